What follows belongs to an exercise in optimizing a design on an open flow for small area; a production flow would make more cautious choices. At most, simulation tests tie the RTL to the original design; equivalence was not proved. The runs stand in the order in which they began. Some may have run side by side, so a run need not build on the results above it, and the first need not be the original design. Some runs may be left out. An edit can pass the tests and still lose a function that they never use. Only the layout flow was run in run 2; the RTL was not checked for function there. Power and IR drop assume default switching activity.

===== flow/config.mk =====
export PLATFORM = sky130hd
export DESIGN_NAME = cgra_grid
export DESIGN_NICKNAME = cgra_grid
export VERILOG_FILES = /design/flow/design.v
export SDC_FILE = /design/flow/constraint.sdc
export NUM_CORES = 8
export LEC_CHECK = 0
export CAP_MARGIN = 20
export CORE_MARGIN = 2
export CORE_UTILIZATION = 30
export PLACE_DENSITY = 0.35
export SLEW_MARGIN = 20

===== flow/constraint.sdc =====
create_clock -name core_clock -period 150.0 [get_ports {clk}]
set_input_delay 30.0000 -clock core_clock [delete_from_list [all_inputs] [get_ports {clk}]]
set_output_delay 30.0000 -clock core_clock [all_outputs]
set_load 0.01 [all_outputs]

===== flow/design.v =====
module cgra_sel (
    input  wire [2:0]   sel,
    input  wire [3:0]   xin_v,
    input  wire [127:0] xin_d,
    input  wire         alu_v,
    input  wire [31:0]  alu_d,
    input  wire         reg_v,
    input  wire [31:0]  reg_d,
    output reg          v,
    output reg  [31:0]  d
);
    always @* begin
        case (sel)
            3'd0: begin v = xin_v[1]; d = xin_d[1*32 +: 32]; end
            3'd1: begin v = xin_v[3]; d = xin_d[3*32 +: 32]; end
            3'd2: begin v = xin_v[2]; d = xin_d[2*32 +: 32]; end
            3'd3: begin v = xin_v[0]; d = xin_d[0*32 +: 32]; end
            3'd4: begin v = alu_v;    d = alu_d;             end
            3'd5: begin v = reg_v;    d = reg_d;             end
            default: begin v = 1'b0;  d = 32'd0;             end
        endcase
    end
endmodule
module cgra_alu (
    input  wire        fire,
    input  wire [4:0]  opcode,
    input  wire        a_v,
    input  wire [31:0] a,
    input  wire        b_v,
    input  wire [31:0] b,
    output reg         res_v,
    output reg  [31:0] res,
    output reg         err,
    output reg  [2:0]  err_code
);
    localparam OP_NOP = 5'd0,  OP_ADD = 5'd1,  OP_SUB = 5'd2,  OP_MUL = 5'd3,
               OP_DIV = 5'd5,  OP_LS  = 5'd8,  OP_RS  = 5'd9,  OP_ARS = 5'd10,
               OP_AND = 5'd11, OP_OR  = 5'd12, OP_XOR = 5'd13, OP_SEL = 5'd16,
               OP_CMP = 5'd18, OP_CLT = 5'd19, OP_CGT = 5'd21;
    wire [31:0] a_mag = a[31] ? (~a + 32'd1) : a;
    wire [31:0] b_mag = b[31] ? (~b + 32'd1) : b;
    wire [31:0] q_mag = a_mag / b_mag;
    wire [31:0] quot  = (a[31] ^ b[31]) ? (~q_mag + 32'd1) : q_mag;
    wire [4:0] sh = b[4:0];
    wire both = a_v & b_v;
    always @* begin
        res_v    = 1'b0;
        res      = 32'd0;
        err      = 1'b0;
        err_code = 3'd0;
        if (fire) begin
            case (opcode)
                OP_NOP: ;
                OP_ADD, OP_SUB, OP_MUL, OP_DIV, OP_LS, OP_RS, OP_ARS,
                OP_AND, OP_OR, OP_XOR, OP_CMP, OP_CLT, OP_CGT: begin
                    if (!both) begin
                        err = 1'b1; err_code = 3'd5;
                    end else if (opcode == OP_DIV && b == 32'd0) begin
                        err = 1'b1; err_code = 3'd6;
                    end else begin
                        res_v = 1'b1;
                        case (opcode)
                            OP_ADD:  res = a + b;
                            OP_SUB:  res = a - b;
                            OP_MUL:  res = a * b;
                            OP_DIV:  res = quot;
                            OP_LS:   res = a << sh;
                            OP_RS:   res = a >> sh;
                            OP_ARS:  res = $signed(a) >>> sh;
                            OP_AND:  res = a & b;
                            OP_OR:   res = a | b;
                            OP_XOR:  res = a ^ b;
                            OP_CMP:  res = {31'd0, a == b};
                            OP_CLT:  res = {31'd0, $signed(a) < $signed(b)};
                            default: res = {31'd0, $signed(a) > $signed(b)};
                        endcase
                    end
                end
                OP_SEL: begin
                    if (both) begin
                        err = 1'b1; err_code = 3'd4;
                    end else if (!a_v && !b_v) begin
                        err = 1'b1; err_code = 3'd5;
                    end else begin
                        res_v = 1'b1;
                        res   = a_v ? a : b;
                    end
                end
                5'd6, 5'd7, 5'd14, 5'd15: ;  
                default: begin                 
                    err = 1'b1; err_code = 3'd7;
                end
            endcase
        end
    end
endmodule
module cgra_tile (
    input  wire         clk,
    input  wire         rst,
    input  wire         commit,      
    input  wire [63:0]  instr,
    input  wire [3:0]   in_v,        
    input  wire [127:0] in_d,
    output reg  [3:0]   out_v,       
    output reg  [127:0] out_d,
    output wire         err,
    output wire [2:0]   err_code,
    input  wire [2:0]   dbg_reg,     
    output reg          dbg_v,
    output reg  [31:0]  dbg_d
);
    wire        npb    = instr[63];
    wire [4:0]  opcode = instr[34:30];
    wire        twen   = instr[25];
    wire [3:0]  wen    = {instr[29], instr[27], instr[26], instr[28]};  
    wire [3:0]  nb     = {instr[24], instr[22], instr[21], instr[23]};  
    wire [2:0]  s_pred = instr[20:18];
    wire [2:0]  s_op1  = instr[17:15];
    wire [2:0]  s_op2  = instr[14:12];
    wire [2:0]  s_n    = instr[11:9];
    wire [2:0]  s_w    = instr[8:6];
    wire [2:0]  s_s    = instr[5:3];
    wire [2:0]  s_e    = instr[2:0];
    reg  [3:0]   r_v;
    reg  [127:0] r_d;
    reg          t_v;
    reg  [31:0]  t_d;
    wire [3:0]   xin_v;
    wire [127:0] xin_d;
    genvar g;
    generate
        for (g = 0; g < 4; g = g + 1) begin : slot
            assign xin_v[g]          = nb[g] ? r_v[g]          : in_v[g];
            assign xin_d[g*32 +: 32] = nb[g] ? r_d[g*32 +: 32] : in_d[g*32 +: 32];
        end
    endgenerate
    wire p_v, a_v, b_v;
    wire [31:0] p_d, a_d, b_d;
    cgra_sel u_pred (.sel(s_pred), .xin_v(xin_v), .xin_d(xin_d), .alu_v(1'b0), .alu_d(32'd0),
                     .reg_v(t_v), .reg_d(t_d), .v(p_v), .d(p_d));
    cgra_sel u_op1  (.sel(s_op1),  .xin_v(xin_v), .xin_d(xin_d), .alu_v(1'b0), .alu_d(32'd0),
                     .reg_v(t_v), .reg_d(t_d), .v(a_v), .d(a_d));
    cgra_sel u_op2  (.sel(s_op2),  .xin_v(xin_v), .xin_d(xin_d), .alu_v(1'b0), .alu_d(32'd0),
                     .reg_v(t_v), .reg_d(t_d), .v(b_v), .d(b_d));
    wire fire = p_v & ((p_d != 32'd0) ^ npb);
    wire        alu_v;
    wire [31:0] alu_d;
    cgra_alu u_alu (.fire(fire), .opcode(opcode), .a_v(a_v), .a(a_d), .b_v(b_v), .b(b_d),
                    .res_v(alu_v), .res(alu_d), .err(err), .err_code(err_code));
    wire [3:0]   nxt_v;
    wire [127:0] nxt_d;
    cgra_sel u_on (.sel(s_n), .xin_v(xin_v), .xin_d(xin_d), .alu_v(alu_v), .alu_d(alu_d),
                   .reg_v(t_v), .reg_d(t_d), .v(nxt_v[0]), .d(nxt_d[0*32 +: 32]));
    cgra_sel u_oe (.sel(s_e), .xin_v(xin_v), .xin_d(xin_d), .alu_v(alu_v), .alu_d(alu_d),
                   .reg_v(t_v), .reg_d(t_d), .v(nxt_v[1]), .d(nxt_d[1*32 +: 32]));
    cgra_sel u_ow (.sel(s_w), .xin_v(xin_v), .xin_d(xin_d), .alu_v(alu_v), .alu_d(alu_d),
                   .reg_v(t_v), .reg_d(t_d), .v(nxt_v[2]), .d(nxt_d[2*32 +: 32]));
    cgra_sel u_os (.sel(s_s), .xin_v(xin_v), .xin_d(xin_d), .alu_v(alu_v), .alu_d(alu_d),
                   .reg_v(t_v), .reg_d(t_d), .v(nxt_v[3]), .d(nxt_d[3*32 +: 32]));
    integer i;
    always @(posedge clk) begin
        if (rst) begin
            r_v   <= 4'd0;
            t_v   <= 1'b0;
            out_v <= 4'd0;
        end else if (commit) begin
            for (i = 0; i < 4; i = i + 1) begin
                if (wen[i]) begin
                    r_v[i]          <= in_v[i];
                    r_d[i*32 +: 32] <= in_d[i*32 +: 32];
                end
            end
            if (twen && alu_v) begin
                t_v <= 1'b1;
                t_d <= alu_d;
            end
            out_v <= nxt_v;
            out_d <= nxt_d;
        end
    end
    always @* begin
        case (dbg_reg)
            3'd0: begin dbg_v = r_v[0]; dbg_d = r_d[0*32 +: 32]; end
            3'd1: begin dbg_v = r_v[1]; dbg_d = r_d[1*32 +: 32]; end
            3'd2: begin dbg_v = r_v[2]; dbg_d = r_d[2*32 +: 32]; end
            3'd3: begin dbg_v = r_v[3]; dbg_d = r_d[3*32 +: 32]; end
            3'd4: begin dbg_v = t_v;    dbg_d = t_d;             end
            default: begin dbg_v = 1'b0; dbg_d = 32'd0;         end
        endcase
    end
endmodule
module cgra_grid (
    input  wire                   clk,
    input  wire                   rst,
    input  wire                   step,
    input  wire [255:0] instr,
    input  wire [1:0]             n_in_v,
    input  wire [63:0] n_in_d,
    input  wire [1:0]             s_in_v,
    input  wire [63:0] s_in_d,
    input  wire [1:0]             w_in_v,
    input  wire [63:0] w_in_d,
    input  wire [1:0]             e_in_v,
    input  wire [63:0] e_in_d,
    output wire [1:0]             n_out_v,
    output wire [63:0] n_out_d,
    output wire [1:0]             s_out_v,
    output wire [63:0] s_out_d,
    output wire [1:0]             w_out_v,
    output wire [63:0] w_out_d,
    output wire [1:0]             e_out_v,
    output wire [63:0] e_out_d,
    output reg                    faulted,
    output reg  [2:0]             fault_code,
    output reg  [0:0]             fault_row,
    output reg  [0:0]             fault_col,
    input  wire [1:0]             dbg_tile,
    input  wire [2:0]             dbg_reg,
    output wire                   dbg_v,
    output wire [31:0]            dbg_d
);
    localparam ROWS = 2;
    localparam COLS = 2;
    localparam NT   = ROWS * COLS;
    wire [NT*4-1:0]   t_out_v;
    wire [NT*128-1:0] t_out_d;
    wire [NT*4-1:0]   t_in_v;
    wire [NT*128-1:0] t_in_d;
    wire [NT-1:0]     t_err;
    wire [NT*3-1:0]   t_err_code;
    wire [NT-1:0]     t_dbg_v;
    wire [NT*32-1:0]  t_dbg_d;
    wire any_err = |t_err;
    wire commit  = step & ~faulted & ~any_err;
    genvar r, c;
    generate
        for (r = 0; r < ROWS; r = r + 1) begin : row
            for (c = 0; c < COLS; c = c + 1) begin : col
                localparam T = r * COLS + c;
                if (r > 0) begin : gn
                    assign t_in_v[T*4+0]            = t_out_v[(T-COLS)*4+3];
                    assign t_in_d[(T*4+0)*32 +: 32] = t_out_d[((T-COLS)*4+3)*32 +: 32];
                end else begin : en
                    assign t_in_v[T*4+0]            = n_in_v[c];
                    assign t_in_d[(T*4+0)*32 +: 32] = n_in_d[c*32 +: 32];
                    assign n_out_v[c]               = t_out_v[T*4+0];
                    assign n_out_d[c*32 +: 32]      = t_out_d[(T*4+0)*32 +: 32];
                end
                if (c < COLS-1) begin : ge
                    assign t_in_v[T*4+1]            = t_out_v[(T+1)*4+2];
                    assign t_in_d[(T*4+1)*32 +: 32] = t_out_d[((T+1)*4+2)*32 +: 32];
                end else begin : ee
                    assign t_in_v[T*4+1]            = e_in_v[r];
                    assign t_in_d[(T*4+1)*32 +: 32] = e_in_d[r*32 +: 32];
                    assign e_out_v[r]               = t_out_v[T*4+1];
                    assign e_out_d[r*32 +: 32]      = t_out_d[(T*4+1)*32 +: 32];
                end
                if (c > 0) begin : gw
                    assign t_in_v[T*4+2]            = t_out_v[(T-1)*4+1];
                    assign t_in_d[(T*4+2)*32 +: 32] = t_out_d[((T-1)*4+1)*32 +: 32];
                end else begin : ew
                    assign t_in_v[T*4+2]            = w_in_v[r];
                    assign t_in_d[(T*4+2)*32 +: 32] = w_in_d[r*32 +: 32];
                    assign w_out_v[r]               = t_out_v[T*4+2];
                    assign w_out_d[r*32 +: 32]      = t_out_d[(T*4+2)*32 +: 32];
                end
                if (r < ROWS-1) begin : gs
                    assign t_in_v[T*4+3]            = t_out_v[(T+COLS)*4+0];
                    assign t_in_d[(T*4+3)*32 +: 32] = t_out_d[((T+COLS)*4+0)*32 +: 32];
                end else begin : es
                    assign t_in_v[T*4+3]            = s_in_v[c];
                    assign t_in_d[(T*4+3)*32 +: 32] = s_in_d[c*32 +: 32];
                    assign s_out_v[c]               = t_out_v[T*4+3];
                    assign s_out_d[c*32 +: 32]      = t_out_d[(T*4+3)*32 +: 32];
                end
                cgra_tile u_tile (
                    .clk      (clk),
                    .rst      (rst),
                    .commit   (commit),
                    .instr    (instr[T*64 +: 64]),
                    .in_v     (t_in_v[T*4 +: 4]),
                    .in_d     (t_in_d[T*128 +: 128]),
                    .out_v    (t_out_v[T*4 +: 4]),
                    .out_d    (t_out_d[T*128 +: 128]),
                    .err      (t_err[T]),
                    .err_code (t_err_code[T*3 +: 3]),
                    .dbg_reg  (dbg_reg),
                    .dbg_v    (t_dbg_v[T]),
                    .dbg_d    (t_dbg_d[T*32 +: 32])
                );
            end
        end
    endgenerate
    integer k;
    reg [2:0] first_code;
    reg [1:0] first_idx;
    always @* begin
        first_code = 3'd0;
        first_idx  = 2'd0;
        for (k = NT-1; k >= 0; k = k - 1) begin
            if (t_err[k]) begin
                first_code = t_err_code[k*3 +: 3];
                first_idx  = k[1:0];
            end
        end
    end
    always @(posedge clk) begin
        if (rst) begin
            faulted    <= 1'b0;
            fault_code <= 3'd0;
            fault_row  <= 1'd0;
            fault_col  <= 1'd0;
        end else if (step && !faulted && any_err) begin
            faulted    <= 1'b1;
            fault_code <= first_code;
            fault_row  <= first_idx[1];
            fault_col  <= first_idx[0];
        end
    end
    assign dbg_v = t_dbg_v[dbg_tile];
    assign dbg_d = t_dbg_d[dbg_tile*32 +: 32];
endmodule

===== flow/run.sh =====
#!/bin/bash
# synth_recipe.tcl (not shown) runs the flow's synth.tcl, then flattens the netlist and writes it again
# the make line also repeats each setting of config.mk as NAME=value (left out here)
make -C /OpenROAD-flow-scripts/flow DESIGN_CONFIG=/design/flow/config.mk WORK_HOME=/design/flow/orfs CLKGATE_MAP_FILE= SYNTH_SCRIPT=/design/flow/synth_recipe.tcl finish

==> results.yml, run 1 <==
setup_path:
  slowest_stage: "o311ai_1"
  crit_path_end_kind: "flip-flop"
  required_ns: 150.61
  arrival_ns: 144.75
  path_buf_inv: 32
  path_max_fanout: 32
  critPathLaunchType: "input pin"
  critPathKind: "input pin to flip-flop"
  slowest_delay_ns: 0.97
  path_delay_family: "compound AO/OA/AOI/OAI gates"
  crit_top_cell: "o21a_1"
grt:
  grt_overflow_total: 0
  antenna_found_initial: 403
  groute.usage.overall: 0.382
  grt_pass1_vias: 309000
  grt_pass1_wl_um: 2670000
  grt_max_degree: 104
logic_synthesis:
  ys_ff_latch: 1194
  syn_avg_cell_area_um2: 7.72
  ys_types: 130
  ys.flop_type: "edfxtp_1"
  yosysWarningCount: 4
  seq_area_frac_synth: 0.119
  async_flop_share: 0
  netlist_area_um2: 297000
  syn_inst: 38500
  synth-edff-count: 1152
drt:
  drt_iter0_markers: 38900
  drc_errors: 0
  via_count: 323000
  via_per_inst: 6.17
  wl_um: 1990000
  ant_nets: 0
  avgRoutedWirePerCell_um: 38.0
  drtPass1Iterations: 10
sta:
  fmax_mhz: 6.94
  finalSetupViolations: 0
  slew_violations: 0
  timing_hold_violations_final: 0
  worst_pin_slew_ns: 1.33
  finClkSkew_ns: 0.134
  relSlewSlack: 0.104
  post-route-period-util: 0.961
  fin_ws_ns: 5.86
  min_period_ns: 144.14
pwr:
  ir_worst_vdd_mv: 0.0415
  leakagePower_nw: 141
  finalPower_w: 0.00565
  power.density_nw_per_um2: 17.0
clocking:
  tritoncts: "built"
  htree_num_levels: 4
  cts.sinks: 1194
  clk_latency_ns: 0.98
  clockRootBuffer: "clkbuf_16"
  cts_inserted_buffers: 159
  hold_buffers: 0
  clockBufferDepth: 4
  clk_pin_slew_ns: 0.06
job:
  max_cap_violations: 0
placement:
  place_congestion: 1.03
  dpl.hpwl_um: 1570000
  dpl.cell_count: 51700
  pre_cts_ws_ns: 7.35
  io_buffers: 718
floorplan:
  dieHeight_um: 999
  io_pins: 831
  die-area_um2: 999000
  die_w_um: 999
  fp.coreArea_um2: 988000
  core.rowCount: 365
  start_util: 0.301
cells_and_area:
  seq_area_um2: 35400
  fillers: 106000
  final_common_cell: "nand2_1"
  final_nets: 43900
  stdcell_count: 52300
  synthToLayoutAreaGrowth_pct: 11.8
  layout_common_cells: "nand2_1 (4578), nor2_1 (3911), ha_1 (3014)"
  multi_input_area_um2: 242000
  drive_gt1_frac: 0.102
outcome:
  status: "no timing/DRC/antenna violations"
hold_path:
  hold_class: "flip-flop to flip-flop"
## through the flow
stage	utilization	hold slack, ns	TNS [ns]	instance area, µm²
after floorplan	-	0.426	0	297000
after global placement	0.330	0.436	0	326000
after detailed placement	0.330	0.440	0	326000
after CTS	0.335	0.420	0	331000
after global routing	0.336	0.435	-0.0396	332000
final	0.336	0.436	0	332000
## power by group
part / internal [W] / total (W) / switching (W)
combinational: 0.00179 / 0.00482 / 0.00303
sequential: 0.000383 / 0.000395 / 0.0000126
clock: 0.000241 / 0.000434 / 0.000194
## path summary, 6_finish.rpt
path / cells after the start / from / slack [ns] / end
worst min register to register: 0 / row[0].col[0].u_tile.out_d[111]$_DFFE_PP_ / 0.44 / row[1].col[0].u_tile.r_d[15]$_DFFE_PP_
worst max register to register: 377 / row[1].col[1].u_tile.out_d[4]$_DFFE_PP_ / 35.82 / row[0].col[1].u_tile.out_d[120]$_DFFE_PP_
worst min-delay path: 0 / row[0].col[0].u_tile.out_d[111]$_DFFE_PP_ / 0.44 / row[1].col[0].u_tile.r_d[15]$_DFFE_PP_
worst max-delay path: 378 / instr[76] / 5.86 / row[0].col[1].u_tile.out_d[120]$_DFFE_PP_
## per-layer routing
| layer | part of all wire | routed length (µm) | track usage |
|---|---|---|---|
| met1 | 0.41 | 810000 | 0.486 |
| met2 | 0.42 | 838000 | 0.574 |
| met3 | 0.096 | 192000 | 0.106 |
| met4 | 0.076 | 150000 | 0.235 |
| met5 | 0.00050 | 999 | 0.000803 |
## cell usage after synthesis (308+ instances only)
cell,n,area share
mux2i_1,929,0.031
a31oi_1,508,0.011
nor2_1,3937,0.050
nand2_1,4579,0.058
o21ai_0,2172,0.037
buf_1,449,0.0057
edfxtp_1,1152,0.12
o22ai_1,442,0.0093
mux2_2,448,0.017
xnor2_1,1290,0.038
nor2b_1,343,0.0072
a221o_1,340,0.011
a21oi_1,2328,0.039
or3_1,383,0.0081
xor2_1,483,0.014
o21a_1,750,0.019
ha_1,3016,0.13
nand2b_1,309,0.0065
inv_1,2923,0.037
nand4_1,393,0.0083
fa_1,1640,0.11
nand3_1,671,0.011
a211oi_1,308,0.0078
clkbuf_1,1637,0.021
a21o_1,600,0.015
nor3_1,1163,0.020
mux4_2,476,0.036
## cell families (layout without fill, tap and decap cells)
family | after synthesis | in the layout | synth area share
buffers and inverters | 5506 | 5803 | 0.0739
other | 0 | 318 | 0
xor gates and xnor gates | 1778 | 1778 | 0.0525
muxes | 1863 | 1863 | 0.0848
and+or+nand+nor | 13100 | 13100 | 0.200
DFF | 1194 | 1194 | 0.119
AOI/OAI and AO/OA | 10400 | 10400 | 0.232
adders and majority gates | 4656 | 4656 | 0.237
## sequential cells by signal (all words and copies together) (netlist names)
| name | flops |
|---|---|
| row.col.u_tile.t_d | 128 |
| row.col.u_tile.r_d | 512 |
| fault_code | 3 |
| row.col.u_tile.out_d | 512 |
| row.col.u_tile.out_v | 16 |
| fault_row | 1 |
| faulted | 1 |
| row.col.u_tile.t_v | 4 |
| row.col.u_tile.r_v | 16 |
| fault_col | 1 |
## final cells by class
cell class / instances / area share
inverter: 2987 / 0.0338
multi-input combinational: 31800 / 0.729
timing repair buffer: 2528 / 0.0620
sequential: 1194 / 0.107
antenna: 318 / 0.00239
clock inverter: 99 / 0.00391
clock buffer: 189 / 0.0126
tap: 13200 / 0.0497
## repair_timing
item,CTS,global route
setup buffers,0,0
endpoints found under the setup margin,0,37
gates resized for setup,0,5
--- run 2: outline of the changes from run 1 ---
flow/design.v: 322 -> 5471 lines; modules unchanged: 0
  g_inv: new, 1 line
  g_nand2: new, 1 line
  g_nand3: new, 1 line
  g_nand4: new, 1 line
  g_or2: new, 1 line
  g_and2: new, 1 line
  g_nor2: new, 1 line
  g_xor2: new, 1 line
  g_xnor2: new, 1 line
  g_oai21: new, 1 line
  g_a21o: new, 1 line
  g_and4bb: new, 1 line
  g_mux2: new, 1 line
  g_a221o: new, 3 lines
  g_a32oi: new, 3 lines
  g_a22oi: new, 3 lines
  g_a222oi: new, 3 lines
  cgra_mux6: new, 21 lines
  cgra_mux6h: new, 20 lines
  cgra_sel: edited, 23 -> 17 lines
  cgra_alu: edited, 73 -> 161 lines
  cgra_arr: new, 4972 lines, shown in part
  cgra_tile: edited, 95 -> 77 lines
  cgra_grid: edited, 131 -> 178 lines
==> module g_inv as of run 2 <==
module g_inv    (input a, output y); assign y = ~a; endmodule
==> module g_nand2 as of run 2 <==
module g_nand2  (input a, input b, output y); assign y = ~(a & b); endmodule
==> module g_nand3 as of run 2 <==
module g_nand3  (input a, input b, input c, output y); assign y = ~(a & b & c); endmodule
==> module g_nand4 as of run 2 <==
module g_nand4  (input a, input b, input c, input d, output y); assign y = ~(a & b & c & d); endmodule
==> module g_or2 as of run 2 <==
module g_or2    (input a, input b, output y); assign y = a | b; endmodule
==> module g_and2 as of run 2 <==
module g_and2   (input a, input b, output y); assign y = a & b; endmodule
==> module g_nor2 as of run 2 <==
module g_nor2   (input a, input b, output y); assign y = ~(a | b); endmodule
==> module g_xor2 as of run 2 <==
module g_xor2   (input a, input b, output y); assign y = a ^ b; endmodule
==> module g_xnor2 as of run 2 <==
module g_xnor2  (input a, input b, output y); assign y = ~(a ^ b); endmodule
==> module g_oai21 as of run 2 <==
module g_oai21  (input a1, input a2, input b1, output y); assign y = ~((a1 | a2) & b1); endmodule
==> module g_a21o as of run 2 <==
module g_a21o   (input a1, input a2, input b1, output y); assign y = (a1 & a2) | b1; endmodule
==> module g_and4bb as of run 2 <==
module g_and4bb (input a_n, input b_n, input c, input d, output y); assign y = ~a_n & ~b_n & c & d; endmodule
==> module g_mux2 as of run 2 <==
module g_mux2   (input a0, input a1, input s, output y); assign y = s ? a1 : a0; endmodule
==> module g_a221o as of run 2 <==
module g_a221o  (input a1, input a2, input b1, input b2, input c1, output y);
    assign y = (a1 & a2) | (b1 & b2) | c1;
endmodule
==> module g_a32oi as of run 2 <==
module g_a32oi  (input a1, input a2, input a3, input b1, input b2, output y);
    assign y = ~((a1 & a2 & a3) | (b1 & b2));
endmodule
==> module g_a22oi as of run 2 <==
module g_a22oi  (input a1, input a2, input b1, input b2, output y);
    assign y = ~((a1 & a2) | (b1 & b2));
endmodule
==> module g_a222oi as of run 2 <==
module g_a222oi (input a1, input a2, input b1, input b2, input c1, input c2, output y);
    assign y = ~((a1 & a2) | (b1 & b2) | (c1 & c2));
endmodule
==> module cgra_mux6 as of run 2 <==
module cgra_mux6 #(parameter N = 6) (
    input  wire [5:0]   s,
    input  wire [191:0] d,
    output wire [31:0]  y
);
    genvar i;
    generate
        for (i = 0; i < 32; i = i + 1) begin : b
            wire lo, hi;
            g_a222oi u_lo (.a1(s[0]), .a2(d[0*32+i]), .b1(s[1]), .b2(d[1*32+i]),
                           .c1(s[2]), .c2(d[2*32+i]), .y(lo));
            if (N == 6) begin : h6
                g_a222oi u_hi (.a1(s[3]), .a2(d[3*32+i]), .b1(s[4]), .b2(d[4*32+i]),
                               .c1(s[5]), .c2(d[5*32+i]), .y(hi));
            end else begin : h5
                g_a22oi  u_hi (.a1(s[3]), .a2(d[3*32+i]), .b1(s[4]), .b2(d[4*32+i]), .y(hi));
            end
            g_nand2 u_o (.a(lo), .b(hi), .y(y[i]));
        end
    endgenerate
endmodule
==> module cgra_mux6h as of run 2 <==
module cgra_mux6h (
    input  wire [5:0]   s,
    input  wire [191:0] d,
    input  wire         hs,
    input  wire [31:0]  h,
    output wire [31:0]  y
);
    genvar i;
    generate
        for (i = 0; i < 32; i = i + 1) begin : b
            wire lo, hi, hh;
            g_a222oi u_lo (.a1(s[0]), .a2(d[0*32+i]), .b1(s[1]), .b2(d[1*32+i]),
                           .c1(s[2]), .c2(d[2*32+i]), .y(lo));
            g_a222oi u_hi (.a1(s[3]), .a2(d[3*32+i]), .b1(s[4]), .b2(d[4*32+i]),
                           .c1(s[5]), .c2(d[5*32+i]), .y(hi));
            g_nand2  u_h  (.a(hs), .b(h[i]), .y(hh));
            g_nand3  u_o  (.a(lo), .b(hi), .c(hh), .y(y[i]));
        end
    endgenerate
endmodule
==> module cgra_sel as of run 2 <==
module cgra_sel (
    input  wire [2:0]   sel,
    input  wire [3:0]   xin_v,
    input  wire         alu_v,
    input  wire         reg_v,
    output wire [5:0]   oh,
    output wire         v
);
    assign oh[0] = (sel == 3'd0);
    assign oh[1] = (sel == 3'd1);
    assign oh[2] = (sel == 3'd2);
    assign oh[3] = (sel == 3'd3);
    assign oh[4] = (sel == 3'd4);
    assign oh[5] = (sel == 3'd5);
    assign v = (oh[0] & xin_v[1]) | (oh[1] & xin_v[3]) | (oh[2] & xin_v[2]) | (oh[3] & xin_v[0]) |
               (oh[4] & alu_v) | (oh[5] & reg_v);
endmodule
==> module cgra_alu as of run 2 <==
module cgra_alu (
    input  wire        fire,
    input  wire [4:0]  opcode,
    input  wire        a_v,
    input  wire [31:0] a,
    input  wire        b_v,
    input  wire [31:0] b,
    output wire        res_v,
    output wire [31:0] res,
    output wire        err,
    output wire [2:0]  err_code
);
    wire op_add = (opcode == 5'd1);
    wire op_sub = (opcode == 5'd2);
    wire op_mul = (opcode == 5'd3);
    wire op_div = (opcode == 5'd5);
    wire op_ls  = (opcode == 5'd8);
    wire op_rs  = (opcode == 5'd9);
    wire op_ars = (opcode == 5'd10);
    wire op_and = (opcode == 5'd11);
    wire op_or  = (opcode == 5'd12);
    wire op_xor = (opcode == 5'd13);
    wire op_sel = (opcode == 5'd16);
    wire op_cmp = (opcode == 5'd18);
    wire op_clt = (opcode == 5'd19);
    wire op_cgt = (opcode == 5'd21);
    wire two_op = op_add | op_sub | op_mul | op_div | op_ls | op_rs | op_ars |
                  op_and | op_or | op_xor | op_cmp | op_clt | op_cgt;
    wire nop_like = (opcode == 5'd0) | (opcode == 5'd6) | (opcode == 5'd7) |
                    (opcode == 5'd14) | (opcode == 5'd15);
    wire both = a_v & b_v;
    wire bz   = (b == 32'd0);
    wire e_miss = two_op ? ~both : (op_sel & ~a_v & ~b_v);
    wire e_amb  = op_sel & both;
    wire e_div0 = op_div & both & bz;
    wire e_uns  = ~two_op & ~op_sel & ~nop_like;
    assign err      = fire & (e_miss | e_amb | e_div0 | e_uns);
    assign err_code = e_uns ? 3'd7 : e_miss ? 3'd5 : e_amb ? 3'd4 : 3'd6;
    assign res_v    = fire & ~err & (two_op | op_sel);
    wire shift = op_ls | op_rs | op_ars;
    wire rev   = op_rs | op_ars;
    wire mulm  = op_mul | shift;
    wire sublk = op_sub | op_cmp | op_clt | op_cgt;
    wire sa    = a[31];
    wire sb    = b[31];
    wire inv   = op_div ? ~sb : sublk;
    wire sela  = op_sel & a_v;           
    wire selb  = op_sel & ~a_v;          
    wire mnr   = mulm & ~rev;            
    wire nmw   = ~mulm & ~sela;          
    wire nmul  = ~mulm;
    wire ml    = op_mul;
    wire [3:0] lo4 = {b[1:0] == 2'd3, b[1:0] == 2'd2, b[1:0] == 2'd1, b[1:0] == 2'd0};
    wire [7:0] hi8;
    wire [31:0] Ap, Bp;
    genvar i;
    generate
        for (i = 0; i < 8; i = i + 1) begin : g_hi
            assign hi8[i] = shift & (b[4:2] == i);
        end
        for (i = 0; i < 32; i = i + 1) begin : g_ab
            wire bx, apn;
            g_xor2   u_bx (.a(b[i]), .b(inv), .y(bx));
            g_a222oi u_ap (.a1(rev), .a2(a[31-i]), .b1(mnr), .b2(a[i]), .c1(nmw), .c2(bx), .y(apn));
            g_inv    u_ai (.a(apn), .y(Ap[i]));
            g_a221o  u_bp (.a1(lo4[i%4]), .a2(hi8[i/4]), .b1(ml), .b2(b[i]), .c1(nmul), .y(Bp[i]));
        end
    endgenerate
    wire cin = inv & ~mulm;
    wire aneg = op_div & sa;
    wire z    = ~(mulm | selb);
    wire [31:0] alow;    
    assign alow[0] = 1'b0;
    generate
        for (i = 1; i < 32; i = i + 1) begin : g_alow
            assign alow[i] = alow[i-1] | a[i-1];
        end
    endgenerate
    wire [31:0] initn;
    generate
        for (i = 0; i < 32; i = i + 1) begin : g_init
            wire ng, am;
            g_nand2 u_n (.a(aneg), .b(alow[i]), .y(ng));
            g_xnor2 u_x (.a(a[i]), .b(ng), .y(am));      
            g_nand2 u_z (.a(z), .b(am), .y(initn[i]));
        end
    endgenerate
    wire [31:0] bxs = b ^ {32{sb}};
    wire [32:0] hz;      
    wire [32:0] nzl;     
    assign hz[32] = 1'b1;
    assign nzl[0] = 1'b0;
    generate
        for (i = 31; i >= 0; i = i - 1) begin : g_hz
            assign hz[i] = hz[i+1] & ~bxs[i];
        end
        for (i = 1; i <= 32; i = i + 1) begin : g_nzl
            assign nzl[i] = nzl[i-1] | b[i-1];
        end
    endgenerate
    wire [31:0] df;
    assign df[0] = 1'b0;
    generate
        for (i = 1; i < 32; i = i + 1) begin : g_df
            assign df[i] = op_div & hz[32-i] & (~sb | nzl[32-i]);
        end
    endgenerate
    wire [31:0] r0, cout;
    wire [31:1] qa;
    cgra_arr u_arr (.Ap(Ap), .Bp(Bp), .cin(cin), .initn(initn), .df(df),
                    .mulm(mulm), .q0m(~op_div), .r0(r0), .cout(cout), .q(qa));
    wire [31:0] qm = {qa, cout[0]};
    wire        qneg = sa ^ sb;
    wire [31:0] qh;      
    assign qh[0] = 1'b0;
    assign qh[1] = 1'b0;
    assign qh[2] = 1'b0;
    generate
        for (i = 3; i < 32; i = i + 1) begin : g_qh
            assign qh[i] = qh[i-1] | qm[i-1];
        end
    endgenerate
    wire [31:0] quot;
    generate
        for (i = 0; i < 32; i = i + 1) begin : g_q
            wire ql, ng;
            if (i == 0) begin : q0
                assign ql = 1'b0;
            end else if (i == 1) begin : q1
                assign ql = qm[0];
            end else begin : qn
                assign ql = qh[i] | qm[1] | qm[0];
            end
            g_nand2 u_n (.a(qneg), .b(ql), .y(ng));
            g_xnor2 u_x (.a(qm[i]), .b(ng), .y(quot[i]));
        end
    endgenerate
    wire eq = (r0 == 32'd0);
    wire lt = (sa ^ sb) ? sa : ~cout[0];
    wire gt = ~lt & ~eq;
    wire flag = (op_cmp & eq) | (op_clt & lt) | (op_cgt & gt);
    wire s_r0  = op_add | op_sub | op_mul | op_ls | op_sel;
    wire f3    = op_and | op_or;             
    wire f12   = op_or | op_xor;             
    wire fill  = op_ars & sa;
    wire [4:0] sh = b[4:0];
    generate
        for (i = 0; i < 32; i = i + 1) begin : g_res
            wire n1, n2, n3, xb;
            g_a222oi u_m (.a1(s_r0), .a2(r0[i]), .b1(rev), .b2(r0[31-i]), .c1(op_div), .c2(quot[i]), .y(n1));
            g_xor2   u_x (.a(a[i]), .b(b[i]), .y(xb));
            g_a32oi  u_l (.a1(f3), .a2(a[i]), .a3(b[i]), .b1(f12), .b2(xb), .y(n2));
            if (i == 0) begin : r_0
                assign n3 = ~flag;
            end else begin : r_n
                assign n3 = ~(fill & (sh >= 32 - i));
            end
            g_nand3  u_o (.a(n1), .b(n2), .c(n3), .y(res[i]));
        end
    endgenerate
endmodule
==> module cgra_arr as of run 2, first 41 of 4972 lines <==
module cgra_arr (
    input  wire [31:0] Ap,
    input  wire [31:0] Bp,
    input  wire        cin,
    input  wire [31:0] initn,
    input  wire [31:0] df,
    input  wire        mulm,
    input  wire        q0m,
    output wire [31:0] r0,
    output wire [31:0] cout,
    output wire [31:1] q
);
    wire q31;
    wire y31_0, g31_0, p31_0, t31_0, u31_0, c31_1, R31_31;
    g_nand2 uy31_0 (.a(Ap[0]), .b(Bp[31]), .y(y31_0));
    g_nor2  ug31_0 (.a(initn[31]), .b(y31_0), .y(g31_0));
    g_nand2 up31_0 (.a(initn[31]), .b(y31_0), .y(p31_0));
    g_oai21 uc31_0 (.a1(cin), .a2(g31_0), .b1(p31_0), .y(c31_1));
    g_xnor2 ut31_0 (.a(y31_0), .b(cin), .y(t31_0));
    g_nand2 uu31_0 (.a(q31), .b(t31_0), .y(u31_0));
    g_xor2  ur31_0 (.a(initn[31]), .b(u31_0), .y(R31_31));
    assign cout[31] = ~c31_1;
    assign q31 = mulm | (df[31] & cout[31]);
    assign q[31] = q31;
    wire q30;
    wire y30_0, g30_0, p30_0, t30_0, u30_0, c30_1, R30_30;
    g_nand2 uy30_0 (.a(Ap[0]), .b(Bp[30]), .y(y30_0));
    g_nor2  ug30_0 (.a(initn[30]), .b(y30_0), .y(g30_0));
    g_nand2 up30_0 (.a(initn[30]), .b(y30_0), .y(p30_0));
    g_oai21 uc30_0 (.a1(cin), .a2(g30_0), .b1(p30_0), .y(c30_1));
    g_xnor2 ut30_0 (.a(y30_0), .b(cin), .y(t30_0));
    g_nand2 uu30_0 (.a(q30), .b(t30_0), .y(u30_0));
    g_xor2  ur30_0 (.a(initn[30]), .b(u30_0), .y(R30_30));
    wire y30_1, g30_1, p30_1, t30_1, u30_1, c30_2, R30_31;
    g_and2  uy30_1 (.a(Ap[1]), .b(Bp[30]), .y(y30_1));
    g_nand2 ug30_1 (.a(R31_31), .b(y30_1), .y(g30_1));
    g_nor2  up30_1 (.a(R31_31), .b(y30_1), .y(p30_1));
    g_oai21 uc30_1 (.a1(p30_1), .a2(c30_1), .b1(g30_1), .y(c30_2));
    g_xnor2 ut30_1 (.a(y30_1), .b(c30_1), .y(t30_1));
    g_nand2 uu30_1 (.a(q30), .b(t30_1), .y(u30_1));
    g_xor2  ur30_1 (.a(R31_31), .b(u30_1), .y(R30_31));
==> module cgra_tile as of run 2 <==
module cgra_tile (
    input  wire [63:0]  instr,
    input  wire [3:0]   in_v,        
    input  wire [127:0] in_d,
    input  wire [3:0]   r_v,         
    input  wire [127:0] r_d,
    input  wire         t_v,         
    input  wire [31:0]  t_d,
    input  wire         commit,      
    input  wire [127:0] o_d,         
    output wire [3:0]   nxt_v,       
    output wire [127:0] nxt_d,       
    output wire         alu_v,
    output wire [31:0]  alu_d,
    output wire         err,
    output wire [2:0]   err_code
);
    wire        npb    = instr[63];
    wire [4:0]  opcode = instr[34:30];
    wire [3:0]  nb     = {instr[24], instr[22], instr[21], instr[23]};  
    wire [2:0]  s_pred = instr[20:18];
    wire [2:0]  s_op1  = instr[17:15];
    wire [2:0]  s_op2  = instr[14:12];
    wire [2:0]  s_n    = instr[11:9];
    wire [2:0]  s_w    = instr[8:6];
    wire [2:0]  s_s    = instr[5:3];
    wire [2:0]  s_e    = instr[2:0];
    wire [3:0]   xin_v;
    wire [127:0] xin_d;
    wire [3:0]   xin_nz;
    genvar g, i;
    generate
        for (g = 0; g < 4; g = g + 1) begin : slot
            assign xin_v[g] = nb[g] ? r_v[g] : in_v[g];
            for (i = 0; i < 32; i = i + 1) begin : b
                g_mux2 u_m (.a0(in_d[g*32+i]), .a1(r_d[g*32+i]), .s(nb[g]), .y(xin_d[g*32+i]));
            end
            assign xin_nz[g] = |xin_d[g*32 +: 32];
        end
    endgenerate
    wire [159:0] src = {t_d, xin_d[0*32 +: 32], xin_d[2*32 +: 32], xin_d[3*32 +: 32], xin_d[1*32 +: 32]};
    reg p_v, p_nz;
    always @* begin
        case (s_pred)
            3'd0: begin p_v = xin_v[1]; p_nz = xin_nz[1]; end
            3'd1: begin p_v = xin_v[3]; p_nz = xin_nz[3]; end
            3'd2: begin p_v = xin_v[2]; p_nz = xin_nz[2]; end
            3'd3: begin p_v = xin_v[0]; p_nz = xin_nz[0]; end
            3'd5: begin p_v = t_v;      p_nz = |t_d;      end
            default: begin p_v = 1'b0;  p_nz = 1'b0;      end
        endcase
    end
    wire fire = p_v & (p_nz ^ npb);
    wire [5:0] oh1, oh2;
    wire a_v, b_v;
    wire [31:0] a_d, b_d;
    cgra_sel u_s1 (.sel(s_op1), .xin_v(xin_v), .alu_v(1'b0), .reg_v(t_v), .oh(oh1), .v(a_v));
    cgra_sel u_s2 (.sel(s_op2), .xin_v(xin_v), .alu_v(1'b0), .reg_v(t_v), .oh(oh2), .v(b_v));
    cgra_mux6 #(.N(5)) u_m1 (.s({1'b0, oh1[5], oh1[3:0]}), .d({32'd0, src}), .y(a_d));
    cgra_mux6 #(.N(5)) u_m2 (.s({1'b0, oh2[5], oh2[3:0]}), .d({32'd0, src}), .y(b_d));
    cgra_alu u_alu (.fire(fire), .opcode(opcode), .a_v(a_v), .a(a_d), .b_v(b_v), .b(b_d),
                    .res_v(alu_v), .res(alu_d), .err(err), .err_code(err_code));
    wire [191:0] osrc = {t_d, alu_d, xin_d[0*32 +: 32], xin_d[2*32 +: 32], xin_d[3*32 +: 32], xin_d[1*32 +: 32]};
    wire [2:0] s_out [0:3];
    assign s_out[0] = s_n;
    assign s_out[1] = s_e;
    assign s_out[2] = s_w;
    assign s_out[3] = s_s;
    generate
        for (g = 0; g < 4; g = g + 1) begin : port
            wire [5:0] oh;
            cgra_sel u_s (.sel(s_out[g]), .xin_v(xin_v), .alu_v(alu_v), .reg_v(t_v), .oh(oh), .v(nxt_v[g]));
            cgra_mux6h u_m (.s(oh & {6{commit}}), .d(osrc), .hs(~commit), .h(o_d[g*32 +: 32]),
                            .y(nxt_d[g*32 +: 32]));
        end
    endgenerate
endmodule
==> module cgra_grid as of run 2 <==
module cgra_grid (
    input  wire                   clk,
    input  wire                   rst,
    input  wire                   step,
    input  wire [255:0] instr,
    input  wire [1:0]             n_in_v,
    input  wire [63:0] n_in_d,
    input  wire [1:0]             s_in_v,
    input  wire [63:0] s_in_d,
    input  wire [1:0]             w_in_v,
    input  wire [63:0] w_in_d,
    input  wire [1:0]             e_in_v,
    input  wire [63:0] e_in_d,
    output wire [1:0]             n_out_v,
    output wire [63:0] n_out_d,
    output wire [1:0]             s_out_v,
    output wire [63:0] s_out_d,
    output wire [1:0]             w_out_v,
    output wire [63:0] w_out_d,
    output wire [1:0]             e_out_v,
    output wire [63:0] e_out_d,
    output reg                    faulted,
    output reg  [2:0]             fault_code,
    output reg  [0:0]             fault_row,
    output reg  [0:0]             fault_col,
    input  wire [1:0]             dbg_tile,
    input  wire [2:0]             dbg_reg,
    output wire                   dbg_v,
    output wire [31:0]            dbg_d
);
    reg [15:0]  rv;      
    reg [511:0] rd;
    reg [3:0]   tv;      
    reg [127:0] td;
    reg [15:0]  ov;      
    reg [511:0] od;
    wire [15:0]  in_v;
    wire [511:0] in_d;
    wire [15:0]  nxt_v;
    wire [511:0] nxt_d;
    wire [3:0]   alu_v;
    wire [127:0] alu_d;
    wire [3:0]   t_err;
    wire [11:0]  t_err_code;
    assign in_v[0*4+0] = n_in_v[0];   assign in_d[(0*4+0)*32 +: 32] = n_in_d[0 +: 32];
    assign in_v[1*4+0] = n_in_v[1];   assign in_d[(1*4+0)*32 +: 32] = n_in_d[32 +: 32];
    assign in_v[2*4+0] = ov[0*4+3];   assign in_d[(2*4+0)*32 +: 32] = od[(0*4+3)*32 +: 32];
    assign in_v[3*4+0] = ov[1*4+3];   assign in_d[(3*4+0)*32 +: 32] = od[(1*4+3)*32 +: 32];
    assign in_v[0*4+1] = ov[1*4+2];   assign in_d[(0*4+1)*32 +: 32] = od[(1*4+2)*32 +: 32];
    assign in_v[1*4+1] = e_in_v[0];   assign in_d[(1*4+1)*32 +: 32] = e_in_d[0 +: 32];
    assign in_v[2*4+1] = ov[3*4+2];   assign in_d[(2*4+1)*32 +: 32] = od[(3*4+2)*32 +: 32];
    assign in_v[3*4+1] = e_in_v[1];   assign in_d[(3*4+1)*32 +: 32] = e_in_d[32 +: 32];
    assign in_v[0*4+2] = w_in_v[0];   assign in_d[(0*4+2)*32 +: 32] = w_in_d[0 +: 32];
    assign in_v[1*4+2] = ov[0*4+1];   assign in_d[(1*4+2)*32 +: 32] = od[(0*4+1)*32 +: 32];
    assign in_v[2*4+2] = w_in_v[1];   assign in_d[(2*4+2)*32 +: 32] = w_in_d[32 +: 32];
    assign in_v[3*4+2] = ov[2*4+1];   assign in_d[(3*4+2)*32 +: 32] = od[(2*4+1)*32 +: 32];
    assign in_v[0*4+3] = ov[2*4+0];   assign in_d[(0*4+3)*32 +: 32] = od[(2*4+0)*32 +: 32];
    assign in_v[1*4+3] = ov[3*4+0];   assign in_d[(1*4+3)*32 +: 32] = od[(3*4+0)*32 +: 32];
    assign in_v[2*4+3] = s_in_v[0];   assign in_d[(2*4+3)*32 +: 32] = s_in_d[0 +: 32];
    assign in_v[3*4+3] = s_in_v[1];   assign in_d[(3*4+3)*32 +: 32] = s_in_d[32 +: 32];
    assign n_out_v = {ov[1*4+0], ov[0*4+0]};
    assign n_out_d = {od[(1*4+0)*32 +: 32], od[(0*4+0)*32 +: 32]};
    assign e_out_v = {ov[3*4+1], ov[1*4+1]};
    assign e_out_d = {od[(3*4+1)*32 +: 32], od[(1*4+1)*32 +: 32]};
    assign w_out_v = {ov[2*4+2], ov[0*4+2]};
    assign w_out_d = {od[(2*4+2)*32 +: 32], od[(0*4+2)*32 +: 32]};
    assign s_out_v = {ov[3*4+3], ov[2*4+3]};
    assign s_out_d = {od[(3*4+3)*32 +: 32], od[(2*4+3)*32 +: 32]};
    wire any_err = |t_err;
    wire commit  = step & ~faulted & ~any_err;
    genvar t;
    generate
        for (t = 0; t < 4; t = t + 1) begin : tile
            cgra_tile u_tile (
                .instr    (instr[t*64 +: 64]),
                .in_v     (in_v[t*4 +: 4]),
                .in_d     (in_d[t*128 +: 128]),
                .r_v      (rv[t*4 +: 4]),
                .r_d      (rd[t*128 +: 128]),
                .t_v      (tv[t]),
                .t_d      (td[t*32 +: 32]),
                .commit   (commit),
                .o_d      (od[t*128 +: 128]),
                .nxt_v    (nxt_v[t*4 +: 4]),
                .nxt_d    (nxt_d[t*128 +: 128]),
                .alu_v    (alu_v[t]),
                .alu_d    (alu_d[t*32 +: 32]),
                .err      (t_err[t]),
                .err_code (t_err_code[t*3 +: 3])
            );
        end
    endgenerate
    wire [15:0] wen;
    wire [3:0]  twen;
    generate
        for (t = 0; t < 4; t = t + 1) begin : we
            assign wen[t*4 +: 4] = {instr[t*64+29], instr[t*64+27], instr[t*64+26], instr[t*64+28]};
            assign twen[t]       = instr[t*64+25] & alu_v[t];
        end
    endgenerate
    integer i;
    always @(posedge clk) begin
        for (i = 0; i < 16; i = i + 1) begin
            if (rst)
                rv[i] <= 1'b0;
            else if (commit && wen[i])
                rv[i] <= in_v[i];
            if (commit && wen[i])
                rd[i*32 +: 32] <= in_d[i*32 +: 32];
        end
        for (i = 0; i < 4; i = i + 1) begin
            if (rst)
                tv[i] <= 1'b0;
            else if (commit && twen[i])
                tv[i] <= 1'b1;
            if (commit && twen[i])
                td[i*32 +: 32] <= alu_d[i*32 +: 32];
        end
        if (rst)
            ov <= 16'd0;
        else if (commit)
            ov <= nxt_v;
        od <= nxt_d;
    end
    wire [1:0] first_idx  = t_err[0] ? 2'd0 : t_err[1] ? 2'd1 : t_err[2] ? 2'd2 : 2'd3;
    wire [2:0] first_code = t_err[0] ? t_err_code[0 +: 3] : t_err[1] ? t_err_code[3 +: 3] :
                            t_err[2] ? t_err_code[6 +: 3] : t_err_code[9 +: 3];
    always @(posedge clk) begin
        if (rst)
            faulted <= 1'b0;
        else if (step && !faulted && any_err)
            faulted <= 1'b1;
        if (!rst && step && !faulted && any_err) begin
            fault_code <= first_code;
            fault_row  <= first_idx[1];
            fault_col  <= first_idx[0];
        end
    end
    wire [19:0] dsel;
    wire [639:0] dsrc;
    generate
        for (t = 0; t < 4; t = t + 1) begin : dbg
            genvar r;
            for (r = 0; r < 5; r = r + 1) begin : reg_
                assign dsel[t*5+r] = (dbg_tile == t) & (dbg_reg == r);
                if (r < 4) begin : c
                    assign dsrc[(t*5+r)*32 +: 32] = rd[(t*4+r)*32 +: 32];
                end else begin : tr
                    assign dsrc[(t*5+r)*32 +: 32] = td[t*32 +: 32];
                end
            end
        end
    endgenerate
    assign dbg_v = |(dsel & {tv[3], rv[15:12], tv[2], rv[11:8], tv[1], rv[7:4], tv[0], rv[3:0]});
    genvar k;
    generate
        for (k = 0; k < 32; k = k + 1) begin : dbgb
            wire [6:0] n;
            g_a222oi u0 (.a1(dsel[0]),  .a2(dsrc[0*32+k]),  .b1(dsel[1]),  .b2(dsrc[1*32+k]),
                         .c1(dsel[2]),  .c2(dsrc[2*32+k]),  .y(n[0]));
            g_a222oi u1 (.a1(dsel[3]),  .a2(dsrc[3*32+k]),  .b1(dsel[4]),  .b2(dsrc[4*32+k]),
                         .c1(dsel[5]),  .c2(dsrc[5*32+k]),  .y(n[1]));
            g_a222oi u2 (.a1(dsel[6]),  .a2(dsrc[6*32+k]),  .b1(dsel[7]),  .b2(dsrc[7*32+k]),
                         .c1(dsel[8]),  .c2(dsrc[8*32+k]),  .y(n[2]));
            g_a222oi u3 (.a1(dsel[9]),  .a2(dsrc[9*32+k]),  .b1(dsel[10]), .b2(dsrc[10*32+k]),
                         .c1(dsel[11]), .c2(dsrc[11*32+k]), .y(n[3]));
            g_a222oi u4 (.a1(dsel[12]), .a2(dsrc[12*32+k]), .b1(dsel[13]), .b2(dsrc[13*32+k]),
                         .c1(dsel[14]), .c2(dsrc[14*32+k]), .y(n[4]));
            g_a222oi u5 (.a1(dsel[15]), .a2(dsrc[15*32+k]), .b1(dsel[16]), .b2(dsrc[16*32+k]),
                         .c1(dsel[17]), .c2(dsrc[17*32+k]), .y(n[5]));
            g_a22oi  u6 (.a1(dsel[18]), .a2(dsrc[18*32+k]), .b1(dsel[19]), .b2(dsrc[19*32+k]), .y(n[6]));
            wire lo, hi;
            g_nand4 u7 (.a(n[0]), .b(n[1]), .c(n[2]), .d(n[3]), .y(lo));
            g_nand3 u8 (.a(n[4]), .b(n[5]), .c(n[6]), .y(hi));
            g_or2   u9 (.a(lo), .b(hi), .y(dbg_d[k]));
        end
    endgenerate
endmodule
--- a/flow/config.mk
+++ b/flow/config.mk
@@ -6,7 +6,10 @@
 export NUM_CORES = 8
 export LEC_CHECK = 0
+export ABC_AREA = 0
+export ABC_CLOCK_PERIOD_IN_PS = 150000
 export CAP_MARGIN = 20
 export CORE_MARGIN = 2
-export CORE_UTILIZATION = 30
-export PLACE_DENSITY = 0.35
+export CORE_UTILIZATION = 35
+export PLACE_DENSITY = 0.45
 export SLEW_MARGIN = 20
+export SYNTH_HIERARCHICAL = 1
==> results.yml, run 2 <==
pwr:
  p_sw_w: 0.00296
  switching_share: 0.590
  comb_power_share: 0.820
  finalPower_w: 0.00502
  leakagePower_nw: 76.2
  pwr-share-clk: 0.077
  seq_power_share: 0.104
  ir_worst_vdd_mv: 0.0189
  p_int_w: 0.00206
  power.density_nw_per_um2: 23.7
setup_path:
  path_max_fanout: 32
  slowest_delay_ns: 0.85
  ff2ff_path_depth: 432
  timing.rr.end: "od[30]$_DFF_P_"
  slowest_stage: "nor4_1"
  crit_top_cell: "o21ai_1"
  r2r-start: "od[223]$_DFF_P_"
  rrSetupSlack_ns: 57.27
  critPathKind: "input pin to flip-flop"
  required_ns: 150.67
  critPathLaunchType: "input pin"
  crit_path_end_kind: "flip-flop"
  arrival_ns: 123.14
clocking:
  clockBufferDepth: 4
  clk_pin_slew_ns: 0.06
  tritoncts: "built"
  clockRootBuffer: "clkbuf_16"
  cts_resized: 0
  cts.sinks: 1194
  postCtsSetupBuffers: 0
  hold_buffers: 0
  clk_latency_ns: 0.92
  cts_inserted_buffers: 150
  htree_num_levels: 4
sta:
  fmax_mhz: 8.17
  timing_hold_violations_final: 0
  post-route-period-util: 0.816
  fin_tns_setup_ns: 0
  finalSetupViolations: 0
  rsz0062_at_grt: "false"
  relSlewSlack: 0.0822
  min_period_ns: 122.47
  slew_violations: 0
  worst_pin_slew_ns: 1.38
  finClkSkew_ns: 0.116
grt:
  grt_pass1_vias: 195000
  grt_overflow_total: 0
  groute.usage.overall: 0.383
  antenna_found_initial: 272
  grt-busiest-layer: "met2"
  grt_max_degree: 83
  met1_usage: 0.458
  met2_usage: 0.555
  grtUsageMet3: 0.139
  grt_pass1_wl_um: 1520000
drt:
  ant_nets: 0
  drt_iter0_markers: 37600
  wl_um: 1100000
  avgRoutedWirePerCell_um: 31.7
  via_count: 217000
  drc_errors: 0
  drtPass1Iterations: 19
  via_per_inst: 6.24
logic_synthesis:
  syn_inst: 26300
  syn_avg_cell_area_um2: 7.17
  yosysWarningCount: 8
  netlist_area_um2: 189000
floorplan:
  start_util: 0.351
  core.rowCount: 269
  fp.coreArea_um2: 536000
  io_pins: 831
  die-area_um2: 544000
  dieHeight_um: 738
  die_w_um: 738
placement:
  io_buffers: 718
  place_congestion: 1.02
  dpl.hpwl_um: 830000
  dpl_cell_area_um2: 206000
outcome:
  status: "no timing/DRC/antenna violations"
cells_and_area:
  final_area_um2: 212000
  synthToLayoutAreaGrowth_pct: 12.5
  reg_top3: "od: 512 flops, rd: 512 flops, td: 128 flops"
  layout_common_cells: "nand2_1 (6692), o21ai_1 (2880), xnor2_1 (2440)"
  final_nets: 27800
  final_common_cell: "nand2_1"
  drive_gt1_frac: 0.0891
hold_path:
  timing.hold.worst_path_depth: 2
  hold_class: "flip-flop to flip-flop"
  min_to: "ov[0]$_SDFFE_PP0P_"
  holdCritStartpoint: "ov[0]$_SDFFE_PP0P_"
job:
  max_cap_violations: 0
run 2: cell types whose count changed in the layout (fill, tap and decap cells not counted), moves of 1829 or more:
cell,change
ha_1,-3010
o21ai_1,+2742
inv_1,-2256
a21oi_1,-2207
nand2_1,+2114
o21ai_0,-1984
xor2_1,+1829
run 2: cell type report:
class                      count  area, µm²
fill                       56500     324000
multi-input combinational  24000     153000
sequential                  1194      30400
timing repair buffer        1264      11300
tap                         7181       8980
clock buffer                 219       4290
inverter                     665       2510
antenna                      266        666
clock inverter                45        523
run 2: per-stage QoR:
step | worst slack (ns) | std cells | util | hold WS, ns
floorplan | 48.21 | 26300 | - | 0.430
global placement | 26.98 | 34300 | 0.385 | 0.447
detailed placement | 27.21 | 34300 | 0.385 | 0.448
CTS | 27.55 | 34500 | 0.394 | 0.451
global route | 20.42 | 34700 | 0.394 | 0.475
finish | 27.53 | 34800 | 0.395 | 0.461
run 2: metal layers:
metal  wire, µm  vias to the layer above
met1     420000                   104000
met2     446000                    12600
met3     134000                     3004
met4     103000                      124
li1           -                    97700
met5        775                        -
run 2: critical path, delay by kind of cell:
| family | cells | cell delay (ns) |
|---|---|---|
| multiplexers | 1 | 0.41 |
| buffers and inverters | 27 | 6.01 |
| AO/OA/AOI/OAI | 293 | 63.53 |
| AND/OR/NAND/NOR | 80 | 12.87 |
| XOR/XNOR | 33 | 9.84 |
run 2: worst max path at each step:
stage / startpoint / end / slack, ns / depth (start not counted)
4_1_cts: instr[22] / od[30]$_DFF_P_ / 27.55 / 440
3_5_place_dp: instr[22] / od[30]$_DFF_P_ / 27.21 / 440
6_report: instr[22] / od[30]$_DFF_P_ / 27.53 / 434
2_1_floorplan: instr[12] / od[114]$_DFF_P_ / 48.21 / 401
3_3_place_gp: instr[22] / od[94]$_DFF_P_ / 26.98 / 444
5_1_grt: instr[22] / od[94]$_DFF_P_ / 20.42 / 442
run 2: power groups by stage:
stage,sequential [W],combinational [W],clock (W)
finish,0.000521,0.00411,0.000385
global route,0.000515,0.00445,0.000394
CTS,0.000510,0.00404,0.000382
detailed placement,0.000517,0.00401,0
global placement,0.000516,0.00400,0
floorplan,0.000455,0.00305,0
==> run 3: too many edits to list; what changed since run 2 <==
flow/design.v: 5471 -> 5651 lines; modules unchanged: 17
  g_mux2i: new, 1 line
  g_nand2b: new, 1 line
  g_and3: new, 1 line
  g_or3: new, 1 line
  g_o21bai: new, 1 line
  g_a22o: new, 3 lines
  cgra_mux6: edited, 21 -> 25 lines
  cgra_alu: edited, 161 -> 167 lines
  cgra_arr: edited, 4972 -> 5136 lines, shown in part
  cgra_tile: edited, 77 -> 79 lines
  cgra_grid: edited, 178 -> 178 lines
  removed: g_mux2, g_a22oi
==> module g_mux2i as of run 3 <==
module g_mux2i  (input a0, input a1, input s, output y); assign y = ~(s ? a1 : a0); endmodule
==> module g_nand2b as of run 3 <==
module g_nand2b (input a_n, input b, output y); assign y = ~(~a_n & b); endmodule
==> module g_and3 as of run 3 <==
module g_and3   (input a, input b, input c, output y); assign y = a & b & c; endmodule
==> module g_or3 as of run 3 <==
module g_or3    (input a, input b, input c, output y); assign y = a | b | c; endmodule
==> module g_o21bai as of run 3 <==
module g_o21bai (input a1, input a2, input b1_n, output y); assign y = ~((a1 | a2) & ~b1_n); endmodule
==> module g_a22o as of run 3 <==
module g_a22o   (input a1, input a2, input b1, input b2, output y);
    assign y = (a1 & a2) | (b1 & b2);
endmodule
==> module cgra_mux6, changes in run 3 <==
@@ -14,7 +14,11 @@
                                .c1(s[5]), .c2(d[5*32+i]), .y(hi));
             end else begin : h5
-                g_a22oi  u_hi (.a1(s[3]), .a2(d[3*32+i]), .b1(s[4]), .b2(d[4*32+i]), .y(hi));
+                g_a22o   u_hi (.a1(s[3]), .a2(d[3*32+i]), .b1(s[4]), .b2(d[4*32+i]), .y(hi));
             end
-            g_nand2 u_o (.a(lo), .b(hi), .y(y[i]));
+            if (N == 6) begin : o6
+                g_nand2  u_o (.a(lo), .b(hi), .y(y[i]));
+            end else begin : o5
+                g_nand2b u_o (.a_n(hi), .b(lo), .y(y[i]));    
+            end
         end
     endgenerate
==> module cgra_alu, changes in run 3 <==
@@ -53,5 +53,5 @@
     wire [3:0] lo4 = {b[1:0] == 2'd3, b[1:0] == 2'd2, b[1:0] == 2'd1, b[1:0] == 2'd0};
     wire [7:0] hi8;
-    wire [31:0] Ap, Bp;
+    wire [31:0] Ap, Apn, Bp, Bpn;
     genvar i;
     generate
@@ -60,9 +60,14 @@
         end
         for (i = 0; i < 32; i = i + 1) begin : g_ab
-            wire bx, apn;
+            wire bx;
             g_xor2   u_bx (.a(b[i]), .b(inv), .y(bx));
-            g_a222oi u_ap (.a1(rev), .a2(a[31-i]), .b1(mnr), .b2(a[i]), .c1(nmw), .c2(bx), .y(apn));
-            g_inv    u_ai (.a(apn), .y(Ap[i]));
+            g_a222oi u_ap (.a1(rev), .a2(a[31-i]), .b1(mnr), .b2(a[i]), .c1(nmw), .c2(bx), .y(Apn[i]));
+            if (i % 2 == 0) begin : ev    
+                g_inv u_ai (.a(Apn[i]), .y(Ap[i]));
+            end else begin : od
+                assign Ap[i] = 1'b0;
+            end
             g_a221o  u_bp (.a1(lo4[i%4]), .a2(hi8[i/4]), .b1(ml), .b2(b[i]), .c1(nmul), .y(Bp[i]));
+            g_inv    u_bi (.a(Bp[i]), .y(Bpn[i]));
         end
     endgenerate
@@ -106,9 +111,10 @@
         end
     endgenerate
-    wire [31:0] r0, cout;
+    wire [31:0] r0;
+    wire        cout0;
     wire [31:1] qa;
-    cgra_arr u_arr (.Ap(Ap), .Bp(Bp), .cin(cin), .initn(initn), .df(df),
-                    .mulm(mulm), .q0m(~op_div), .r0(r0), .cout(cout), .q(qa));
-    wire [31:0] qm = {qa, cout[0]};
+    cgra_arr u_arr (.Ap(Ap), .Apn(Apn), .Bp(Bp), .Bpn(Bpn), .cin(cin), .initn(initn), .df(df), .ndf(~df),
+                    .mulm(mulm), .q0m(~op_div), .r0(r0), .cout0(cout0), .q(qa));
+    wire [31:0] qm = {qa, cout0};
     wire        qneg = sa ^ sb;
     wire [31:0] qh;      
@@ -137,5 +143,5 @@
     endgenerate
     wire eq = (r0 == 32'd0);
-    wire lt = (sa ^ sb) ? sa : ~cout[0];
+    wire lt = (sa ^ sb) ? sa : ~cout0;
     wire gt = ~lt & ~eq;
     wire flag = (op_cmp & eq) | (op_clt & lt) | (op_cgt & gt);
==> module cgra_arr, changes in run 3, first 46 of 2908 lines <==
@@ -1,12 +1,15 @@
 module cgra_arr (
     input  wire [31:0] Ap,
+    input  wire [31:0] Apn,
     input  wire [31:0] Bp,
+    input  wire [31:0] Bpn,
     input  wire        cin,
     input  wire [31:0] initn,
     input  wire [31:0] df,
+    input  wire [31:0] ndf,
     input  wire        mulm,
     input  wire        q0m,
     output wire [31:0] r0,
-    output wire [31:0] cout,
+    output wire        cout0,
     output wire [31:1] q
 );
@@ -20,6 +23,5 @@
     g_nand2 uu31_0 (.a(q31), .b(t31_0), .y(u31_0));
     g_xor2  ur31_0 (.a(initn[31]), .b(u31_0), .y(R31_31));
-    assign cout[31] = ~c31_1;
-    assign q31 = mulm | (df[31] & cout[31]);
+    g_o21bai uq31 (.a1(c31_1), .a2(ndf[31]), .b1_n(mulm), .y(q31));
     assign q[31] = q31;
     wire q30;
@@ -33,5 +35,5 @@
     g_xor2  ur30_0 (.a(initn[30]), .b(u30_0), .y(R30_30));
     wire y30_1, g30_1, p30_1, t30_1, u30_1, c30_2, R30_31;
-    g_and2  uy30_1 (.a(Ap[1]), .b(Bp[30]), .y(y30_1));
+    g_nor2  uy30_1 (.a(Apn[1]), .b(Bpn[30]), .y(y30_1));
     g_nand2 ug30_1 (.a(R31_31), .b(y30_1), .y(g30_1));
     g_nor2  up30_1 (.a(R31_31), .b(y30_1), .y(p30_1));
@@ -40,6 +42,5 @@
     g_nand2 uu30_1 (.a(q30), .b(t30_1), .y(u30_1));
     g_xor2  ur30_1 (.a(R31_31), .b(u30_1), .y(R30_31));
-    assign cout[30] = c30_2;
-    assign q30 = mulm | (df[30] & cout[30]);
+    g_a21o  uq30 (.a1(df[30]), .a2(c30_2), .b1(mulm), .y(q30));
     assign q[30] = q30;
     wire q29;
@@ -53,5 +54,5 @@
     g_xor2  ur29_0 (.a(initn[29]), .b(u29_0), .y(R29_29));
     wire y29_1, g29_1, p29_1, t29_1, u29_1, c29_2, R29_30;
-    g_and2  uy29_1 (.a(Ap[1]), .b(Bp[29]), .y(y29_1));
+    g_nor2  uy29_1 (.a(Apn[1]), .b(Bpn[29]), .y(y29_1));
     g_nand2 ug29_1 (.a(R30_30), .b(y29_1), .y(g29_1));
==> module cgra_tile, changes in run 3 <==
@@ -34,5 +34,7 @@
             assign xin_v[g] = nb[g] ? r_v[g] : in_v[g];
             for (i = 0; i < 32; i = i + 1) begin : b
-                g_mux2 u_m (.a0(in_d[g*32+i]), .a1(r_d[g*32+i]), .s(nb[g]), .y(xin_d[g*32+i]));
+                wire xn;
+                g_mux2i u_m (.a0(in_d[g*32+i]), .a1(r_d[g*32+i]), .s(nb[g]), .y(xn));
+                g_inv   u_i (.a(xn), .y(xin_d[g*32+i]));
             end
             assign xin_nz[g] = |xin_d[g*32 +: 32];
==> module cgra_grid, changes in run 3 <==
@@ -156,5 +156,5 @@
     generate
         for (k = 0; k < 32; k = k + 1) begin : dbgb
-            wire [6:0] n;
+            wire [6:0] n;    
             g_a222oi u0 (.a1(dsel[0]),  .a2(dsrc[0*32+k]),  .b1(dsel[1]),  .b2(dsrc[1*32+k]),
                          .c1(dsel[2]),  .c2(dsrc[2*32+k]),  .y(n[0]));
@@ -169,9 +169,9 @@
             g_a222oi u5 (.a1(dsel[15]), .a2(dsrc[15*32+k]), .b1(dsel[16]), .b2(dsrc[16*32+k]),
                          .c1(dsel[17]), .c2(dsrc[17*32+k]), .y(n[5]));
-            g_a22oi  u6 (.a1(dsel[18]), .a2(dsrc[18*32+k]), .b1(dsel[19]), .b2(dsrc[19*32+k]), .y(n[6]));
+            g_a22o   u6 (.a1(dsel[18]), .a2(dsrc[18*32+k]), .b1(dsel[19]), .b2(dsrc[19*32+k]), .y(n[6]));
             wire lo, hi;
             g_nand4 u7 (.a(n[0]), .b(n[1]), .c(n[2]), .d(n[3]), .y(lo));
-            g_nand3 u8 (.a(n[4]), .b(n[5]), .c(n[6]), .y(hi));
-            g_or2   u9 (.a(lo), .b(hi), .y(dbg_d[k]));
+            g_nand2 u8 (.a(n[4]), .b(n[5]), .y(hi));
+            g_or3   u9 (.a(lo), .b(hi), .c(n[6]), .y(dbg_d[k]));
         end
     endgenerate
--- a/flow/config.mk
+++ b/flow/config.mk
@@ -10,6 +10,7 @@
 export CAP_MARGIN = 20
 export CORE_MARGIN = 2
-export CORE_UTILIZATION = 35
-export PLACE_DENSITY = 0.45
+export CORE_UTILIZATION = 40
+export CTS_BUF_LIST = sky130_fd_sc_hd__clkbuf_4
+export PLACE_DENSITY = 0.5
 export SLEW_MARGIN = 20
 export SYNTH_HIERARCHICAL = 1
==> results.yml, run 3 <==
cells_and_area:
  layout_common_cells: "nand2_1 (6475), nor2_1 (3718), o21ai_1 (2880)"
  fillers: 48200
  reg_top3: "od: 512 flops, rd: 512 flops, td: 128 flops"
  synthToLayoutAreaGrowth_pct: 11.9
  final_nets: 28900
  drive_gt1_frac: 0.0568
  final_common_cell: "nand2_1"
logic_synthesis:
  syn_avg_cell_area_um2: 6.77
  netlist_area_um2: 184000
  syn_inst: 27200
  yosysWarningCount: 8
grt:
  grt_pass1_vias: 195000
  grt_max_degree: 72
  antenna_found_initial: 208
  grt_pass1_wl_um: 1430000
  grt_overflow_total: 0
  groute.usage.overall: 0.419
pwr:
  leakagePower_nw: 80.6
  finalPower_w: 0.00494
  power.density_nw_per_um2: 24.0
  ir_worst_vdd_mv: 0.0248
sta:
  min_period_ns: 118.25
  fmax_mhz: 8.46
  slew_violations: 13
  rsz0062_at_grt: "false"
  finalSetupViolations: 0
  post-route-period-util: 0.788
  worst_pin_slew_ns: 1.64
  timing_hold_violations_final: 0
  fin_tns_setup_ns: 0
  hold_slack_ns: 0.419
  relSlewSlack: -0.0990
  finClkSkew_ns: 0.134
floorplan:
  dieHeight_um: 682
  die_w_um: 682
  core.rowCount: 249
  die-area_um2: 465000
  start_util: 0.401
  fp.coreArea_um2: 459000
  io_pins: 831
setup_path:
  crit_top_cell: "o21ai_1"
  slowest_delay_ns: 0.99
  critPathKind: "input pin to flip-flop"
  path_max_fanout: 33
  arrival_ns: 119.40
  crit_path_end_kind: "flip-flop"
  slowest_stage: "a222oi_1"
  critPathLaunchType: "input pin"
  required_ns: 151.15
placement:
  place_congestion: 1.07
  dpl.hpwl_um: 776000
  io_buffers: 718
clocking:
  clockBufferDepth: 4
  clk_latency_ns: 1.33
  tritoncts: "built"
  htree_num_levels: 5
  postCtsSetupBuffers: 0
  cts_inserted_buffers: 318
  clockRootBuffer: "clkbuf_4"
  cts.sinks: 1194
  hold_buffers: 0
  cts_resized: 0
  clk_pin_slew_ns: 0.08
outcome:
  so.violations: "max-capacitance violations, max-slew violations"
  status: "failed layout checks"
drt:
  drtPass1Iterations: 21
  wl_um: 1040000
  drc_errors: 0
  avgRoutedWirePerCell_um: 29.7
  ant_nets: 0
  via_per_inst: 6.35
  via_count: 222000
  drt_iter0_markers: 42600
hold_path:
  hold_class: "flip-flop to flip-flop"
job:
  max_cap_violations: 1
## run 3: through the flow
| step | utilization | worst slack [ns] | cells | instance area, µm² |
|---|---|---|---|---|
| after floorplan | - | 44.26 | 27200 | 184000 |
| after global routing | 0.448 | 24.78 | 34900 | 206000 |
| after CTS | 0.447 | 32.49 | 34800 | 205000 |
| after global placement | 0.438 | 32.17 | 34200 | 201000 |
| final | 0.448 | 31.75 | 35000 | 206000 |
| after detailed placement | 0.438 | 31.65 | 34200 | 201000 |
## run 3: critical path, delay by kind of cell
kind,cells,cell delay [ns]
and+or+nand+nor,83,12.81
buffers and inverters,18,5.12
muxes,1,0.28
xor gates and xnor gates,33,10.28
AOI/OAI and AO/OA,299,60.50
## run 3: path summary, 6_finish.rpt
kind	startpoint	to	slack [ns]	cells after the start
setup / recovery	instr[85]	od[184]$_DFF_P_	31.75	434
hold / removal	od[203]$_DFF_P_	rd[43]$_DFFE_PP_	0.42	0
setup reg to reg	od[393]$_DFF_P_	od[184]$_DFF_P_	60.77	430
hold reg to reg	od[203]$_DFF_P_	rd[43]$_DFFE_PP_	0.42	0
## run 3: power by group
part	internal, W	switching, W	total (W)
clock network	0.000164	0.000169	0.000333
registers	0.000415	0.000112	0.000527
logic	0.00134	0.00274	0.00408
total	0.00192	0.00302	0.00494
## run 3: layer usage
layer / wire length (µm) / share of wire / GRT usage / up-vias
li1: - / - / - / 100000
met1: 396000 / 0.38 / 0.519 / 105000
met2: 410000 / 0.39 / 0.583 / 14800
met3: 145000 / 0.14 / 0.169 / 2712
met4: 85400 / 0.082 / 0.298 / 70
met5: 1740 / 0.0017 / 0.0194 / -
## run 3: area by class of cell
class / instances / area (µm²) / area share
Timing Repair Buffer: 1294 / 11500 / 0.0557
Sequential cell: 1194 / 30400 / 0.148
Clock inverter: 65 / 428 / 0.00208
Tap cell: 6149 / 7690 / 0.0374
Clock buffer: 511 / 3840 / 0.0186
Inverter: 1201 / 4530 / 0.0220
Multi-Input combinational cell: 24400 / 147000 / 0.714
Antenna cell: 224 / 561 / 0.00272
==> run 4, diff against run 3 <==
--- a/flow/design.v
+++ b/flow/design.v
@@ -1306,16 +1306,8 @@
     g_nand2 ug16_3 (.a(R17_19), .b(y16_3), .y(g16_3));
     g_nor2  up16_3 (.a(R17_19), .b(y16_3), .y(p16_3));
+    g_oai21 uc16_3 (.a1(p16_3), .a2(c16_3), .b1(g16_3), .y(c16_4));
     g_xnor2 ut16_3 (.a(y16_3), .b(c16_3), .y(t16_3));
     g_nand2 uu16_3 (.a(q16), .b(t16_3), .y(u16_3));
     g_xor2  ur16_3 (.a(R17_19), .b(u16_3), .y(R16_19));
-    wire ng0_16_0, G1_16_0, nG2_16_0, G3_16_0, T_16_0;
-    g_inv   ub0_16_0 (.a(g16_0), .y(ng0_16_0));
-    g_oai21 ub1_16_0 (.a1(p16_1), .a2(ng0_16_0), .b1(g16_1), .y(G1_16_0));
-    g_oai21 ub2_16_0 (.a1(G1_16_0), .a2(g16_2), .b1(p16_2), .y(nG2_16_0));
-    g_oai21 ub3_16_0 (.a1(p16_3), .a2(nG2_16_0), .b1(g16_3), .y(G3_16_0));
-    wire pn13_16_0;
-    g_nor2  ubn_16_0 (.a(p16_1), .b(p16_3), .y(pn13_16_0));
-    g_and3  ubt_16_0 (.a(pn13_16_0), .b(p16_0), .c(p16_2), .y(T_16_0));
-    g_a21o  ubc_16_0 (.a1(T_16_0), .a2(cin), .b1(G3_16_0), .y(c16_4));
     wire y16_4, g16_4, p16_4, t16_4, u16_4, c16_5, R16_20;
     g_nand2 uy16_4 (.a(Ap[4]), .b(Bp[16]), .y(y16_4));
@@ -1346,16 +1338,8 @@
     g_nand2 ug16_7 (.a(R17_23), .b(y16_7), .y(g16_7));
     g_nor2  up16_7 (.a(R17_23), .b(y16_7), .y(p16_7));
+    g_oai21 uc16_7 (.a1(p16_7), .a2(c16_7), .b1(g16_7), .y(c16_8));
     g_xnor2 ut16_7 (.a(y16_7), .b(c16_7), .y(t16_7));
     g_nand2 uu16_7 (.a(q16), .b(t16_7), .y(u16_7));
     g_xor2  ur16_7 (.a(R17_23), .b(u16_7), .y(R16_23));
-    wire ng0_16_4, G1_16_4, nG2_16_4, G3_16_4, T_16_4;
-    g_inv   ub0_16_4 (.a(g16_4), .y(ng0_16_4));
-    g_oai21 ub1_16_4 (.a1(p16_5), .a2(ng0_16_4), .b1(g16_5), .y(G1_16_4));
-    g_oai21 ub2_16_4 (.a1(G1_16_4), .a2(g16_6), .b1(p16_6), .y(nG2_16_4));
-    g_oai21 ub3_16_4 (.a1(p16_7), .a2(nG2_16_4), .b1(g16_7), .y(G3_16_4));
-    wire pn13_16_4;
-    g_nor2  ubn_16_4 (.a(p16_5), .b(p16_7), .y(pn13_16_4));
-    g_and3  ubt_16_4 (.a(pn13_16_4), .b(p16_4), .c(p16_6), .y(T_16_4));
-    g_a21o  ubc_16_4 (.a1(T_16_4), .a2(c16_4), .b1(G3_16_4), .y(c16_8));
     wire y16_8, g16_8, p16_8, t16_8, u16_8, c16_9, R16_24;
     g_nand2 uy16_8 (.a(Ap[8]), .b(Bp[16]), .y(y16_8));
@@ -1386,16 +1370,8 @@
     g_nand2 ug16_11 (.a(R17_27), .b(y16_11), .y(g16_11));
     g_nor2  up16_11 (.a(R17_27), .b(y16_11), .y(p16_11));
+    g_oai21 uc16_11 (.a1(p16_11), .a2(c16_11), .b1(g16_11), .y(c16_12));
     g_xnor2 ut16_11 (.a(y16_11), .b(c16_11), .y(t16_11));
     g_nand2 uu16_11 (.a(q16), .b(t16_11), .y(u16_11));
     g_xor2  ur16_11 (.a(R17_27), .b(u16_11), .y(R16_27));
-    wire ng0_16_8, G1_16_8, nG2_16_8, G3_16_8, T_16_8;
-    g_inv   ub0_16_8 (.a(g16_8), .y(ng0_16_8));
-    g_oai21 ub1_16_8 (.a1(p16_9), .a2(ng0_16_8), .b1(g16_9), .y(G1_16_8));
-    g_oai21 ub2_16_8 (.a1(G1_16_8), .a2(g16_10), .b1(p16_10), .y(nG2_16_8));
-    g_oai21 ub3_16_8 (.a1(p16_11), .a2(nG2_16_8), .b1(g16_11), .y(G3_16_8));
-    wire pn13_16_8;
-    g_nor2  ubn_16_8 (.a(p16_9), .b(p16_11), .y(pn13_16_8));
-    g_and3  ubt_16_8 (.a(pn13_16_8), .b(p16_8), .c(p16_10), .y(T_16_8));
-    g_a21o  ubc_16_8 (.a1(T_16_8), .a2(c16_8), .b1(G3_16_8), .y(c16_12));
     wire y16_12, g16_12, p16_12, t16_12, u16_12, c16_13, R16_28;
     g_nand2 uy16_12 (.a(Ap[12]), .b(Bp[16]), .y(y16_12));
@@ -1426,16 +1402,8 @@
     g_nand2 ug16_15 (.a(R17_31), .b(y16_15), .y(g16_15));
     g_nor2  up16_15 (.a(R17_31), .b(y16_15), .y(p16_15));
+    g_oai21 uc16_15 (.a1(p16_15), .a2(c16_15), .b1(g16_15), .y(c16_16));
     g_xnor2 ut16_15 (.a(y16_15), .b(c16_15), .y(t16_15));
     g_nand2 uu16_15 (.a(q16), .b(t16_15), .y(u16_15));
     g_xor2  ur16_15 (.a(R17_31), .b(u16_15), .y(R16_31));
-    wire ng0_16_12, G1_16_12, nG2_16_12, G3_16_12, T_16_12;
-    g_inv   ub0_16_12 (.a(g16_12), .y(ng0_16_12));
-    g_oai21 ub1_16_12 (.a1(p16_13), .a2(ng0_16_12), .b1(g16_13), .y(G1_16_12));
-    g_oai21 ub2_16_12 (.a1(G1_16_12), .a2(g16_14), .b1(p16_14), .y(nG2_16_12));
-    g_oai21 ub3_16_12 (.a1(p16_15), .a2(nG2_16_12), .b1(g16_15), .y(G3_16_12));
-    wire pn13_16_12;
-    g_nor2  ubn_16_12 (.a(p16_13), .b(p16_15), .y(pn13_16_12));
-    g_and3  ubt_16_12 (.a(pn13_16_12), .b(p16_12), .c(p16_14), .y(T_16_12));
-    g_a21o  ubc_16_12 (.a1(T_16_12), .a2(c16_12), .b1(G3_16_12), .y(c16_16));
     g_a21o  uq16 (.a1(df[16]), .a2(c16_16), .b1(mulm), .y(q16));
     assign q[16] = q16;
@@ -1469,16 +1437,8 @@
     g_nand2 ug15_3 (.a(R16_18), .b(y15_3), .y(g15_3));
     g_nor2  up15_3 (.a(R16_18), .b(y15_3), .y(p15_3));
+    g_oai21 uc15_3 (.a1(p15_3), .a2(c15_3), .b1(g15_3), .y(c15_4));
     g_xnor2 ut15_3 (.a(y15_3), .b(c15_3), .y(t15_3));
     g_nand2 uu15_3 (.a(q15), .b(t15_3), .y(u15_3));
     g_xor2  ur15_3 (.a(R16_18), .b(u15_3), .y(R15_18));
-    wire ng0_15_0, G1_15_0, nG2_15_0, G3_15_0, T_15_0;
-    g_inv   ub0_15_0 (.a(g15_0), .y(ng0_15_0));
-    g_oai21 ub1_15_0 (.a1(p15_1), .a2(ng0_15_0), .b1(g15_1), .y(G1_15_0));
-    g_oai21 ub2_15_0 (.a1(G1_15_0), .a2(g15_2), .b1(p15_2), .y(nG2_15_0));
-    g_oai21 ub3_15_0 (.a1(p15_3), .a2(nG2_15_0), .b1(g15_3), .y(G3_15_0));
-    wire pn13_15_0;
-    g_nor2  ubn_15_0 (.a(p15_1), .b(p15_3), .y(pn13_15_0));
-    g_and3  ubt_15_0 (.a(pn13_15_0), .b(p15_0), .c(p15_2), .y(T_15_0));
-    g_a21o  ubc_15_0 (.a1(T_15_0), .a2(cin), .b1(G3_15_0), .y(c15_4));
     wire y15_4, g15_4, p15_4, t15_4, u15_4, c15_5, R15_19;
     g_nand2 uy15_4 (.a(Ap[4]), .b(Bp[15]), .y(y15_4));
@@ -1509,16 +1469,8 @@
     g_nand2 ug15_7 (.a(R16_22), .b(y15_7), .y(g15_7));
     g_nor2  up15_7 (.a(R16_22), .b(y15_7), .y(p15_7));
+    g_oai21 uc15_7 (.a1(p15_7), .a2(c15_7), .b1(g15_7), .y(c15_8));
     g_xnor2 ut15_7 (.a(y15_7), .b(c15_7), .y(t15_7));
     g_nand2 uu15_7 (.a(q15), .b(t15_7), .y(u15_7));
     g_xor2  ur15_7 (.a(R16_22), .b(u15_7), .y(R15_22));
-    wire ng0_15_4, G1_15_4, nG2_15_4, G3_15_4, T_15_4;
-    g_inv   ub0_15_4 (.a(g15_4), .y(ng0_15_4));
-    g_oai21 ub1_15_4 (.a1(p15_5), .a2(ng0_15_4), .b1(g15_5), .y(G1_15_4));
-    g_oai21 ub2_15_4 (.a1(G1_15_4), .a2(g15_6), .b1(p15_6), .y(nG2_15_4));
-    g_oai21 ub3_15_4 (.a1(p15_7), .a2(nG2_15_4), .b1(g15_7), .y(G3_15_4));
-    wire pn13_15_4;
-    g_nor2  ubn_15_4 (.a(p15_5), .b(p15_7), .y(pn13_15_4));
-    g_and3  ubt_15_4 (.a(pn13_15_4), .b(p15_4), .c(p15_6), .y(T_15_4));
-    g_a21o  ubc_15_4 (.a1(T_15_4), .a2(c15_4), .b1(G3_15_4), .y(c15_8));
     wire y15_8, g15_8, p15_8, t15_8, u15_8, c15_9, R15_23;
     g_nand2 uy15_8 (.a(Ap[8]), .b(Bp[15]), .y(y15_8));
@@ -1549,16 +1501,8 @@
     g_nand2 ug15_11 (.a(R16_26), .b(y15_11), .y(g15_11));
     g_nor2  up15_11 (.a(R16_26), .b(y15_11), .y(p15_11));
+    g_oai21 uc15_11 (.a1(p15_11), .a2(c15_11), .b1(g15_11), .y(c15_12));
     g_xnor2 ut15_11 (.a(y15_11), .b(c15_11), .y(t15_11));
     g_nand2 uu15_11 (.a(q15), .b(t15_11), .y(u15_11));
     g_xor2  ur15_11 (.a(R16_26), .b(u15_11), .y(R15_26));
-    wire ng0_15_8, G1_15_8, nG2_15_8, G3_15_8, T_15_8;
-    g_inv   ub0_15_8 (.a(g15_8), .y(ng0_15_8));
-    g_oai21 ub1_15_8 (.a1(p15_9), .a2(ng0_15_8), .b1(g15_9), .y(G1_15_8));
-    g_oai21 ub2_15_8 (.a1(G1_15_8), .a2(g15_10), .b1(p15_10), .y(nG2_15_8));
-    g_oai21 ub3_15_8 (.a1(p15_11), .a2(nG2_15_8), .b1(g15_11), .y(G3_15_8));
-    wire pn13_15_8;
-    g_nor2  ubn_15_8 (.a(p15_9), .b(p15_11), .y(pn13_15_8));
-    g_and3  ubt_15_8 (.a(pn13_15_8), .b(p15_8), .c(p15_10), .y(T_15_8));
-    g_a21o  ubc_15_8 (.a1(T_15_8), .a2(c15_8), .b1(G3_15_8), .y(c15_12));
     wire y15_12, g15_12, p15_12, t15_12, u15_12, c15_13, R15_27;
     g_nand2 uy15_12 (.a(Ap[12]), .b(Bp[15]), .y(y15_12));
@@ -1589,16 +1533,8 @@
     g_nand2 ug15_15 (.a(R16_30), .b(y15_15), .y(g15_15));
     g_nor2  up15_15 (.a(R16_30), .b(y15_15), .y(p15_15));
+    g_oai21 uc15_15 (.a1(p15_15), .a2(c15_15), .b1(g15_15), .y(c15_16));
     g_xnor2 ut15_15 (.a(y15_15), .b(c15_15), .y(t15_15));
     g_nand2 uu15_15 (.a(q15), .b(t15_15), .y(u15_15));
     g_xor2  ur15_15 (.a(R16_30), .b(u15_15), .y(R15_30));
-    wire ng0_15_12, G1_15_12, nG2_15_12, G3_15_12, T_15_12;
-    g_inv   ub0_15_12 (.a(g15_12), .y(ng0_15_12));
-    g_oai21 ub1_15_12 (.a1(p15_13), .a2(ng0_15_12), .b1(g15_13), .y(G1_15_12));
-    g_oai21 ub2_15_12 (.a1(G1_15_12), .a2(g15_14), .b1(p15_14), .y(nG2_15_12));
-    g_oai21 ub3_15_12 (.a1(p15_15), .a2(nG2_15_12), .b1(g15_15), .y(G3_15_12));
-    wire pn13_15_12;
-    g_nor2  ubn_15_12 (.a(p15_13), .b(p15_15), .y(pn13_15_12));
-    g_and3  ubt_15_12 (.a(pn13_15_12), .b(p15_12), .c(p15_14), .y(T_15_12));
-    g_a21o  ubc_15_12 (.a1(T_15_12), .a2(c15_12), .b1(G3_15_12), .y(c15_16));
     wire y15_16, g15_16, p15_16, t15_16, u15_16, c15_17, R15_31;
     g_nand2 uy15_16 (.a(Ap[16]), .b(Bp[15]), .y(y15_16));
@@ -1640,16 +1576,8 @@
     g_nand2 ug14_3 (.a(R15_17), .b(y14_3), .y(g14_3));
     g_nor2  up14_3 (.a(R15_17), .b(y14_3), .y(p14_3));
+    g_oai21 uc14_3 (.a1(p14_3), .a2(c14_3), .b1(g14_3), .y(c14_4));
     g_xnor2 ut14_3 (.a(y14_3), .b(c14_3), .y(t14_3));
     g_nand2 uu14_3 (.a(q14), .b(t14_3), .y(u14_3));
     g_xor2  ur14_3 (.a(R15_17), .b(u14_3), .y(R14_17));
-    wire ng0_14_0, G1_14_0, nG2_14_0, G3_14_0, T_14_0;
-    g_inv   ub0_14_0 (.a(g14_0), .y(ng0_14_0));
-    g_oai21 ub1_14_0 (.a1(p14_1), .a2(ng0_14_0), .b1(g14_1), .y(G1_14_0));
-    g_oai21 ub2_14_0 (.a1(G1_14_0), .a2(g14_2), .b1(p14_2), .y(nG2_14_0));
-    g_oai21 ub3_14_0 (.a1(p14_3), .a2(nG2_14_0), .b1(g14_3), .y(G3_14_0));
-    wire pn13_14_0;
-    g_nor2  ubn_14_0 (.a(p14_1), .b(p14_3), .y(pn13_14_0));
-    g_and3  ubt_14_0 (.a(pn13_14_0), .b(p14_0), .c(p14_2), .y(T_14_0));
-    g_a21o  ubc_14_0 (.a1(T_14_0), .a2(cin), .b1(G3_14_0), .y(c14_4));
     wire y14_4, g14_4, p14_4, t14_4, u14_4, c14_5, R14_18;
     g_nand2 uy14_4 (.a(Ap[4]), .b(Bp[14]), .y(y14_4));
@@ -1680,16 +1608,8 @@
     g_nand2 ug14_7 (.a(R15_21), .b(y14_7), .y(g14_7));
     g_nor2  up14_7 (.a(R15_21), .b(y14_7), .y(p14_7));
+    g_oai21 uc14_7 (.a1(p14_7), .a2(c14_7), .b1(g14_7), .y(c14_8));
     g_xnor2 ut14_7 (.a(y14_7), .b(c14_7), .y(t14_7));
     g_nand2 uu14_7 (.a(q14), .b(t14_7), .y(u14_7));
     g_xor2  ur14_7 (.a(R15_21), .b(u14_7), .y(R14_21));
-    wire ng0_14_4, G1_14_4, nG2_14_4, G3_14_4, T_14_4;
-    g_inv   ub0_14_4 (.a(g14_4), .y(ng0_14_4));
-    g_oai21 ub1_14_4 (.a1(p14_5), .a2(ng0_14_4), .b1(g14_5), .y(G1_14_4));
-    g_oai21 ub2_14_4 (.a1(G1_14_4), .a2(g14_6), .b1(p14_6), .y(nG2_14_4));
-    g_oai21 ub3_14_4 (.a1(p14_7), .a2(nG2_14_4), .b1(g14_7), .y(G3_14_4));
-    wire pn13_14_4;
-    g_nor2  ubn_14_4 (.a(p14_5), .b(p14_7), .y(pn13_14_4));
-    g_and3  ubt_14_4 (.a(pn13_14_4), .b(p14_4), .c(p14_6), .y(T_14_4));
-    g_a21o  ubc_14_4 (.a1(T_14_4), .a2(c14_4), .b1(G3_14_4), .y(c14_8));
     wire y14_8, g14_8, p14_8, t14_8, u14_8, c14_9, R14_22;
     g_nand2 uy14_8 (.a(Ap[8]), .b(Bp[14]), .y(y14_8));
@@ -1720,16 +1640,8 @@
     g_nand2 ug14_11 (.a(R15_25), .b(y14_11), .y(g14_11));
     g_nor2  up14_11 (.a(R15_25), .b(y14_11), .y(p14_11));
+    g_oai21 uc14_11 (.a1(p14_11), .a2(c14_11), .b1(g14_11), .y(c14_12));
     g_xnor2 ut14_11 (.a(y14_11), .b(c14_11), .y(t14_11));
     g_nand2 uu14_11 (.a(q14), .b(t14_11), .y(u14_11));
     g_xor2  ur14_11 (.a(R15_25), .b(u14_11), .y(R14_25));
-    wire ng0_14_8, G1_14_8, nG2_14_8, G3_14_8, T_14_8;
-    g_inv   ub0_14_8 (.a(g14_8), .y(ng0_14_8));
-    g_oai21 ub1_14_8 (.a1(p14_9), .a2(ng0_14_8), .b1(g14_9), .y(G1_14_8));
-    g_oai21 ub2_14_8 (.a1(G1_14_8), .a2(g14_10), .b1(p14_10), .y(nG2_14_8));
-    g_oai21 ub3_14_8 (.a1(p14_11), .a2(nG2_14_8), .b1(g14_11), .y(G3_14_8));
-    wire pn13_14_8;
-    g_nor2  ubn_14_8 (.a(p14_9), .b(p14_11), .y(pn13_14_8));
-    g_and3  ubt_14_8 (.a(pn13_14_8), .b(p14_8), .c(p14_10), .y(T_14_8));
-    g_a21o  ubc_14_8 (.a1(T_14_8), .a2(c14_8), .b1(G3_14_8), .y(c14_12));
     wire y14_12, g14_12, p14_12, t14_12, u14_12, c14_13, R14_26;
     g_nand2 uy14_12 (.a(Ap[12]), .b(Bp[14]), .y(y14_12));
@@ -1760,16 +1672,8 @@
     g_nand2 ug14_15 (.a(R15_29), .b(y14_15), .y(g14_15));
     g_nor2  up14_15 (.a(R15_29), .b(y14_15), .y(p14_15));
+    g_oai21 uc14_15 (.a1(p14_15), .a2(c14_15), .b1(g14_15), .y(c14_16));
     g_xnor2 ut14_15 (.a(y14_15), .b(c14_15), .y(t14_15));
     g_nand2 uu14_15 (.a(q14), .b(t14_15), .y(u14_15));
     g_xor2  ur14_15 (.a(R15_29), .b(u14_15), .y(R14_29));
-    wire ng0_14_12, G1_14_12, nG2_14_12, G3_14_12, T_14_12;
-    g_inv   ub0_14_12 (.a(g14_12), .y(ng0_14_12));
-    g_oai21 ub1_14_12 (.a1(p14_13), .a2(ng0_14_12), .b1(g14_13), .y(G1_14_12));
-    g_oai21 ub2_14_12 (.a1(G1_14_12), .a2(g14_14), .b1(p14_14), .y(nG2_14_12));
-    g_oai21 ub3_14_12 (.a1(p14_15), .a2(nG2_14_12), .b1(g14_15), .y(G3_14_12));
-    wire pn13_14_12;
-    g_nor2  ubn_14_12 (.a(p14_13), .b(p14_15), .y(pn13_14_12));
-    g_and3  ubt_14_12 (.a(pn13_14_12), .b(p14_12), .c(p14_14), .y(T_14_12));
-    g_a21o  ubc_14_12 (.a1(T_14_12), .a2(c14_12), .b1(G3_14_12), .y(c14_16));
     wire y14_16, g14_16, p14_16, t14_16, u14_16, c14_17, R14_30;
     g_nand2 uy14_16 (.a(Ap[16]), .b(Bp[14]), .y(y14_16));
@@ -1819,16 +1723,8 @@
     g_nand2 ug13_3 (.a(R14_16), .b(y13_3), .y(g13_3));
     g_nor2  up13_3 (.a(R14_16), .b(y13_3), .y(p13_3));
+    g_oai21 uc13_3 (.a1(p13_3), .a2(c13_3), .b1(g13_3), .y(c13_4));
     g_xnor2 ut13_3 (.a(y13_3), .b(c13_3), .y(t13_3));
     g_nand2 uu13_3 (.a(q13), .b(t13_3), .y(u13_3));
     g_xor2  ur13_3 (.a(R14_16), .b(u13_3), .y(R13_16));
-    wire ng0_13_0, G1_13_0, nG2_13_0, G3_13_0, T_13_0;
-    g_inv   ub0_13_0 (.a(g13_0), .y(ng0_13_0));
-    g_oai21 ub1_13_0 (.a1(p13_1), .a2(ng0_13_0), .b1(g13_1), .y(G1_13_0));
-    g_oai21 ub2_13_0 (.a1(G1_13_0), .a2(g13_2), .b1(p13_2), .y(nG2_13_0));
-    g_oai21 ub3_13_0 (.a1(p13_3), .a2(nG2_13_0), .b1(g13_3), .y(G3_13_0));
-    wire pn13_13_0;
-    g_nor2  ubn_13_0 (.a(p13_1), .b(p13_3), .y(pn13_13_0));
-    g_and3  ubt_13_0 (.a(pn13_13_0), .b(p13_0), .c(p13_2), .y(T_13_0));
-    g_a21o  ubc_13_0 (.a1(T_13_0), .a2(cin), .b1(G3_13_0), .y(c13_4));
     wire y13_4, g13_4, p13_4, t13_4, u13_4, c13_5, R13_17;
     g_nand2 uy13_4 (.a(Ap[4]), .b(Bp[13]), .y(y13_4));
@@ -1859,16 +1755,8 @@
     g_nand2 ug13_7 (.a(R14_20), .b(y13_7), .y(g13_7));
     g_nor2  up13_7 (.a(R14_20), .b(y13_7), .y(p13_7));
+    g_oai21 uc13_7 (.a1(p13_7), .a2(c13_7), .b1(g13_7), .y(c13_8));
     g_xnor2 ut13_7 (.a(y13_7), .b(c13_7), .y(t13_7));
     g_nand2 uu13_7 (.a(q13), .b(t13_7), .y(u13_7));
     g_xor2  ur13_7 (.a(R14_20), .b(u13_7), .y(R13_20));
-    wire ng0_13_4, G1_13_4, nG2_13_4, G3_13_4, T_13_4;
-    g_inv   ub0_13_4 (.a(g13_4), .y(ng0_13_4));
-    g_oai21 ub1_13_4 (.a1(p13_5), .a2(ng0_13_4), .b1(g13_5), .y(G1_13_4));
-    g_oai21 ub2_13_4 (.a1(G1_13_4), .a2(g13_6), .b1(p13_6), .y(nG2_13_4));
-    g_oai21 ub3_13_4 (.a1(p13_7), .a2(nG2_13_4), .b1(g13_7), .y(G3_13_4));
-    wire pn13_13_4;
-    g_nor2  ubn_13_4 (.a(p13_5), .b(p13_7), .y(pn13_13_4));
-    g_and3  ubt_13_4 (.a(pn13_13_4), .b(p13_4), .c(p13_6), .y(T_13_4));
-    g_a21o  ubc_13_4 (.a1(T_13_4), .a2(c13_4), .b1(G3_13_4), .y(c13_8));
     wire y13_8, g13_8, p13_8, t13_8, u13_8, c13_9, R13_21;
     g_nand2 uy13_8 (.a(Ap[8]), .b(Bp[13]), .y(y13_8));
@@ -1899,16 +1787,8 @@
     g_nand2 ug13_11 (.a(R14_24), .b(y13_11), .y(g13_11));
     g_nor2  up13_11 (.a(R14_24), .b(y13_11), .y(p13_11));
+    g_oai21 uc13_11 (.a1(p13_11), .a2(c13_11), .b1(g13_11), .y(c13_12));
     g_xnor2 ut13_11 (.a(y13_11), .b(c13_11), .y(t13_11));
     g_nand2 uu13_11 (.a(q13), .b(t13_11), .y(u13_11));
     g_xor2  ur13_11 (.a(R14_24), .b(u13_11), .y(R13_24));
-    wire ng0_13_8, G1_13_8, nG2_13_8, G3_13_8, T_13_8;
-    g_inv   ub0_13_8 (.a(g13_8), .y(ng0_13_8));
-    g_oai21 ub1_13_8 (.a1(p13_9), .a2(ng0_13_8), .b1(g13_9), .y(G1_13_8));
-    g_oai21 ub2_13_8 (.a1(G1_13_8), .a2(g13_10), .b1(p13_10), .y(nG2_13_8));
-    g_oai21 ub3_13_8 (.a1(p13_11), .a2(nG2_13_8), .b1(g13_11), .y(G3_13_8));
-    wire pn13_13_8;
-    g_nor2  ubn_13_8 (.a(p13_9), .b(p13_11), .y(pn13_13_8));
-    g_and3  ubt_13_8 (.a(pn13_13_8), .b(p13_8), .c(p13_10), .y(T_13_8));
-    g_a21o  ubc_13_8 (.a1(T_13_8), .a2(c13_8), .b1(G3_13_8), .y(c13_12));
     wire y13_12, g13_12, p13_12, t13_12, u13_12, c13_13, R13_25;
     g_nand2 uy13_12 (.a(Ap[12]), .b(Bp[13]), .y(y13_12));
@@ -1939,16 +1819,8 @@
     g_nand2 ug13_15 (.a(R14_28), .b(y13_15), .y(g13_15));
     g_nor2  up13_15 (.a(R14_28), .b(y13_15), .y(p13_15));
+    g_oai21 uc13_15 (.a1(p13_15), .a2(c13_15), .b1(g13_15), .y(c13_16));
     g_xnor2 ut13_15 (.a(y13_15), .b(c13_15), .y(t13_15));
     g_nand2 uu13_15 (.a(q13), .b(t13_15), .y(u13_15));
     g_xor2  ur13_15 (.a(R14_28), .b(u13_15), .y(R13_28));
-    wire ng0_13_12, G1_13_12, nG2_13_12, G3_13_12, T_13_12;
-    g_inv   ub0_13_12 (.a(g13_12), .y(ng0_13_12));
-    g_oai21 ub1_13_12 (.a1(p13_13), .a2(ng0_13_12), .b1(g13_13), .y(G1_13_12));
-    g_oai21 ub2_13_12 (.a1(G1_13_12), .a2(g13_14), .b1(p13_14), .y(nG2_13_12));
-    g_oai21 ub3_13_12 (.a1(p13_15), .a2(nG2_13_12), .b1(g13_15), .y(G3_13_12));
-    wire pn13_13_12;
-    g_nor2  ubn_13_12 (.a(p13_13), .b(p13_15), .y(pn13_13_12));
-    g_and3  ubt_13_12 (.a(pn13_13_12), .b(p13_12), .c(p13_14), .y(T_13_12));
-    g_a21o  ubc_13_12 (.a1(T_13_12), .a2(c13_12), .b1(G3_13_12), .y(c13_16));
     wire y13_16, g13_16, p13_16, t13_16, u13_16, c13_17, R13_29;
     g_nand2 uy13_16 (.a(Ap[16]), .b(Bp[13]), .y(y13_16));
@@ -2006,16 +1878,8 @@
     g_nand2 ug12_3 (.a(R13_15), .b(y12_3), .y(g12_3));
     g_nor2  up12_3 (.a(R13_15), .b(y12_3), .y(p12_3));
+    g_oai21 uc12_3 (.a1(p12_3), .a2(c12_3), .b1(g12_3), .y(c12_4));
     g_xnor2 ut12_3 (.a(y12_3), .b(c12_3), .y(t12_3));
     g_nand2 uu12_3 (.a(q12), .b(t12_3), .y(u12_3));
     g_xor2  ur12_3 (.a(R13_15), .b(u12_3), .y(R12_15));
-    wire ng0_12_0, G1_12_0, nG2_12_0, G3_12_0, T_12_0;
-    g_inv   ub0_12_0 (.a(g12_0), .y(ng0_12_0));
-    g_oai21 ub1_12_0 (.a1(p12_1), .a2(ng0_12_0), .b1(g12_1), .y(G1_12_0));
-    g_oai21 ub2_12_0 (.a1(G1_12_0), .a2(g12_2), .b1(p12_2), .y(nG2_12_0));
-    g_oai21 ub3_12_0 (.a1(p12_3), .a2(nG2_12_0), .b1(g12_3), .y(G3_12_0));
-    wire pn13_12_0;
-    g_nor2  ubn_12_0 (.a(p12_1), .b(p12_3), .y(pn13_12_0));
-    g_and3  ubt_12_0 (.a(pn13_12_0), .b(p12_0), .c(p12_2), .y(T_12_0));
-    g_a21o  ubc_12_0 (.a1(T_12_0), .a2(cin), .b1(G3_12_0), .y(c12_4));
     wire y12_4, g12_4, p12_4, t12_4, u12_4, c12_5, R12_16;
     g_nand2 uy12_4 (.a(Ap[4]), .b(Bp[12]), .y(y12_4));
@@ -2046,16 +1910,8 @@
     g_nand2 ug12_7 (.a(R13_19), .b(y12_7), .y(g12_7));
     g_nor2  up12_7 (.a(R13_19), .b(y12_7), .y(p12_7));
+    g_oai21 uc12_7 (.a1(p12_7), .a2(c12_7), .b1(g12_7), .y(c12_8));
     g_xnor2 ut12_7 (.a(y12_7), .b(c12_7), .y(t12_7));
     g_nand2 uu12_7 (.a(q12), .b(t12_7), .y(u12_7));
     g_xor2  ur12_7 (.a(R13_19), .b(u12_7), .y(R12_19));
-    wire ng0_12_4, G1_12_4, nG2_12_4, G3_12_4, T_12_4;
-    g_inv   ub0_12_4 (.a(g12_4), .y(ng0_12_4));
-    g_oai21 ub1_12_4 (.a1(p12_5), .a2(ng0_12_4), .b1(g12_5), .y(G1_12_4));
-    g_oai21 ub2_12_4 (.a1(G1_12_4), .a2(g12_6), .b1(p12_6), .y(nG2_12_4));
-    g_oai21 ub3_12_4 (.a1(p12_7), .a2(nG2_12_4), .b1(g12_7), .y(G3_12_4));
-    wire pn13_12_4;
-    g_nor2  ubn_12_4 (.a(p12_5), .b(p12_7), .y(pn13_12_4));
-    g_and3  ubt_12_4 (.a(pn13_12_4), .b(p12_4), .c(p12_6), .y(T_12_4));
-    g_a21o  ubc_12_4 (.a1(T_12_4), .a2(c12_4), .b1(G3_12_4), .y(c12_8));
     wire y12_8, g12_8, p12_8, t12_8, u12_8, c12_9, R12_20;
     g_nand2 uy12_8 (.a(Ap[8]), .b(Bp[12]), .y(y12_8));
@@ -2086,16 +1942,8 @@
     g_nand2 ug12_11 (.a(R13_23), .b(y12_11), .y(g12_11));
     g_nor2  up12_11 (.a(R13_23), .b(y12_11), .y(p12_11));
+    g_oai21 uc12_11 (.a1(p12_11), .a2(c12_11), .b1(g12_11), .y(c12_12));
     g_xnor2 ut12_11 (.a(y12_11), .b(c12_11), .y(t12_11));
     g_nand2 uu12_11 (.a(q12), .b(t12_11), .y(u12_11));
     g_xor2  ur12_11 (.a(R13_23), .b(u12_11), .y(R12_23));
-    wire ng0_12_8, G1_12_8, nG2_12_8, G3_12_8, T_12_8;
-    g_inv   ub0_12_8 (.a(g12_8), .y(ng0_12_8));
-    g_oai21 ub1_12_8 (.a1(p12_9), .a2(ng0_12_8), .b1(g12_9), .y(G1_12_8));
-    g_oai21 ub2_12_8 (.a1(G1_12_8), .a2(g12_10), .b1(p12_10), .y(nG2_12_8));
-    g_oai21 ub3_12_8 (.a1(p12_11), .a2(nG2_12_8), .b1(g12_11), .y(G3_12_8));
-    wire pn13_12_8;
-    g_nor2  ubn_12_8 (.a(p12_9), .b(p12_11), .y(pn13_12_8));
-    g_and3  ubt_12_8 (.a(pn13_12_8), .b(p12_8), .c(p12_10), .y(T_12_8));
-    g_a21o  ubc_12_8 (.a1(T_12_8), .a2(c12_8), .b1(G3_12_8), .y(c12_12));
     wire y12_12, g12_12, p12_12, t12_12, u12_12, c12_13, R12_24;
     g_nand2 uy12_12 (.a(Ap[12]), .b(Bp[12]), .y(y12_12));
@@ -2126,16 +1974,8 @@
     g_nand2 ug12_15 (.a(R13_27), .b(y12_15), .y(g12_15));
     g_nor2  up12_15 (.a(R13_27), .b(y12_15), .y(p12_15));
+    g_oai21 uc12_15 (.a1(p12_15), .a2(c12_15), .b1(g12_15), .y(c12_16));
     g_xnor2 ut12_15 (.a(y12_15), .b(c12_15), .y(t12_15));
     g_nand2 uu12_15 (.a(q12), .b(t12_15), .y(u12_15));
     g_xor2  ur12_15 (.a(R13_27), .b(u12_15), .y(R12_27));
-    wire ng0_12_12, G1_12_12, nG2_12_12, G3_12_12, T_12_12;
-    g_inv   ub0_12_12 (.a(g12_12), .y(ng0_12_12));
-    g_oai21 ub1_12_12 (.a1(p12_13), .a2(ng0_12_12), .b1(g12_13), .y(G1_12_12));
-    g_oai21 ub2_12_12 (.a1(G1_12_12), .a2(g12_14), .b1(p12_14), .y(nG2_12_12));
-    g_oai21 ub3_12_12 (.a1(p12_15), .a2(nG2_12_12), .b1(g12_15), .y(G3_12_12));
-    wire pn13_12_12;
-    g_nor2  ubn_12_12 (.a(p12_13), .b(p12_15), .y(pn13_12_12));
-    g_and3  ubt_12_12 (.a(pn13_12_12), .b(p12_12), .c(p12_14), .y(T_12_12));
-    g_a21o  ubc_12_12 (.a1(T_12_12), .a2(c12_12), .b1(G3_12_12), .y(c12_16));
     wire y12_16, g12_16, p12_16, t12_16, u12_16, c12_17, R12_28;
     g_nand2 uy12_16 (.a(Ap[16]), .b(Bp[12]), .y(y12_16));
@@ -2166,16 +2006,8 @@
     g_nand2 ug12_19 (.a(R13_31), .b(y12_19), .y(g12_19));
     g_nor2  up12_19 (.a(R13_31), .b(y12_19), .y(p12_19));
+    g_oai21 uc12_19 (.a1(p12_19), .a2(c12_19), .b1(g12_19), .y(c12_20));
     g_xnor2 ut12_19 (.a(y12_19), .b(c12_19), .y(t12_19));
     g_nand2 uu12_19 (.a(q12), .b(t12_19), .y(u12_19));
     g_xor2  ur12_19 (.a(R13_31), .b(u12_19), .y(R12_31));
-    wire ng0_12_16, G1_12_16, nG2_12_16, G3_12_16, T_12_16;
-    g_inv   ub0_12_16 (.a(g12_16), .y(ng0_12_16));
-    g_oai21 ub1_12_16 (.a1(p12_17), .a2(ng0_12_16), .b1(g12_17), .y(G1_12_16));
-    g_oai21 ub2_12_16 (.a1(G1_12_16), .a2(g12_18), .b1(p12_18), .y(nG2_12_16));
-    g_oai21 ub3_12_16 (.a1(p12_19), .a2(nG2_12_16), .b1(g12_19), .y(G3_12_16));
-    wire pn13_12_16;
-    g_nor2  ubn_12_16 (.a(p12_17), .b(p12_19), .y(pn13_12_16));
-    g_and3  ubt_12_16 (.a(pn13_12_16), .b(p12_16), .c(p12_18), .y(T_12_16));
-    g_a21o  ubc_12_16 (.a1(T_12_16), .a2(c12_16), .b1(G3_12_16), .y(c12_20));
     g_a21o  uq12 (.a1(df[12]), .a2(c12_20), .b1(mulm), .y(q12));
     assign q[12] = q12;
@@ -2209,16 +2041,8 @@
     g_nand2 ug11_3 (.a(R12_14), .b(y11_3), .y(g11_3));
     g_nor2  up11_3 (.a(R12_14), .b(y11_3), .y(p11_3));
+    g_oai21 uc11_3 (.a1(p11_3), .a2(c11_3), .b1(g11_3), .y(c11_4));
     g_xnor2 ut11_3 (.a(y11_3), .b(c11_3), .y(t11_3));
     g_nand2 uu11_3 (.a(q11), .b(t11_3), .y(u11_3));
     g_xor2  ur11_3 (.a(R12_14), .b(u11_3), .y(R11_14));
-    wire ng0_11_0, G1_11_0, nG2_11_0, G3_11_0, T_11_0;
-    g_inv   ub0_11_0 (.a(g11_0), .y(ng0_11_0));
-    g_oai21 ub1_11_0 (.a1(p11_1), .a2(ng0_11_0), .b1(g11_1), .y(G1_11_0));
-    g_oai21 ub2_11_0 (.a1(G1_11_0), .a2(g11_2), .b1(p11_2), .y(nG2_11_0));
-    g_oai21 ub3_11_0 (.a1(p11_3), .a2(nG2_11_0), .b1(g11_3), .y(G3_11_0));
-    wire pn13_11_0;
-    g_nor2  ubn_11_0 (.a(p11_1), .b(p11_3), .y(pn13_11_0));
-    g_and3  ubt_11_0 (.a(pn13_11_0), .b(p11_0), .c(p11_2), .y(T_11_0));
-    g_a21o  ubc_11_0 (.a1(T_11_0), .a2(cin), .b1(G3_11_0), .y(c11_4));
     wire y11_4, g11_4, p11_4, t11_4, u11_4, c11_5, R11_15;
     g_nand2 uy11_4 (.a(Ap[4]), .b(Bp[11]), .y(y11_4));
@@ -2249,16 +2073,8 @@
     g_nand2 ug11_7 (.a(R12_18), .b(y11_7), .y(g11_7));
     g_nor2  up11_7 (.a(R12_18), .b(y11_7), .y(p11_7));
+    g_oai21 uc11_7 (.a1(p11_7), .a2(c11_7), .b1(g11_7), .y(c11_8));
     g_xnor2 ut11_7 (.a(y11_7), .b(c11_7), .y(t11_7));
     g_nand2 uu11_7 (.a(q11), .b(t11_7), .y(u11_7));
     g_xor2  ur11_7 (.a(R12_18), .b(u11_7), .y(R11_18));
-    wire ng0_11_4, G1_11_4, nG2_11_4, G3_11_4, T_11_4;
-    g_inv   ub0_11_4 (.a(g11_4), .y(ng0_11_4));
-    g_oai21 ub1_11_4 (.a1(p11_5), .a2(ng0_11_4), .b1(g11_5), .y(G1_11_4));
-    g_oai21 ub2_11_4 (.a1(G1_11_4), .a2(g11_6), .b1(p11_6), .y(nG2_11_4));
-    g_oai21 ub3_11_4 (.a1(p11_7), .a2(nG2_11_4), .b1(g11_7), .y(G3_11_4));
-    wire pn13_11_4;
-    g_nor2  ubn_11_4 (.a(p11_5), .b(p11_7), .y(pn13_11_4));
-    g_and3  ubt_11_4 (.a(pn13_11_4), .b(p11_4), .c(p11_6), .y(T_11_4));
-    g_a21o  ubc_11_4 (.a1(T_11_4), .a2(c11_4), .b1(G3_11_4), .y(c11_8));
     wire y11_8, g11_8, p11_8, t11_8, u11_8, c11_9, R11_19;
     g_nand2 uy11_8 (.a(Ap[8]), .b(Bp[11]), .y(y11_8));
@@ -2289,16 +2105,8 @@
     g_nand2 ug11_11 (.a(R12_22), .b(y11_11), .y(g11_11));
     g_nor2  up11_11 (.a(R12_22), .b(y11_11), .y(p11_11));
+    g_oai21 uc11_11 (.a1(p11_11), .a2(c11_11), .b1(g11_11), .y(c11_12));
     g_xnor2 ut11_11 (.a(y11_11), .b(c11_11), .y(t11_11));
     g_nand2 uu11_11 (.a(q11), .b(t11_11), .y(u11_11));
     g_xor2  ur11_11 (.a(R12_22), .b(u11_11), .y(R11_22));
-    wire ng0_11_8, G1_11_8, nG2_11_8, G3_11_8, T_11_8;
-    g_inv   ub0_11_8 (.a(g11_8), .y(ng0_11_8));
-    g_oai21 ub1_11_8 (.a1(p11_9), .a2(ng0_11_8), .b1(g11_9), .y(G1_11_8));
-    g_oai21 ub2_11_8 (.a1(G1_11_8), .a2(g11_10), .b1(p11_10), .y(nG2_11_8));
-    g_oai21 ub3_11_8 (.a1(p11_11), .a2(nG2_11_8), .b1(g11_11), .y(G3_11_8));
-    wire pn13_11_8;
-    g_nor2  ubn_11_8 (.a(p11_9), .b(p11_11), .y(pn13_11_8));
-    g_and3  ubt_11_8 (.a(pn13_11_8), .b(p11_8), .c(p11_10), .y(T_11_8));
-    g_a21o  ubc_11_8 (.a1(T_11_8), .a2(c11_8), .b1(G3_11_8), .y(c11_12));
     wire y11_12, g11_12, p11_12, t11_12, u11_12, c11_13, R11_23;
     g_nand2 uy11_12 (.a(Ap[12]), .b(Bp[11]), .y(y11_12));
@@ -2329,16 +2137,8 @@
     g_nand2 ug11_15 (.a(R12_26), .b(y11_15), .y(g11_15));
     g_nor2  up11_15 (.a(R12_26), .b(y11_15), .y(p11_15));
+    g_oai21 uc11_15 (.a1(p11_15), .a2(c11_15), .b1(g11_15), .y(c11_16));
     g_xnor2 ut11_15 (.a(y11_15), .b(c11_15), .y(t11_15));
     g_nand2 uu11_15 (.a(q11), .b(t11_15), .y(u11_15));
     g_xor2  ur11_15 (.a(R12_26), .b(u11_15), .y(R11_26));
-    wire ng0_11_12, G1_11_12, nG2_11_12, G3_11_12, T_11_12;
-    g_inv   ub0_11_12 (.a(g11_12), .y(ng0_11_12));
-    g_oai21 ub1_11_12 (.a1(p11_13), .a2(ng0_11_12), .b1(g11_13), .y(G1_11_12));
-    g_oai21 ub2_11_12 (.a1(G1_11_12), .a2(g11_14), .b1(p11_14), .y(nG2_11_12));
-    g_oai21 ub3_11_12 (.a1(p11_15), .a2(nG2_11_12), .b1(g11_15), .y(G3_11_12));
-    wire pn13_11_12;
-    g_nor2  ubn_11_12 (.a(p11_13), .b(p11_15), .y(pn13_11_12));
-    g_and3  ubt_11_12 (.a(pn13_11_12), .b(p11_12), .c(p11_14), .y(T_11_12));
-    g_a21o  ubc_11_12 (.a1(T_11_12), .a2(c11_12), .b1(G3_11_12), .y(c11_16));
     wire y11_16, g11_16, p11_16, t11_16, u11_16, c11_17, R11_27;
     g_nand2 uy11_16 (.a(Ap[16]), .b(Bp[11]), .y(y11_16));
@@ -2369,16 +2169,8 @@
     g_nand2 ug11_19 (.a(R12_30), .b(y11_19), .y(g11_19));
     g_nor2  up11_19 (.a(R12_30), .b(y11_19), .y(p11_19));
+    g_oai21 uc11_19 (.a1(p11_19), .a2(c11_19), .b1(g11_19), .y(c11_20));
     g_xnor2 ut11_19 (.a(y11_19), .b(c11_19), .y(t11_19));
     g_nand2 uu11_19 (.a(q11), .b(t11_19), .y(u11_19));
     g_xor2  ur11_19 (.a(R12_30), .b(u11_19), .y(R11_30));
-    wire ng0_11_16, G1_11_16, nG2_11_16, G3_11_16, T_11_16;
-    g_inv   ub0_11_16 (.a(g11_16), .y(ng0_11_16));
-    g_oai21 ub1_11_16 (.a1(p11_17), .a2(ng0_11_16), .b1(g11_17), .y(G1_11_16));
-    g_oai21 ub2_11_16 (.a1(G1_11_16), .a2(g11_18), .b1(p11_18), .y(nG2_11_16));
-    g_oai21 ub3_11_16 (.a1(p11_19), .a2(nG2_11_16), .b1(g11_19), .y(G3_11_16));
-    wire pn13_11_16;
-    g_nor2  ubn_11_16 (.a(p11_17), .b(p11_19), .y(pn13_11_16));
-    g_and3  ubt_11_16 (.a(pn13_11_16), .b(p11_16), .c(p11_18), .y(T_11_16));
-    g_a21o  ubc_11_16 (.a1(T_11_16), .a2(c11_16), .b1(G3_11_16), .y(c11_20));
     wire y11_20, g11_20, p11_20, t11_20, u11_20, c11_21, R11_31;
     g_nand2 uy11_20 (.a(Ap[20]), .b(Bp[11]), .y(y11_20));
@@ -2420,16 +2212,8 @@
     g_nand2 ug10_3 (.a(R11_13), .b(y10_3), .y(g10_3));
     g_nor2  up10_3 (.a(R11_13), .b(y10_3), .y(p10_3));
+    g_oai21 uc10_3 (.a1(p10_3), .a2(c10_3), .b1(g10_3), .y(c10_4));
     g_xnor2 ut10_3 (.a(y10_3), .b(c10_3), .y(t10_3));
     g_nand2 uu10_3 (.a(q10), .b(t10_3), .y(u10_3));
     g_xor2  ur10_3 (.a(R11_13), .b(u10_3), .y(R10_13));
-    wire ng0_10_0, G1_10_0, nG2_10_0, G3_10_0, T_10_0;
-    g_inv   ub0_10_0 (.a(g10_0), .y(ng0_10_0));
-    g_oai21 ub1_10_0 (.a1(p10_1), .a2(ng0_10_0), .b1(g10_1), .y(G1_10_0));
-    g_oai21 ub2_10_0 (.a1(G1_10_0), .a2(g10_2), .b1(p10_2), .y(nG2_10_0));
-    g_oai21 ub3_10_0 (.a1(p10_3), .a2(nG2_10_0), .b1(g10_3), .y(G3_10_0));
-    wire pn13_10_0;
-    g_nor2  ubn_10_0 (.a(p10_1), .b(p10_3), .y(pn13_10_0));
-    g_and3  ubt_10_0 (.a(pn13_10_0), .b(p10_0), .c(p10_2), .y(T_10_0));
-    g_a21o  ubc_10_0 (.a1(T_10_0), .a2(cin), .b1(G3_10_0), .y(c10_4));
     wire y10_4, g10_4, p10_4, t10_4, u10_4, c10_5, R10_14;
     g_nand2 uy10_4 (.a(Ap[4]), .b(Bp[10]), .y(y10_4));
@@ -2460,16 +2244,8 @@
     g_nand2 ug10_7 (.a(R11_17), .b(y10_7), .y(g10_7));
     g_nor2  up10_7 (.a(R11_17), .b(y10_7), .y(p10_7));
+    g_oai21 uc10_7 (.a1(p10_7), .a2(c10_7), .b1(g10_7), .y(c10_8));
     g_xnor2 ut10_7 (.a(y10_7), .b(c10_7), .y(t10_7));
     g_nand2 uu10_7 (.a(q10), .b(t10_7), .y(u10_7));
     g_xor2  ur10_7 (.a(R11_17), .b(u10_7), .y(R10_17));
-    wire ng0_10_4, G1_10_4, nG2_10_4, G3_10_4, T_10_4;
-    g_inv   ub0_10_4 (.a(g10_4), .y(ng0_10_4));
-    g_oai21 ub1_10_4 (.a1(p10_5), .a2(ng0_10_4), .b1(g10_5), .y(G1_10_4));
-    g_oai21 ub2_10_4 (.a1(G1_10_4), .a2(g10_6), .b1(p10_6), .y(nG2_10_4));
-    g_oai21 ub3_10_4 (.a1(p10_7), .a2(nG2_10_4), .b1(g10_7), .y(G3_10_4));
-    wire pn13_10_4;
-    g_nor2  ubn_10_4 (.a(p10_5), .b(p10_7), .y(pn13_10_4));
-    g_and3  ubt_10_4 (.a(pn13_10_4), .b(p10_4), .c(p10_6), .y(T_10_4));
-    g_a21o  ubc_10_4 (.a1(T_10_4), .a2(c10_4), .b1(G3_10_4), .y(c10_8));
     wire y10_8, g10_8, p10_8, t10_8, u10_8, c10_9, R10_18;
     g_nand2 uy10_8 (.a(Ap[8]), .b(Bp[10]), .y(y10_8));
@@ -2500,16 +2276,8 @@
     g_nand2 ug10_11 (.a(R11_21), .b(y10_11), .y(g10_11));
     g_nor2  up10_11 (.a(R11_21), .b(y10_11), .y(p10_11));
+    g_oai21 uc10_11 (.a1(p10_11), .a2(c10_11), .b1(g10_11), .y(c10_12));
     g_xnor2 ut10_11 (.a(y10_11), .b(c10_11), .y(t10_11));
     g_nand2 uu10_11 (.a(q10), .b(t10_11), .y(u10_11));
     g_xor2  ur10_11 (.a(R11_21), .b(u10_11), .y(R10_21));
-    wire ng0_10_8, G1_10_8, nG2_10_8, G3_10_8, T_10_8;
-    g_inv   ub0_10_8 (.a(g10_8), .y(ng0_10_8));
-    g_oai21 ub1_10_8 (.a1(p10_9), .a2(ng0_10_8), .b1(g10_9), .y(G1_10_8));
-    g_oai21 ub2_10_8 (.a1(G1_10_8), .a2(g10_10), .b1(p10_10), .y(nG2_10_8));
-    g_oai21 ub3_10_8 (.a1(p10_11), .a2(nG2_10_8), .b1(g10_11), .y(G3_10_8));
-    wire pn13_10_8;
-    g_nor2  ubn_10_8 (.a(p10_9), .b(p10_11), .y(pn13_10_8));
-    g_and3  ubt_10_8 (.a(pn13_10_8), .b(p10_8), .c(p10_10), .y(T_10_8));
-    g_a21o  ubc_10_8 (.a1(T_10_8), .a2(c10_8), .b1(G3_10_8), .y(c10_12));
     wire y10_12, g10_12, p10_12, t10_12, u10_12, c10_13, R10_22;
     g_nand2 uy10_12 (.a(Ap[12]), .b(Bp[10]), .y(y10_12));
@@ -2540,16 +2308,8 @@
     g_nand2 ug10_15 (.a(R11_25), .b(y10_15), .y(g10_15));
     g_nor2  up10_15 (.a(R11_25), .b(y10_15), .y(p10_15));
+    g_oai21 uc10_15 (.a1(p10_15), .a2(c10_15), .b1(g10_15), .y(c10_16));
     g_xnor2 ut10_15 (.a(y10_15), .b(c10_15), .y(t10_15));
     g_nand2 uu10_15 (.a(q10), .b(t10_15), .y(u10_15));
     g_xor2  ur10_15 (.a(R11_25), .b(u10_15), .y(R10_25));
-    wire ng0_10_12, G1_10_12, nG2_10_12, G3_10_12, T_10_12;
-    g_inv   ub0_10_12 (.a(g10_12), .y(ng0_10_12));
-    g_oai21 ub1_10_12 (.a1(p10_13), .a2(ng0_10_12), .b1(g10_13), .y(G1_10_12));
-    g_oai21 ub2_10_12 (.a1(G1_10_12), .a2(g10_14), .b1(p10_14), .y(nG2_10_12));
-    g_oai21 ub3_10_12 (.a1(p10_15), .a2(nG2_10_12), .b1(g10_15), .y(G3_10_12));
-    wire pn13_10_12;
-    g_nor2  ubn_10_12 (.a(p10_13), .b(p10_15), .y(pn13_10_12));
-    g_and3  ubt_10_12 (.a(pn13_10_12), .b(p10_12), .c(p10_14), .y(T_10_12));
-    g_a21o  ubc_10_12 (.a1(T_10_12), .a2(c10_12), .b1(G3_10_12), .y(c10_16));
     wire y10_16, g10_16, p10_16, t10_16, u10_16, c10_17, R10_26;
     g_nand2 uy10_16 (.a(Ap[16]), .b(Bp[10]), .y(y10_16));
@@ -2580,16 +2340,8 @@
     g_nand2 ug10_19 (.a(R11_29), .b(y10_19), .y(g10_19));
     g_nor2  up10_19 (.a(R11_29), .b(y10_19), .y(p10_19));
+    g_oai21 uc10_19 (.a1(p10_19), .a2(c10_19), .b1(g10_19), .y(c10_20));
     g_xnor2 ut10_19 (.a(y10_19), .b(c10_19), .y(t10_19));
     g_nand2 uu10_19 (.a(q10), .b(t10_19), .y(u10_19));
     g_xor2  ur10_19 (.a(R11_29), .b(u10_19), .y(R10_29));
-    wire ng0_10_16, G1_10_16, nG2_10_16, G3_10_16, T_10_16;
-    g_inv   ub0_10_16 (.a(g10_16), .y(ng0_10_16));
-    g_oai21 ub1_10_16 (.a1(p10_17), .a2(ng0_10_16), .b1(g10_17), .y(G1_10_16));
-    g_oai21 ub2_10_16 (.a1(G1_10_16), .a2(g10_18), .b1(p10_18), .y(nG2_10_16));
-    g_oai21 ub3_10_16 (.a1(p10_19), .a2(nG2_10_16), .b1(g10_19), .y(G3_10_16));
-    wire pn13_10_16;
-    g_nor2  ubn_10_16 (.a(p10_17), .b(p10_19), .y(pn13_10_16));
-    g_and3  ubt_10_16 (.a(pn13_10_16), .b(p10_16), .c(p10_18), .y(T_10_16));
-    g_a21o  ubc_10_16 (.a1(T_10_16), .a2(c10_16), .b1(G3_10_16), .y(c10_20));
     wire y10_20, g10_20, p10_20, t10_20, u10_20, c10_21, R10_30;
     g_nand2 uy10_20 (.a(Ap[20]), .b(Bp[10]), .y(y10_20));
@@ -2639,16 +2391,8 @@
     g_nand2 ug9_3 (.a(R10_12), .b(y9_3), .y(g9_3));
     g_nor2  up9_3 (.a(R10_12), .b(y9_3), .y(p9_3));
+    g_oai21 uc9_3 (.a1(p9_3), .a2(c9_3), .b1(g9_3), .y(c9_4));
     g_xnor2 ut9_3 (.a(y9_3), .b(c9_3), .y(t9_3));
     g_nand2 uu9_3 (.a(q9), .b(t9_3), .y(u9_3));
     g_xor2  ur9_3 (.a(R10_12), .b(u9_3), .y(R9_12));
-    wire ng0_9_0, G1_9_0, nG2_9_0, G3_9_0, T_9_0;
-    g_inv   ub0_9_0 (.a(g9_0), .y(ng0_9_0));
-    g_oai21 ub1_9_0 (.a1(p9_1), .a2(ng0_9_0), .b1(g9_1), .y(G1_9_0));
-    g_oai21 ub2_9_0 (.a1(G1_9_0), .a2(g9_2), .b1(p9_2), .y(nG2_9_0));
-    g_oai21 ub3_9_0 (.a1(p9_3), .a2(nG2_9_0), .b1(g9_3), .y(G3_9_0));
-    wire pn13_9_0;
-    g_nor2  ubn_9_0 (.a(p9_1), .b(p9_3), .y(pn13_9_0));
-    g_and3  ubt_9_0 (.a(pn13_9_0), .b(p9_0), .c(p9_2), .y(T_9_0));
-    g_a21o  ubc_9_0 (.a1(T_9_0), .a2(cin), .b1(G3_9_0), .y(c9_4));
     wire y9_4, g9_4, p9_4, t9_4, u9_4, c9_5, R9_13;
     g_nand2 uy9_4 (.a(Ap[4]), .b(Bp[9]), .y(y9_4));
@@ -2679,16 +2423,8 @@
     g_nand2 ug9_7 (.a(R10_16), .b(y9_7), .y(g9_7));
     g_nor2  up9_7 (.a(R10_16), .b(y9_7), .y(p9_7));
+    g_oai21 uc9_7 (.a1(p9_7), .a2(c9_7), .b1(g9_7), .y(c9_8));
     g_xnor2 ut9_7 (.a(y9_7), .b(c9_7), .y(t9_7));
     g_nand2 uu9_7 (.a(q9), .b(t9_7), .y(u9_7));
     g_xor2  ur9_7 (.a(R10_16), .b(u9_7), .y(R9_16));
-    wire ng0_9_4, G1_9_4, nG2_9_4, G3_9_4, T_9_4;
-    g_inv   ub0_9_4 (.a(g9_4), .y(ng0_9_4));
-    g_oai21 ub1_9_4 (.a1(p9_5), .a2(ng0_9_4), .b1(g9_5), .y(G1_9_4));
-    g_oai21 ub2_9_4 (.a1(G1_9_4), .a2(g9_6), .b1(p9_6), .y(nG2_9_4));
-    g_oai21 ub3_9_4 (.a1(p9_7), .a2(nG2_9_4), .b1(g9_7), .y(G3_9_4));
-    wire pn13_9_4;
-    g_nor2  ubn_9_4 (.a(p9_5), .b(p9_7), .y(pn13_9_4));
-    g_and3  ubt_9_4 (.a(pn13_9_4), .b(p9_4), .c(p9_6), .y(T_9_4));
-    g_a21o  ubc_9_4 (.a1(T_9_4), .a2(c9_4), .b1(G3_9_4), .y(c9_8));
     wire y9_8, g9_8, p9_8, t9_8, u9_8, c9_9, R9_17;
     g_nand2 uy9_8 (.a(Ap[8]), .b(Bp[9]), .y(y9_8));
@@ -2719,16 +2455,8 @@
     g_nand2 ug9_11 (.a(R10_20), .b(y9_11), .y(g9_11));
     g_nor2  up9_11 (.a(R10_20), .b(y9_11), .y(p9_11));
+    g_oai21 uc9_11 (.a1(p9_11), .a2(c9_11), .b1(g9_11), .y(c9_12));
     g_xnor2 ut9_11 (.a(y9_11), .b(c9_11), .y(t9_11));
     g_nand2 uu9_11 (.a(q9), .b(t9_11), .y(u9_11));
     g_xor2  ur9_11 (.a(R10_20), .b(u9_11), .y(R9_20));
-    wire ng0_9_8, G1_9_8, nG2_9_8, G3_9_8, T_9_8;
-    g_inv   ub0_9_8 (.a(g9_8), .y(ng0_9_8));
-    g_oai21 ub1_9_8 (.a1(p9_9), .a2(ng0_9_8), .b1(g9_9), .y(G1_9_8));
-    g_oai21 ub2_9_8 (.a1(G1_9_8), .a2(g9_10), .b1(p9_10), .y(nG2_9_8));
-    g_oai21 ub3_9_8 (.a1(p9_11), .a2(nG2_9_8), .b1(g9_11), .y(G3_9_8));
-    wire pn13_9_8;
-    g_nor2  ubn_9_8 (.a(p9_9), .b(p9_11), .y(pn13_9_8));
-    g_and3  ubt_9_8 (.a(pn13_9_8), .b(p9_8), .c(p9_10), .y(T_9_8));
-    g_a21o  ubc_9_8 (.a1(T_9_8), .a2(c9_8), .b1(G3_9_8), .y(c9_12));
     wire y9_12, g9_12, p9_12, t9_12, u9_12, c9_13, R9_21;
     g_nand2 uy9_12 (.a(Ap[12]), .b(Bp[9]), .y(y9_12));
@@ -2759,16 +2487,8 @@
     g_nand2 ug9_15 (.a(R10_24), .b(y9_15), .y(g9_15));
     g_nor2  up9_15 (.a(R10_24), .b(y9_15), .y(p9_15));
+    g_oai21 uc9_15 (.a1(p9_15), .a2(c9_15), .b1(g9_15), .y(c9_16));
     g_xnor2 ut9_15 (.a(y9_15), .b(c9_15), .y(t9_15));
     g_nand2 uu9_15 (.a(q9), .b(t9_15), .y(u9_15));
     g_xor2  ur9_15 (.a(R10_24), .b(u9_15), .y(R9_24));
-    wire ng0_9_12, G1_9_12, nG2_9_12, G3_9_12, T_9_12;
-    g_inv   ub0_9_12 (.a(g9_12), .y(ng0_9_12));
-    g_oai21 ub1_9_12 (.a1(p9_13), .a2(ng0_9_12), .b1(g9_13), .y(G1_9_12));
-    g_oai21 ub2_9_12 (.a1(G1_9_12), .a2(g9_14), .b1(p9_14), .y(nG2_9_12));
-    g_oai21 ub3_9_12 (.a1(p9_15), .a2(nG2_9_12), .b1(g9_15), .y(G3_9_12));
-    wire pn13_9_12;
-    g_nor2  ubn_9_12 (.a(p9_13), .b(p9_15), .y(pn13_9_12));
-    g_and3  ubt_9_12 (.a(pn13_9_12), .b(p9_12), .c(p9_14), .y(T_9_12));
-    g_a21o  ubc_9_12 (.a1(T_9_12), .a2(c9_12), .b1(G3_9_12), .y(c9_16));
     wire y9_16, g9_16, p9_16, t9_16, u9_16, c9_17, R9_25;
     g_nand2 uy9_16 (.a(Ap[16]), .b(Bp[9]), .y(y9_16));
@@ -2799,16 +2519,8 @@
     g_nand2 ug9_19 (.a(R10_28), .b(y9_19), .y(g9_19));
     g_nor2  up9_19 (.a(R10_28), .b(y9_19), .y(p9_19));
+    g_oai21 uc9_19 (.a1(p9_19), .a2(c9_19), .b1(g9_19), .y(c9_20));
     g_xnor2 ut9_19 (.a(y9_19), .b(c9_19), .y(t9_19));
     g_nand2 uu9_19 (.a(q9), .b(t9_19), .y(u9_19));
     g_xor2  ur9_19 (.a(R10_28), .b(u9_19), .y(R9_28));
-    wire ng0_9_16, G1_9_16, nG2_9_16, G3_9_16, T_9_16;
-    g_inv   ub0_9_16 (.a(g9_16), .y(ng0_9_16));
-    g_oai21 ub1_9_16 (.a1(p9_17), .a2(ng0_9_16), .b1(g9_17), .y(G1_9_16));
-    g_oai21 ub2_9_16 (.a1(G1_9_16), .a2(g9_18), .b1(p9_18), .y(nG2_9_16));
-    g_oai21 ub3_9_16 (.a1(p9_19), .a2(nG2_9_16), .b1(g9_19), .y(G3_9_16));
-    wire pn13_9_16;
-    g_nor2  ubn_9_16 (.a(p9_17), .b(p9_19), .y(pn13_9_16));
-    g_and3  ubt_9_16 (.a(pn13_9_16), .b(p9_16), .c(p9_18), .y(T_9_16));
-    g_a21o  ubc_9_16 (.a1(T_9_16), .a2(c9_16), .b1(G3_9_16), .y(c9_20));
     wire y9_20, g9_20, p9_20, t9_20, u9_20, c9_21, R9_29;
     g_nand2 uy9_20 (.a(Ap[20]), .b(Bp[9]), .y(y9_20));
--- a/flow/config.mk
+++ b/flow/config.mk
@@ -8,9 +8,8 @@
 export ABC_AREA = 0
 export ABC_CLOCK_PERIOD_IN_PS = 150000
-export CAP_MARGIN = 20
+export CAP_MARGIN = 35
 export CORE_MARGIN = 2
-export CORE_UTILIZATION = 40
-export CTS_BUF_LIST = sky130_fd_sc_hd__clkbuf_4
-export PLACE_DENSITY = 0.5
-export SLEW_MARGIN = 20
+export CORE_UTILIZATION = 35
+export PLACE_DENSITY = 0.45
+export SLEW_MARGIN = 35
 export SYNTH_HIERARCHICAL = 1
==> results.yml, run 4 <==
setup_path:
  arrival_ns: 132.67
  cp_num_cells: 513
  critPathKind: "input pin to flip-flop"
  path_buf_inv: 19
  path_delay_family: "compound AO/OA/AOI/OAI gates"
  cp-startpoint: "instr[151]"
  ff2ff_path_depth: 511
  slowest_delay_ns: 0.89
  rrSetupSlack_ns: 47.61
  r2r-start: "rd[260]$_DFFE_PP_"
  cp-endpoint: "od[345]$_DFF_P_"
  required_ns: 150.71
  timing.rr.end: "od[345]$_DFF_P_"
  slowest_stage: "mux2i_2"
  crit_top_cell: "o21ai_1"
  path_max_fanout: 33
  critPathLaunchType: "input pin"
  crit_path_end_kind: "flip-flop"
placement:
  place_congestion: 1.01
  pre_cts_ws_ns: 18.07
  dpl.hpwl_um: 790000
  io_buffers: 718
pwr:
  leakagePower_nw: 77.5
  comb_cell_power_w: 0.00396
  clock_net_power_w: 0.000357
  power-top-group: "combinational logic"
  p_int_w: 0.00191
  power.density_nw_per_um2: 23.9
  p_sw_w: 0.00293
  ir_worst_vdd_mv: 0.0318
  pwr-share-clk: 0.074
  seq_power_share: 0.109
  comb_power_share: 0.818
  seq_power_w: 0.000526
  switching_share: 0.606
clocking:
  clk_pin_slew_ns: 0.06
  clockRootBuffer: "clkbuf_16"
  cts_inserted_buffers: 139
  clockBufferDepth: 4
  postCtsSetupBuffers: 0
  htree_num_levels: 4
  cts_resized: 0
  tritoncts: "built"
  cts.sinks: 1194
  clk_latency_ns: 0.88
  hold_buffers: 0
sta:
  fmax_mhz: 7.58
  slew_violations: 0
  min_period_ns: 131.97
  finalSetupViolations: 0
  rsz0062_at_grt: "false"
  hold_slack_ns: 0.440
  fin_ws_ns: 18.03
  worst_pin_slew_ns: 1.45
  finClkSkew_ns: 0.0641
  fin_tns_setup_ns: 0
  relSlewSlack: 0.0327
  post-route-period-util: 0.880
  timing_hold_violations_final: 0
cells_and_area:
  final_nets: 27900
  final_common_cell: "nand2_1"
  layout_common_cells: "nand2_1 (6476), nor2_1 (3574), o21ai_1 (2592)"
  drive_gt1_frac: 0.0502
  synthToLayoutAreaGrowth_pct: 13.1
  reg_top3: "od: 512 flops, rd: 512 flops, td: 128 flops"
drt:
  ant_nets: 0
  wl_um: 1050000
  via_count: 213000
  drc_errors: 0
  drtPass1Iterations: 22
  avgRoutedWirePerCell_um: 30.4
  drt_iter0_markers: 38400
  via_per_inst: 6.19
logic_synthesis:
  syn_avg_cell_area_um2: 6.82
  yosysWarningCount: 8
  syn_inst: 26300
  netlist_area_um2: 179000
grt:
  grt_pass1_vias: 188000
  grt_pass1_wl_um: 1430000
  grt_overflow_total: 0
  antenna_found_initial: 215
  grt_max_degree: 96
  groute.usage.overall: 0.378
hold_path:
  holdCritStartpoint: "od[108]$_DFF_P_"
  timing.hold.worst_path_depth: 0
  hold_class: "flip-flop to flip-flop"
  min_to: "rd[268]$_DFFE_PP_"
floorplan:
  die_w_um: 720
  io_pins: 831
  die-area_um2: 518000
  dieHeight_um: 720
  start_util: 0.352
  core.rowCount: 262
  fp.coreArea_um2: 510000
job:
  max_cap_violations: 0
outcome:
  status: "no timing/DRC/antenna violations"
[run 4: worst max-delay path by stage]
stage                       to  depth (start not counted)  slack [ns]  startpoint
2_1_floorplan  od[126]$_DFF_P_                        495       31.96   instr[12]
3_3_place_gp   od[281]$_DFF_P_                        515       18.61  instr[151]
[run 4: cell type report]
class	instances	area, µm²
Timing Repair Buffer	1345	12000
Sequential cell	1194	30400
Clock buffer	193	3890
Multi-Input combinational cell	23600	143000
Inverter	1057	3980
Tap cell	6732	8420
Fill cell	54000	307000
Clock inverter	47	427
Antenna cell	220	551
[run 4: routing by layer]
metal	up-vias	global-route usage	wire (µm)
li1	96300	-	-
met1	101000	0.479	416000
met2	13000	0.528	413000
met3	2216	0.162	146000
met4	61	0.214	68500
met5	-	0.0319	1760
[run 4: power groups by stage]
stage	registers, W	logic [W]	clock network, W
global placement	0.000522	0.00380	0
floorplan	0.000455	0.00287	0
[run 4: through the flow]
stage          std cells   util  area, µm²  total power, W
6_report           34400  0.398     203000         0.00484
5_1_grt            34300  0.398     203000         0.00517
4_1_cts            34200  0.396     202000         0.00472
3_5_place_dp       34000  0.388     198000         0.00436
3_3_place_gp       33900  0.387     197000         0.00433
2_1_floorplan      26300      -     179000         0.00332
==> run 5, diff against run 4 <==
--- a/flow/design.v
+++ b/flow/design.v
@@ -1878,8 +1878,16 @@
     g_nand2 ug12_3 (.a(R13_15), .b(y12_3), .y(g12_3));
     g_nor2  up12_3 (.a(R13_15), .b(y12_3), .y(p12_3));
-    g_oai21 uc12_3 (.a1(p12_3), .a2(c12_3), .b1(g12_3), .y(c12_4));
     g_xnor2 ut12_3 (.a(y12_3), .b(c12_3), .y(t12_3));
     g_nand2 uu12_3 (.a(q12), .b(t12_3), .y(u12_3));
     g_xor2  ur12_3 (.a(R13_15), .b(u12_3), .y(R12_15));
+    wire ng0_12_0, G1_12_0, nG2_12_0, G3_12_0, T_12_0;
+    g_inv   ub0_12_0 (.a(g12_0), .y(ng0_12_0));
+    g_oai21 ub1_12_0 (.a1(p12_1), .a2(ng0_12_0), .b1(g12_1), .y(G1_12_0));
+    g_oai21 ub2_12_0 (.a1(G1_12_0), .a2(g12_2), .b1(p12_2), .y(nG2_12_0));
+    g_oai21 ub3_12_0 (.a1(p12_3), .a2(nG2_12_0), .b1(g12_3), .y(G3_12_0));
+    wire pn13_12_0;
+    g_nor2  ubn_12_0 (.a(p12_1), .b(p12_3), .y(pn13_12_0));
+    g_and3  ubt_12_0 (.a(pn13_12_0), .b(p12_0), .c(p12_2), .y(T_12_0));
+    g_a21o  ubc_12_0 (.a1(T_12_0), .a2(cin), .b1(G3_12_0), .y(c12_4));
     wire y12_4, g12_4, p12_4, t12_4, u12_4, c12_5, R12_16;
     g_nand2 uy12_4 (.a(Ap[4]), .b(Bp[12]), .y(y12_4));
@@ -1910,8 +1918,16 @@
     g_nand2 ug12_7 (.a(R13_19), .b(y12_7), .y(g12_7));
     g_nor2  up12_7 (.a(R13_19), .b(y12_7), .y(p12_7));
-    g_oai21 uc12_7 (.a1(p12_7), .a2(c12_7), .b1(g12_7), .y(c12_8));
     g_xnor2 ut12_7 (.a(y12_7), .b(c12_7), .y(t12_7));
     g_nand2 uu12_7 (.a(q12), .b(t12_7), .y(u12_7));
     g_xor2  ur12_7 (.a(R13_19), .b(u12_7), .y(R12_19));
+    wire ng0_12_4, G1_12_4, nG2_12_4, G3_12_4, T_12_4;
+    g_inv   ub0_12_4 (.a(g12_4), .y(ng0_12_4));
+    g_oai21 ub1_12_4 (.a1(p12_5), .a2(ng0_12_4), .b1(g12_5), .y(G1_12_4));
+    g_oai21 ub2_12_4 (.a1(G1_12_4), .a2(g12_6), .b1(p12_6), .y(nG2_12_4));
+    g_oai21 ub3_12_4 (.a1(p12_7), .a2(nG2_12_4), .b1(g12_7), .y(G3_12_4));
+    wire pn13_12_4;
+    g_nor2  ubn_12_4 (.a(p12_5), .b(p12_7), .y(pn13_12_4));
+    g_and3  ubt_12_4 (.a(pn13_12_4), .b(p12_4), .c(p12_6), .y(T_12_4));
+    g_a21o  ubc_12_4 (.a1(T_12_4), .a2(c12_4), .b1(G3_12_4), .y(c12_8));
     wire y12_8, g12_8, p12_8, t12_8, u12_8, c12_9, R12_20;
     g_nand2 uy12_8 (.a(Ap[8]), .b(Bp[12]), .y(y12_8));
@@ -1942,8 +1958,16 @@
     g_nand2 ug12_11 (.a(R13_23), .b(y12_11), .y(g12_11));
     g_nor2  up12_11 (.a(R13_23), .b(y12_11), .y(p12_11));
-    g_oai21 uc12_11 (.a1(p12_11), .a2(c12_11), .b1(g12_11), .y(c12_12));
     g_xnor2 ut12_11 (.a(y12_11), .b(c12_11), .y(t12_11));
     g_nand2 uu12_11 (.a(q12), .b(t12_11), .y(u12_11));
     g_xor2  ur12_11 (.a(R13_23), .b(u12_11), .y(R12_23));
+    wire ng0_12_8, G1_12_8, nG2_12_8, G3_12_8, T_12_8;
+    g_inv   ub0_12_8 (.a(g12_8), .y(ng0_12_8));
+    g_oai21 ub1_12_8 (.a1(p12_9), .a2(ng0_12_8), .b1(g12_9), .y(G1_12_8));
+    g_oai21 ub2_12_8 (.a1(G1_12_8), .a2(g12_10), .b1(p12_10), .y(nG2_12_8));
+    g_oai21 ub3_12_8 (.a1(p12_11), .a2(nG2_12_8), .b1(g12_11), .y(G3_12_8));
+    wire pn13_12_8;
+    g_nor2  ubn_12_8 (.a(p12_9), .b(p12_11), .y(pn13_12_8));
+    g_and3  ubt_12_8 (.a(pn13_12_8), .b(p12_8), .c(p12_10), .y(T_12_8));
+    g_a21o  ubc_12_8 (.a1(T_12_8), .a2(c12_8), .b1(G3_12_8), .y(c12_12));
     wire y12_12, g12_12, p12_12, t12_12, u12_12, c12_13, R12_24;
     g_nand2 uy12_12 (.a(Ap[12]), .b(Bp[12]), .y(y12_12));
@@ -1974,8 +1998,16 @@
     g_nand2 ug12_15 (.a(R13_27), .b(y12_15), .y(g12_15));
     g_nor2  up12_15 (.a(R13_27), .b(y12_15), .y(p12_15));
-    g_oai21 uc12_15 (.a1(p12_15), .a2(c12_15), .b1(g12_15), .y(c12_16));
     g_xnor2 ut12_15 (.a(y12_15), .b(c12_15), .y(t12_15));
     g_nand2 uu12_15 (.a(q12), .b(t12_15), .y(u12_15));
     g_xor2  ur12_15 (.a(R13_27), .b(u12_15), .y(R12_27));
+    wire ng0_12_12, G1_12_12, nG2_12_12, G3_12_12, T_12_12;
+    g_inv   ub0_12_12 (.a(g12_12), .y(ng0_12_12));
+    g_oai21 ub1_12_12 (.a1(p12_13), .a2(ng0_12_12), .b1(g12_13), .y(G1_12_12));
+    g_oai21 ub2_12_12 (.a1(G1_12_12), .a2(g12_14), .b1(p12_14), .y(nG2_12_12));
+    g_oai21 ub3_12_12 (.a1(p12_15), .a2(nG2_12_12), .b1(g12_15), .y(G3_12_12));
+    wire pn13_12_12;
+    g_nor2  ubn_12_12 (.a(p12_13), .b(p12_15), .y(pn13_12_12));
+    g_and3  ubt_12_12 (.a(pn13_12_12), .b(p12_12), .c(p12_14), .y(T_12_12));
+    g_a21o  ubc_12_12 (.a1(T_12_12), .a2(c12_12), .b1(G3_12_12), .y(c12_16));
     wire y12_16, g12_16, p12_16, t12_16, u12_16, c12_17, R12_28;
     g_nand2 uy12_16 (.a(Ap[16]), .b(Bp[12]), .y(y12_16));
@@ -2006,8 +2038,16 @@
     g_nand2 ug12_19 (.a(R13_31), .b(y12_19), .y(g12_19));
     g_nor2  up12_19 (.a(R13_31), .b(y12_19), .y(p12_19));
-    g_oai21 uc12_19 (.a1(p12_19), .a2(c12_19), .b1(g12_19), .y(c12_20));
     g_xnor2 ut12_19 (.a(y12_19), .b(c12_19), .y(t12_19));
     g_nand2 uu12_19 (.a(q12), .b(t12_19), .y(u12_19));
     g_xor2  ur12_19 (.a(R13_31), .b(u12_19), .y(R12_31));
+    wire ng0_12_16, G1_12_16, nG2_12_16, G3_12_16, T_12_16;
+    g_inv   ub0_12_16 (.a(g12_16), .y(ng0_12_16));
+    g_oai21 ub1_12_16 (.a1(p12_17), .a2(ng0_12_16), .b1(g12_17), .y(G1_12_16));
+    g_oai21 ub2_12_16 (.a1(G1_12_16), .a2(g12_18), .b1(p12_18), .y(nG2_12_16));
+    g_oai21 ub3_12_16 (.a1(p12_19), .a2(nG2_12_16), .b1(g12_19), .y(G3_12_16));
+    wire pn13_12_16;
+    g_nor2  ubn_12_16 (.a(p12_17), .b(p12_19), .y(pn13_12_16));
+    g_and3  ubt_12_16 (.a(pn13_12_16), .b(p12_16), .c(p12_18), .y(T_12_16));
+    g_a21o  ubc_12_16 (.a1(T_12_16), .a2(c12_16), .b1(G3_12_16), .y(c12_20));
     g_a21o  uq12 (.a1(df[12]), .a2(c12_20), .b1(mulm), .y(q12));
     assign q[12] = q12;
@@ -2041,8 +2081,16 @@
     g_nand2 ug11_3 (.a(R12_14), .b(y11_3), .y(g11_3));
     g_nor2  up11_3 (.a(R12_14), .b(y11_3), .y(p11_3));
-    g_oai21 uc11_3 (.a1(p11_3), .a2(c11_3), .b1(g11_3), .y(c11_4));
     g_xnor2 ut11_3 (.a(y11_3), .b(c11_3), .y(t11_3));
     g_nand2 uu11_3 (.a(q11), .b(t11_3), .y(u11_3));
     g_xor2  ur11_3 (.a(R12_14), .b(u11_3), .y(R11_14));
+    wire ng0_11_0, G1_11_0, nG2_11_0, G3_11_0, T_11_0;
+    g_inv   ub0_11_0 (.a(g11_0), .y(ng0_11_0));
+    g_oai21 ub1_11_0 (.a1(p11_1), .a2(ng0_11_0), .b1(g11_1), .y(G1_11_0));
+    g_oai21 ub2_11_0 (.a1(G1_11_0), .a2(g11_2), .b1(p11_2), .y(nG2_11_0));
+    g_oai21 ub3_11_0 (.a1(p11_3), .a2(nG2_11_0), .b1(g11_3), .y(G3_11_0));
+    wire pn13_11_0;
+    g_nor2  ubn_11_0 (.a(p11_1), .b(p11_3), .y(pn13_11_0));
+    g_and3  ubt_11_0 (.a(pn13_11_0), .b(p11_0), .c(p11_2), .y(T_11_0));
+    g_a21o  ubc_11_0 (.a1(T_11_0), .a2(cin), .b1(G3_11_0), .y(c11_4));
     wire y11_4, g11_4, p11_4, t11_4, u11_4, c11_5, R11_15;
     g_nand2 uy11_4 (.a(Ap[4]), .b(Bp[11]), .y(y11_4));
@@ -2073,8 +2121,16 @@
     g_nand2 ug11_7 (.a(R12_18), .b(y11_7), .y(g11_7));
     g_nor2  up11_7 (.a(R12_18), .b(y11_7), .y(p11_7));
-    g_oai21 uc11_7 (.a1(p11_7), .a2(c11_7), .b1(g11_7), .y(c11_8));
     g_xnor2 ut11_7 (.a(y11_7), .b(c11_7), .y(t11_7));
     g_nand2 uu11_7 (.a(q11), .b(t11_7), .y(u11_7));
     g_xor2  ur11_7 (.a(R12_18), .b(u11_7), .y(R11_18));
+    wire ng0_11_4, G1_11_4, nG2_11_4, G3_11_4, T_11_4;
+    g_inv   ub0_11_4 (.a(g11_4), .y(ng0_11_4));
+    g_oai21 ub1_11_4 (.a1(p11_5), .a2(ng0_11_4), .b1(g11_5), .y(G1_11_4));
+    g_oai21 ub2_11_4 (.a1(G1_11_4), .a2(g11_6), .b1(p11_6), .y(nG2_11_4));
+    g_oai21 ub3_11_4 (.a1(p11_7), .a2(nG2_11_4), .b1(g11_7), .y(G3_11_4));
+    wire pn13_11_4;
+    g_nor2  ubn_11_4 (.a(p11_5), .b(p11_7), .y(pn13_11_4));
+    g_and3  ubt_11_4 (.a(pn13_11_4), .b(p11_4), .c(p11_6), .y(T_11_4));
+    g_a21o  ubc_11_4 (.a1(T_11_4), .a2(c11_4), .b1(G3_11_4), .y(c11_8));
     wire y11_8, g11_8, p11_8, t11_8, u11_8, c11_9, R11_19;
     g_nand2 uy11_8 (.a(Ap[8]), .b(Bp[11]), .y(y11_8));
@@ -2105,8 +2161,16 @@
     g_nand2 ug11_11 (.a(R12_22), .b(y11_11), .y(g11_11));
     g_nor2  up11_11 (.a(R12_22), .b(y11_11), .y(p11_11));
-    g_oai21 uc11_11 (.a1(p11_11), .a2(c11_11), .b1(g11_11), .y(c11_12));
     g_xnor2 ut11_11 (.a(y11_11), .b(c11_11), .y(t11_11));
     g_nand2 uu11_11 (.a(q11), .b(t11_11), .y(u11_11));
     g_xor2  ur11_11 (.a(R12_22), .b(u11_11), .y(R11_22));
+    wire ng0_11_8, G1_11_8, nG2_11_8, G3_11_8, T_11_8;
+    g_inv   ub0_11_8 (.a(g11_8), .y(ng0_11_8));
+    g_oai21 ub1_11_8 (.a1(p11_9), .a2(ng0_11_8), .b1(g11_9), .y(G1_11_8));
+    g_oai21 ub2_11_8 (.a1(G1_11_8), .a2(g11_10), .b1(p11_10), .y(nG2_11_8));
+    g_oai21 ub3_11_8 (.a1(p11_11), .a2(nG2_11_8), .b1(g11_11), .y(G3_11_8));
+    wire pn13_11_8;
+    g_nor2  ubn_11_8 (.a(p11_9), .b(p11_11), .y(pn13_11_8));
+    g_and3  ubt_11_8 (.a(pn13_11_8), .b(p11_8), .c(p11_10), .y(T_11_8));
+    g_a21o  ubc_11_8 (.a1(T_11_8), .a2(c11_8), .b1(G3_11_8), .y(c11_12));
     wire y11_12, g11_12, p11_12, t11_12, u11_12, c11_13, R11_23;
     g_nand2 uy11_12 (.a(Ap[12]), .b(Bp[11]), .y(y11_12));
@@ -2137,8 +2201,16 @@
     g_nand2 ug11_15 (.a(R12_26), .b(y11_15), .y(g11_15));
     g_nor2  up11_15 (.a(R12_26), .b(y11_15), .y(p11_15));
-    g_oai21 uc11_15 (.a1(p11_15), .a2(c11_15), .b1(g11_15), .y(c11_16));
     g_xnor2 ut11_15 (.a(y11_15), .b(c11_15), .y(t11_15));
     g_nand2 uu11_15 (.a(q11), .b(t11_15), .y(u11_15));
     g_xor2  ur11_15 (.a(R12_26), .b(u11_15), .y(R11_26));
+    wire ng0_11_12, G1_11_12, nG2_11_12, G3_11_12, T_11_12;
+    g_inv   ub0_11_12 (.a(g11_12), .y(ng0_11_12));
+    g_oai21 ub1_11_12 (.a1(p11_13), .a2(ng0_11_12), .b1(g11_13), .y(G1_11_12));
+    g_oai21 ub2_11_12 (.a1(G1_11_12), .a2(g11_14), .b1(p11_14), .y(nG2_11_12));
+    g_oai21 ub3_11_12 (.a1(p11_15), .a2(nG2_11_12), .b1(g11_15), .y(G3_11_12));
+    wire pn13_11_12;
+    g_nor2  ubn_11_12 (.a(p11_13), .b(p11_15), .y(pn13_11_12));
+    g_and3  ubt_11_12 (.a(pn13_11_12), .b(p11_12), .c(p11_14), .y(T_11_12));
+    g_a21o  ubc_11_12 (.a1(T_11_12), .a2(c11_12), .b1(G3_11_12), .y(c11_16));
     wire y11_16, g11_16, p11_16, t11_16, u11_16, c11_17, R11_27;
     g_nand2 uy11_16 (.a(Ap[16]), .b(Bp[11]), .y(y11_16));
@@ -2169,8 +2241,16 @@
     g_nand2 ug11_19 (.a(R12_30), .b(y11_19), .y(g11_19));
     g_nor2  up11_19 (.a(R12_30), .b(y11_19), .y(p11_19));
-    g_oai21 uc11_19 (.a1(p11_19), .a2(c11_19), .b1(g11_19), .y(c11_20));
     g_xnor2 ut11_19 (.a(y11_19), .b(c11_19), .y(t11_19));
     g_nand2 uu11_19 (.a(q11), .b(t11_19), .y(u11_19));
     g_xor2  ur11_19 (.a(R12_30), .b(u11_19), .y(R11_30));
+    wire ng0_11_16, G1_11_16, nG2_11_16, G3_11_16, T_11_16;
+    g_inv   ub0_11_16 (.a(g11_16), .y(ng0_11_16));
+    g_oai21 ub1_11_16 (.a1(p11_17), .a2(ng0_11_16), .b1(g11_17), .y(G1_11_16));
+    g_oai21 ub2_11_16 (.a1(G1_11_16), .a2(g11_18), .b1(p11_18), .y(nG2_11_16));
+    g_oai21 ub3_11_16 (.a1(p11_19), .a2(nG2_11_16), .b1(g11_19), .y(G3_11_16));
+    wire pn13_11_16;
+    g_nor2  ubn_11_16 (.a(p11_17), .b(p11_19), .y(pn13_11_16));
+    g_and3  ubt_11_16 (.a(pn13_11_16), .b(p11_16), .c(p11_18), .y(T_11_16));
+    g_a21o  ubc_11_16 (.a1(T_11_16), .a2(c11_16), .b1(G3_11_16), .y(c11_20));
     wire y11_20, g11_20, p11_20, t11_20, u11_20, c11_21, R11_31;
     g_nand2 uy11_20 (.a(Ap[20]), .b(Bp[11]), .y(y11_20));
@@ -2212,8 +2292,16 @@
     g_nand2 ug10_3 (.a(R11_13), .b(y10_3), .y(g10_3));
     g_nor2  up10_3 (.a(R11_13), .b(y10_3), .y(p10_3));
-    g_oai21 uc10_3 (.a1(p10_3), .a2(c10_3), .b1(g10_3), .y(c10_4));
     g_xnor2 ut10_3 (.a(y10_3), .b(c10_3), .y(t10_3));
     g_nand2 uu10_3 (.a(q10), .b(t10_3), .y(u10_3));
     g_xor2  ur10_3 (.a(R11_13), .b(u10_3), .y(R10_13));
+    wire ng0_10_0, G1_10_0, nG2_10_0, G3_10_0, T_10_0;
+    g_inv   ub0_10_0 (.a(g10_0), .y(ng0_10_0));
+    g_oai21 ub1_10_0 (.a1(p10_1), .a2(ng0_10_0), .b1(g10_1), .y(G1_10_0));
+    g_oai21 ub2_10_0 (.a1(G1_10_0), .a2(g10_2), .b1(p10_2), .y(nG2_10_0));
+    g_oai21 ub3_10_0 (.a1(p10_3), .a2(nG2_10_0), .b1(g10_3), .y(G3_10_0));
+    wire pn13_10_0;
+    g_nor2  ubn_10_0 (.a(p10_1), .b(p10_3), .y(pn13_10_0));
+    g_and3  ubt_10_0 (.a(pn13_10_0), .b(p10_0), .c(p10_2), .y(T_10_0));
+    g_a21o  ubc_10_0 (.a1(T_10_0), .a2(cin), .b1(G3_10_0), .y(c10_4));
     wire y10_4, g10_4, p10_4, t10_4, u10_4, c10_5, R10_14;
     g_nand2 uy10_4 (.a(Ap[4]), .b(Bp[10]), .y(y10_4));
@@ -2244,8 +2332,16 @@
     g_nand2 ug10_7 (.a(R11_17), .b(y10_7), .y(g10_7));
     g_nor2  up10_7 (.a(R11_17), .b(y10_7), .y(p10_7));
-    g_oai21 uc10_7 (.a1(p10_7), .a2(c10_7), .b1(g10_7), .y(c10_8));
     g_xnor2 ut10_7 (.a(y10_7), .b(c10_7), .y(t10_7));
     g_nand2 uu10_7 (.a(q10), .b(t10_7), .y(u10_7));
     g_xor2  ur10_7 (.a(R11_17), .b(u10_7), .y(R10_17));
+    wire ng0_10_4, G1_10_4, nG2_10_4, G3_10_4, T_10_4;
+    g_inv   ub0_10_4 (.a(g10_4), .y(ng0_10_4));
+    g_oai21 ub1_10_4 (.a1(p10_5), .a2(ng0_10_4), .b1(g10_5), .y(G1_10_4));
+    g_oai21 ub2_10_4 (.a1(G1_10_4), .a2(g10_6), .b1(p10_6), .y(nG2_10_4));
+    g_oai21 ub3_10_4 (.a1(p10_7), .a2(nG2_10_4), .b1(g10_7), .y(G3_10_4));
+    wire pn13_10_4;
+    g_nor2  ubn_10_4 (.a(p10_5), .b(p10_7), .y(pn13_10_4));
+    g_and3  ubt_10_4 (.a(pn13_10_4), .b(p10_4), .c(p10_6), .y(T_10_4));
+    g_a21o  ubc_10_4 (.a1(T_10_4), .a2(c10_4), .b1(G3_10_4), .y(c10_8));
     wire y10_8, g10_8, p10_8, t10_8, u10_8, c10_9, R10_18;
     g_nand2 uy10_8 (.a(Ap[8]), .b(Bp[10]), .y(y10_8));
@@ -2276,8 +2372,16 @@
     g_nand2 ug10_11 (.a(R11_21), .b(y10_11), .y(g10_11));
     g_nor2  up10_11 (.a(R11_21), .b(y10_11), .y(p10_11));
-    g_oai21 uc10_11 (.a1(p10_11), .a2(c10_11), .b1(g10_11), .y(c10_12));
     g_xnor2 ut10_11 (.a(y10_11), .b(c10_11), .y(t10_11));
     g_nand2 uu10_11 (.a(q10), .b(t10_11), .y(u10_11));
     g_xor2  ur10_11 (.a(R11_21), .b(u10_11), .y(R10_21));
+    wire ng0_10_8, G1_10_8, nG2_10_8, G3_10_8, T_10_8;
+    g_inv   ub0_10_8 (.a(g10_8), .y(ng0_10_8));
+    g_oai21 ub1_10_8 (.a1(p10_9), .a2(ng0_10_8), .b1(g10_9), .y(G1_10_8));
+    g_oai21 ub2_10_8 (.a1(G1_10_8), .a2(g10_10), .b1(p10_10), .y(nG2_10_8));
+    g_oai21 ub3_10_8 (.a1(p10_11), .a2(nG2_10_8), .b1(g10_11), .y(G3_10_8));
+    wire pn13_10_8;
+    g_nor2  ubn_10_8 (.a(p10_9), .b(p10_11), .y(pn13_10_8));
+    g_and3  ubt_10_8 (.a(pn13_10_8), .b(p10_8), .c(p10_10), .y(T_10_8));
+    g_a21o  ubc_10_8 (.a1(T_10_8), .a2(c10_8), .b1(G3_10_8), .y(c10_12));
     wire y10_12, g10_12, p10_12, t10_12, u10_12, c10_13, R10_22;
     g_nand2 uy10_12 (.a(Ap[12]), .b(Bp[10]), .y(y10_12));
@@ -2308,8 +2412,16 @@
     g_nand2 ug10_15 (.a(R11_25), .b(y10_15), .y(g10_15));
     g_nor2  up10_15 (.a(R11_25), .b(y10_15), .y(p10_15));
-    g_oai21 uc10_15 (.a1(p10_15), .a2(c10_15), .b1(g10_15), .y(c10_16));
     g_xnor2 ut10_15 (.a(y10_15), .b(c10_15), .y(t10_15));
     g_nand2 uu10_15 (.a(q10), .b(t10_15), .y(u10_15));
     g_xor2  ur10_15 (.a(R11_25), .b(u10_15), .y(R10_25));
+    wire ng0_10_12, G1_10_12, nG2_10_12, G3_10_12, T_10_12;
+    g_inv   ub0_10_12 (.a(g10_12), .y(ng0_10_12));
+    g_oai21 ub1_10_12 (.a1(p10_13), .a2(ng0_10_12), .b1(g10_13), .y(G1_10_12));
+    g_oai21 ub2_10_12 (.a1(G1_10_12), .a2(g10_14), .b1(p10_14), .y(nG2_10_12));
+    g_oai21 ub3_10_12 (.a1(p10_15), .a2(nG2_10_12), .b1(g10_15), .y(G3_10_12));
+    wire pn13_10_12;
+    g_nor2  ubn_10_12 (.a(p10_13), .b(p10_15), .y(pn13_10_12));
+    g_and3  ubt_10_12 (.a(pn13_10_12), .b(p10_12), .c(p10_14), .y(T_10_12));
+    g_a21o  ubc_10_12 (.a1(T_10_12), .a2(c10_12), .b1(G3_10_12), .y(c10_16));
     wire y10_16, g10_16, p10_16, t10_16, u10_16, c10_17, R10_26;
     g_nand2 uy10_16 (.a(Ap[16]), .b(Bp[10]), .y(y10_16));
@@ -2340,8 +2452,16 @@
     g_nand2 ug10_19 (.a(R11_29), .b(y10_19), .y(g10_19));
     g_nor2  up10_19 (.a(R11_29), .b(y10_19), .y(p10_19));
-    g_oai21 uc10_19 (.a1(p10_19), .a2(c10_19), .b1(g10_19), .y(c10_20));
     g_xnor2 ut10_19 (.a(y10_19), .b(c10_19), .y(t10_19));
     g_nand2 uu10_19 (.a(q10), .b(t10_19), .y(u10_19));
     g_xor2  ur10_19 (.a(R11_29), .b(u10_19), .y(R10_29));
+    wire ng0_10_16, G1_10_16, nG2_10_16, G3_10_16, T_10_16;
+    g_inv   ub0_10_16 (.a(g10_16), .y(ng0_10_16));
+    g_oai21 ub1_10_16 (.a1(p10_17), .a2(ng0_10_16), .b1(g10_17), .y(G1_10_16));
+    g_oai21 ub2_10_16 (.a1(G1_10_16), .a2(g10_18), .b1(p10_18), .y(nG2_10_16));
+    g_oai21 ub3_10_16 (.a1(p10_19), .a2(nG2_10_16), .b1(g10_19), .y(G3_10_16));
+    wire pn13_10_16;
+    g_nor2  ubn_10_16 (.a(p10_17), .b(p10_19), .y(pn13_10_16));
+    g_and3  ubt_10_16 (.a(pn13_10_16), .b(p10_16), .c(p10_18), .y(T_10_16));
+    g_a21o  ubc_10_16 (.a1(T_10_16), .a2(c10_16), .b1(G3_10_16), .y(c10_20));
     wire y10_20, g10_20, p10_20, t10_20, u10_20, c10_21, R10_30;
     g_nand2 uy10_20 (.a(Ap[20]), .b(Bp[10]), .y(y10_20));
@@ -2391,8 +2511,16 @@
     g_nand2 ug9_3 (.a(R10_12), .b(y9_3), .y(g9_3));
     g_nor2  up9_3 (.a(R10_12), .b(y9_3), .y(p9_3));
-    g_oai21 uc9_3 (.a1(p9_3), .a2(c9_3), .b1(g9_3), .y(c9_4));
     g_xnor2 ut9_3 (.a(y9_3), .b(c9_3), .y(t9_3));
     g_nand2 uu9_3 (.a(q9), .b(t9_3), .y(u9_3));
     g_xor2  ur9_3 (.a(R10_12), .b(u9_3), .y(R9_12));
+    wire ng0_9_0, G1_9_0, nG2_9_0, G3_9_0, T_9_0;
+    g_inv   ub0_9_0 (.a(g9_0), .y(ng0_9_0));
+    g_oai21 ub1_9_0 (.a1(p9_1), .a2(ng0_9_0), .b1(g9_1), .y(G1_9_0));
+    g_oai21 ub2_9_0 (.a1(G1_9_0), .a2(g9_2), .b1(p9_2), .y(nG2_9_0));
+    g_oai21 ub3_9_0 (.a1(p9_3), .a2(nG2_9_0), .b1(g9_3), .y(G3_9_0));
+    wire pn13_9_0;
+    g_nor2  ubn_9_0 (.a(p9_1), .b(p9_3), .y(pn13_9_0));
+    g_and3  ubt_9_0 (.a(pn13_9_0), .b(p9_0), .c(p9_2), .y(T_9_0));
+    g_a21o  ubc_9_0 (.a1(T_9_0), .a2(cin), .b1(G3_9_0), .y(c9_4));
     wire y9_4, g9_4, p9_4, t9_4, u9_4, c9_5, R9_13;
     g_nand2 uy9_4 (.a(Ap[4]), .b(Bp[9]), .y(y9_4));
@@ -2423,8 +2551,16 @@
     g_nand2 ug9_7 (.a(R10_16), .b(y9_7), .y(g9_7));
     g_nor2  up9_7 (.a(R10_16), .b(y9_7), .y(p9_7));
-    g_oai21 uc9_7 (.a1(p9_7), .a2(c9_7), .b1(g9_7), .y(c9_8));
     g_xnor2 ut9_7 (.a(y9_7), .b(c9_7), .y(t9_7));
     g_nand2 uu9_7 (.a(q9), .b(t9_7), .y(u9_7));
     g_xor2  ur9_7 (.a(R10_16), .b(u9_7), .y(R9_16));
+    wire ng0_9_4, G1_9_4, nG2_9_4, G3_9_4, T_9_4;
+    g_inv   ub0_9_4 (.a(g9_4), .y(ng0_9_4));
+    g_oai21 ub1_9_4 (.a1(p9_5), .a2(ng0_9_4), .b1(g9_5), .y(G1_9_4));
+    g_oai21 ub2_9_4 (.a1(G1_9_4), .a2(g9_6), .b1(p9_6), .y(nG2_9_4));
+    g_oai21 ub3_9_4 (.a1(p9_7), .a2(nG2_9_4), .b1(g9_7), .y(G3_9_4));
+    wire pn13_9_4;
+    g_nor2  ubn_9_4 (.a(p9_5), .b(p9_7), .y(pn13_9_4));
+    g_and3  ubt_9_4 (.a(pn13_9_4), .b(p9_4), .c(p9_6), .y(T_9_4));
+    g_a21o  ubc_9_4 (.a1(T_9_4), .a2(c9_4), .b1(G3_9_4), .y(c9_8));
     wire y9_8, g9_8, p9_8, t9_8, u9_8, c9_9, R9_17;
     g_nand2 uy9_8 (.a(Ap[8]), .b(Bp[9]), .y(y9_8));
@@ -2455,8 +2591,16 @@
     g_nand2 ug9_11 (.a(R10_20), .b(y9_11), .y(g9_11));
     g_nor2  up9_11 (.a(R10_20), .b(y9_11), .y(p9_11));
-    g_oai21 uc9_11 (.a1(p9_11), .a2(c9_11), .b1(g9_11), .y(c9_12));
     g_xnor2 ut9_11 (.a(y9_11), .b(c9_11), .y(t9_11));
     g_nand2 uu9_11 (.a(q9), .b(t9_11), .y(u9_11));
     g_xor2  ur9_11 (.a(R10_20), .b(u9_11), .y(R9_20));
+    wire ng0_9_8, G1_9_8, nG2_9_8, G3_9_8, T_9_8;
+    g_inv   ub0_9_8 (.a(g9_8), .y(ng0_9_8));
+    g_oai21 ub1_9_8 (.a1(p9_9), .a2(ng0_9_8), .b1(g9_9), .y(G1_9_8));
+    g_oai21 ub2_9_8 (.a1(G1_9_8), .a2(g9_10), .b1(p9_10), .y(nG2_9_8));
+    g_oai21 ub3_9_8 (.a1(p9_11), .a2(nG2_9_8), .b1(g9_11), .y(G3_9_8));
+    wire pn13_9_8;
+    g_nor2  ubn_9_8 (.a(p9_9), .b(p9_11), .y(pn13_9_8));
+    g_and3  ubt_9_8 (.a(pn13_9_8), .b(p9_8), .c(p9_10), .y(T_9_8));
+    g_a21o  ubc_9_8 (.a1(T_9_8), .a2(c9_8), .b1(G3_9_8), .y(c9_12));
     wire y9_12, g9_12, p9_12, t9_12, u9_12, c9_13, R9_21;
     g_nand2 uy9_12 (.a(Ap[12]), .b(Bp[9]), .y(y9_12));
@@ -2487,8 +2631,16 @@
     g_nand2 ug9_15 (.a(R10_24), .b(y9_15), .y(g9_15));
     g_nor2  up9_15 (.a(R10_24), .b(y9_15), .y(p9_15));
-    g_oai21 uc9_15 (.a1(p9_15), .a2(c9_15), .b1(g9_15), .y(c9_16));
     g_xnor2 ut9_15 (.a(y9_15), .b(c9_15), .y(t9_15));
     g_nand2 uu9_15 (.a(q9), .b(t9_15), .y(u9_15));
     g_xor2  ur9_15 (.a(R10_24), .b(u9_15), .y(R9_24));
+    wire ng0_9_12, G1_9_12, nG2_9_12, G3_9_12, T_9_12;
+    g_inv   ub0_9_12 (.a(g9_12), .y(ng0_9_12));
+    g_oai21 ub1_9_12 (.a1(p9_13), .a2(ng0_9_12), .b1(g9_13), .y(G1_9_12));
+    g_oai21 ub2_9_12 (.a1(G1_9_12), .a2(g9_14), .b1(p9_14), .y(nG2_9_12));
+    g_oai21 ub3_9_12 (.a1(p9_15), .a2(nG2_9_12), .b1(g9_15), .y(G3_9_12));
+    wire pn13_9_12;
+    g_nor2  ubn_9_12 (.a(p9_13), .b(p9_15), .y(pn13_9_12));
+    g_and3  ubt_9_12 (.a(pn13_9_12), .b(p9_12), .c(p9_14), .y(T_9_12));
+    g_a21o  ubc_9_12 (.a1(T_9_12), .a2(c9_12), .b1(G3_9_12), .y(c9_16));
     wire y9_16, g9_16, p9_16, t9_16, u9_16, c9_17, R9_25;
     g_nand2 uy9_16 (.a(Ap[16]), .b(Bp[9]), .y(y9_16));
@@ -2519,8 +2671,16 @@
     g_nand2 ug9_19 (.a(R10_28), .b(y9_19), .y(g9_19));
     g_nor2  up9_19 (.a(R10_28), .b(y9_19), .y(p9_19));
-    g_oai21 uc9_19 (.a1(p9_19), .a2(c9_19), .b1(g9_19), .y(c9_20));
     g_xnor2 ut9_19 (.a(y9_19), .b(c9_19), .y(t9_19));
     g_nand2 uu9_19 (.a(q9), .b(t9_19), .y(u9_19));
     g_xor2  ur9_19 (.a(R10_28), .b(u9_19), .y(R9_28));
+    wire ng0_9_16, G1_9_16, nG2_9_16, G3_9_16, T_9_16;
+    g_inv   ub0_9_16 (.a(g9_16), .y(ng0_9_16));
+    g_oai21 ub1_9_16 (.a1(p9_17), .a2(ng0_9_16), .b1(g9_17), .y(G1_9_16));
+    g_oai21 ub2_9_16 (.a1(G1_9_16), .a2(g9_18), .b1(p9_18), .y(nG2_9_16));
+    g_oai21 ub3_9_16 (.a1(p9_19), .a2(nG2_9_16), .b1(g9_19), .y(G3_9_16));
+    wire pn13_9_16;
+    g_nor2  ubn_9_16 (.a(p9_17), .b(p9_19), .y(pn13_9_16));
+    g_and3  ubt_9_16 (.a(pn13_9_16), .b(p9_16), .c(p9_18), .y(T_9_16));
+    g_a21o  ubc_9_16 (.a1(T_9_16), .a2(c9_16), .b1(G3_9_16), .y(c9_20));
     wire y9_20, g9_20, p9_20, t9_20, u9_20, c9_21, R9_29;
     g_nand2 uy9_20 (.a(Ap[20]), .b(Bp[9]), .y(y9_20));
==> results.yml, run 5 <==
clocking:
  clk_latency_ns: 0.85
  cts_inserted_buffers: 121
  htree_num_levels: 3
  clockBufferDepth: 3
  clk_pin_slew_ns: 0.07
  postCtsSetupBuffers: 0
  clockRootBuffer: "clkbuf_16"
  cts_resized: 0
  hold_buffers: 0
  tritoncts: "built"
  cts.sinks: 1194
setup_path:
  required_ns: 150.69
  cp-startpoint: "instr[85]"
  r2r-start: "od[387]$_DFF_P_"
  cp-endpoint: "od[214]$_DFF_P_"
  rrSetupSlack_ns: 55.13
  slowest_stage: "or4_4"
  path_buf_inv: 19
  path_max_fanout: 33
  cp_num_cells: 473
  arrival_ns: 124.95
  critPathLaunchType: "input pin"
  crit_path_end_kind: "flip-flop"
  critPathKind: "input pin to flip-flop"
  crit_top_cell: "o21ai_1"
  ff2ff_path_depth: 471
  slowest_delay_ns: 0.70
  path_delay_family: "compound AO/OA/AOI/OAI gates"
  timing.rr.end: "od[214]$_DFF_P_"
pwr:
  seq_power_share: 0.106
  clock_net_power_w: 0.000345
  switching_share: 0.608
  pwr-share-clk: 0.070
  power-top-group: "combinational logic"
  seq_power_w: 0.000525
  leakagePower_nw: 79.2
  p_sw_w: 0.00299
  comb_cell_power_w: 0.00406
  ir_worst_vdd_mv: 0.0294
  comb_power_share: 0.823
  power.density_nw_per_um2: 23.9
  p_int_w: 0.00193
sta:
  fmax_mhz: 8.05
  min_period_ns: 124.26
  rsz0062_at_grt: "false"
  finalSetupViolations: 0
  post-route-period-util: 0.828
  hold_slack_ns: 0.470
  fin_tns_setup_ns: 0
  worst_pin_slew_ns: 1.32
  relSlewSlack: 0.119
  timing_hold_violations_final: 0
  slew_violations: 0
  finClkSkew_ns: 0.0505
hold_path:
  hold_class: "flip-flop to flip-flop"
  timing.hold.worst_path_depth: 0
  min_to: "rd[474]$_DFFE_PP_"
  holdCritStartpoint: "od[314]$_DFF_P_"
logic_synthesis:
  yosysWarningCount: 8
  netlist_area_um2: 182000
  syn_avg_cell_area_um2: 6.79
  syn_inst: 26800
grt:
  grt_pass1_wl_um: 1460000
  antenna_found_initial: 221
  grt_overflow_total: 0
  grt_pass1_vias: 192000
  grt_max_degree: 78
  groute.usage.overall: 0.379
placement:
  io_buffers: 718
  dpl.cell_count: 34700
  dpl.hpwl_um: 802000
  dpl_cell_area_um2: 201000
  place_congestion: 1.04
job:
  max_cap_violations: 0
cells_and_area:
  drive_gt1_frac: 0.0506
  final_common_cell: "nand2_1"
  final_core_util: 0.398
  final_nets: 28400
  final_area_um2: 206000
  synthToLayoutAreaGrowth_pct: 13.1
  layout_common_cells: "nand2_1 (6476), nor2_1 (3654), o21ai_1 (2752)"
  stdcell_count: 35100
  reg_top3: "od: 512 flops, rd: 512 flops, td: 128 flops"
drt:
  wl_um: 1060000
  drtPass1Iterations: 22
  via_per_inst: 6.18
  drc_errors: 0
  drt_iter0_markers: 40900
  avgRoutedWirePerCell_um: 30.3
  via_count: 217000
  ant_nets: 0
floorplan:
  dieHeight_um: 725
  io_pins: 831
  fp.coreArea_um2: 517000
  die-area_um2: 526000
  core.rowCount: 264
  die_w_um: 725
  start_util: 0.352
outcome:
  status: "no timing/DRC/antenna violations"
[run 5: cell type report]
type                            count  area [µm²]
Clock inverter                     74         796
Sequential cell                  1194       30400
Inverter                         1137        4280
Multi-Input combinational cell  24000      145000
Tap cell                         6916        8650
Clock buffer                      157        3370
Timing Repair Buffer             1379       12200
Antenna cell                      235         588
Fill cell                       55100      312000
[run 5: stage by stage]
step           power (W)  setup slack, ns
2_1_floorplan    0.00340            38.99
3_3_place_gp     0.00441            26.33
3_5_place_dp     0.00444            26.14
4_1_cts          0.00479            26.65
5_1_grt          0.00524            17.72
6_report         0.00493            25.74
[run 5: power by group through the flow]
stage	clock (W)	sequential, W	combinational, W
after floorplan	0	0.000455	0.00294
after global placement	0	0.000522	0.00389
[run 5: how the worst min path moves through the flow]
stage                        from           endpoint  cells after the start
floorplan         od[260]$_DFF_P_  rd[100]$_DFFE_PP_                      0
global placement  od[111]$_DFF_P_  rd[271]$_DFFE_PP_                      0
[run 5: layer usage]
layer,global-route usage,part of all wire,wire (µm)
met5,0.0346,0.0028,2970
met4,0.237,0.072,76800
met3,0.161,0.14,148000
met2,0.524,0.39,416000
met1,0.476,0.39,420000
==> run 6, diff against run 5 <==
--- a/flow/design.v
+++ b/flow/design.v
@@ -1878,16 +1878,8 @@
     g_nand2 ug12_3 (.a(R13_15), .b(y12_3), .y(g12_3));
     g_nor2  up12_3 (.a(R13_15), .b(y12_3), .y(p12_3));
+    g_oai21 uc12_3 (.a1(p12_3), .a2(c12_3), .b1(g12_3), .y(c12_4));
     g_xnor2 ut12_3 (.a(y12_3), .b(c12_3), .y(t12_3));
     g_nand2 uu12_3 (.a(q12), .b(t12_3), .y(u12_3));
     g_xor2  ur12_3 (.a(R13_15), .b(u12_3), .y(R12_15));
-    wire ng0_12_0, G1_12_0, nG2_12_0, G3_12_0, T_12_0;
-    g_inv   ub0_12_0 (.a(g12_0), .y(ng0_12_0));
-    g_oai21 ub1_12_0 (.a1(p12_1), .a2(ng0_12_0), .b1(g12_1), .y(G1_12_0));
-    g_oai21 ub2_12_0 (.a1(G1_12_0), .a2(g12_2), .b1(p12_2), .y(nG2_12_0));
-    g_oai21 ub3_12_0 (.a1(p12_3), .a2(nG2_12_0), .b1(g12_3), .y(G3_12_0));
-    wire pn13_12_0;
-    g_nor2  ubn_12_0 (.a(p12_1), .b(p12_3), .y(pn13_12_0));
-    g_and3  ubt_12_0 (.a(pn13_12_0), .b(p12_0), .c(p12_2), .y(T_12_0));
-    g_a21o  ubc_12_0 (.a1(T_12_0), .a2(cin), .b1(G3_12_0), .y(c12_4));
     wire y12_4, g12_4, p12_4, t12_4, u12_4, c12_5, R12_16;
     g_nand2 uy12_4 (.a(Ap[4]), .b(Bp[12]), .y(y12_4));
@@ -1918,16 +1910,8 @@
     g_nand2 ug12_7 (.a(R13_19), .b(y12_7), .y(g12_7));
     g_nor2  up12_7 (.a(R13_19), .b(y12_7), .y(p12_7));
+    g_oai21 uc12_7 (.a1(p12_7), .a2(c12_7), .b1(g12_7), .y(c12_8));
     g_xnor2 ut12_7 (.a(y12_7), .b(c12_7), .y(t12_7));
     g_nand2 uu12_7 (.a(q12), .b(t12_7), .y(u12_7));
     g_xor2  ur12_7 (.a(R13_19), .b(u12_7), .y(R12_19));
-    wire ng0_12_4, G1_12_4, nG2_12_4, G3_12_4, T_12_4;
-    g_inv   ub0_12_4 (.a(g12_4), .y(ng0_12_4));
-    g_oai21 ub1_12_4 (.a1(p12_5), .a2(ng0_12_4), .b1(g12_5), .y(G1_12_4));
-    g_oai21 ub2_12_4 (.a1(G1_12_4), .a2(g12_6), .b1(p12_6), .y(nG2_12_4));
-    g_oai21 ub3_12_4 (.a1(p12_7), .a2(nG2_12_4), .b1(g12_7), .y(G3_12_4));
-    wire pn13_12_4;
-    g_nor2  ubn_12_4 (.a(p12_5), .b(p12_7), .y(pn13_12_4));
-    g_and3  ubt_12_4 (.a(pn13_12_4), .b(p12_4), .c(p12_6), .y(T_12_4));
-    g_a21o  ubc_12_4 (.a1(T_12_4), .a2(c12_4), .b1(G3_12_4), .y(c12_8));
     wire y12_8, g12_8, p12_8, t12_8, u12_8, c12_9, R12_20;
     g_nand2 uy12_8 (.a(Ap[8]), .b(Bp[12]), .y(y12_8));
@@ -1958,16 +1942,8 @@
     g_nand2 ug12_11 (.a(R13_23), .b(y12_11), .y(g12_11));
     g_nor2  up12_11 (.a(R13_23), .b(y12_11), .y(p12_11));
+    g_oai21 uc12_11 (.a1(p12_11), .a2(c12_11), .b1(g12_11), .y(c12_12));
     g_xnor2 ut12_11 (.a(y12_11), .b(c12_11), .y(t12_11));
     g_nand2 uu12_11 (.a(q12), .b(t12_11), .y(u12_11));
     g_xor2  ur12_11 (.a(R13_23), .b(u12_11), .y(R12_23));
-    wire ng0_12_8, G1_12_8, nG2_12_8, G3_12_8, T_12_8;
-    g_inv   ub0_12_8 (.a(g12_8), .y(ng0_12_8));
-    g_oai21 ub1_12_8 (.a1(p12_9), .a2(ng0_12_8), .b1(g12_9), .y(G1_12_8));
-    g_oai21 ub2_12_8 (.a1(G1_12_8), .a2(g12_10), .b1(p12_10), .y(nG2_12_8));
-    g_oai21 ub3_12_8 (.a1(p12_11), .a2(nG2_12_8), .b1(g12_11), .y(G3_12_8));
-    wire pn13_12_8;
-    g_nor2  ubn_12_8 (.a(p12_9), .b(p12_11), .y(pn13_12_8));
-    g_and3  ubt_12_8 (.a(pn13_12_8), .b(p12_8), .c(p12_10), .y(T_12_8));
-    g_a21o  ubc_12_8 (.a1(T_12_8), .a2(c12_8), .b1(G3_12_8), .y(c12_12));
     wire y12_12, g12_12, p12_12, t12_12, u12_12, c12_13, R12_24;
     g_nand2 uy12_12 (.a(Ap[12]), .b(Bp[12]), .y(y12_12));
@@ -1998,16 +1974,8 @@
     g_nand2 ug12_15 (.a(R13_27), .b(y12_15), .y(g12_15));
     g_nor2  up12_15 (.a(R13_27), .b(y12_15), .y(p12_15));
+    g_oai21 uc12_15 (.a1(p12_15), .a2(c12_15), .b1(g12_15), .y(c12_16));
     g_xnor2 ut12_15 (.a(y12_15), .b(c12_15), .y(t12_15));
     g_nand2 uu12_15 (.a(q12), .b(t12_15), .y(u12_15));
     g_xor2  ur12_15 (.a(R13_27), .b(u12_15), .y(R12_27));
-    wire ng0_12_12, G1_12_12, nG2_12_12, G3_12_12, T_12_12;
-    g_inv   ub0_12_12 (.a(g12_12), .y(ng0_12_12));
-    g_oai21 ub1_12_12 (.a1(p12_13), .a2(ng0_12_12), .b1(g12_13), .y(G1_12_12));
-    g_oai21 ub2_12_12 (.a1(G1_12_12), .a2(g12_14), .b1(p12_14), .y(nG2_12_12));
-    g_oai21 ub3_12_12 (.a1(p12_15), .a2(nG2_12_12), .b1(g12_15), .y(G3_12_12));
-    wire pn13_12_12;
-    g_nor2  ubn_12_12 (.a(p12_13), .b(p12_15), .y(pn13_12_12));
-    g_and3  ubt_12_12 (.a(pn13_12_12), .b(p12_12), .c(p12_14), .y(T_12_12));
-    g_a21o  ubc_12_12 (.a1(T_12_12), .a2(c12_12), .b1(G3_12_12), .y(c12_16));
     wire y12_16, g12_16, p12_16, t12_16, u12_16, c12_17, R12_28;
     g_nand2 uy12_16 (.a(Ap[16]), .b(Bp[12]), .y(y12_16));
@@ -2038,16 +2006,8 @@
     g_nand2 ug12_19 (.a(R13_31), .b(y12_19), .y(g12_19));
     g_nor2  up12_19 (.a(R13_31), .b(y12_19), .y(p12_19));
+    g_oai21 uc12_19 (.a1(p12_19), .a2(c12_19), .b1(g12_19), .y(c12_20));
     g_xnor2 ut12_19 (.a(y12_19), .b(c12_19), .y(t12_19));
     g_nand2 uu12_19 (.a(q12), .b(t12_19), .y(u12_19));
     g_xor2  ur12_19 (.a(R13_31), .b(u12_19), .y(R12_31));
-    wire ng0_12_16, G1_12_16, nG2_12_16, G3_12_16, T_12_16;
-    g_inv   ub0_12_16 (.a(g12_16), .y(ng0_12_16));
-    g_oai21 ub1_12_16 (.a1(p12_17), .a2(ng0_12_16), .b1(g12_17), .y(G1_12_16));
-    g_oai21 ub2_12_16 (.a1(G1_12_16), .a2(g12_18), .b1(p12_18), .y(nG2_12_16));
-    g_oai21 ub3_12_16 (.a1(p12_19), .a2(nG2_12_16), .b1(g12_19), .y(G3_12_16));
-    wire pn13_12_16;
-    g_nor2  ubn_12_16 (.a(p12_17), .b(p12_19), .y(pn13_12_16));
-    g_and3  ubt_12_16 (.a(pn13_12_16), .b(p12_16), .c(p12_18), .y(T_12_16));
-    g_a21o  ubc_12_16 (.a1(T_12_16), .a2(c12_16), .b1(G3_12_16), .y(c12_20));
     g_a21o  uq12 (.a1(df[12]), .a2(c12_20), .b1(mulm), .y(q12));
     assign q[12] = q12;
@@ -2081,16 +2041,8 @@
     g_nand2 ug11_3 (.a(R12_14), .b(y11_3), .y(g11_3));
     g_nor2  up11_3 (.a(R12_14), .b(y11_3), .y(p11_3));
+    g_oai21 uc11_3 (.a1(p11_3), .a2(c11_3), .b1(g11_3), .y(c11_4));
     g_xnor2 ut11_3 (.a(y11_3), .b(c11_3), .y(t11_3));
     g_nand2 uu11_3 (.a(q11), .b(t11_3), .y(u11_3));
     g_xor2  ur11_3 (.a(R12_14), .b(u11_3), .y(R11_14));
-    wire ng0_11_0, G1_11_0, nG2_11_0, G3_11_0, T_11_0;
-    g_inv   ub0_11_0 (.a(g11_0), .y(ng0_11_0));
-    g_oai21 ub1_11_0 (.a1(p11_1), .a2(ng0_11_0), .b1(g11_1), .y(G1_11_0));
-    g_oai21 ub2_11_0 (.a1(G1_11_0), .a2(g11_2), .b1(p11_2), .y(nG2_11_0));
-    g_oai21 ub3_11_0 (.a1(p11_3), .a2(nG2_11_0), .b1(g11_3), .y(G3_11_0));
-    wire pn13_11_0;
-    g_nor2  ubn_11_0 (.a(p11_1), .b(p11_3), .y(pn13_11_0));
-    g_and3  ubt_11_0 (.a(pn13_11_0), .b(p11_0), .c(p11_2), .y(T_11_0));
-    g_a21o  ubc_11_0 (.a1(T_11_0), .a2(cin), .b1(G3_11_0), .y(c11_4));
     wire y11_4, g11_4, p11_4, t11_4, u11_4, c11_5, R11_15;
     g_nand2 uy11_4 (.a(Ap[4]), .b(Bp[11]), .y(y11_4));
@@ -2121,16 +2073,8 @@
     g_nand2 ug11_7 (.a(R12_18), .b(y11_7), .y(g11_7));
     g_nor2  up11_7 (.a(R12_18), .b(y11_7), .y(p11_7));
+    g_oai21 uc11_7 (.a1(p11_7), .a2(c11_7), .b1(g11_7), .y(c11_8));
     g_xnor2 ut11_7 (.a(y11_7), .b(c11_7), .y(t11_7));
     g_nand2 uu11_7 (.a(q11), .b(t11_7), .y(u11_7));
     g_xor2  ur11_7 (.a(R12_18), .b(u11_7), .y(R11_18));
-    wire ng0_11_4, G1_11_4, nG2_11_4, G3_11_4, T_11_4;
-    g_inv   ub0_11_4 (.a(g11_4), .y(ng0_11_4));
-    g_oai21 ub1_11_4 (.a1(p11_5), .a2(ng0_11_4), .b1(g11_5), .y(G1_11_4));
-    g_oai21 ub2_11_4 (.a1(G1_11_4), .a2(g11_6), .b1(p11_6), .y(nG2_11_4));
-    g_oai21 ub3_11_4 (.a1(p11_7), .a2(nG2_11_4), .b1(g11_7), .y(G3_11_4));
-    wire pn13_11_4;
-    g_nor2  ubn_11_4 (.a(p11_5), .b(p11_7), .y(pn13_11_4));
-    g_and3  ubt_11_4 (.a(pn13_11_4), .b(p11_4), .c(p11_6), .y(T_11_4));
-    g_a21o  ubc_11_4 (.a1(T_11_4), .a2(c11_4), .b1(G3_11_4), .y(c11_8));
     wire y11_8, g11_8, p11_8, t11_8, u11_8, c11_9, R11_19;
     g_nand2 uy11_8 (.a(Ap[8]), .b(Bp[11]), .y(y11_8));
@@ -2161,16 +2105,8 @@
     g_nand2 ug11_11 (.a(R12_22), .b(y11_11), .y(g11_11));
     g_nor2  up11_11 (.a(R12_22), .b(y11_11), .y(p11_11));
+    g_oai21 uc11_11 (.a1(p11_11), .a2(c11_11), .b1(g11_11), .y(c11_12));
     g_xnor2 ut11_11 (.a(y11_11), .b(c11_11), .y(t11_11));
     g_nand2 uu11_11 (.a(q11), .b(t11_11), .y(u11_11));
     g_xor2  ur11_11 (.a(R12_22), .b(u11_11), .y(R11_22));
-    wire ng0_11_8, G1_11_8, nG2_11_8, G3_11_8, T_11_8;
-    g_inv   ub0_11_8 (.a(g11_8), .y(ng0_11_8));
-    g_oai21 ub1_11_8 (.a1(p11_9), .a2(ng0_11_8), .b1(g11_9), .y(G1_11_8));
-    g_oai21 ub2_11_8 (.a1(G1_11_8), .a2(g11_10), .b1(p11_10), .y(nG2_11_8));
-    g_oai21 ub3_11_8 (.a1(p11_11), .a2(nG2_11_8), .b1(g11_11), .y(G3_11_8));
-    wire pn13_11_8;
-    g_nor2  ubn_11_8 (.a(p11_9), .b(p11_11), .y(pn13_11_8));
-    g_and3  ubt_11_8 (.a(pn13_11_8), .b(p11_8), .c(p11_10), .y(T_11_8));
-    g_a21o  ubc_11_8 (.a1(T_11_8), .a2(c11_8), .b1(G3_11_8), .y(c11_12));
     wire y11_12, g11_12, p11_12, t11_12, u11_12, c11_13, R11_23;
     g_nand2 uy11_12 (.a(Ap[12]), .b(Bp[11]), .y(y11_12));
@@ -2201,16 +2137,8 @@
     g_nand2 ug11_15 (.a(R12_26), .b(y11_15), .y(g11_15));
     g_nor2  up11_15 (.a(R12_26), .b(y11_15), .y(p11_15));
+    g_oai21 uc11_15 (.a1(p11_15), .a2(c11_15), .b1(g11_15), .y(c11_16));
     g_xnor2 ut11_15 (.a(y11_15), .b(c11_15), .y(t11_15));
     g_nand2 uu11_15 (.a(q11), .b(t11_15), .y(u11_15));
     g_xor2  ur11_15 (.a(R12_26), .b(u11_15), .y(R11_26));
-    wire ng0_11_12, G1_11_12, nG2_11_12, G3_11_12, T_11_12;
-    g_inv   ub0_11_12 (.a(g11_12), .y(ng0_11_12));
-    g_oai21 ub1_11_12 (.a1(p11_13), .a2(ng0_11_12), .b1(g11_13), .y(G1_11_12));
-    g_oai21 ub2_11_12 (.a1(G1_11_12), .a2(g11_14), .b1(p11_14), .y(nG2_11_12));
-    g_oai21 ub3_11_12 (.a1(p11_15), .a2(nG2_11_12), .b1(g11_15), .y(G3_11_12));
-    wire pn13_11_12;
-    g_nor2  ubn_11_12 (.a(p11_13), .b(p11_15), .y(pn13_11_12));
-    g_and3  ubt_11_12 (.a(pn13_11_12), .b(p11_12), .c(p11_14), .y(T_11_12));
-    g_a21o  ubc_11_12 (.a1(T_11_12), .a2(c11_12), .b1(G3_11_12), .y(c11_16));
     wire y11_16, g11_16, p11_16, t11_16, u11_16, c11_17, R11_27;
     g_nand2 uy11_16 (.a(Ap[16]), .b(Bp[11]), .y(y11_16));
@@ -2241,16 +2169,8 @@
     g_nand2 ug11_19 (.a(R12_30), .b(y11_19), .y(g11_19));
     g_nor2  up11_19 (.a(R12_30), .b(y11_19), .y(p11_19));
+    g_oai21 uc11_19 (.a1(p11_19), .a2(c11_19), .b1(g11_19), .y(c11_20));
     g_xnor2 ut11_19 (.a(y11_19), .b(c11_19), .y(t11_19));
     g_nand2 uu11_19 (.a(q11), .b(t11_19), .y(u11_19));
     g_xor2  ur11_19 (.a(R12_30), .b(u11_19), .y(R11_30));
-    wire ng0_11_16, G1_11_16, nG2_11_16, G3_11_16, T_11_16;
-    g_inv   ub0_11_16 (.a(g11_16), .y(ng0_11_16));
-    g_oai21 ub1_11_16 (.a1(p11_17), .a2(ng0_11_16), .b1(g11_17), .y(G1_11_16));
-    g_oai21 ub2_11_16 (.a1(G1_11_16), .a2(g11_18), .b1(p11_18), .y(nG2_11_16));
-    g_oai21 ub3_11_16 (.a1(p11_19), .a2(nG2_11_16), .b1(g11_19), .y(G3_11_16));
-    wire pn13_11_16;
-    g_nor2  ubn_11_16 (.a(p11_17), .b(p11_19), .y(pn13_11_16));
-    g_and3  ubt_11_16 (.a(pn13_11_16), .b(p11_16), .c(p11_18), .y(T_11_16));
-    g_a21o  ubc_11_16 (.a1(T_11_16), .a2(c11_16), .b1(G3_11_16), .y(c11_20));
     wire y11_20, g11_20, p11_20, t11_20, u11_20, c11_21, R11_31;
     g_nand2 uy11_20 (.a(Ap[20]), .b(Bp[11]), .y(y11_20));
@@ -2292,16 +2212,8 @@
     g_nand2 ug10_3 (.a(R11_13), .b(y10_3), .y(g10_3));
     g_nor2  up10_3 (.a(R11_13), .b(y10_3), .y(p10_3));
+    g_oai21 uc10_3 (.a1(p10_3), .a2(c10_3), .b1(g10_3), .y(c10_4));
     g_xnor2 ut10_3 (.a(y10_3), .b(c10_3), .y(t10_3));
     g_nand2 uu10_3 (.a(q10), .b(t10_3), .y(u10_3));
     g_xor2  ur10_3 (.a(R11_13), .b(u10_3), .y(R10_13));
-    wire ng0_10_0, G1_10_0, nG2_10_0, G3_10_0, T_10_0;
-    g_inv   ub0_10_0 (.a(g10_0), .y(ng0_10_0));
-    g_oai21 ub1_10_0 (.a1(p10_1), .a2(ng0_10_0), .b1(g10_1), .y(G1_10_0));
-    g_oai21 ub2_10_0 (.a1(G1_10_0), .a2(g10_2), .b1(p10_2), .y(nG2_10_0));
-    g_oai21 ub3_10_0 (.a1(p10_3), .a2(nG2_10_0), .b1(g10_3), .y(G3_10_0));
-    wire pn13_10_0;
-    g_nor2  ubn_10_0 (.a(p10_1), .b(p10_3), .y(pn13_10_0));
-    g_and3  ubt_10_0 (.a(pn13_10_0), .b(p10_0), .c(p10_2), .y(T_10_0));
-    g_a21o  ubc_10_0 (.a1(T_10_0), .a2(cin), .b1(G3_10_0), .y(c10_4));
     wire y10_4, g10_4, p10_4, t10_4, u10_4, c10_5, R10_14;
     g_nand2 uy10_4 (.a(Ap[4]), .b(Bp[10]), .y(y10_4));
@@ -2332,16 +2244,8 @@
     g_nand2 ug10_7 (.a(R11_17), .b(y10_7), .y(g10_7));
     g_nor2  up10_7 (.a(R11_17), .b(y10_7), .y(p10_7));
+    g_oai21 uc10_7 (.a1(p10_7), .a2(c10_7), .b1(g10_7), .y(c10_8));
     g_xnor2 ut10_7 (.a(y10_7), .b(c10_7), .y(t10_7));
     g_nand2 uu10_7 (.a(q10), .b(t10_7), .y(u10_7));
     g_xor2  ur10_7 (.a(R11_17), .b(u10_7), .y(R10_17));
-    wire ng0_10_4, G1_10_4, nG2_10_4, G3_10_4, T_10_4;
-    g_inv   ub0_10_4 (.a(g10_4), .y(ng0_10_4));
-    g_oai21 ub1_10_4 (.a1(p10_5), .a2(ng0_10_4), .b1(g10_5), .y(G1_10_4));
-    g_oai21 ub2_10_4 (.a1(G1_10_4), .a2(g10_6), .b1(p10_6), .y(nG2_10_4));
-    g_oai21 ub3_10_4 (.a1(p10_7), .a2(nG2_10_4), .b1(g10_7), .y(G3_10_4));
-    wire pn13_10_4;
-    g_nor2  ubn_10_4 (.a(p10_5), .b(p10_7), .y(pn13_10_4));
-    g_and3  ubt_10_4 (.a(pn13_10_4), .b(p10_4), .c(p10_6), .y(T_10_4));
-    g_a21o  ubc_10_4 (.a1(T_10_4), .a2(c10_4), .b1(G3_10_4), .y(c10_8));
     wire y10_8, g10_8, p10_8, t10_8, u10_8, c10_9, R10_18;
     g_nand2 uy10_8 (.a(Ap[8]), .b(Bp[10]), .y(y10_8));
@@ -2372,16 +2276,8 @@
     g_nand2 ug10_11 (.a(R11_21), .b(y10_11), .y(g10_11));
     g_nor2  up10_11 (.a(R11_21), .b(y10_11), .y(p10_11));
+    g_oai21 uc10_11 (.a1(p10_11), .a2(c10_11), .b1(g10_11), .y(c10_12));
     g_xnor2 ut10_11 (.a(y10_11), .b(c10_11), .y(t10_11));
     g_nand2 uu10_11 (.a(q10), .b(t10_11), .y(u10_11));
     g_xor2  ur10_11 (.a(R11_21), .b(u10_11), .y(R10_21));
-    wire ng0_10_8, G1_10_8, nG2_10_8, G3_10_8, T_10_8;
-    g_inv   ub0_10_8 (.a(g10_8), .y(ng0_10_8));
-    g_oai21 ub1_10_8 (.a1(p10_9), .a2(ng0_10_8), .b1(g10_9), .y(G1_10_8));
-    g_oai21 ub2_10_8 (.a1(G1_10_8), .a2(g10_10), .b1(p10_10), .y(nG2_10_8));
-    g_oai21 ub3_10_8 (.a1(p10_11), .a2(nG2_10_8), .b1(g10_11), .y(G3_10_8));
-    wire pn13_10_8;
-    g_nor2  ubn_10_8 (.a(p10_9), .b(p10_11), .y(pn13_10_8));
-    g_and3  ubt_10_8 (.a(pn13_10_8), .b(p10_8), .c(p10_10), .y(T_10_8));
-    g_a21o  ubc_10_8 (.a1(T_10_8), .a2(c10_8), .b1(G3_10_8), .y(c10_12));
     wire y10_12, g10_12, p10_12, t10_12, u10_12, c10_13, R10_22;
     g_nand2 uy10_12 (.a(Ap[12]), .b(Bp[10]), .y(y10_12));
@@ -2412,16 +2308,8 @@
     g_nand2 ug10_15 (.a(R11_25), .b(y10_15), .y(g10_15));
     g_nor2  up10_15 (.a(R11_25), .b(y10_15), .y(p10_15));
+    g_oai21 uc10_15 (.a1(p10_15), .a2(c10_15), .b1(g10_15), .y(c10_16));
     g_xnor2 ut10_15 (.a(y10_15), .b(c10_15), .y(t10_15));
     g_nand2 uu10_15 (.a(q10), .b(t10_15), .y(u10_15));
     g_xor2  ur10_15 (.a(R11_25), .b(u10_15), .y(R10_25));
-    wire ng0_10_12, G1_10_12, nG2_10_12, G3_10_12, T_10_12;
-    g_inv   ub0_10_12 (.a(g10_12), .y(ng0_10_12));
-    g_oai21 ub1_10_12 (.a1(p10_13), .a2(ng0_10_12), .b1(g10_13), .y(G1_10_12));
-    g_oai21 ub2_10_12 (.a1(G1_10_12), .a2(g10_14), .b1(p10_14), .y(nG2_10_12));
-    g_oai21 ub3_10_12 (.a1(p10_15), .a2(nG2_10_12), .b1(g10_15), .y(G3_10_12));
-    wire pn13_10_12;
-    g_nor2  ubn_10_12 (.a(p10_13), .b(p10_15), .y(pn13_10_12));
-    g_and3  ubt_10_12 (.a(pn13_10_12), .b(p10_12), .c(p10_14), .y(T_10_12));
-    g_a21o  ubc_10_12 (.a1(T_10_12), .a2(c10_12), .b1(G3_10_12), .y(c10_16));
     wire y10_16, g10_16, p10_16, t10_16, u10_16, c10_17, R10_26;
     g_nand2 uy10_16 (.a(Ap[16]), .b(Bp[10]), .y(y10_16));
@@ -2452,16 +2340,8 @@
     g_nand2 ug10_19 (.a(R11_29), .b(y10_19), .y(g10_19));
     g_nor2  up10_19 (.a(R11_29), .b(y10_19), .y(p10_19));
+    g_oai21 uc10_19 (.a1(p10_19), .a2(c10_19), .b1(g10_19), .y(c10_20));
     g_xnor2 ut10_19 (.a(y10_19), .b(c10_19), .y(t10_19));
     g_nand2 uu10_19 (.a(q10), .b(t10_19), .y(u10_19));
     g_xor2  ur10_19 (.a(R11_29), .b(u10_19), .y(R10_29));
-    wire ng0_10_16, G1_10_16, nG2_10_16, G3_10_16, T_10_16;
-    g_inv   ub0_10_16 (.a(g10_16), .y(ng0_10_16));
-    g_oai21 ub1_10_16 (.a1(p10_17), .a2(ng0_10_16), .b1(g10_17), .y(G1_10_16));
-    g_oai21 ub2_10_16 (.a1(G1_10_16), .a2(g10_18), .b1(p10_18), .y(nG2_10_16));
-    g_oai21 ub3_10_16 (.a1(p10_19), .a2(nG2_10_16), .b1(g10_19), .y(G3_10_16));
-    wire pn13_10_16;
-    g_nor2  ubn_10_16 (.a(p10_17), .b(p10_19), .y(pn13_10_16));
-    g_and3  ubt_10_16 (.a(pn13_10_16), .b(p10_16), .c(p10_18), .y(T_10_16));
-    g_a21o  ubc_10_16 (.a1(T_10_16), .a2(c10_16), .b1(G3_10_16), .y(c10_20));
     wire y10_20, g10_20, p10_20, t10_20, u10_20, c10_21, R10_30;
     g_nand2 uy10_20 (.a(Ap[20]), .b(Bp[10]), .y(y10_20));
@@ -2511,16 +2391,8 @@
     g_nand2 ug9_3 (.a(R10_12), .b(y9_3), .y(g9_3));
     g_nor2  up9_3 (.a(R10_12), .b(y9_3), .y(p9_3));
+    g_oai21 uc9_3 (.a1(p9_3), .a2(c9_3), .b1(g9_3), .y(c9_4));
     g_xnor2 ut9_3 (.a(y9_3), .b(c9_3), .y(t9_3));
     g_nand2 uu9_3 (.a(q9), .b(t9_3), .y(u9_3));
     g_xor2  ur9_3 (.a(R10_12), .b(u9_3), .y(R9_12));
-    wire ng0_9_0, G1_9_0, nG2_9_0, G3_9_0, T_9_0;
-    g_inv   ub0_9_0 (.a(g9_0), .y(ng0_9_0));
-    g_oai21 ub1_9_0 (.a1(p9_1), .a2(ng0_9_0), .b1(g9_1), .y(G1_9_0));
-    g_oai21 ub2_9_0 (.a1(G1_9_0), .a2(g9_2), .b1(p9_2), .y(nG2_9_0));
-    g_oai21 ub3_9_0 (.a1(p9_3), .a2(nG2_9_0), .b1(g9_3), .y(G3_9_0));
-    wire pn13_9_0;
-    g_nor2  ubn_9_0 (.a(p9_1), .b(p9_3), .y(pn13_9_0));
-    g_and3  ubt_9_0 (.a(pn13_9_0), .b(p9_0), .c(p9_2), .y(T_9_0));
-    g_a21o  ubc_9_0 (.a1(T_9_0), .a2(cin), .b1(G3_9_0), .y(c9_4));
     wire y9_4, g9_4, p9_4, t9_4, u9_4, c9_5, R9_13;
     g_nand2 uy9_4 (.a(Ap[4]), .b(Bp[9]), .y(y9_4));
@@ -2551,16 +2423,8 @@
     g_nand2 ug9_7 (.a(R10_16), .b(y9_7), .y(g9_7));
     g_nor2  up9_7 (.a(R10_16), .b(y9_7), .y(p9_7));
+    g_oai21 uc9_7 (.a1(p9_7), .a2(c9_7), .b1(g9_7), .y(c9_8));
     g_xnor2 ut9_7 (.a(y9_7), .b(c9_7), .y(t9_7));
     g_nand2 uu9_7 (.a(q9), .b(t9_7), .y(u9_7));
     g_xor2  ur9_7 (.a(R10_16), .b(u9_7), .y(R9_16));
-    wire ng0_9_4, G1_9_4, nG2_9_4, G3_9_4, T_9_4;
-    g_inv   ub0_9_4 (.a(g9_4), .y(ng0_9_4));
-    g_oai21 ub1_9_4 (.a1(p9_5), .a2(ng0_9_4), .b1(g9_5), .y(G1_9_4));
-    g_oai21 ub2_9_4 (.a1(G1_9_4), .a2(g9_6), .b1(p9_6), .y(nG2_9_4));
-    g_oai21 ub3_9_4 (.a1(p9_7), .a2(nG2_9_4), .b1(g9_7), .y(G3_9_4));
-    wire pn13_9_4;
-    g_nor2  ubn_9_4 (.a(p9_5), .b(p9_7), .y(pn13_9_4));
-    g_and3  ubt_9_4 (.a(pn13_9_4), .b(p9_4), .c(p9_6), .y(T_9_4));
-    g_a21o  ubc_9_4 (.a1(T_9_4), .a2(c9_4), .b1(G3_9_4), .y(c9_8));
     wire y9_8, g9_8, p9_8, t9_8, u9_8, c9_9, R9_17;
     g_nand2 uy9_8 (.a(Ap[8]), .b(Bp[9]), .y(y9_8));
@@ -2591,16 +2455,8 @@
     g_nand2 ug9_11 (.a(R10_20), .b(y9_11), .y(g9_11));
     g_nor2  up9_11 (.a(R10_20), .b(y9_11), .y(p9_11));
+    g_oai21 uc9_11 (.a1(p9_11), .a2(c9_11), .b1(g9_11), .y(c9_12));
     g_xnor2 ut9_11 (.a(y9_11), .b(c9_11), .y(t9_11));
     g_nand2 uu9_11 (.a(q9), .b(t9_11), .y(u9_11));
     g_xor2  ur9_11 (.a(R10_20), .b(u9_11), .y(R9_20));
-    wire ng0_9_8, G1_9_8, nG2_9_8, G3_9_8, T_9_8;
-    g_inv   ub0_9_8 (.a(g9_8), .y(ng0_9_8));
-    g_oai21 ub1_9_8 (.a1(p9_9), .a2(ng0_9_8), .b1(g9_9), .y(G1_9_8));
-    g_oai21 ub2_9_8 (.a1(G1_9_8), .a2(g9_10), .b1(p9_10), .y(nG2_9_8));
-    g_oai21 ub3_9_8 (.a1(p9_11), .a2(nG2_9_8), .b1(g9_11), .y(G3_9_8));
-    wire pn13_9_8;
-    g_nor2  ubn_9_8 (.a(p9_9), .b(p9_11), .y(pn13_9_8));
-    g_and3  ubt_9_8 (.a(pn13_9_8), .b(p9_8), .c(p9_10), .y(T_9_8));
-    g_a21o  ubc_9_8 (.a1(T_9_8), .a2(c9_8), .b1(G3_9_8), .y(c9_12));
     wire y9_12, g9_12, p9_12, t9_12, u9_12, c9_13, R9_21;
     g_nand2 uy9_12 (.a(Ap[12]), .b(Bp[9]), .y(y9_12));
@@ -2631,16 +2487,8 @@
     g_nand2 ug9_15 (.a(R10_24), .b(y9_15), .y(g9_15));
     g_nor2  up9_15 (.a(R10_24), .b(y9_15), .y(p9_15));
+    g_oai21 uc9_15 (.a1(p9_15), .a2(c9_15), .b1(g9_15), .y(c9_16));
     g_xnor2 ut9_15 (.a(y9_15), .b(c9_15), .y(t9_15));
     g_nand2 uu9_15 (.a(q9), .b(t9_15), .y(u9_15));
     g_xor2  ur9_15 (.a(R10_24), .b(u9_15), .y(R9_24));
-    wire ng0_9_12, G1_9_12, nG2_9_12, G3_9_12, T_9_12;
-    g_inv   ub0_9_12 (.a(g9_12), .y(ng0_9_12));
-    g_oai21 ub1_9_12 (.a1(p9_13), .a2(ng0_9_12), .b1(g9_13), .y(G1_9_12));
-    g_oai21 ub2_9_12 (.a1(G1_9_12), .a2(g9_14), .b1(p9_14), .y(nG2_9_12));
-    g_oai21 ub3_9_12 (.a1(p9_15), .a2(nG2_9_12), .b1(g9_15), .y(G3_9_12));
-    wire pn13_9_12;
-    g_nor2  ubn_9_12 (.a(p9_13), .b(p9_15), .y(pn13_9_12));
-    g_and3  ubt_9_12 (.a(pn13_9_12), .b(p9_12), .c(p9_14), .y(T_9_12));
-    g_a21o  ubc_9_12 (.a1(T_9_12), .a2(c9_12), .b1(G3_9_12), .y(c9_16));
     wire y9_16, g9_16, p9_16, t9_16, u9_16, c9_17, R9_25;
     g_nand2 uy9_16 (.a(Ap[16]), .b(Bp[9]), .y(y9_16));
@@ -2671,16 +2519,8 @@
     g_nand2 ug9_19 (.a(R10_28), .b(y9_19), .y(g9_19));
     g_nor2  up9_19 (.a(R10_28), .b(y9_19), .y(p9_19));
+    g_oai21 uc9_19 (.a1(p9_19), .a2(c9_19), .b1(g9_19), .y(c9_20));
     g_xnor2 ut9_19 (.a(y9_19), .b(c9_19), .y(t9_19));
     g_nand2 uu9_19 (.a(q9), .b(t9_19), .y(u9_19));
     g_xor2  ur9_19 (.a(R10_28), .b(u9_19), .y(R9_28));
-    wire ng0_9_16, G1_9_16, nG2_9_16, G3_9_16, T_9_16;
-    g_inv   ub0_9_16 (.a(g9_16), .y(ng0_9_16));
-    g_oai21 ub1_9_16 (.a1(p9_17), .a2(ng0_9_16), .b1(g9_17), .y(G1_9_16));
-    g_oai21 ub2_9_16 (.a1(G1_9_16), .a2(g9_18), .b1(p9_18), .y(nG2_9_16));
-    g_oai21 ub3_9_16 (.a1(p9_19), .a2(nG2_9_16), .b1(g9_19), .y(G3_9_16));
-    wire pn13_9_16;
-    g_nor2  ubn_9_16 (.a(p9_17), .b(p9_19), .y(pn13_9_16));
-    g_and3  ubt_9_16 (.a(pn13_9_16), .b(p9_16), .c(p9_18), .y(T_9_16));
-    g_a21o  ubc_9_16 (.a1(T_9_16), .a2(c9_16), .b1(G3_9_16), .y(c9_20));
     wire y9_20, g9_20, p9_20, t9_20, u9_20, c9_21, R9_29;
     g_nand2 uy9_20 (.a(Ap[20]), .b(Bp[9]), .y(y9_20));
@@ -2738,16 +2578,8 @@
     g_nand2 ug8_3 (.a(R9_11), .b(y8_3), .y(g8_3));
     g_nor2  up8_3 (.a(R9_11), .b(y8_3), .y(p8_3));
+    g_oai21 uc8_3 (.a1(p8_3), .a2(c8_3), .b1(g8_3), .y(c8_4));
     g_xnor2 ut8_3 (.a(y8_3), .b(c8_3), .y(t8_3));
     g_nand2 uu8_3 (.a(q8), .b(t8_3), .y(u8_3));
     g_xor2  ur8_3 (.a(R9_11), .b(u8_3), .y(R8_11));
-    wire ng0_8_0, G1_8_0, nG2_8_0, G3_8_0, T_8_0;
-    g_inv   ub0_8_0 (.a(g8_0), .y(ng0_8_0));
-    g_oai21 ub1_8_0 (.a1(p8_1), .a2(ng0_8_0), .b1(g8_1), .y(G1_8_0));
-    g_oai21 ub2_8_0 (.a1(G1_8_0), .a2(g8_2), .b1(p8_2), .y(nG2_8_0));
-    g_oai21 ub3_8_0 (.a1(p8_3), .a2(nG2_8_0), .b1(g8_3), .y(G3_8_0));
-    wire pn13_8_0;
-    g_nor2  ubn_8_0 (.a(p8_1), .b(p8_3), .y(pn13_8_0));
-    g_and3  ubt_8_0 (.a(pn13_8_0), .b(p8_0), .c(p8_2), .y(T_8_0));
-    g_a21o  ubc_8_0 (.a1(T_8_0), .a2(cin), .b1(G3_8_0), .y(c8_4));
     wire y8_4, g8_4, p8_4, t8_4, u8_4, c8_5, R8_12;
     g_nand2 uy8_4 (.a(Ap[4]), .b(Bp[8]), .y(y8_4));
@@ -2778,16 +2610,8 @@
     g_nand2 ug8_7 (.a(R9_15), .b(y8_7), .y(g8_7));
     g_nor2  up8_7 (.a(R9_15), .b(y8_7), .y(p8_7));
+    g_oai21 uc8_7 (.a1(p8_7), .a2(c8_7), .b1(g8_7), .y(c8_8));
     g_xnor2 ut8_7 (.a(y8_7), .b(c8_7), .y(t8_7));
     g_nand2 uu8_7 (.a(q8), .b(t8_7), .y(u8_7));
     g_xor2  ur8_7 (.a(R9_15), .b(u8_7), .y(R8_15));
-    wire ng0_8_4, G1_8_4, nG2_8_4, G3_8_4, T_8_4;
-    g_inv   ub0_8_4 (.a(g8_4), .y(ng0_8_4));
-    g_oai21 ub1_8_4 (.a1(p8_5), .a2(ng0_8_4), .b1(g8_5), .y(G1_8_4));
-    g_oai21 ub2_8_4 (.a1(G1_8_4), .a2(g8_6), .b1(p8_6), .y(nG2_8_4));
-    g_oai21 ub3_8_4 (.a1(p8_7), .a2(nG2_8_4), .b1(g8_7), .y(G3_8_4));
-    wire pn13_8_4;
-    g_nor2  ubn_8_4 (.a(p8_5), .b(p8_7), .y(pn13_8_4));
-    g_and3  ubt_8_4 (.a(pn13_8_4), .b(p8_4), .c(p8_6), .y(T_8_4));
-    g_a21o  ubc_8_4 (.a1(T_8_4), .a2(c8_4), .b1(G3_8_4), .y(c8_8));
     wire y8_8, g8_8, p8_8, t8_8, u8_8, c8_9, R8_16;
     g_nand2 uy8_8 (.a(Ap[8]), .b(Bp[8]), .y(y8_8));
@@ -2818,16 +2642,8 @@
     g_nand2 ug8_11 (.a(R9_19), .b(y8_11), .y(g8_11));
     g_nor2  up8_11 (.a(R9_19), .b(y8_11), .y(p8_11));
+    g_oai21 uc8_11 (.a1(p8_11), .a2(c8_11), .b1(g8_11), .y(c8_12));
     g_xnor2 ut8_11 (.a(y8_11), .b(c8_11), .y(t8_11));
     g_nand2 uu8_11 (.a(q8), .b(t8_11), .y(u8_11));
     g_xor2  ur8_11 (.a(R9_19), .b(u8_11), .y(R8_19));
-    wire ng0_8_8, G1_8_8, nG2_8_8, G3_8_8, T_8_8;
-    g_inv   ub0_8_8 (.a(g8_8), .y(ng0_8_8));
-    g_oai21 ub1_8_8 (.a1(p8_9), .a2(ng0_8_8), .b1(g8_9), .y(G1_8_8));
-    g_oai21 ub2_8_8 (.a1(G1_8_8), .a2(g8_10), .b1(p8_10), .y(nG2_8_8));
-    g_oai21 ub3_8_8 (.a1(p8_11), .a2(nG2_8_8), .b1(g8_11), .y(G3_8_8));
-    wire pn13_8_8;
-    g_nor2  ubn_8_8 (.a(p8_9), .b(p8_11), .y(pn13_8_8));
-    g_and3  ubt_8_8 (.a(pn13_8_8), .b(p8_8), .c(p8_10), .y(T_8_8));
-    g_a21o  ubc_8_8 (.a1(T_8_8), .a2(c8_8), .b1(G3_8_8), .y(c8_12));
     wire y8_12, g8_12, p8_12, t8_12, u8_12, c8_13, R8_20;
     g_nand2 uy8_12 (.a(Ap[12]), .b(Bp[8]), .y(y8_12));
@@ -2858,16 +2674,8 @@
     g_nand2 ug8_15 (.a(R9_23), .b(y8_15), .y(g8_15));
     g_nor2  up8_15 (.a(R9_23), .b(y8_15), .y(p8_15));
+    g_oai21 uc8_15 (.a1(p8_15), .a2(c8_15), .b1(g8_15), .y(c8_16));
     g_xnor2 ut8_15 (.a(y8_15), .b(c8_15), .y(t8_15));
     g_nand2 uu8_15 (.a(q8), .b(t8_15), .y(u8_15));
     g_xor2  ur8_15 (.a(R9_23), .b(u8_15), .y(R8_23));
-    wire ng0_8_12, G1_8_12, nG2_8_12, G3_8_12, T_8_12;
-    g_inv   ub0_8_12 (.a(g8_12), .y(ng0_8_12));
-    g_oai21 ub1_8_12 (.a1(p8_13), .a2(ng0_8_12), .b1(g8_13), .y(G1_8_12));
-    g_oai21 ub2_8_12 (.a1(G1_8_12), .a2(g8_14), .b1(p8_14), .y(nG2_8_12));
-    g_oai21 ub3_8_12 (.a1(p8_15), .a2(nG2_8_12), .b1(g8_15), .y(G3_8_12));
-    wire pn13_8_12;
-    g_nor2  ubn_8_12 (.a(p8_13), .b(p8_15), .y(pn13_8_12));
-    g_and3  ubt_8_12 (.a(pn13_8_12), .b(p8_12), .c(p8_14), .y(T_8_12));
-    g_a21o  ubc_8_12 (.a1(T_8_12), .a2(c8_12), .b1(G3_8_12), .y(c8_16));
     wire y8_16, g8_16, p8_16, t8_16, u8_16, c8_17, R8_24;
     g_nand2 uy8_16 (.a(Ap[16]), .b(Bp[8]), .y(y8_16));
@@ -2898,16 +2706,8 @@
     g_nand2 ug8_19 (.a(R9_27), .b(y8_19), .y(g8_19));
     g_nor2  up8_19 (.a(R9_27), .b(y8_19), .y(p8_19));
+    g_oai21 uc8_19 (.a1(p8_19), .a2(c8_19), .b1(g8_19), .y(c8_20));
     g_xnor2 ut8_19 (.a(y8_19), .b(c8_19), .y(t8_19));
     g_nand2 uu8_19 (.a(q8), .b(t8_19), .y(u8_19));
     g_xor2  ur8_19 (.a(R9_27), .b(u8_19), .y(R8_27));
-    wire ng0_8_16, G1_8_16, nG2_8_16, G3_8_16, T_8_16;
-    g_inv   ub0_8_16 (.a(g8_16), .y(ng0_8_16));
-    g_oai21 ub1_8_16 (.a1(p8_17), .a2(ng0_8_16), .b1(g8_17), .y(G1_8_16));
-    g_oai21 ub2_8_16 (.a1(G1_8_16), .a2(g8_18), .b1(p8_18), .y(nG2_8_16));
-    g_oai21 ub3_8_16 (.a1(p8_19), .a2(nG2_8_16), .b1(g8_19), .y(G3_8_16));
-    wire pn13_8_16;
-    g_nor2  ubn_8_16 (.a(p8_17), .b(p8_19), .y(pn13_8_16));
-    g_and3  ubt_8_16 (.a(pn13_8_16), .b(p8_16), .c(p8_18), .y(T_8_16));
-    g_a21o  ubc_8_16 (.a1(T_8_16), .a2(c8_16), .b1(G3_8_16), .y(c8_20));
     wire y8_20, g8_20, p8_20, t8_20, u8_20, c8_21, R8_28;
     g_nand2 uy8_20 (.a(Ap[20]), .b(Bp[8]), .y(y8_20));
@@ -2938,16 +2738,8 @@
     g_nand2 ug8_23 (.a(R9_31), .b(y8_23), .y(g8_23));
     g_nor2  up8_23 (.a(R9_31), .b(y8_23), .y(p8_23));
+    g_oai21 uc8_23 (.a1(p8_23), .a2(c8_23), .b1(g8_23), .y(c8_24));
     g_xnor2 ut8_23 (.a(y8_23), .b(c8_23), .y(t8_23));
     g_nand2 uu8_23 (.a(q8), .b(t8_23), .y(u8_23));
     g_xor2  ur8_23 (.a(R9_31), .b(u8_23), .y(R8_31));
-    wire ng0_8_20, G1_8_20, nG2_8_20, G3_8_20, T_8_20;
-    g_inv   ub0_8_20 (.a(g8_20), .y(ng0_8_20));
-    g_oai21 ub1_8_20 (.a1(p8_21), .a2(ng0_8_20), .b1(g8_21), .y(G1_8_20));
-    g_oai21 ub2_8_20 (.a1(G1_8_20), .a2(g8_22), .b1(p8_22), .y(nG2_8_20));
-    g_oai21 ub3_8_20 (.a1(p8_23), .a2(nG2_8_20), .b1(g8_23), .y(G3_8_20));
-    wire pn13_8_20;
-    g_nor2  ubn_8_20 (.a(p8_21), .b(p8_23), .y(pn13_8_20));
-    g_and3  ubt_8_20 (.a(pn13_8_20), .b(p8_20), .c(p8_22), .y(T_8_20));
-    g_a21o  ubc_8_20 (.a1(T_8_20), .a2(c8_20), .b1(G3_8_20), .y(c8_24));
     g_a21o  uq8 (.a1(df[8]), .a2(c8_24), .b1(mulm), .y(q8));
     assign q[8] = q8;
@@ -2981,16 +2773,8 @@
     g_nand2 ug7_3 (.a(R8_10), .b(y7_3), .y(g7_3));
     g_nor2  up7_3 (.a(R8_10), .b(y7_3), .y(p7_3));
+    g_oai21 uc7_3 (.a1(p7_3), .a2(c7_3), .b1(g7_3), .y(c7_4));
     g_xnor2 ut7_3 (.a(y7_3), .b(c7_3), .y(t7_3));
     g_nand2 uu7_3 (.a(q7), .b(t7_3), .y(u7_3));
     g_xor2  ur7_3 (.a(R8_10), .b(u7_3), .y(R7_10));
-    wire ng0_7_0, G1_7_0, nG2_7_0, G3_7_0, T_7_0;
-    g_inv   ub0_7_0 (.a(g7_0), .y(ng0_7_0));
-    g_oai21 ub1_7_0 (.a1(p7_1), .a2(ng0_7_0), .b1(g7_1), .y(G1_7_0));
-    g_oai21 ub2_7_0 (.a1(G1_7_0), .a2(g7_2), .b1(p7_2), .y(nG2_7_0));
-    g_oai21 ub3_7_0 (.a1(p7_3), .a2(nG2_7_0), .b1(g7_3), .y(G3_7_0));
-    wire pn13_7_0;
-    g_nor2  ubn_7_0 (.a(p7_1), .b(p7_3), .y(pn13_7_0));
-    g_and3  ubt_7_0 (.a(pn13_7_0), .b(p7_0), .c(p7_2), .y(T_7_0));
-    g_a21o  ubc_7_0 (.a1(T_7_0), .a2(cin), .b1(G3_7_0), .y(c7_4));
     wire y7_4, g7_4, p7_4, t7_4, u7_4, c7_5, R7_11;
     g_nand2 uy7_4 (.a(Ap[4]), .b(Bp[7]), .y(y7_4));
@@ -3021,16 +2805,8 @@
     g_nand2 ug7_7 (.a(R8_14), .b(y7_7), .y(g7_7));
     g_nor2  up7_7 (.a(R8_14), .b(y7_7), .y(p7_7));
+    g_oai21 uc7_7 (.a1(p7_7), .a2(c7_7), .b1(g7_7), .y(c7_8));
     g_xnor2 ut7_7 (.a(y7_7), .b(c7_7), .y(t7_7));
     g_nand2 uu7_7 (.a(q7), .b(t7_7), .y(u7_7));
     g_xor2  ur7_7 (.a(R8_14), .b(u7_7), .y(R7_14));
-    wire ng0_7_4, G1_7_4, nG2_7_4, G3_7_4, T_7_4;
-    g_inv   ub0_7_4 (.a(g7_4), .y(ng0_7_4));
-    g_oai21 ub1_7_4 (.a1(p7_5), .a2(ng0_7_4), .b1(g7_5), .y(G1_7_4));
-    g_oai21 ub2_7_4 (.a1(G1_7_4), .a2(g7_6), .b1(p7_6), .y(nG2_7_4));
-    g_oai21 ub3_7_4 (.a1(p7_7), .a2(nG2_7_4), .b1(g7_7), .y(G3_7_4));
-    wire pn13_7_4;
-    g_nor2  ubn_7_4 (.a(p7_5), .b(p7_7), .y(pn13_7_4));
-    g_and3  ubt_7_4 (.a(pn13_7_4), .b(p7_4), .c(p7_6), .y(T_7_4));
-    g_a21o  ubc_7_4 (.a1(T_7_4), .a2(c7_4), .b1(G3_7_4), .y(c7_8));
     wire y7_8, g7_8, p7_8, t7_8, u7_8, c7_9, R7_15;
     g_nand2 uy7_8 (.a(Ap[8]), .b(Bp[7]), .y(y7_8));
@@ -3061,16 +2837,8 @@
     g_nand2 ug7_11 (.a(R8_18), .b(y7_11), .y(g7_11));
     g_nor2  up7_11 (.a(R8_18), .b(y7_11), .y(p7_11));
+    g_oai21 uc7_11 (.a1(p7_11), .a2(c7_11), .b1(g7_11), .y(c7_12));
     g_xnor2 ut7_11 (.a(y7_11), .b(c7_11), .y(t7_11));
     g_nand2 uu7_11 (.a(q7), .b(t7_11), .y(u7_11));
     g_xor2  ur7_11 (.a(R8_18), .b(u7_11), .y(R7_18));
-    wire ng0_7_8, G1_7_8, nG2_7_8, G3_7_8, T_7_8;
-    g_inv   ub0_7_8 (.a(g7_8), .y(ng0_7_8));
-    g_oai21 ub1_7_8 (.a1(p7_9), .a2(ng0_7_8), .b1(g7_9), .y(G1_7_8));
-    g_oai21 ub2_7_8 (.a1(G1_7_8), .a2(g7_10), .b1(p7_10), .y(nG2_7_8));
-    g_oai21 ub3_7_8 (.a1(p7_11), .a2(nG2_7_8), .b1(g7_11), .y(G3_7_8));
-    wire pn13_7_8;
-    g_nor2  ubn_7_8 (.a(p7_9), .b(p7_11), .y(pn13_7_8));
-    g_and3  ubt_7_8 (.a(pn13_7_8), .b(p7_8), .c(p7_10), .y(T_7_8));
-    g_a21o  ubc_7_8 (.a1(T_7_8), .a2(c7_8), .b1(G3_7_8), .y(c7_12));
     wire y7_12, g7_12, p7_12, t7_12, u7_12, c7_13, R7_19;
     g_nand2 uy7_12 (.a(Ap[12]), .b(Bp[7]), .y(y7_12));
@@ -3101,16 +2869,8 @@
     g_nand2 ug7_15 (.a(R8_22), .b(y7_15), .y(g7_15));
     g_nor2  up7_15 (.a(R8_22), .b(y7_15), .y(p7_15));
+    g_oai21 uc7_15 (.a1(p7_15), .a2(c7_15), .b1(g7_15), .y(c7_16));
     g_xnor2 ut7_15 (.a(y7_15), .b(c7_15), .y(t7_15));
     g_nand2 uu7_15 (.a(q7), .b(t7_15), .y(u7_15));
     g_xor2  ur7_15 (.a(R8_22), .b(u7_15), .y(R7_22));
-    wire ng0_7_12, G1_7_12, nG2_7_12, G3_7_12, T_7_12;
-    g_inv   ub0_7_12 (.a(g7_12), .y(ng0_7_12));
-    g_oai21 ub1_7_12 (.a1(p7_13), .a2(ng0_7_12), .b1(g7_13), .y(G1_7_12));
-    g_oai21 ub2_7_12 (.a1(G1_7_12), .a2(g7_14), .b1(p7_14), .y(nG2_7_12));
-    g_oai21 ub3_7_12 (.a1(p7_15), .a2(nG2_7_12), .b1(g7_15), .y(G3_7_12));
-    wire pn13_7_12;
-    g_nor2  ubn_7_12 (.a(p7_13), .b(p7_15), .y(pn13_7_12));
-    g_and3  ubt_7_12 (.a(pn13_7_12), .b(p7_12), .c(p7_14), .y(T_7_12));
-    g_a21o  ubc_7_12 (.a1(T_7_12), .a2(c7_12), .b1(G3_7_12), .y(c7_16));
     wire y7_16, g7_16, p7_16, t7_16, u7_16, c7_17, R7_23;
     g_nand2 uy7_16 (.a(Ap[16]), .b(Bp[7]), .y(y7_16));
@@ -3141,16 +2901,8 @@
     g_nand2 ug7_19 (.a(R8_26), .b(y7_19), .y(g7_19));
     g_nor2  up7_19 (.a(R8_26), .b(y7_19), .y(p7_19));
+    g_oai21 uc7_19 (.a1(p7_19), .a2(c7_19), .b1(g7_19), .y(c7_20));
     g_xnor2 ut7_19 (.a(y7_19), .b(c7_19), .y(t7_19));
     g_nand2 uu7_19 (.a(q7), .b(t7_19), .y(u7_19));
     g_xor2  ur7_19 (.a(R8_26), .b(u7_19), .y(R7_26));
-    wire ng0_7_16, G1_7_16, nG2_7_16, G3_7_16, T_7_16;
-    g_inv   ub0_7_16 (.a(g7_16), .y(ng0_7_16));
-    g_oai21 ub1_7_16 (.a1(p7_17), .a2(ng0_7_16), .b1(g7_17), .y(G1_7_16));
-    g_oai21 ub2_7_16 (.a1(G1_7_16), .a2(g7_18), .b1(p7_18), .y(nG2_7_16));
-    g_oai21 ub3_7_16 (.a1(p7_19), .a2(nG2_7_16), .b1(g7_19), .y(G3_7_16));
-    wire pn13_7_16;
-    g_nor2  ubn_7_16 (.a(p7_17), .b(p7_19), .y(pn13_7_16));
-    g_and3  ubt_7_16 (.a(pn13_7_16), .b(p7_16), .c(p7_18), .y(T_7_16));
-    g_a21o  ubc_7_16 (.a1(T_7_16), .a2(c7_16), .b1(G3_7_16), .y(c7_20));
     wire y7_20, g7_20, p7_20, t7_20, u7_20, c7_21, R7_27;
     g_nand2 uy7_20 (.a(Ap[20]), .b(Bp[7]), .y(y7_20));
@@ -3181,16 +2933,8 @@
     g_nand2 ug7_23 (.a(R8_30), .b(y7_23), .y(g7_23));
     g_nor2  up7_23 (.a(R8_30), .b(y7_23), .y(p7_23));
+    g_oai21 uc7_23 (.a1(p7_23), .a2(c7_23), .b1(g7_23), .y(c7_24));
     g_xnor2 ut7_23 (.a(y7_23), .b(c7_23), .y(t7_23));
     g_nand2 uu7_23 (.a(q7), .b(t7_23), .y(u7_23));
     g_xor2  ur7_23 (.a(R8_30), .b(u7_23), .y(R7_30));
-    wire ng0_7_20, G1_7_20, nG2_7_20, G3_7_20, T_7_20;
-    g_inv   ub0_7_20 (.a(g7_20), .y(ng0_7_20));
-    g_oai21 ub1_7_20 (.a1(p7_21), .a2(ng0_7_20), .b1(g7_21), .y(G1_7_20));
-    g_oai21 ub2_7_20 (.a1(G1_7_20), .a2(g7_22), .b1(p7_22), .y(nG2_7_20));
-    g_oai21 ub3_7_20 (.a1(p7_23), .a2(nG2_7_20), .b1(g7_23), .y(G3_7_20));
-    wire pn13_7_20;
-    g_nor2  ubn_7_20 (.a(p7_21), .b(p7_23), .y(pn13_7_20));
-    g_and3  ubt_7_20 (.a(pn13_7_20), .b(p7_20), .c(p7_22), .y(T_7_20));
-    g_a21o  ubc_7_20 (.a1(T_7_20), .a2(c7_20), .b1(G3_7_20), .y(c7_24));
     wire y7_24, g7_24, p7_24, t7_24, u7_24, c7_25, R7_31;
     g_nand2 uy7_24 (.a(Ap[24]), .b(Bp[7]), .y(y7_24));
--- a/flow/config.mk
+++ b/flow/config.mk
@@ -11,4 +11,7 @@
 export CORE_MARGIN = 2
 export CORE_UTILIZATION = 35
+export CTS_BUF_LIST = sky130_fd_sc_hd__clkbuf_8
+export CTS_CLUSTER_DIAMETER = 60
+export CTS_CLUSTER_SIZE = 10
 export PLACE_DENSITY = 0.45
 export SLEW_MARGIN = 35
==> results.yml, run 6 <==
pwr:
  p_sw_w: 0.00288
  power.density_nw_per_um2: 23.4
  comb_cell_power_w: 0.00389
  ir_worst_vdd_mv: 0.0284
  leakagePower_nw: 76.1
  seq_power_w: 0.000523
  switching_share: 0.617
  seq_power_share: 0.112
  clock_net_power_w: 0.000246
  comb_power_share: 0.835
  p_int_w: 0.00179
  finalPower_w: 0.00466
  pwr-share-clk: 0.053
  power-top-group: "combinational logic"
logic_synthesis:
  syn_inst: 26000
  yosysWarningCount: 8
  syn_avg_cell_area_um2: 6.84
  netlist_area_um2: 178000
setup_path:
  arrival_ns: 137.40
  critPathKind: "input pin to flip-flop"
  cp-startpoint: "instr[151]"
  rrSetupSlack_ns: 42.76
  path_delay_family: "compound AO/OA/AOI/OAI gates"
  path_buf_inv: 21
  slowest_delay_ns: 1.10
  timing.rr.end: "od[377]$_DFF_P_"
  critPathLaunchType: "input pin"
  r2r-start: "rd[267]$_DFFE_PP_"
  crit_top_cell: "o21ai_1"
  ff2ff_path_depth: 540
  slowest_stage: "mux2i_1"
  crit_path_end_kind: "flip-flop"
  cp_num_cells: 542
  cp-endpoint: "od[377]$_DFF_P_"
  path_max_fanout: 33
  required_ns: 150.83
grt:
  grt_pass1_wl_um: 1430000
  antenna_found_initial: 214
  grt_max_degree: 93
  grt_overflow_total: 0
  groute.usage.overall: 0.383
  grt_pass1_vias: 186000
placement:
  dpl.hpwl_um: 791000
  dpl_cell_area_um2: 196000
  io_buffers: 718
  place_congestion: 1.02
cells_and_area:
  final_area_um2: 200000
  reg_top3: "od: 512 flops, rd: 512 flops, td: 128 flops"
  drive_gt1_frac: 0.0503
  final_nets: 27600
  fillers: 53800
  synthToLayoutAreaGrowth_pct: 12.2
  final_core_util: 0.395
  final_common_cell: "nand2_1"
  layout_common_cells: "nand2_1 (6476), nor2_1 (3526), o21ai_1 (2496)"
hold_path:
  hold_class: "flip-flop to flip-flop"
  min_to: "rd[469]$_DFFE_PP_"
  timing.hold.worst_path_depth: 0
  holdCritStartpoint: "od[309]$_DFF_P_"
drt:
  avgRoutedWirePerCell_um: 30.7
  via_per_inst: 6.20
  drtPass1Iterations: 17
  wl_um: 1050000
  drc_errors: 0
  ant_nets: 0
  drt_iter0_markers: 39300
  via_count: 211000
clocking:
  hold_buffers: 0
  htree_num_levels: 4
  clk_latency_ns: 1.04
  cts.sinks: 1194
  clk_pin_slew_ns: 0.08
  cts_resized: 0
  cts_inserted_buffers: 148
  tritoncts: "built"
  clockRootBuffer: "clkbuf_8"
  postCtsSetupBuffers: 0
  clockBufferDepth: 4
floorplan:
  die-area_um2: 514000
  die_w_um: 717
  io_pins: 831
  fp.coreArea_um2: 506000
  core.rowCount: 261
  dieHeight_um: 717
  start_util: 0.352
sta:
  relSlewSlack: 0.137
  post-route-period-util: 0.910
  worst_pin_slew_ns: 1.26
  fin_tns_setup_ns: 0
  finClkSkew_ns: 0.102
  min_period_ns: 136.57
  timing_hold_violations_final: 0
  finalSetupViolations: 0
  fmax_mhz: 7.32
  slew_violations: 0
  rsz0062_at_grt: "false"
outcome:
  status: "no timing/DRC/antenna violations"
job:
  max_cap_violations: 0
run 6: cell types whose count changed in the layout (fill, tap and decap cells not counted), sizes merged:
cell    before   now
a21o       392   264
and3       381   253
buf        675   664
bufinv      16     2
clkbuf     160   153
clkinv      53     3
diode      235   146
inv       1140  1102
nor2      3683  3555
o21ai     2859  2603
run 6: layer usage:
layer  global-route usage  wire (µm)  vias to the layer above
met2                0.535     412000                    13000
met1                0.487     418000                   101000
li1                     -          -                    95200
met3                0.165     147000                     2174
met5               0.0324       2230                        -
met4                0.211      67100                       78
run 6: layout make-up:
type / instances / area [µm²] / share of cell area
multi-input combinational: 23400 / 142000 / 0.711
inverter: 1009 / 3800 / 0.0191
antenna: 146 / 365 / 0.00183
tap: 6706 / 8390 / 0.0420
clock inverter: 100 / 444 / 0.00223
sequential: 1194 / 30400 / 0.152
clock buffer: 153 / 2110 / 0.0106
timing repair buffer: 1365 / 12200 / 0.0610
run 6: stage by stage:
| step | worst slack [ns] | hold WS [ns] | cells |
|---|---|---|---|
| 2_1_floorplan | 27.58 | 0.429 | 26000 |
| 3_3_place_gp | 13.19 | 0.449 | 33600 |
| 3_5_place_dp | 12.62 | 0.451 | 33700 |
| 4_1_cts | 13.24 | 0.436 | 33900 |
| 5_1_grt | 3.74 | 0.467 | 34000 |
| 6_report | 13.43 | 0.437 | 34100 |
==> run 7, diff against run 6 <==
--- a/flow/design.v
+++ b/flow/design.v
@@ -2976,16 +2976,8 @@
     g_nand2 ug6_3 (.a(R7_9), .b(y6_3), .y(g6_3));
     g_nor2  up6_3 (.a(R7_9), .b(y6_3), .y(p6_3));
+    g_oai21 uc6_3 (.a1(p6_3), .a2(c6_3), .b1(g6_3), .y(c6_4));
     g_xnor2 ut6_3 (.a(y6_3), .b(c6_3), .y(t6_3));
     g_nand2 uu6_3 (.a(q6), .b(t6_3), .y(u6_3));
     g_xor2  ur6_3 (.a(R7_9), .b(u6_3), .y(R6_9));
-    wire ng0_6_0, G1_6_0, nG2_6_0, G3_6_0, T_6_0;
-    g_inv   ub0_6_0 (.a(g6_0), .y(ng0_6_0));
-    g_oai21 ub1_6_0 (.a1(p6_1), .a2(ng0_6_0), .b1(g6_1), .y(G1_6_0));
-    g_oai21 ub2_6_0 (.a1(G1_6_0), .a2(g6_2), .b1(p6_2), .y(nG2_6_0));
-    g_oai21 ub3_6_0 (.a1(p6_3), .a2(nG2_6_0), .b1(g6_3), .y(G3_6_0));
-    wire pn13_6_0;
-    g_nor2  ubn_6_0 (.a(p6_1), .b(p6_3), .y(pn13_6_0));
-    g_and3  ubt_6_0 (.a(pn13_6_0), .b(p6_0), .c(p6_2), .y(T_6_0));
-    g_a21o  ubc_6_0 (.a1(T_6_0), .a2(cin), .b1(G3_6_0), .y(c6_4));
     wire y6_4, g6_4, p6_4, t6_4, u6_4, c6_5, R6_10;
     g_nand2 uy6_4 (.a(Ap[4]), .b(Bp[6]), .y(y6_4));
@@ -3016,16 +3008,8 @@
     g_nand2 ug6_7 (.a(R7_13), .b(y6_7), .y(g6_7));
     g_nor2  up6_7 (.a(R7_13), .b(y6_7), .y(p6_7));
+    g_oai21 uc6_7 (.a1(p6_7), .a2(c6_7), .b1(g6_7), .y(c6_8));
     g_xnor2 ut6_7 (.a(y6_7), .b(c6_7), .y(t6_7));
     g_nand2 uu6_7 (.a(q6), .b(t6_7), .y(u6_7));
     g_xor2  ur6_7 (.a(R7_13), .b(u6_7), .y(R6_13));
-    wire ng0_6_4, G1_6_4, nG2_6_4, G3_6_4, T_6_4;
-    g_inv   ub0_6_4 (.a(g6_4), .y(ng0_6_4));
-    g_oai21 ub1_6_4 (.a1(p6_5), .a2(ng0_6_4), .b1(g6_5), .y(G1_6_4));
-    g_oai21 ub2_6_4 (.a1(G1_6_4), .a2(g6_6), .b1(p6_6), .y(nG2_6_4));
-    g_oai21 ub3_6_4 (.a1(p6_7), .a2(nG2_6_4), .b1(g6_7), .y(G3_6_4));
-    wire pn13_6_4;
-    g_nor2  ubn_6_4 (.a(p6_5), .b(p6_7), .y(pn13_6_4));
-    g_and3  ubt_6_4 (.a(pn13_6_4), .b(p6_4), .c(p6_6), .y(T_6_4));
-    g_a21o  ubc_6_4 (.a1(T_6_4), .a2(c6_4), .b1(G3_6_4), .y(c6_8));
     wire y6_8, g6_8, p6_8, t6_8, u6_8, c6_9, R6_14;
     g_nand2 uy6_8 (.a(Ap[8]), .b(Bp[6]), .y(y6_8));
@@ -3056,16 +3040,8 @@
     g_nand2 ug6_11 (.a(R7_17), .b(y6_11), .y(g6_11));
     g_nor2  up6_11 (.a(R7_17), .b(y6_11), .y(p6_11));
+    g_oai21 uc6_11 (.a1(p6_11), .a2(c6_11), .b1(g6_11), .y(c6_12));
     g_xnor2 ut6_11 (.a(y6_11), .b(c6_11), .y(t6_11));
     g_nand2 uu6_11 (.a(q6), .b(t6_11), .y(u6_11));
     g_xor2  ur6_11 (.a(R7_17), .b(u6_11), .y(R6_17));
-    wire ng0_6_8, G1_6_8, nG2_6_8, G3_6_8, T_6_8;
-    g_inv   ub0_6_8 (.a(g6_8), .y(ng0_6_8));
-    g_oai21 ub1_6_8 (.a1(p6_9), .a2(ng0_6_8), .b1(g6_9), .y(G1_6_8));
-    g_oai21 ub2_6_8 (.a1(G1_6_8), .a2(g6_10), .b1(p6_10), .y(nG2_6_8));
-    g_oai21 ub3_6_8 (.a1(p6_11), .a2(nG2_6_8), .b1(g6_11), .y(G3_6_8));
-    wire pn13_6_8;
-    g_nor2  ubn_6_8 (.a(p6_9), .b(p6_11), .y(pn13_6_8));
-    g_and3  ubt_6_8 (.a(pn13_6_8), .b(p6_8), .c(p6_10), .y(T_6_8));
-    g_a21o  ubc_6_8 (.a1(T_6_8), .a2(c6_8), .b1(G3_6_8), .y(c6_12));
     wire y6_12, g6_12, p6_12, t6_12, u6_12, c6_13, R6_18;
     g_nand2 uy6_12 (.a(Ap[12]), .b(Bp[6]), .y(y6_12));
@@ -3096,16 +3072,8 @@
     g_nand2 ug6_15 (.a(R7_21), .b(y6_15), .y(g6_15));
     g_nor2  up6_15 (.a(R7_21), .b(y6_15), .y(p6_15));
+    g_oai21 uc6_15 (.a1(p6_15), .a2(c6_15), .b1(g6_15), .y(c6_16));
     g_xnor2 ut6_15 (.a(y6_15), .b(c6_15), .y(t6_15));
     g_nand2 uu6_15 (.a(q6), .b(t6_15), .y(u6_15));
     g_xor2  ur6_15 (.a(R7_21), .b(u6_15), .y(R6_21));
-    wire ng0_6_12, G1_6_12, nG2_6_12, G3_6_12, T_6_12;
-    g_inv   ub0_6_12 (.a(g6_12), .y(ng0_6_12));
-    g_oai21 ub1_6_12 (.a1(p6_13), .a2(ng0_6_12), .b1(g6_13), .y(G1_6_12));
-    g_oai21 ub2_6_12 (.a1(G1_6_12), .a2(g6_14), .b1(p6_14), .y(nG2_6_12));
-    g_oai21 ub3_6_12 (.a1(p6_15), .a2(nG2_6_12), .b1(g6_15), .y(G3_6_12));
-    wire pn13_6_12;
-    g_nor2  ubn_6_12 (.a(p6_13), .b(p6_15), .y(pn13_6_12));
-    g_and3  ubt_6_12 (.a(pn13_6_12), .b(p6_12), .c(p6_14), .y(T_6_12));
-    g_a21o  ubc_6_12 (.a1(T_6_12), .a2(c6_12), .b1(G3_6_12), .y(c6_16));
     wire y6_16, g6_16, p6_16, t6_16, u6_16, c6_17, R6_22;
     g_nand2 uy6_16 (.a(Ap[16]), .b(Bp[6]), .y(y6_16));
@@ -3136,16 +3104,8 @@
     g_nand2 ug6_19 (.a(R7_25), .b(y6_19), .y(g6_19));
     g_nor2  up6_19 (.a(R7_25), .b(y6_19), .y(p6_19));
+    g_oai21 uc6_19 (.a1(p6_19), .a2(c6_19), .b1(g6_19), .y(c6_20));
     g_xnor2 ut6_19 (.a(y6_19), .b(c6_19), .y(t6_19));
     g_nand2 uu6_19 (.a(q6), .b(t6_19), .y(u6_19));
     g_xor2  ur6_19 (.a(R7_25), .b(u6_19), .y(R6_25));
-    wire ng0_6_16, G1_6_16, nG2_6_16, G3_6_16, T_6_16;
-    g_inv   ub0_6_16 (.a(g6_16), .y(ng0_6_16));
-    g_oai21 ub1_6_16 (.a1(p6_17), .a2(ng0_6_16), .b1(g6_17), .y(G1_6_16));
-    g_oai21 ub2_6_16 (.a1(G1_6_16), .a2(g6_18), .b1(p6_18), .y(nG2_6_16));
-    g_oai21 ub3_6_16 (.a1(p6_19), .a2(nG2_6_16), .b1(g6_19), .y(G3_6_16));
-    wire pn13_6_16;
-    g_nor2  ubn_6_16 (.a(p6_17), .b(p6_19), .y(pn13_6_16));
-    g_and3  ubt_6_16 (.a(pn13_6_16), .b(p6_16), .c(p6_18), .y(T_6_16));
-    g_a21o  ubc_6_16 (.a1(T_6_16), .a2(c6_16), .b1(G3_6_16), .y(c6_20));
     wire y6_20, g6_20, p6_20, t6_20, u6_20, c6_21, R6_26;
     g_nand2 uy6_20 (.a(Ap[20]), .b(Bp[6]), .y(y6_20));
@@ -3176,16 +3136,8 @@
     g_nand2 ug6_23 (.a(R7_29), .b(y6_23), .y(g6_23));
     g_nor2  up6_23 (.a(R7_29), .b(y6_23), .y(p6_23));
+    g_oai21 uc6_23 (.a1(p6_23), .a2(c6_23), .b1(g6_23), .y(c6_24));
     g_xnor2 ut6_23 (.a(y6_23), .b(c6_23), .y(t6_23));
     g_nand2 uu6_23 (.a(q6), .b(t6_23), .y(u6_23));
     g_xor2  ur6_23 (.a(R7_29), .b(u6_23), .y(R6_29));
-    wire ng0_6_20, G1_6_20, nG2_6_20, G3_6_20, T_6_20;
-    g_inv   ub0_6_20 (.a(g6_20), .y(ng0_6_20));
-    g_oai21 ub1_6_20 (.a1(p6_21), .a2(ng0_6_20), .b1(g6_21), .y(G1_6_20));
-    g_oai21 ub2_6_20 (.a1(G1_6_20), .a2(g6_22), .b1(p6_22), .y(nG2_6_20));
-    g_oai21 ub3_6_20 (.a1(p6_23), .a2(nG2_6_20), .b1(g6_23), .y(G3_6_20));
-    wire pn13_6_20;
-    g_nor2  ubn_6_20 (.a(p6_21), .b(p6_23), .y(pn13_6_20));
-    g_and3  ubt_6_20 (.a(pn13_6_20), .b(p6_20), .c(p6_22), .y(T_6_20));
-    g_a21o  ubc_6_20 (.a1(T_6_20), .a2(c6_20), .b1(G3_6_20), .y(c6_24));
     wire y6_24, g6_24, p6_24, t6_24, u6_24, c6_25, R6_30;
     g_nand2 uy6_24 (.a(Ap[24]), .b(Bp[6]), .y(y6_24));
@@ -3235,16 +3187,8 @@
     g_nand2 ug5_3 (.a(R6_8), .b(y5_3), .y(g5_3));
     g_nor2  up5_3 (.a(R6_8), .b(y5_3), .y(p5_3));
+    g_oai21 uc5_3 (.a1(p5_3), .a2(c5_3), .b1(g5_3), .y(c5_4));
     g_xnor2 ut5_3 (.a(y5_3), .b(c5_3), .y(t5_3));
     g_nand2 uu5_3 (.a(q5), .b(t5_3), .y(u5_3));
     g_xor2  ur5_3 (.a(R6_8), .b(u5_3), .y(R5_8));
-    wire ng0_5_0, G1_5_0, nG2_5_0, G3_5_0, T_5_0;
-    g_inv   ub0_5_0 (.a(g5_0), .y(ng0_5_0));
-    g_oai21 ub1_5_0 (.a1(p5_1), .a2(ng0_5_0), .b1(g5_1), .y(G1_5_0));
-    g_oai21 ub2_5_0 (.a1(G1_5_0), .a2(g5_2), .b1(p5_2), .y(nG2_5_0));
-    g_oai21 ub3_5_0 (.a1(p5_3), .a2(nG2_5_0), .b1(g5_3), .y(G3_5_0));
-    wire pn13_5_0;
-    g_nor2  ubn_5_0 (.a(p5_1), .b(p5_3), .y(pn13_5_0));
-    g_and3  ubt_5_0 (.a(pn13_5_0), .b(p5_0), .c(p5_2), .y(T_5_0));
-    g_a21o  ubc_5_0 (.a1(T_5_0), .a2(cin), .b1(G3_5_0), .y(c5_4));
     wire y5_4, g5_4, p5_4, t5_4, u5_4, c5_5, R5_9;
     g_nand2 uy5_4 (.a(Ap[4]), .b(Bp[5]), .y(y5_4));
@@ -3275,16 +3219,8 @@
     g_nand2 ug5_7 (.a(R6_12), .b(y5_7), .y(g5_7));
     g_nor2  up5_7 (.a(R6_12), .b(y5_7), .y(p5_7));
+    g_oai21 uc5_7 (.a1(p5_7), .a2(c5_7), .b1(g5_7), .y(c5_8));
     g_xnor2 ut5_7 (.a(y5_7), .b(c5_7), .y(t5_7));
     g_nand2 uu5_7 (.a(q5), .b(t5_7), .y(u5_7));
     g_xor2  ur5_7 (.a(R6_12), .b(u5_7), .y(R5_12));
-    wire ng0_5_4, G1_5_4, nG2_5_4, G3_5_4, T_5_4;
-    g_inv   ub0_5_4 (.a(g5_4), .y(ng0_5_4));
-    g_oai21 ub1_5_4 (.a1(p5_5), .a2(ng0_5_4), .b1(g5_5), .y(G1_5_4));
-    g_oai21 ub2_5_4 (.a1(G1_5_4), .a2(g5_6), .b1(p5_6), .y(nG2_5_4));
-    g_oai21 ub3_5_4 (.a1(p5_7), .a2(nG2_5_4), .b1(g5_7), .y(G3_5_4));
-    wire pn13_5_4;
-    g_nor2  ubn_5_4 (.a(p5_5), .b(p5_7), .y(pn13_5_4));
-    g_and3  ubt_5_4 (.a(pn13_5_4), .b(p5_4), .c(p5_6), .y(T_5_4));
-    g_a21o  ubc_5_4 (.a1(T_5_4), .a2(c5_4), .b1(G3_5_4), .y(c5_8));
     wire y5_8, g5_8, p5_8, t5_8, u5_8, c5_9, R5_13;
     g_nand2 uy5_8 (.a(Ap[8]), .b(Bp[5]), .y(y5_8));
@@ -3315,16 +3251,8 @@
     g_nand2 ug5_11 (.a(R6_16), .b(y5_11), .y(g5_11));
     g_nor2  up5_11 (.a(R6_16), .b(y5_11), .y(p5_11));
+    g_oai21 uc5_11 (.a1(p5_11), .a2(c5_11), .b1(g5_11), .y(c5_12));
     g_xnor2 ut5_11 (.a(y5_11), .b(c5_11), .y(t5_11));
     g_nand2 uu5_11 (.a(q5), .b(t5_11), .y(u5_11));
     g_xor2  ur5_11 (.a(R6_16), .b(u5_11), .y(R5_16));
-    wire ng0_5_8, G1_5_8, nG2_5_8, G3_5_8, T_5_8;
-    g_inv   ub0_5_8 (.a(g5_8), .y(ng0_5_8));
-    g_oai21 ub1_5_8 (.a1(p5_9), .a2(ng0_5_8), .b1(g5_9), .y(G1_5_8));
-    g_oai21 ub2_5_8 (.a1(G1_5_8), .a2(g5_10), .b1(p5_10), .y(nG2_5_8));
-    g_oai21 ub3_5_8 (.a1(p5_11), .a2(nG2_5_8), .b1(g5_11), .y(G3_5_8));
-    wire pn13_5_8;
-    g_nor2  ubn_5_8 (.a(p5_9), .b(p5_11), .y(pn13_5_8));
-    g_and3  ubt_5_8 (.a(pn13_5_8), .b(p5_8), .c(p5_10), .y(T_5_8));
-    g_a21o  ubc_5_8 (.a1(T_5_8), .a2(c5_8), .b1(G3_5_8), .y(c5_12));
     wire y5_12, g5_12, p5_12, t5_12, u5_12, c5_13, R5_17;
     g_nand2 uy5_12 (.a(Ap[12]), .b(Bp[5]), .y(y5_12));
@@ -3355,16 +3283,8 @@
     g_nand2 ug5_15 (.a(R6_20), .b(y5_15), .y(g5_15));
     g_nor2  up5_15 (.a(R6_20), .b(y5_15), .y(p5_15));
+    g_oai21 uc5_15 (.a1(p5_15), .a2(c5_15), .b1(g5_15), .y(c5_16));
     g_xnor2 ut5_15 (.a(y5_15), .b(c5_15), .y(t5_15));
     g_nand2 uu5_15 (.a(q5), .b(t5_15), .y(u5_15));
     g_xor2  ur5_15 (.a(R6_20), .b(u5_15), .y(R5_20));
-    wire ng0_5_12, G1_5_12, nG2_5_12, G3_5_12, T_5_12;
-    g_inv   ub0_5_12 (.a(g5_12), .y(ng0_5_12));
-    g_oai21 ub1_5_12 (.a1(p5_13), .a2(ng0_5_12), .b1(g5_13), .y(G1_5_12));
-    g_oai21 ub2_5_12 (.a1(G1_5_12), .a2(g5_14), .b1(p5_14), .y(nG2_5_12));
-    g_oai21 ub3_5_12 (.a1(p5_15), .a2(nG2_5_12), .b1(g5_15), .y(G3_5_12));
-    wire pn13_5_12;
-    g_nor2  ubn_5_12 (.a(p5_13), .b(p5_15), .y(pn13_5_12));
-    g_and3  ubt_5_12 (.a(pn13_5_12), .b(p5_12), .c(p5_14), .y(T_5_12));
-    g_a21o  ubc_5_12 (.a1(T_5_12), .a2(c5_12), .b1(G3_5_12), .y(c5_16));
     wire y5_16, g5_16, p5_16, t5_16, u5_16, c5_17, R5_21;
     g_nand2 uy5_16 (.a(Ap[16]), .b(Bp[5]), .y(y5_16));
@@ -3395,16 +3315,8 @@
     g_nand2 ug5_19 (.a(R6_24), .b(y5_19), .y(g5_19));
     g_nor2  up5_19 (.a(R6_24), .b(y5_19), .y(p5_19));
+    g_oai21 uc5_19 (.a1(p5_19), .a2(c5_19), .b1(g5_19), .y(c5_20));
     g_xnor2 ut5_19 (.a(y5_19), .b(c5_19), .y(t5_19));
     g_nand2 uu5_19 (.a(q5), .b(t5_19), .y(u5_19));
     g_xor2  ur5_19 (.a(R6_24), .b(u5_19), .y(R5_24));
-    wire ng0_5_16, G1_5_16, nG2_5_16, G3_5_16, T_5_16;
-    g_inv   ub0_5_16 (.a(g5_16), .y(ng0_5_16));
-    g_oai21 ub1_5_16 (.a1(p5_17), .a2(ng0_5_16), .b1(g5_17), .y(G1_5_16));
-    g_oai21 ub2_5_16 (.a1(G1_5_16), .a2(g5_18), .b1(p5_18), .y(nG2_5_16));
-    g_oai21 ub3_5_16 (.a1(p5_19), .a2(nG2_5_16), .b1(g5_19), .y(G3_5_16));
-    wire pn13_5_16;
-    g_nor2  ubn_5_16 (.a(p5_17), .b(p5_19), .y(pn13_5_16));
-    g_and3  ubt_5_16 (.a(pn13_5_16), .b(p5_16), .c(p5_18), .y(T_5_16));
-    g_a21o  ubc_5_16 (.a1(T_5_16), .a2(c5_16), .b1(G3_5_16), .y(c5_20));
     wire y5_20, g5_20, p5_20, t5_20, u5_20, c5_21, R5_25;
     g_nand2 uy5_20 (.a(Ap[20]), .b(Bp[5]), .y(y5_20));
@@ -3435,16 +3347,8 @@
     g_nand2 ug5_23 (.a(R6_28), .b(y5_23), .y(g5_23));
     g_nor2  up5_23 (.a(R6_28), .b(y5_23), .y(p5_23));
+    g_oai21 uc5_23 (.a1(p5_23), .a2(c5_23), .b1(g5_23), .y(c5_24));
     g_xnor2 ut5_23 (.a(y5_23), .b(c5_23), .y(t5_23));
     g_nand2 uu5_23 (.a(q5), .b(t5_23), .y(u5_23));
     g_xor2  ur5_23 (.a(R6_28), .b(u5_23), .y(R5_28));
-    wire ng0_5_20, G1_5_20, nG2_5_20, G3_5_20, T_5_20;
-    g_inv   ub0_5_20 (.a(g5_20), .y(ng0_5_20));
-    g_oai21 ub1_5_20 (.a1(p5_21), .a2(ng0_5_20), .b1(g5_21), .y(G1_5_20));
-    g_oai21 ub2_5_20 (.a1(G1_5_20), .a2(g5_22), .b1(p5_22), .y(nG2_5_20));
-    g_oai21 ub3_5_20 (.a1(p5_23), .a2(nG2_5_20), .b1(g5_23), .y(G3_5_20));
-    wire pn13_5_20;
-    g_nor2  ubn_5_20 (.a(p5_21), .b(p5_23), .y(pn13_5_20));
-    g_and3  ubt_5_20 (.a(pn13_5_20), .b(p5_20), .c(p5_22), .y(T_5_20));
-    g_a21o  ubc_5_20 (.a1(T_5_20), .a2(c5_20), .b1(G3_5_20), .y(c5_24));
     wire y5_24, g5_24, p5_24, t5_24, u5_24, c5_25, R5_29;
     g_nand2 uy5_24 (.a(Ap[24]), .b(Bp[5]), .y(y5_24));
--- a/flow/config.mk
+++ b/flow/config.mk
@@ -11,7 +11,4 @@
 export CORE_MARGIN = 2
 export CORE_UTILIZATION = 35
-export CTS_BUF_LIST = sky130_fd_sc_hd__clkbuf_8
-export CTS_CLUSTER_DIAMETER = 60
-export CTS_CLUSTER_SIZE = 10
 export PLACE_DENSITY = 0.45
 export SLEW_MARGIN = 35
==> results.yml, run 7 <==
outcome:
  status: "no timing/DRC/antenna violations"
clocking:
  cts_resized: 0
  clockBufferDepth: 4
  clk_pin_slew_ns: 0.07
  hold_buffers: 0
  clockRootBuffer: "clkbuf_16"
  tritoncts: "built"
  cts_inserted_buffers: 138
  htree_num_levels: 4
  cts.sinks: 1194
  clk_latency_ns: 0.86
  postCtsSetupBuffers: 0
drt:
  drt_iter0_markers: 39000
  avgRoutedWirePerCell_um: 30.8
  ant_nets: 0
  via_per_inst: 6.19
  wl_um: 1040000
  drc_errors: 0
  drtPass1Iterations: 17
  via_count: 210000
sta:
  min_period_ns: 139.72
  finalSetupViolations: 0
  finClkSkew_ns: 0.0504
  slew_violations: 0
  fmax_mhz: 7.16
  rsz0062_at_grt: "false"
  timing_hold_violations_final: 0
  fin_tns_setup_ns: 0
  fin_ws_ns: 10.28
  post-route-period-util: 0.931
  worst_pin_slew_ns: 1.38
  relSlewSlack: 0.0796
placement:
  io_buffers: 718
  place_congestion: 1.01
  dpl.hpwl_um: 785000
  pre_cts_ws_ns: 7.98
grt:
  grt_pass1_wl_um: 1420000
  grt_max_degree: 81
  antenna_found_initial: 212
  groute.usage.overall: 0.384
  grt_pass1_vias: 183000
  grt_overflow_total: 0
floorplan:
  fp.coreArea_um2: 502000
  dieHeight_um: 714
  die-area_um2: 510000
  die_w_um: 714
  io_pins: 831
  core.rowCount: 260
  start_util: 0.352
logic_synthesis:
  syn_inst: 25700
  netlist_area_um2: 176000
  yosysWarningCount: 8
  syn_avg_cell_area_um2: 6.86
setup_path:
  rrSetupSlack_ns: 39.83
  crit_top_cell: "o21ai_1"
  ff2ff_path_depth: 569
  cp-endpoint: "od[471]$_DFF_P_"
  required_ns: 150.71
  cp_num_cells: 571
  slowest_delay_ns: 0.69
  cp-startpoint: "instr[213]"
  path_delay_family: "compound AO/OA/AOI/OAI gates"
  arrival_ns: 140.43
  critPathKind: "input pin to flip-flop"
  critPathLaunchType: "input pin"
  path_buf_inv: 19
  timing.rr.end: "od[215]$_DFF_P_"
  crit_path_end_kind: "flip-flop"
  r2r-start: "od[391]$_DFF_P_"
  slowest_stage: "or4_4"
  path_max_fanout: 35
hold_path:
  holdCritStartpoint: "ov[12]$_SDFFE_PP0P_"
  hold_class: "flip-flop to flip-flop"
  min_to: "rv[7]$_SDFFE_PP0P_"
  timing.hold.worst_path_depth: 2
cells_and_area:
  reg_top3: "od: 512 flops, rd: 512 flops, td: 128 flops"
  drive_gt1_frac: 0.0531
  synthToLayoutAreaGrowth_pct: 13.5
  layout_common_cells: "nand2_1 (6475), nor2_1 (3478), xnor2_1 (2443)"
  final_nets: 27300
  final_common_cell: "nand2_1"
pwr:
  pwr-share-clk: 0.077
  comb_power_share: 0.813
  p_sw_w: 0.00285
  clock_net_power_w: 0.000362
  p_int_w: 0.00187
  power-top-group: "combinational logic"
  comb_cell_power_w: 0.00383
  leakagePower_nw: 75.6
  seq_power_w: 0.000521
  power.density_nw_per_um2: 23.5
  ir_worst_vdd_mv: 0.0228
  switching_share: 0.604
  seq_power_share: 0.111
job:
  max_cap_violations: 0
-- run 7: stage by stage --
stage          hold WS [ns]  cell area [µm²]  cells  power, W  utilization
4_1_cts               0.453           199000  33600   0.00460        0.397
2_1_floorplan         0.429           176000  25700   0.00322            -
6_report              0.445           200000  33800   0.00471        0.399
3_3_place_gp          0.452           194000  33300   0.00419        0.388
3_5_place_dp          0.449           195000  33400   0.00423        0.388
5_1_grt               0.482           200000  33800   0.00503        0.399
-- run 7: metal layers --
layer  GRT usage  wire [µm]  vias up  part of all wire
li1            -          -    94300                 -
met2       0.531     409000    12900              0.39
met5      0.0327       1650        -            0.0016
met4       0.197      60500       64             0.058
met3       0.169     150000     2128              0.14
met1       0.495     420000   100000              0.40
-- run 7: layout make-up --
type                       count  area [µm²]
fill                       53100      301000
multi-input combinational  23200      141000
sequential                  1194       30400
timing repair buffer        1362       12100
tap                         6681        8360
clock buffer                 204        4000
inverter                     961        3620
antenna                      227         568
clock inverter                37         420

-- afterwards: timing with drivers on the ports --
Ports are ideal in the flow. The routed layouts listed here were re-timed in OpenROAD. Step 1: set_driving_cell puts a clkbuf_16 on clk and a buf_2 on each other input, an assumption about the parent block. Step 2 times the ports against the registers' clock, not the clock port: input delays grow and output delays shrink by t, the midpoint of the rising clock arrivals with the driver on. Three values: ideal, step 1, step 2; two values: the first two.
run | shift t [ns] | slack for setup (ns) | pins driven straight from the clock port
run 1 | 1.038 | 5.865 / 5.853 / 4.815 | 1
run 2 | 0.976 | 27.534 / 27.549 / 26.573 | 1
run 3 | 1.386 | 31.746 / 31.710 / 30.324 | 1
run 4 | 0.972 | 18.031 / 18.002 / 17.030 | 1
run 5 | 0.944 | 25.742 / 25.763 / 24.820 | 1
run 6 | 1.108 | 13.428 / 13.388 / 12.280 | 1
run 7 | 0.959 | 10.283 / 10.370 / 9.411 | 1
For run 3, which loses most, drivers alone change the setup slack by -0.036 ns; drivers and shift together by -1.422 ns.
